Background: an optimization exercise with open tools, aiming at small area. Do not read the settings as production practice. Where RTL was checked, it was by simulation tests only, not by an equivalence proof against the original. Runs are listed by start time; runs that overlapped did not see each other's results, and the first one shown may already differ from the original design. Some runs may be left out. An edit can pass the tests and still lose a function that they never use. The RTL of run 3 was laid out without a check of its function. Power is estimated from default activity; no workload was simulated.

$ cat flow/run.sh
#!/bin/bash
# synth_recipe.tcl (not shown) runs the flow's synth.tcl, then flattens the netlist and writes it again
# the make line also repeats each setting of config.mk as NAME=value (left out here)
make -C /OpenROAD-flow-scripts/flow DESIGN_CONFIG=/design/flow/config.mk WORK_HOME=/design/flow/orfs CLKGATE_MAP_FILE= SYNTH_SCRIPT=/design/flow/synth_recipe.tcl finish
$ cat flow/config.mk
export PLATFORM = sky130hd
export DESIGN_NAME = slpc
export DESIGN_NICKNAME = slpc
export VERILOG_FILES = /design/flow/design.v
export SDC_FILE = /design/flow/constraint.sdc
export NUM_CORES = 4
export LEC_CHECK = 0
export CAP_MARGIN = 20
export CORE_MARGIN = 2
export CORE_UTILIZATION = 40
export SLEW_MARGIN = 20
$ cat flow/constraint.sdc
create_clock -name core_clock -period 10.0 [get_ports {clk}]
set_input_delay 2.0000 -clock core_clock [delete_from_list [all_inputs] [get_ports {clk}]]
set_output_delay 2.0000 -clock core_clock [all_outputs]
set_load 0.01 [all_outputs]
$ cat flow/design.v
module slpc (
    input  wire        clk,
    input  wire        rst_n,
    input  wire        bus_sel,
    input  wire        bus_we,
    input  wire [8:0]  bus_addr,
    input  wire [31:0] bus_wdata,
    output reg  [31:0] bus_rdata,
    input  wire        line_i,
    output wire        line_o
);
    localparam integer TICK_DIV        = 2;
    localparam         IN_ACTIVE       = 1'b0;
    localparam         OUT_ACTIVE      = 1'b0;
    localparam [31:0]  SYNC_MARK_US    = 32'd2400;
    localparam [31:0]  ONE_MARK_US     = 32'd1200;
    localparam [31:0]  ZERO_MARK_US    = 32'd600;
    localparam [31:0]  DELIM_US        = 32'd600;
    localparam [31:0]  WORD_GAP_US     = 32'd30000;
    localparam [31:0]  LINE_READY_US   = 32'd1000;
    localparam [31:0]  IDLE_POLL_US    = 32'd10;
    localparam [31:0]  IDLE_TOTAL_US   = 32'd20000;
    localparam [31:0]  RX_PULSE_TO_US  = 32'd55000;
    localparam [31:0]  RX_TIMEOUT_US   = 32'd60000;
    localparam [15:0]  SYNC_LO = 16'd2000, SYNC_HI = 16'd2880;
    localparam [15:0]  ONE_LO  = 16'd1000, ONE_HI  = 16'd1440;
    localparam [15:0]  ZERO_LO = 16'd500,  ZERO_HI = 16'd720;
    localparam [3:0] OP_NOP = 4'h0, OP_WAIT_IDLE = 4'h1, OP_TX_SYNC = 4'h2,
                     OP_TX_BYTE = 4'h3, OP_TX_FRAME = 4'h4, OP_SEND = 4'h5,
                     OP_RECEIVE = 4'h6;
    localparam [2:0] PH_NONE = 3'd0, PH_IDLE = 3'd1, PH_TX = 3'd2,
                     PH_PAD = 3'd3, PH_RX = 3'd4;
    localparam [1:0] RX_WAITSYNC = 2'd0, RX_ACCUM = 2'd1, RX_DONE = 2'd2;
    localparam [1:0] SUB_WAIT_LOW = 2'd0, SUB_WAIT_EDGE = 2'd1, SUB_IN_PULSE = 2'd2;
    localparam [2:0] CL_NONE = 3'd0, CL_SYNC = 3'd1, CL_ONE = 3'd2,
                     CL_ZERO = 3'd3, CL_NOISE = 3'd4;
    localparam integer PW = (TICK_DIV > 1) ? $clog2(TICK_DIV) : 1;
    reg [PW-1:0] presc;
    reg          sync1, sync2;
    reg          drive_a;                  
    reg          busy;
    reg          line_st;
    reg  [3:0]   cur_op;
    reg          done;
    reg          rx_timeout;
    reg          idle_timeout;
    reg          pad_early;
    reg  [2:0]   phase;
    reg          err_busy, err_op, err_len;
    reg  [31:0]  idle_cnt;
    reg  [7:0]   arg_l;
    reg  [5:0]   len_l;
    reg  [32:0]  k;
    reg  [31:0]  poll_cnt;                 
    reg  [32:0]  e_cnt;                    
    reg          tx_in_sync;               
    reg          tx_mark;                  
    reg  [11:0]  tx_cnt;                   
    reg  [4:0]   tx_byte_idx;
    reg  [2:0]   tx_bit_idx;
    reg  [1:0]   rx_sub;
    reg  [15:0]  rx_width;
    reg  [15:0]  rx_w;
    reg  [15:0]  rx_e;
    reg  [4:0]   rx_len;
    reg  [4:0]   rx_count;
    reg  [1:0]   rx_state;
    reg  [2:0]   rx_bitidx;
    reg  [7:0]   rx_acc;
    reg  [15:0]  last_width;
    reg  [2:0]   last_class;
    reg  [7:0]   txbuf [0:31];
    reg  [7:0]   rxbuf [0:15];
    wire tick = (presc == PW'(TICK_DIV - 1));
    wire l_a  = (sync2 == IN_ACTIVE);      
    assign line_o = (rst_n && drive_a) ? OUT_ACTIVE : ~OUT_ACTIVE;
    wire [31:0] idle_cnt_nx = l_a ? 32'd0 :
                              (idle_cnt == 32'hFFFF_FFFF) ? idle_cnt : idle_cnt + 32'd1;
    wire        line_idle   = (idle_cnt >= LINE_READY_US);
    wire        idle_now    = (idle_cnt_nx >= LINE_READY_US);
    wire [32:0] k_nx       = k + 33'd1;
    wire        idle_poll  = (poll_cnt == 32'd0);
    wire        idle_total = (k_nx >= {1'b0, IDLE_TOTAL_US});
    wire        idle_end   = idle_poll && (idle_now || idle_total);
    wire        idle_to    = idle_poll && !idle_now && idle_total;
    wire [31:0] poll_nx    = (poll_cnt == IDLE_POLL_US - 32'd1) ? 32'd0 : poll_cnt + 32'd1;
    wire [32:0] e_nx       = e_cnt + 33'd1;
    wire        gap_filled = (e_nx >= {1'b0, WORD_GAP_US});
    wire [4:0]  tx_last_idx = (cur_op == OP_TX_BYTE) ? 5'd0 : (len_l[4:0] - 5'd1);
    wire        tx_seg_end  = (tx_cnt == 12'd1);
    wire        tx_last     = tx_seg_end && !tx_mark &&
                              (tx_in_sync ? (cur_op == OP_TX_SYNC)
                                          : (tx_bit_idx == 3'd0 && tx_byte_idx == tx_last_idx));
    wire [4:0]  tx_nbyte = tx_in_sync ? 5'd0 :
                           (tx_bit_idx == 3'd0) ? tx_byte_idx + 5'd1 : tx_byte_idx;
    wire [2:0]  tx_nbit  = tx_in_sync ? 3'd7 : tx_bit_idx - 3'd1;
    wire [7:0]  tx_nval  = (cur_op == OP_TX_BYTE) ? arg_l : txbuf[tx_nbyte];
    wire        tx_nb    = tx_nval[tx_nbit];
    wire        send_end = gap_filled || l_a;
    wire        pad_chk = (poll_cnt == IDLE_POLL_US - 32'd1);
    wire        pad_end = pad_chk && (gap_filled || l_a);
    wire [15:0] rx_e_nx   = rx_e + 16'd1;
    wire [15:0] rx_w_nx   = rx_w + 16'd1;
    wire        rx_deliver = (rx_sub == SUB_IN_PULSE) && !l_a;
    function [2:0] classify(input [15:0] w);
        if (w >= SYNC_LO && w <= SYNC_HI)       classify = CL_SYNC;
        else if (w >= ONE_LO && w <= ONE_HI)    classify = CL_ONE;
        else if (w >= ZERO_LO && w <= ZERO_HI)  classify = CL_ZERO;
        else                                    classify = CL_NOISE;
    endfunction
    wire [2:0]  rx_class    = classify(rx_width);
    wire        rx_bit      = (rx_class == CL_ONE);
    wire [3:0]  rx_bitcnt   = {1'b0, rx_bitidx} + 4'd1;
    reg  [7:0]  rx_acc_nx;
    always @* begin
        rx_acc_nx = rx_acc;
        rx_acc_nx[3'd7 - rx_bitidx] = rx_bit;
    end
    wire        rx_byte_done = rx_deliver && (rx_state == RX_ACCUM) && (rx_bitcnt == 4'd8);
    wire        rx_to_done   = rx_byte_done && (rx_count + 5'd1 == rx_len);
    wire        rx_end       = (rx_state == RX_DONE) || rx_to_done ||
                               (rx_e_nx >= RX_TIMEOUT_US[15:0]);
    reg fin_tick;
    always @* begin
        fin_tick = 1'b0;
        if (tick && busy) begin
            case (phase)
                PH_IDLE: fin_tick = idle_end && (cur_op == OP_WAIT_IDLE);
                PH_TX:   fin_tick = tx_last && ((cur_op != OP_SEND) || send_end);
                PH_PAD:  fin_tick = pad_end;
                PH_RX:   fin_tick = rx_end;
                default: fin_tick = 1'b0;
            endcase
        end
    end
    wire        busy_post   = busy && !fin_tick;
    wire [3:0]  cur_op_post = fin_tick ? OP_NOP : cur_op;
    wire [6:0]  waddr    = bus_addr[8:2];
    wire        wr       = bus_sel && bus_we;
    wire        wr_cmd   = wr && (waddr == 7'h00);
    wire        wr_stat  = wr && (waddr == 7'h01);
    wire        wr_txbuf = wr && (waddr[6:5] == 2'b10);
    wire [3:0]  c_op  = bus_wdata[3:0];
    wire [7:0]  c_arg = bus_wdata[15:8];
    wire [5:0]  c_len = bus_wdata[21:16];
    reg         c_len_ok;
    always @* begin
        case (c_op)
            OP_TX_FRAME: c_len_ok = (c_len >= 6'd1) && (c_len <= 6'd32);
            OP_SEND:     c_len_ok = (c_len >= 6'd2) && (c_len <= 6'd4);
            OP_RECEIVE:  c_len_ok = (c_len <= 6'd16);
            default:     c_len_ok = 1'b1;
        endcase
    end
    wire        c_valid  = (c_op != OP_NOP);
    wire        c_accept = wr_cmd && c_valid && !busy_post && (c_op < 4'h7) && c_len_ok;
    wire        txbuf_locked = busy_post &&
                               (cur_op_post == OP_TX_FRAME || cur_op_post == OP_SEND);
    integer i;
    always @(posedge clk) begin
        if (!rst_n) begin
            presc        <= {PW{1'b0}};
            sync1        <= ~IN_ACTIVE;
            sync2        <= ~IN_ACTIVE;
            drive_a      <= 1'b0;
            busy         <= 1'b0;
            line_st      <= 1'b0;
            cur_op       <= OP_NOP;
            done         <= 1'b0;
            rx_timeout   <= 1'b0;
            idle_timeout <= 1'b0;
            pad_early    <= 1'b0;
            phase        <= PH_NONE;
            err_busy     <= 1'b0;
            err_op       <= 1'b0;
            err_len      <= 1'b0;
            idle_cnt     <= 32'd0;
            arg_l        <= 8'd0;
            len_l        <= 6'd0;
            k            <= 33'd0;
            poll_cnt     <= 32'd0;
            e_cnt        <= 33'd0;
            tx_in_sync   <= 1'b0;
            tx_mark      <= 1'b0;
            tx_cnt       <= 12'd0;
            tx_byte_idx  <= 5'd0;
            tx_bit_idx   <= 3'd0;
            rx_sub       <= SUB_WAIT_LOW;
            rx_width     <= 16'd0;
            rx_w         <= 16'd0;
            rx_e         <= 16'd0;
            rx_len       <= 5'd0;
            rx_count     <= 5'd0;
            rx_state     <= RX_WAITSYNC;
            rx_bitidx    <= 3'd0;
            rx_acc       <= 8'd0;
            last_width   <= 16'd0;
            last_class   <= CL_NONE;
            for (i = 0; i < 32; i = i + 1) txbuf[i] <= 8'd0;
            for (i = 0; i < 16; i = i + 1) rxbuf[i] <= 8'd0;
        end else begin
            sync1 <= line_i;
            sync2 <= sync1;
            presc <= tick ? {PW{1'b0}} : presc + 1'b1;
            if (tick) begin
                line_st  <= l_a;
                idle_cnt <= idle_cnt_nx;
                drive_a  <= 1'b0;
                if (busy) begin
                    case (phase)
                        PH_IDLE: begin
                            k        <= k_nx;
                            poll_cnt <= poll_nx;
                            if (idle_end) begin
                                if (idle_to) idle_timeout <= 1'b1;
                                if (cur_op == OP_SEND) begin
                                    phase       <= PH_TX;
                                    k           <= 33'd0;
                                    e_cnt       <= 33'd0;
                                    tx_in_sync  <= 1'b1;
                                    tx_mark     <= 1'b1;
                                    tx_cnt      <= SYNC_MARK_US[11:0];
                                    tx_byte_idx <= 5'd0;
                                    tx_bit_idx  <= 3'd7;
                                end
                            end
                        end
                        PH_TX: begin
                            drive_a <= tx_mark;
                            e_cnt   <= e_nx;
                            if (!tx_seg_end) begin
                                tx_cnt <= tx_cnt - 12'd1;
                            end else if (tx_mark) begin
                                tx_mark <= 1'b0;
                                tx_cnt  <= DELIM_US[11:0];
                            end else if (!tx_last) begin
                                tx_in_sync  <= 1'b0;
                                tx_mark     <= 1'b1;
                                tx_byte_idx <= tx_nbyte;
                                tx_bit_idx  <= tx_nbit;
                                tx_cnt      <= tx_nb ? ONE_MARK_US[11:0] : ZERO_MARK_US[11:0];
                            end
                            if (tx_last && cur_op == OP_SEND) begin
                                if (!gap_filled && l_a) pad_early <= 1'b1;
                                if (!send_end) begin
                                    phase    <= PH_PAD;
                                    k        <= 33'd0;
                                    poll_cnt <= 32'd0;
                                end
                            end
                        end
                        PH_PAD: begin
                            k        <= k_nx;
                            e_cnt    <= e_nx;
                            poll_cnt <= poll_nx;
                            if (pad_chk && !gap_filled && l_a) pad_early <= 1'b1;
                        end
                        PH_RX: begin
                            rx_e <= rx_e_nx;
                            rx_w <= rx_w_nx;
                            case (rx_sub)
                                SUB_WAIT_LOW: begin
                                    if (!l_a) rx_sub <= SUB_WAIT_EDGE;
                                end
                                SUB_WAIT_EDGE: begin
                                    if (l_a) begin
                                        rx_sub   <= SUB_IN_PULSE;
                                        rx_width <= 16'd1;
                                    end
                                end
                                default: begin
                                    if (l_a) begin
                                        rx_width <= rx_width + 16'd1;
                                    end else begin
                                        rx_sub <= SUB_WAIT_EDGE;
                                        rx_w   <= 16'd0;
                                    end
                                end
                            endcase
                            if (rx_deliver) begin
                                last_width <= rx_width;
                                last_class <= rx_class;
                                if (rx_state == RX_WAITSYNC) begin
                                    if (rx_class == CL_SYNC) begin
                                        rx_state  <= RX_ACCUM;
                                        rx_bitidx <= 3'd0;
                                        rx_acc    <= 8'd0;
                                    end
                                end else if (rx_state == RX_ACCUM) begin
                                    if (rx_bitcnt == 4'd8) begin
                                        rxbuf[rx_count[3:0]] <= rx_acc_nx;
                                        rx_count        <= rx_count + 5'd1;
                                        rx_bitidx       <= 3'd0;
                                        rx_acc          <= 8'd0;
                                        if (rx_to_done) rx_state <= RX_DONE;
                                    end else begin
                                        rx_bitidx <= rx_bitcnt[2:0];
                                        rx_acc    <= rx_acc_nx;
                                    end
                                end
                            end else if (rx_w_nx >= RX_PULSE_TO_US[15:0]) begin
                                rx_sub <= l_a ? SUB_WAIT_LOW : SUB_WAIT_EDGE;
                                rx_w   <= 16'd0;
                            end
                            if (!(rx_state == RX_DONE || rx_to_done) &&
                                (rx_e_nx >= RX_TIMEOUT_US[15:0]))
                                rx_timeout <= 1'b1;
                        end
                        default: ;
                    endcase
                    if (fin_tick) begin
                        busy   <= 1'b0;
                        cur_op <= OP_NOP;
                        phase  <= PH_NONE;
                        done   <= 1'b1;
                    end
                end
            end
            if (wr_cmd && c_valid) begin
                if (busy_post)            err_busy <= 1'b1;
                else if (c_op >= 4'h7)    err_op   <= 1'b1;
                else if (!c_len_ok)       err_len  <= 1'b1;
            end
            if (c_accept) begin
                busy         <= 1'b1;
                cur_op       <= c_op;
                done         <= 1'b0;
                rx_timeout   <= 1'b0;
                idle_timeout <= 1'b0;
                pad_early    <= 1'b0;
                arg_l        <= c_arg;
                len_l        <= c_len;
                k            <= 33'd0;
                poll_cnt     <= 32'd0;
                e_cnt        <= 33'd0;
                case (c_op)
                    OP_WAIT_IDLE, OP_SEND: begin
                        phase <= PH_IDLE;
                    end
                    OP_TX_SYNC, OP_TX_FRAME: begin
                        phase       <= PH_TX;
                        tx_in_sync  <= 1'b1;
                        tx_mark     <= 1'b1;
                        tx_cnt      <= SYNC_MARK_US[11:0];
                        tx_byte_idx <= 5'd0;
                        tx_bit_idx  <= 3'd7;
                    end
                    OP_TX_BYTE: begin
                        phase       <= PH_TX;
                        tx_in_sync  <= 1'b0;
                        tx_mark     <= 1'b1;
                        tx_cnt      <= c_arg[7] ? ONE_MARK_US[11:0] : ZERO_MARK_US[11:0];
                        tx_byte_idx <= 5'd0;
                        tx_bit_idx  <= 3'd7;
                    end
                    default: begin  
                        phase      <= PH_RX;
                        for (i = 0; i < 16; i = i + 1) rxbuf[i] <= 8'd0;
                        rx_count   <= 5'd0;
                        rx_bitidx  <= 3'd0;
                        rx_acc     <= 8'd0;
                        rx_state   <= (c_len == 6'd0) ? RX_DONE : RX_WAITSYNC;
                        rx_len     <= c_len[4:0];
                        rx_sub     <= SUB_WAIT_LOW;
                        rx_width   <= 16'd0;
                        rx_w       <= 16'd0;
                        rx_e       <= 16'd0;
                        last_width <= 16'd0;
                        last_class <= CL_NONE;
                    end
                endcase
            end
            if (wr_stat) begin
                if (bus_wdata[16]) err_busy <= 1'b0;
                if (bus_wdata[17]) err_op   <= 1'b0;
                if (bus_wdata[18]) err_len  <= 1'b0;
            end
            if (wr_txbuf) begin
                if (txbuf_locked) err_busy <= 1'b1;
                else              txbuf[waddr[4:0]] <= bus_wdata[7:0];
            end
        end
    end
    always @* begin
        bus_rdata = 32'd0;
        if (bus_sel && !bus_we) begin
            case (waddr)
                7'h01: bus_rdata = {13'd0, err_len, err_op, err_busy, 1'b0, phase,
                                    pad_early, idle_timeout, rx_timeout, done,
                                    cur_op, 1'b0, line_idle, line_st, busy};
                7'h02: bus_rdata = {8'd0, rx_acc, 1'b0, rx_bitidx, 2'd0, rx_state,
                                    3'd0, rx_count};
                7'h03: bus_rdata = idle_cnt;
                7'h04: bus_rdata = SYNC_MARK_US;
                7'h05: bus_rdata = ONE_MARK_US;
                7'h06: bus_rdata = ZERO_MARK_US;
                7'h07: bus_rdata = DELIM_US;
                7'h08: bus_rdata = WORD_GAP_US;
                7'h09: bus_rdata = LINE_READY_US;
                7'h0A: bus_rdata = IDLE_POLL_US;
                7'h0B: bus_rdata = IDLE_TOTAL_US;
                7'h0C: bus_rdata = RX_PULSE_TO_US;
                7'h0D: bus_rdata = RX_TIMEOUT_US;
                7'h0E: bus_rdata = {SYNC_HI, SYNC_LO};
                7'h0F: bus_rdata = {ONE_HI, ONE_LO};
                7'h10: bus_rdata = {ZERO_HI, ZERO_LO};
                7'h12: bus_rdata = {13'd0, last_class, last_width};
                default: begin
                    if (waddr[6:5] == 2'b10)
                        bus_rdata = {24'd0, txbuf[waddr[4:0]]};
                    else if (waddr[6:4] == 3'b110)
                        bus_rdata = {24'd0, rxbuf[waddr[3:0]]};
                end
            endcase
        end
    end
endmodule
==> impl_metrics.toml, run 1 <==
[sta]
fin_ws_ns = 1.88
finalClockSkew_ns = 0.0360
fin_worst_hold_slack_ns = 0.410
timing_worst_slew_pin_value_ns = 1.25
finalCriticalPeriod_ns = 8.12
final_max_slew_viol_count = 0
fmax_mhz = 123
hold_violations = 0
slew_headroom = 0.165
setup_repair_after_global_routing_missed_its_margin = "no"
timing.final.crit_share = 0.812
finalSetupViolations = 0
fin_setup_tns_ns = 0

[floorplanning]
die-area_um2 = 97100
fp.dieW_um = 312
top_level_ports = 79
num_rows = 112
area_of_the_core_region_um2 = 93600
initial_core_util = 0.404
fp.dieH_um = 312

[critical_path]
timing.rr.start = "e_cnt[0]$_SDFFE_PP0P_"
worst_setup_path_category = "in -> out"
slowest_cell_on_the_critical_path = "sky130_fd_sc_hd__clkdlybuf4s50_1"
critPathLaunchType = "input pin"
regToRegEndpoint = "txbuf[16][1]$_SDFFCE_PN0P_"
critPathCaptureType = "output pin"
critical_path_required_ns = 8.00
worst_r2r_path_depth = 14
worstPathBufferInverterCount = 3
timing.reg2reg.setup_slack_ns = 3.77
arrival_ns = 6.12
critical_path.max_fanout = 37
critical_path.top_delay_family = "buffers and inverters"
crit_path_max_incr_delay_ns = 0.88
crit_path_cell_trace = "clkdlybuf4s50_1, nand2_1, buf_4, or3_1, o22ai_1, nand2_1, o21ai_0, clkdlybuf4s50_1"

[drt]
count_of_tritonroute_iterations_in_the_first_routing_pass = 6
drt-initial-drc-count = 4021
via_per_inst = 6.18
detailroute.via_count = 31600
avgRoutedWirePerCell_um = 23.4
detail-route-antenna-nets = 0
drc = 0
postRouteWirelength_mm = 119

[synthesis]
synth_warnings = 1
syn-mean-instance-area_um2 = 9.75
synth.distinct_cells = 98
synth_ff_type = "sky130_fd_sc_hd__edfxtp_1"
yosysSeqAreaShare = 0.451
synth-async-reset-ratio = 0
syn-instance-count = 3883
synthesis.area_um2 = 37900
edff_count_synth = 384
synth.ff_latch_count = 661

[global_route]
global_route_wire_length_before_repair_mm = 181
grt_max_degree = 158
number_of_antenna_violations_at_the_first_check_in_global_routing = 6
globalRouteTotalUtil = 0.238
grt-ovfl-total = 0
grt_pass1_vias = 29300

[flow_run]
maxCapViolations = 0

[clock_network]
clk_root_buffer_cell = "sky130_fd_sc_hd__clkbuf_16"
clock_sink_count = 661
postCtsHoldBufs = 0
cts_inserted_buffers = 75
tritoncts = "built"
cts_max_path_buffers = 3
cts-htree-levels = 3
ctsResizeCount = 0
clk_latency_ns = 0.66
postcts_setup_bufs = 0
register_clock_pin_slew_on_the_reported_worst_setup_and_hold_paths_ns = 0.05

[power_and_ir_drop]
static_power_due_to_leakage_nw = 12.9
p_per_area_nw_per_um2 = 148
ir_worst_vdd_mv = 0.156
design_power_total_mw = 6.24

[placement]
dpl.cell_count = 4972
placement.setup.worst_slack_ns = 2.08
place_area_um2 = 39500
detailedPlacementHpwl_mm = 81.0
gp_congestion = 0.927
buffer_ports.inserted = 66

[min_path]
timing.hold.worst_path_depth = 1
worst_hold_path_type = "reg -> reg"
hold-path-endpoint = "sync2$_SDFF_PN1_"
holdCritStartpoint = "sync1$_SDFF_PN1_"

[layout]
final_util = 0.450
most_common_cell_after_layout_fill_and_taps_aside = "sky130_fd_sc_hd__nor2_1"
design_area_um2 = 42100
fill_cells = 8958
syn_to_final_growth_pct = 11.1
finalNonFillerCells = 5110
num-nets-final = 3871
most-common-layout-cells = "sky130_fd_sc_hd__nor2_1, sky130_fd_sc_hd__edfxtp_1, sky130_fd_sc_hd__nand2_1"
layout_cell_share_with_drive_strength_beyond_1 = 0.123

[run_status]
outcome = "timing/DRC/antenna clean"
## sequential cells by signal, summed over array words and instances (netlist names), 3 cells and up
signal	flops
txbuf	256
rxbuf	128
e_cnt	33
k	33
idle_cnt	32
poll_cnt	32
last_width	16
rx_e	16
rx_w	16
rx_width	16
tx_cnt	12
arg_l	8
rx_acc	8
len_l	5
rx_count	5
rx_len	5
tx_byte_idx	5
cur_op	4
last_class	3
phase	3
rx_bitidx	3
tx_bit_idx	3
## area by class of cell
type,count,area [µm²],share of cell area
diodes,1,2.50,0.0000595
well taps,1254,1570,0.0373
clock inverters,33,369,0.00877
multi-input cells,2839,19300,0.458
repair buffers,158,1380,0.0327
inverters,61,229,0.00544
clock buffers,103,2170,0.0515
flip-flops and latches,661,17100,0.406
## synth_stat cells, types with 49 or more instances
cell type	count	area, µm²
sky130_fd_sc_hd__a21oi_1	191	956
sky130_fd_sc_hd__edfxtp_1	384	11500
sky130_fd_sc_hd__mux4_2	162	3650
sky130_fd_sc_hd__a22oi_1	49	368
sky130_fd_sc_hd__nand4_1	72	450
sky130_fd_sc_hd__nor2_1	459	1720
sky130_fd_sc_hd__xnor2_1	61	534
sky130_fd_sc_hd__and3_1	58	363
sky130_fd_sc_hd__o21ai_0	131	656
sky130_fd_sc_hd__dfxtp_1	277	5550
sky130_fd_sc_hd__clkbuf_1	192	721
sky130_fd_sc_hd__nor3_1	334	1670
sky130_fd_sc_hd__mux2i_1	78	781
sky130_fd_sc_hd__buf_2	62	310
sky130_fd_sc_hd__inv_1	60	225
sky130_fd_sc_hd__or3_1	58	363
sky130_fd_sc_hd__nand2_1	369	1390
sky130_fd_sc_hd__a31oi_1	68	425
sky130_fd_sc_hd__nand3_1	147	736
## worst max path at each step
stage                startpoint            to  cells after the start  slack, ns
floorplan           bus_addr[2]  bus_rdata[4]                      9       3.33
global placement    bus_addr[6]  bus_rdata[4]                      8       2.06
detailed placement  bus_addr[6]  bus_rdata[4]                      8       2.08
CTS                 bus_addr[6]  bus_rdata[4]                      8       2.07
global route        bus_addr[6]  bus_rdata[4]                      8       1.69
finish              bus_addr[6]  bus_rdata[3]                      8       1.88
## power by group
group          internal, mW  switching (mW)
Combinational         0.153           0.259
Clock                  1.66            1.19
Sequential             2.94          0.0354
Total                  4.76            1.48
## kinds of logic after synthesis
group           Yosys count  synth area share
flops                   661             0.451
buf+inv                 383            0.0458
simple gates           1733             0.224
fa+ha+maj                29           0.00958
mux                     251             0.120
compound gates          719             0.125
xor+xnor                107            0.0251
## metal layers
metal | vias to the layer above | track usage | wire [µm]
met1 | 15500 | 0.337 | 50900
met4 | 10 | 0.0695 | 3280
met3 | 214 | 0.0530 | 11400
met5 | - | 0 | 63
li1 | 14500 | - | -
met2 | 1403 | 0.366 | 53800
==> run 2: changes to the inputs <==
==> flow/design.v (replaced) <==
module slpc (
    input  wire        clk,
    input  wire        rst_n,
    input  wire        bus_sel,
    input  wire        bus_we,
    input  wire [8:0]  bus_addr,
    input  wire [31:0] bus_wdata,
    output reg  [31:0] bus_rdata,
    input  wire        line_i,
    output wire        line_o
);
    localparam [2:0] OP_NOP = 3'h0, OP_WAIT_IDLE = 3'h1, OP_TX_SYNC = 3'h2,
                     OP_TX_BYTE = 3'h3, OP_TX_FRAME = 3'h4, OP_SEND = 3'h5,
                     OP_RECEIVE = 3'h6;
    localparam [2:0] PH_NONE = 3'd0, PH_IDLE = 3'd1, PH_TX = 3'd2,
                     PH_PAD = 3'd3, PH_RX = 3'd4;
    localparam [1:0] RX_WAITSYNC = 2'd0, RX_ACCUM = 2'd1, RX_DONE = 2'd2;
    localparam [1:0] SUB_WAIT_LOW = 2'd0, SUB_WAIT_EDGE = 2'd1, SUB_IN_PULSE = 2'd2;
    localparam [2:0] CL_NONE = 3'd0, CL_SYNC = 3'd1, CL_ONE = 3'd2,
                     CL_ZERO = 3'd3, CL_NOISE = 3'd4;
    reg          presc;
    reg          sync1, sync2;
    reg          drive_a;
    reg  [2:0]   cur_op;                   
    reg  [2:0]   phase;
    reg          line_st;
    reg          done, rx_timeout, idle_timeout, pad_early;
    reg          err_busy, err_op, err_len;
    reg  [31:0]  idle_cnt;
    reg          idle_ge;                  
    reg  [7:0]   arg_l;
    reg  [4:0]   len_l;                    
    reg  [15:0]  tmr;                      
    reg  [15:0]  sub;                      
    reg          tx_in_sync, tx_mark;
    reg  [7:0]   tx_pos;                   
    reg  [1:0]   rx_sub;
    reg  [15:0]  rx_width;
    reg  [4:0]   rx_count;
    reg  [1:0]   rx_state;
    reg  [2:0]   rx_bitidx;
    reg  [7:0]   rx_acc;
    reg  [15:0]  last_width;
    reg  [2:0]   last_class;
    reg  [7:0]   txbuf [0:31];
    reg  [7:0]   rxbuf [0:15];
    wire         busy = |cur_op;
    wire         tick = presc;
    wire         l_a  = ~sync2;
    assign line_o = ~(rst_n & drive_a);
    wire ph_idle = (phase == PH_IDLE);
    wire ph_tx   = (phase == PH_TX);
    wire ph_pad  = (phase == PH_PAD);
    wire ph_rx   = (phase == PH_RX);
    wire [32:0] idle_inc  = {1'b0, idle_cnt} + 33'd1;
    wire [31:0] idle_cnt_nx = l_a ? 32'd0 : (idle_inc[31:0] | {32{idle_inc[32]}});
    wire        idle_now  = ~l_a & (idle_ge | (idle_cnt[9:0] == 10'd999));
    wire        poll0     = (sub[3:0] == 4'd0);
    wire        poll9     = sub[3] & sub[0];
    wire        idle_total = (tmr & 16'd20000) == 16'd20000;
    wire        idle_end  = poll0 & (idle_now | idle_total);
    wire        idle_to   = poll0 & ~idle_now & idle_total;
    wire        gap_filled = (tmr >= 16'd29999);
    wire        rx_to     = (tmr & 16'd59999) == 16'd59999;
    wire        win_to    = (sub & 16'd54999) == 16'd54999;
    wire [4:0]  tx_byte = tx_pos[7:3];
    wire [2:0]  tx_bit  = ~tx_pos[2:0];
    wire [7:0]  tx_val  = (cur_op == OP_TX_BYTE) ? arg_l : txbuf[tx_byte];
    wire        tx_cur  = tx_val[tx_bit];
    wire        seg_599  = (sub & 16'd599)  == 16'd599;
    wire        seg_1199 = (sub & 16'd1199) == 16'd1199;
    wire        seg_2399 = (sub & 16'd2399) == 16'd2399;
    wire        tx_seg_end = !tx_mark ? seg_599 :
                             tx_in_sync ? seg_2399 :
                             tx_cur ? seg_1199 : seg_599;
    wire        tx_last_pos = (tx_pos[2:0] == 3'd7) &&
                              ((cur_op == OP_TX_BYTE) ? (tx_byte == 5'd0)
                                                      : (tx_byte + 5'd1 == len_l));
    wire        tx_last  = tx_seg_end && !tx_mark &&
                           (tx_in_sync ? (cur_op == OP_TX_SYNC) : tx_last_pos);
    wire        send_end = gap_filled || l_a;
    wire        pad_end = poll9 && (gap_filled || l_a);
    wire        rx_deliver = (rx_sub == SUB_IN_PULSE) && !l_a;
    function [2:0] classify(input [15:0] w);
        if (w >= 16'd2000 && w <= 16'd2880)      classify = CL_SYNC;
        else if (w >= 16'd1000 && w <= 16'd1440) classify = CL_ONE;
        else if (w >= 16'd500 && w <= 16'd720)   classify = CL_ZERO;
        else                                     classify = CL_NOISE;
    endfunction
    wire [2:0]  rx_class     = classify(rx_width);
    wire        rx_bit       = (rx_class == CL_ONE);
    wire        rx_accum     = rx_deliver && (rx_state == RX_ACCUM);
    wire        rx_byte_done = rx_accum && (rx_bitidx == 3'd7);
    wire        rx_to_done   = rx_byte_done && (rx_count + 5'd1 == len_l);
    wire        rx_end       = (rx_state == RX_DONE) || rx_to_done || rx_to;
    reg fin_ph;
    always @* begin
        case (phase)
            PH_IDLE: fin_ph = idle_end && (cur_op == OP_WAIT_IDLE);
            PH_TX:   fin_ph = tx_last && ((cur_op != OP_SEND) || send_end);
            PH_PAD:  fin_ph = pad_end;
            PH_RX:   fin_ph = rx_end;
            default: fin_ph = 1'b0;
        endcase
    end
    wire fin_tick  = tick && fin_ph;
    wire busy_post = busy && !fin_tick;
    wire [6:0]  waddr    = bus_addr[8:2];
    wire        wr       = bus_sel && bus_we;
    wire        wr_cmd   = wr && (waddr == 7'h00);
    wire        wr_stat  = wr && (waddr == 7'h01);
    wire        wr_txbuf = wr && (waddr[6:5] == 2'b10);
    wire [3:0]  c_op  = bus_wdata[3:0];
    wire [7:0]  c_arg = bus_wdata[15:8];
    wire [5:0]  c_len = bus_wdata[21:16];
    reg         c_len_ok;
    always @* begin
        case (c_op)
            4'h4:    c_len_ok = (c_len >= 6'd1) && (c_len <= 6'd32);
            4'h5:    c_len_ok = (c_len >= 6'd2) && (c_len <= 6'd4);
            4'h6:    c_len_ok = (c_len <= 6'd16);
            default: c_len_ok = 1'b1;
        endcase
    end
    wire        c_valid  = (c_op != 4'h0);
    wire        c_accept = wr_cmd && c_valid && !busy_post && (c_op < 4'h7) && c_len_ok;
    wire        rx_clr   = c_accept && (c_op == 4'h6);
    wire        txbuf_locked = busy_post && (cur_op == OP_TX_FRAME || cur_op == OP_SEND);
    wire        tx_we  = wr_txbuf && !txbuf_locked;
    wire [7:0]  tx_wd  = bus_wdata[7:0] & {8{rst_n}};
    wire        rx_we  = tick && ph_rx && rx_byte_done;
    wire        rx_zero = !rst_n || rx_clr;
    wire [7:0]  rx_wd  = {rx_acc[7:1], rx_bit} & {8{!rx_zero}};
    genvar gi;
    generate
        for (gi = 0; gi < 32; gi = gi + 1) begin : g_tx
            always @(posedge clk)
                if (!rst_n || (tx_we && waddr[4:0] == gi)) txbuf[gi] <= tx_wd;
        end
        for (gi = 0; gi < 16; gi = gi + 1) begin : g_rx
            always @(posedge clk)
                if (rx_zero || (rx_we && rx_count[3:0] == gi)) rxbuf[gi] <= rx_wd;
        end
    endgenerate
    always @(posedge clk) begin
        if (!rst_n) begin
            presc        <= 1'b0;
            sync1        <= 1'b1;
            sync2        <= 1'b1;
            drive_a      <= 1'b0;
            line_st      <= 1'b0;
            cur_op       <= OP_NOP;
            done         <= 1'b0;
            rx_timeout   <= 1'b0;
            idle_timeout <= 1'b0;
            pad_early    <= 1'b0;
            phase        <= PH_NONE;
            err_busy     <= 1'b0;
            err_op       <= 1'b0;
            err_len      <= 1'b0;
            idle_cnt     <= 32'd0;
            idle_ge      <= 1'b0;
            rx_count     <= 5'd0;
            rx_state     <= RX_WAITSYNC;
            rx_bitidx    <= 3'd0;
            rx_acc       <= 8'd0;
            last_width   <= 16'd0;
            last_class   <= CL_NONE;
        end else begin
            sync1 <= line_i;
            sync2 <= sync1;
            presc <= ~presc;
            if (tick) begin
                line_st  <= l_a;
                idle_cnt <= idle_cnt_nx;
                idle_ge  <= idle_now;
                drive_a  <= ph_tx && tx_mark;
                tmr      <= tmr + 16'd1;
                sub      <= sub + 16'd1;
                case (phase)
                    PH_IDLE: begin
                        if (poll9) sub <= 16'd0;
                        if (idle_end) begin
                            if (idle_to) idle_timeout <= 1'b1;
                            if (cur_op == OP_SEND) begin
                                phase      <= PH_TX;
                                tmr        <= 16'd0;
                                sub        <= 16'd0;
                                tx_in_sync <= 1'b1;
                                tx_mark    <= 1'b1;
                                tx_pos     <= 8'd0;
                            end
                        end
                    end
                    PH_TX: begin
                        if (tx_seg_end) begin
                            sub <= 16'd0;
                            if (tx_mark) begin
                                tx_mark <= 1'b0;
                            end else begin
                                tx_in_sync <= 1'b0;
                                tx_mark    <= 1'b1;
                                if (!tx_in_sync) tx_pos <= tx_pos + 8'd1;
                            end
                        end
                        if (tx_last && cur_op == OP_SEND) begin
                            if (!gap_filled && l_a) pad_early <= 1'b1;
                            if (!send_end) phase <= PH_PAD;
                        end
                    end
                    PH_PAD: begin
                        if (poll9) sub <= 16'd0;
                        if (poll9 && !gap_filled && l_a) pad_early <= 1'b1;
                    end
                    PH_RX: begin
                        case (rx_sub)
                            SUB_WAIT_LOW: begin
                                if (!l_a) rx_sub <= SUB_WAIT_EDGE;
                            end
                            SUB_WAIT_EDGE: begin
                                if (l_a) begin
                                    rx_sub   <= SUB_IN_PULSE;
                                    rx_width <= 16'd1;
                                end
                            end
                            default: begin
                                if (l_a) rx_width <= rx_width + 16'd1;
                                else     rx_sub   <= SUB_WAIT_EDGE;
                            end
                        endcase
                        if (rx_deliver) begin
                            sub        <= 16'd0;
                            last_width <= rx_width;
                            last_class <= rx_class;
                            if (rx_state == RX_WAITSYNC) begin
                                if (rx_class == CL_SYNC) rx_state <= RX_ACCUM;
                            end else if (rx_state == RX_ACCUM) begin
                                rx_bitidx <= rx_bitidx + 3'd1;
                                if (rx_bitidx == 3'd7) begin
                                    rx_count <= rx_count + 5'd1;
                                    rx_acc   <= 8'd0;
                                    if (rx_to_done) rx_state <= RX_DONE;
                                end else begin
                                    rx_acc[~rx_bitidx] <= rx_bit;
                                end
                            end
                        end else if (win_to) begin
                            rx_sub <= l_a ? SUB_WAIT_LOW : SUB_WAIT_EDGE;
                            sub    <= 16'd0;
                        end
                        if (!(rx_state == RX_DONE || rx_to_done) && rx_to)
                            rx_timeout <= 1'b1;
                    end
                    default: ;
                endcase
                if (fin_ph) begin
                    cur_op <= OP_NOP;
                    phase  <= PH_NONE;
                    done   <= 1'b1;
                end
            end
            if (wr_cmd && c_valid) begin
                if (busy_post)            err_busy <= 1'b1;
                else if (c_op >= 4'h7)    err_op   <= 1'b1;
                else if (!c_len_ok)       err_len  <= 1'b1;
            end
            if (c_accept) begin
                cur_op       <= c_op[2:0];
                done         <= 1'b0;
                rx_timeout   <= 1'b0;
                idle_timeout <= 1'b0;
                pad_early    <= 1'b0;
                arg_l        <= c_arg;
                len_l        <= c_len[4:0];
                tmr          <= 16'd0;
                sub          <= 16'd0;
                tx_in_sync   <= (c_op != 4'h3);
                tx_mark      <= 1'b1;
                tx_pos       <= 8'd0;
                case (c_op)
                    4'h1, 4'h5: phase <= PH_IDLE;
                    4'h2, 4'h3, 4'h4: phase <= PH_TX;
                    default: begin  
                        phase      <= PH_RX;
                        rx_count   <= 5'd0;
                        rx_bitidx  <= 3'd0;
                        rx_acc     <= 8'd0;
                        rx_state   <= (c_len == 6'd0) ? RX_DONE : RX_WAITSYNC;
                        rx_sub     <= SUB_WAIT_LOW;
                        last_width <= 16'd0;
                        last_class <= CL_NONE;
                    end
                endcase
            end
            if (wr_stat) begin
                if (bus_wdata[16]) err_busy <= 1'b0;
                if (bus_wdata[17]) err_op   <= 1'b0;
                if (bus_wdata[18]) err_len  <= 1'b0;
            end
            if (wr_txbuf && txbuf_locked) err_busy <= 1'b1;
        end
    end
    always @* begin
        bus_rdata = 32'd0;
        if (bus_sel && !bus_we) begin
            case (waddr)
                7'h01: bus_rdata = {13'd0, err_len, err_op, err_busy, 1'b0, phase,
                                    pad_early, idle_timeout, rx_timeout, done,
                                    1'b0, cur_op, 1'b0, idle_ge, line_st, busy};
                7'h02: bus_rdata = {8'd0, rx_acc, 1'b0, rx_bitidx, 2'd0, rx_state,
                                    3'd0, rx_count};
                7'h03: bus_rdata = idle_cnt;
                7'h04: bus_rdata = 32'd2400;
                7'h05: bus_rdata = 32'd1200;
                7'h06: bus_rdata = 32'd600;
                7'h07: bus_rdata = 32'd600;
                7'h08: bus_rdata = 32'd30000;
                7'h09: bus_rdata = 32'd1000;
                7'h0A: bus_rdata = 32'd10;
                7'h0B: bus_rdata = 32'd20000;
                7'h0C: bus_rdata = 32'd55000;
                7'h0D: bus_rdata = 32'd60000;
                7'h0E: bus_rdata = {16'd2880, 16'd2000};
                7'h0F: bus_rdata = {16'd1440, 16'd1000};
                7'h10: bus_rdata = {16'd720, 16'd500};
                7'h12: bus_rdata = {13'd0, last_class, last_width};
                default: begin
                    if (waddr[6:5] == 2'b10)
                        bus_rdata = {24'd0, txbuf[waddr[4:0]]};
                    else if (waddr[6:4] == 3'b110)
                        bus_rdata = {24'd0, rxbuf[waddr[3:0]]};
                end
            endcase
        end
    end
endmodule
==> run 2 against run 1 <==
Against the previous run:
- sequential share of layout area grew 9.6 points
- die area is 29% lower
- worst setup slack got worse by 0.70 ns
- area after synthesis shrank 29%
- register-to-register slack gained 0.13 ns
- via count down 28%
- clock power shrank 21%
- sequential power fell by about 10%
- still clean
- design area down 27%
- wire length decreased by 8.9%
- critical path type unchanged
- critical path depth increased by 3
- non-clock buffer count grew 18
==> impl_metrics.toml, run 2 <==
[run_status]
outcome = "timing/DRC/antenna clean"

[synthesis]
syn-instance-count = 2420
synth_top_cells_by_count = "sky130_fd_sc_hd__edfxtp_1, sky130_fd_sc_hd__nand2_1, sky130_fd_sc_hd__nor2_1"
synth_ff_type = "sky130_fd_sc_hd__edfxtp_1"
synth.top_cells.by_area = "sky130_fd_sc_hd__edfxtp_1, sky130_fd_sc_hd__dfxtp_1, sky130_fd_sc_hd__a22oi_1, sky130_fd_sc_hd__nand2_1, sky130_fd_sc_hd__nor2_1"
syn-mean-instance-area_um2 = 11.1
edff_count_synth = 457
synth.distinct_cells = 91
synth.ff_latch_count = 545
yosysSeqAreaShare = 0.575
netlist.area_leader.share = 0.509
synthesis.area_um2 = 26900
yosys.area.top_type = "sky130_fd_sc_hd__edfxtp_1"
yosys.cell_count.top_type = "sky130_fd_sc_hd__edfxtp_1"
synth-async-reset-ratio = 0
synth_warnings = 3

[power_and_ir_drop]
power.share.switching = 0.239
power_switching_mw = 1.25
static_power_due_to_leakage_nw = 10.2
power.internal_mw = 3.99
ir_worst_vdd_mv = 0.129
power.share.clock = 0.426
p_per_area_nw_per_um2 = 170
p_comb_frac = 0.064
power.sequential.fraction = 0.511

[floorplanning]
initial_core_util = 0.403
fp.dieW_um = 264
fp.dieH_um = 264
area_of_the_core_region_um2 = 66900
top_level_ports = 79
num_rows = 95
die-area_um2 = 69400

[drt]
postRouteWirelength_mm = 109
detailroute.via_count = 22900
detail-route-antenna-nets = 0
via_per_inst = 6.69
drc = 0
avgRoutedWirePerCell_um = 31.9
drt-initial-drc-count = 3678
count_of_tritonroute_iterations_in_the_first_routing_pass = 6

[critical_path]
critical_path.max_fanout = 18
critPathCaptureType = "output pin"
critPathLaunchType = "input pin"
worst_setup_path_category = "in -> out"
critical_path_required_ns = 8.00
arrival_ns = 6.82

[clock_network]
cts_inserted_buffers = 58
postCtsHoldBufs = 0
clk_root_buffer_cell = "sky130_fd_sc_hd__clkbuf_16"
postcts_setup_bufs = 0
clk_latency_ns = 0.66
tritoncts = "built"
cts_max_path_buffers = 3
cts-htree-levels = 2
ctsResizeCount = 0
register_clock_pin_slew_on_the_reported_worst_setup_and_hold_paths_ns = 0.06
clock_sink_count = 545

[min_path]
worst_hold_path_type = "reg -> reg"

[sta]
fmax_mhz = 113
finalSetupViolations = 0
timing.final.crit_share = 0.882
final_max_slew_viol_count = 0
setup_repair_after_global_routing_missed_its_margin = "no"
fin_worst_hold_slack_ns = 0.419
fin_setup_tns_ns = 0
fin_ws_ns = 1.18
finalClockSkew_ns = 0.0403
finalCriticalPeriod_ns = 8.82
slew_headroom = 0.157
hold_violations = 0
timing_worst_slew_pin_value_ns = 1.26

[global_route]
globalRouteTotalUtil = 0.305
global_route_wire_length_before_repair_mm = 154
grt-ovfl-total = 0
number_of_antenna_violations_at_the_first_check_in_global_routing = 5
grt_max_degree = 69
grt_pass1_vias = 21500

[flow_run]
maxCapViolations = 0

[placement]
placement.setup.worst_slack_ns = 1.43
buffer_ports.inserted = 66
gp_congestion = 1.02
detailedPlacementHpwl_mm = 74.0

[layout]
max_flop_register = "txbuf"
layout_cell_share_with_drive_strength_beyond_1 = 0.115
largest_reg_flops = 256
most_common_cell_after_layout_fill_and_taps_aside = "sky130_fd_sc_hd__edfxtp_1"
num-nets-final = 2557
biggestRegsByFlops = "txbuf x256, rxbuf x128, idle_cnt x32"
most-common-layout-cells = "sky130_fd_sc_hd__edfxtp_1, sky130_fd_sc_hd__nand2_1, sky130_fd_sc_hd__nor2_1"
syn_to_final_growth_pct = 14.5
-- run 2: path summary, 6_finish.rpt --
path / start / to / slack (ns) / cells after the start
worst max-delay path: bus_addr[3] / bus_rdata[2] / 1.18 / 11
worst max register to register: tx_pos[3]$_SDFFCE_PP0P_ / tx_pos[5]$_SDFFCE_PP0P_ / 3.90 / 15
worst min-delay path: sync1$_SDFF_PN1_ / sync2$_SDFF_PN1_ / 0.42 / 1
worst min register to register: sync1$_SDFF_PN1_ / sync2$_SDFF_PN1_ / 0.42 / 1
-- run 2: worst max-delay path, cell delays in order --
cell and delay, ns:
sky130_fd_sc_hd__clkdlybuf4s50_1 0.98, sky130_fd_sc_hd__nand2b_1 0.55, sky130_fd_sc_hd__nor2_2 0.83, sky130_fd_sc_hd__buf_4 0.39, sky130_fd_sc_hd__a2111oi_0 0.15, sky130_fd_sc_hd__a31oi_1 0.20
sky130_fd_sc_hd__a2111oi_0 0.08, sky130_fd_sc_hd__nand2_1 0.21, sky130_fd_sc_hd__o211ai_1 0.30, sky130_fd_sc_hd__a31oi_1 0.48, sky130_fd_sc_hd__clkdlybuf4s50_1 0.64
-- run 2: kinds of logic after synthesis --
kind of cell,synth area share
and+or+nand+nor,0.149
muxes,0.0238
AOI/OAI and AO/OA,0.186
adders and majority gates,0.0107
xor gates and xnor gates,0.0215
buffers and inverters,0.0350
DFF,0.575
-- run 2: power groups by stage --
stage               clock network (mW)  registers, mW  logic [mW]
finish                            2.23           2.68       0.334
CTS                               2.25           2.67       0.322
global route                      2.34           2.68       0.345
floorplan                            0           2.68       0.170
global placement                     0           2.72       0.317
detailed placement                   0           2.72       0.322
-- run 2: cell type report --
| cell class | instances | area (µm²) |
|---|---|---|
| sequential | 545 | 15500 |
| tap | 873 | 1090 |
| multi-input combinational | 1659 | 10700 |
| antenna | 3 | 7.51 |
| fill | 6066 | 36100 |
| clock inverter | 41 | 440 |
| clock buffer | 69 | 1490 |
| timing repair buffer | 176 | 1480 |
| inverter | 48 | 180 |
-- run 2: metrics by stage --
| stage | power (mW) | utilization | area, µm² | instances |
|---|---|---|---|---|
| floorplan | 2.85 | - | 26900 | 2420 |
| global placement | 3.04 | 0.431 | 28900 | 3297 |
| CTS | 5.25 | 0.461 | 30800 | 3411 |
| finish | 5.25 | 0.461 | 30900 | 3414 |
| detailed placement | 3.04 | 0.432 | 28900 | 3301 |
| global route | 5.37 | 0.461 | 30900 | 3411 |
-- run 2: routing by layer --
layer  track usage  wire length, µm  vias up
met2         0.454            46600     1693
li1              -                -     9596
met4         0.197             8430        8
met5             0               47        -
met3        0.0670            12600      439
met1         0.402            41100    11100
==> run 3: changes to the inputs <==
--- a/flow/design.v
+++ b/flow/design.v
@@ -1 +1,7 @@
+module slpc_aoi222 (
+    input  wire a1, a2, b1, b2, c1, c2,
+    output wire y
+);
+    assign y = ~((a1 & a2) | (b1 & b2) | (c1 & c2));
+endmodule
 module slpc (
@@ -7,3 +13,3 @@
     input  wire [31:0] bus_wdata,
-    output reg  [31:0] bus_rdata,
+    output wire [31:0] bus_rdata,
     input  wire        line_i,
@@ -11,2 +17,24 @@
 );
+    localparam [31:0] SYNC_MARK_US   = 32'd2400;
+    localparam [31:0] ONE_MARK_US    = 32'd1200;
+    localparam [31:0] ZERO_MARK_US   = 32'd600;
+    localparam [31:0] DELIM_US       = 32'd600;
+    localparam [31:0] WORD_GAP_US    = 32'd30000;
+    localparam [31:0] LINE_READY_US  = 32'd1000;
+    localparam [31:0] IDLE_POLL_US   = 32'd10;
+    localparam [31:0] IDLE_TOTAL_US  = 32'd20000;
+    localparam [31:0] RX_PULSE_TO_US = 32'd55000;
+    localparam [31:0] RX_TIMEOUT_US  = 32'd60000;
+    localparam [15:0] SYNC_LO = 16'd2000, SYNC_HI = 16'd2880;
+    localparam [15:0] ONE_LO  = 16'd1000, ONE_HI  = 16'd1440;
+    localparam [15:0] ZERO_LO = 16'd500,  ZERO_HI = 16'd720;
+    localparam [15:0] M_SYNC  = SYNC_MARK_US[15:0] - 16'd1;
+    localparam [15:0] M_ONE   = ONE_MARK_US[15:0] - 16'd1;
+    localparam [15:0] M_ZERO  = ZERO_MARK_US[15:0] - 16'd1;
+    localparam [15:0] M_DELIM = DELIM_US[15:0] - 16'd1;
+    localparam [15:0] M_TOTAL = IDLE_TOTAL_US[15:0];
+    localparam [15:0] M_GAP   = WORD_GAP_US[15:0] - 16'd1;
+    localparam [15:0] M_RXTO  = RX_TIMEOUT_US[15:0] - 16'd1;
+    localparam [15:0] M_WIN   = RX_PULSE_TO_US[15:0] - 16'd1;
+    localparam [9:0]  M_READY = LINE_READY_US[9:0] - 10'd1;
     localparam [2:0] OP_NOP = 3'h0, OP_WAIT_IDLE = 3'h1, OP_TX_SYNC = 3'h2,
@@ -32,4 +60,4 @@
     reg  [4:0]   len_l;                    
-    reg  [15:0]  tmr;                      
-    reg  [15:0]  sub;                      
+    reg  [15:0]  tmr;
+    reg  [15:0]  sub;
     reg          tx_in_sync, tx_mark;
@@ -54,26 +82,27 @@
     wire ph_rx   = (phase == PH_RX);
-    wire [32:0] idle_inc  = {1'b0, idle_cnt} + 33'd1;
-    wire [31:0] idle_cnt_nx = l_a ? 32'd0 : (idle_inc[31:0] | {32{idle_inc[32]}});
-    wire        idle_now  = ~l_a & (idle_ge | (idle_cnt[9:0] == 10'd999));
-    wire        poll0     = (sub[3:0] == 4'd0);
-    wire        poll9     = sub[3] & sub[0];
-    wire        idle_total = (tmr & 16'd20000) == 16'd20000;
-    wire        idle_end  = poll0 & (idle_now | idle_total);
-    wire        idle_to   = poll0 & ~idle_now & idle_total;
-    wire        gap_filled = (tmr >= 16'd29999);
-    wire        rx_to     = (tmr & 16'd59999) == 16'd59999;
-    wire        win_to    = (sub & 16'd54999) == 16'd54999;
+    wire op_send = (cur_op == OP_SEND);
+    wire [32:0] idle_inc = {1'b0, idle_cnt} + {32'd0, tick};
+    wire        idle_now = ~l_a & (idle_ge | (idle_cnt[9:0] == M_READY));
+    wire        poll0      = (sub[3:0] == 4'd0);
+    wire        poll9      = sub[3] & sub[0];
+    wire        idle_total = (tmr & M_TOTAL) == M_TOTAL;
+    wire        idle_end   = poll0 & (idle_now | idle_total);
+    wire        idle_to    = poll0 & ~idle_now & idle_total;
+    wire        gap_filled = (tmr >= M_GAP);
+    wire        rx_to      = (tmr & M_RXTO) == M_RXTO;
+    wire        win_to     = (sub & M_WIN) == M_WIN;
     wire [4:0]  tx_byte = tx_pos[7:3];
     wire [2:0]  tx_bit  = ~tx_pos[2:0];
-    wire [7:0]  tx_val  = (cur_op == OP_TX_BYTE) ? arg_l : txbuf[tx_byte];
+    wire        op_byte = (cur_op == OP_TX_BYTE);
+    wire [7:0]  tx_val;
     wire        tx_cur  = tx_val[tx_bit];
-    wire        seg_599  = (sub & 16'd599)  == 16'd599;
-    wire        seg_1199 = (sub & 16'd1199) == 16'd1199;
-    wire        seg_2399 = (sub & 16'd2399) == 16'd2399;
-    wire        tx_seg_end = !tx_mark ? seg_599 :
-                             tx_in_sync ? seg_2399 :
-                             tx_cur ? seg_1199 : seg_599;
+    wire        seg_sync  = (sub & M_SYNC)  == M_SYNC;
+    wire        seg_one   = (sub & M_ONE)   == M_ONE;
+    wire        seg_zero  = (sub & M_ZERO)  == M_ZERO;
+    wire        seg_delim = (sub & M_DELIM) == M_DELIM;
+    wire        tx_seg_end = !tx_mark ? seg_delim :
+                             tx_in_sync ? seg_sync :
+                             tx_cur ? seg_one : seg_zero;
     wire        tx_last_pos = (tx_pos[2:0] == 3'd7) &&
-                              ((cur_op == OP_TX_BYTE) ? (tx_byte == 5'd0)
-                                                      : (tx_byte + 5'd1 == len_l));
+                              (op_byte ? (tx_byte == 5'd0) : (tx_byte + 5'd1 == len_l));
     wire        tx_last  = tx_seg_end && !tx_mark &&
@@ -84,6 +113,6 @@
     function [2:0] classify(input [15:0] w);
-        if (w >= 16'd2000 && w <= 16'd2880)      classify = CL_SYNC;
-        else if (w >= 16'd1000 && w <= 16'd1440) classify = CL_ONE;
-        else if (w >= 16'd500 && w <= 16'd720)   classify = CL_ZERO;
-        else                                     classify = CL_NOISE;
+        if (w >= SYNC_LO && w <= SYNC_HI)       classify = CL_SYNC;
+        else if (w >= ONE_LO && w <= ONE_HI)    classify = CL_ONE;
+        else if (w >= ZERO_LO && w <= ZERO_HI)  classify = CL_ZERO;
+        else                                    classify = CL_NOISE;
     endfunction
@@ -99,3 +128,3 @@
             PH_IDLE: fin_ph = idle_end && (cur_op == OP_WAIT_IDLE);
-            PH_TX:   fin_ph = tx_last && ((cur_op != OP_SEND) || send_end);
+            PH_TX:   fin_ph = tx_last && (!op_send || send_end);
             PH_PAD:  fin_ph = pad_end;
@@ -107,2 +136,3 @@
     wire busy_post = busy && !fin_tick;
+    wire tx_start  = tick && ph_idle && idle_end && op_send;
     wire [6:0]  waddr    = bus_addr[8:2];
@@ -127,9 +157,9 @@
     wire        rx_clr   = c_accept && (c_op == 4'h6);
-    wire        txbuf_locked = busy_post && (cur_op == OP_TX_FRAME || cur_op == OP_SEND);
-    wire        tx_we  = wr_txbuf && !txbuf_locked;
-    wire [7:0]  tx_wd  = bus_wdata[7:0] & {8{rst_n}};
-    wire        rx_we  = tick && ph_rx && rx_byte_done;
+    wire        txbuf_locked = busy_post && (cur_op == OP_TX_FRAME || op_send);
+    wire        tx_we   = wr_txbuf && !txbuf_locked;
+    wire [7:0]  tx_wd   = bus_wdata[7:0] & {8{rst_n}};
+    wire        rx_we   = tick && ph_rx && rx_byte_done;
     wire        rx_zero = !rst_n || rx_clr;
-    wire [7:0]  rx_wd  = {rx_acc[7:1], rx_bit} & {8{!rx_zero}};
-    genvar gi;
+    wire [7:0]  rx_wd   = {rx_acc[7:1], rx_bit} & {8{!rx_zero}};
+    genvar gi, gb;
     generate
@@ -144,2 +174,16 @@
     endgenerate
+    wire tmr_clr = c_accept || tx_start;
+    wire sub_clr = c_accept ||
+                   (tick && (((ph_idle || ph_pad) && poll9) || tx_start ||
+                             (ph_tx && tx_seg_end) ||
+                             (ph_rx && (rx_deliver || win_to))));
+    wire w_start = tick && ph_rx && (rx_sub == SUB_WAIT_EDGE) && l_a;
+    wire w_inc   = tick && ph_rx && (rx_sub == SUB_IN_PULSE) && l_a;
+    always @(posedge clk) begin
+        tmr      <= tmr_clr ? 16'd0 : tmr + {15'd0, tick};
+        sub      <= sub_clr ? 16'd0 : sub + {15'd0, tick};
+        rx_width <= w_start ? 16'd1 : rx_width + {15'd0, w_inc};
+        if (!rst_n || (tick && l_a)) idle_cnt <= 32'd0;
+        else                         idle_cnt <= idle_inc[31:0] | {32{idle_inc[32]}};
+    end
     always @(posedge clk) begin
@@ -160,3 +204,2 @@
             err_len      <= 1'b0;
-            idle_cnt     <= 32'd0;
             idle_ge      <= 1'b0;
@@ -174,16 +217,10 @@
                 line_st  <= l_a;
-                idle_cnt <= idle_cnt_nx;
                 idle_ge  <= idle_now;
                 drive_a  <= ph_tx && tx_mark;
-                tmr      <= tmr + 16'd1;
-                sub      <= sub + 16'd1;
                 case (phase)
                     PH_IDLE: begin
-                        if (poll9) sub <= 16'd0;
                         if (idle_end) begin
                             if (idle_to) idle_timeout <= 1'b1;
-                            if (cur_op == OP_SEND) begin
+                            if (op_send) begin
                                 phase      <= PH_TX;
-                                tmr        <= 16'd0;
-                                sub        <= 16'd0;
                                 tx_in_sync <= 1'b1;
@@ -196,3 +233,2 @@
                         if (tx_seg_end) begin
-                            sub <= 16'd0;
                             if (tx_mark) begin
@@ -205,3 +241,3 @@
                         end
-                        if (tx_last && cur_op == OP_SEND) begin
+                        if (tx_last && op_send) begin
                             if (!gap_filled && l_a) pad_early <= 1'b1;
@@ -211,3 +247,2 @@
                     PH_PAD: begin
-                        if (poll9) sub <= 16'd0;
                         if (poll9 && !gap_filled && l_a) pad_early <= 1'b1;
@@ -216,18 +251,7 @@
                         case (rx_sub)
-                            SUB_WAIT_LOW: begin
-                                if (!l_a) rx_sub <= SUB_WAIT_EDGE;
-                            end
-                            SUB_WAIT_EDGE: begin
-                                if (l_a) begin
-                                    rx_sub   <= SUB_IN_PULSE;
-                                    rx_width <= 16'd1;
-                                end
-                            end
-                            default: begin
-                                if (l_a) rx_width <= rx_width + 16'd1;
-                                else     rx_sub   <= SUB_WAIT_EDGE;
-                            end
+                            SUB_WAIT_LOW:  if (!l_a) rx_sub <= SUB_WAIT_EDGE;
+                            SUB_WAIT_EDGE: if (l_a)  rx_sub <= SUB_IN_PULSE;
+                            default:       if (!l_a) rx_sub <= SUB_WAIT_EDGE;
                         endcase
                         if (rx_deliver) begin
-                            sub        <= 16'd0;
                             last_width <= rx_width;
@@ -248,3 +272,2 @@
                             rx_sub <= l_a ? SUB_WAIT_LOW : SUB_WAIT_EDGE;
-                            sub    <= 16'd0;
                         end
@@ -274,4 +297,2 @@
                 len_l        <= c_len[4:0];
-                tmr          <= 16'd0;
-                sub          <= 16'd0;
                 tx_in_sync   <= (c_op != 4'h3);
@@ -302,32 +323,66 @@
     end
+    wire        rd    = bus_sel && !bus_we;
+    wire        rd_tx = rd && (waddr[6:5] == 2'b10);
+    wire        rd_rx = rd && (waddr[6:4] == 3'b110);
+    wire [31:0] status = {13'd0, err_len, err_op, err_busy, 1'b0, phase,
+                          pad_early, idle_timeout, rx_timeout, done,
+                          1'b0, cur_op, 1'b0, idle_ge, line_st, busy};
+    wire [31:0] rxstat = {8'd0, rx_acc, 1'b0, rx_bitidx, 2'd0, rx_state,
+                          3'd0, rx_count};
+    wire [31:0] rxpulse = {13'd0, last_class, last_width};
+    wire [53:0] rs;
+    wire [7:0]  rdat [0:53];
+    generate
+        for (gi = 0; gi < 32; gi = gi + 1) begin : g_rs_tx
+            assign rs[gi]   = rd_tx && (waddr[4:0] == gi);
+            assign rdat[gi] = txbuf[gi];
+        end
+        for (gi = 0; gi < 16; gi = gi + 1) begin : g_rs_rx
+            assign rs[32 + gi]   = rd_rx && (waddr[3:0] == gi);
+            assign rdat[32 + gi] = rxbuf[gi];
+        end
+    endgenerate
+    assign rs[48] = rd && (waddr == 7'h01);  assign rdat[48] = status[7:0];
+    assign rs[49] = rd && (waddr == 7'h02);  assign rdat[49] = rxstat[7:0];
+    assign rs[50] = rd && (waddr == 7'h03);  assign rdat[50] = idle_cnt[7:0];
+    assign rs[51] = rd && (waddr == 7'h12);  assign rdat[51] = rxpulse[7:0];
+    assign rs[52] = 1'b0;                    assign rdat[52] = 8'd0;
+    assign rs[53] = 1'b0;                    assign rdat[53] = 8'd0;
+    wire [7:0]  rd_lo;
+    generate
+        for (gb = 0; gb < 8; gb = gb + 1) begin : g_rb
+            wire [16:0] y;
+            for (gi = 0; gi < 17; gi = gi + 1) begin : g_a
+                slpc_aoi222 u_aoi (
+                    .a1(rdat[3*gi][gb]),     .a2(rs[3*gi]),
+                    .b1(rdat[3*gi + 1][gb]), .b2(rs[3*gi + 1]),
+                    .c1(rdat[3*gi + 2][gb]), .c2(rs[3*gi + 2]),
+                    .y(y[gi]));
+            end
+            assign rd_lo[gb] = ~(&y) | (rdat[51][gb] & rs[51]);
+        end
+    endgenerate
+    reg [31:0] rd_rest;
     always @* begin
-        bus_rdata = 32'd0;
-        if (bus_sel && !bus_we) begin
+        rd_rest = 32'd0;
+        if (rd) begin
             case (waddr)
-                7'h01: bus_rdata = {13'd0, err_len, err_op, err_busy, 1'b0, phase,
-                                    pad_early, idle_timeout, rx_timeout, done,
-                                    1'b0, cur_op, 1'b0, idle_ge, line_st, busy};
-                7'h02: bus_rdata = {8'd0, rx_acc, 1'b0, rx_bitidx, 2'd0, rx_state,
-                                    3'd0, rx_count};
-                7'h03: bus_rdata = idle_cnt;
-                7'h04: bus_rdata = 32'd2400;
-                7'h05: bus_rdata = 32'd1200;
-                7'h06: bus_rdata = 32'd600;
-                7'h07: bus_rdata = 32'd600;
-                7'h08: bus_rdata = 32'd30000;
-                7'h09: bus_rdata = 32'd1000;
-                7'h0A: bus_rdata = 32'd10;
-                7'h0B: bus_rdata = 32'd20000;
-                7'h0C: bus_rdata = 32'd55000;
-                7'h0D: bus_rdata = 32'd60000;
-                7'h0E: bus_rdata = {16'd2880, 16'd2000};
-                7'h0F: bus_rdata = {16'd1440, 16'd1000};
-                7'h10: bus_rdata = {16'd720, 16'd500};
-                7'h12: bus_rdata = {13'd0, last_class, last_width};
-                default: begin
-                    if (waddr[6:5] == 2'b10)
-                        bus_rdata = {24'd0, txbuf[waddr[4:0]]};
-                    else if (waddr[6:4] == 3'b110)
-                        bus_rdata = {24'd0, rxbuf[waddr[3:0]]};
-                end
+                7'h01: rd_rest = {status[31:8], 8'd0};
+                7'h02: rd_rest = {rxstat[31:8], 8'd0};
+                7'h03: rd_rest = {idle_cnt[31:8], 8'd0};
+                7'h04: rd_rest = SYNC_MARK_US;
+                7'h05: rd_rest = ONE_MARK_US;
+                7'h06: rd_rest = ZERO_MARK_US;
+                7'h07: rd_rest = DELIM_US;
+                7'h08: rd_rest = WORD_GAP_US;
+                7'h09: rd_rest = LINE_READY_US;
+                7'h0A: rd_rest = IDLE_POLL_US;
+                7'h0B: rd_rest = IDLE_TOTAL_US;
+                7'h0C: rd_rest = RX_PULSE_TO_US;
+                7'h0D: rd_rest = RX_TIMEOUT_US;
+                7'h0E: rd_rest = {SYNC_HI, SYNC_LO};
+                7'h0F: rd_rest = {ONE_HI, ONE_LO};
+                7'h10: rd_rest = {ZERO_HI, ZERO_LO};
+                7'h12: rd_rest = {rxpulse[31:8], 8'd0};
+                default: rd_rest = 32'd0;
             endcase
@@ -335,2 +390,27 @@
     end
+    assign bus_rdata = rd_rest | {24'd0, rd_lo};
+    wire [32:0] ts;
+    generate
+        for (gi = 0; gi < 32; gi = gi + 1) begin : g_ts
+            if (gi == 0) begin : g0
+                assign ts[gi] = (tx_byte == 5'd0) && !op_byte;
+            end else begin : gn
+                assign ts[gi] = (tx_byte == gi);
+            end
+        end
+    endgenerate
+    assign ts[32] = op_byte;
+    generate
+        for (gb = 0; gb < 8; gb = gb + 1) begin : g_tb
+            wire [10:0] y;
+            for (gi = 0; gi < 11; gi = gi + 1) begin : g_a
+                slpc_aoi222 u_aoi (
+                    .a1(txbuf[3*gi][gb]),                               .a2(ts[3*gi]),
+                    .b1(txbuf[3*gi + 1][gb]),                           .b2(ts[3*gi + 1]),
+                    .c1(gi == 10 ? arg_l[gb] : txbuf[(3*gi + 2) % 32][gb]), .c2(ts[3*gi + 2]),
+                    .y(y[gi]));
+            end
+            assign tx_val[gb] = ~(&y);
+        end
+    endgenerate
 endmodule
--- a/flow/config.mk
+++ b/flow/config.mk
@@ -10,2 +10,5 @@
 export CORE_UTILIZATION = 40
+export GPL_TIMING_DRIVEN = 0
 export SLEW_MARGIN = 20
+export SYNTH_HIERARCHICAL = 1
+export SYNTH_MINIMUM_KEEP_SIZE = 0
==> run 3 against run 2 <==
Against the previous run:
- still clean
- via count is 16% lower
- clock-buffer cell count is 8 higher
- first-iteration DRC count is 18% lower
- largest power group unchanged
==> impl_metrics.toml, run 3 <==
[drt]
m1WireLength_mm = 32.4
top_signal_layer_used = "met5"
postRouteWirelength_mm = 81.9
drt-initial-drc-count = 3006
detailroute.via_count = 19300
detail-route-antenna-nets = 0
via_per_inst = 6.47
drc = 0
count_of_tritonroute_iterations_in_the_first_routing_pass = 11
wl_met3_mm = 7.98
avgRoutedWirePerCell_um = 27.5
routed-wl-met2_mm = 37.6

[clock_network]
postCtsHoldBufs = 0
clk_latency_ns = 0.64
tritoncts = "built"
clk_root_buffer_cell = "sky130_fd_sc_hd__clkbuf_16"
cts_max_path_buffers = 3
ctsResizeCount = 0
cts_inserted_buffers = 58
clock_sink_count = 545
postcts_setup_bufs = 0
cts-htree-levels = 2
register_clock_pin_slew_on_the_reported_worst_setup_and_hold_paths_ns = 0.05

[critical_path]
critPathLaunchType = "input pin"
critPathCaptureType = "output pin"
arrival_ns = 7.43
startpoint = "bus_addr[6]"
timing.reg2reg.setup_slack_ns = 5.32
timing.rr.start = "tx_pos[3]$_SDFFCE_PP0P_"
critical_path_required_ns = 8.00
worst_r2r_path_depth = 14
cp-endpoint = "bus_rdata[3]"
critical_path.max_fanout = 10
regToRegEndpoint = "sub[14]$_SDFF_PP0_"
worst_setup_path_category = "in -> out"

[sta]
slew_headroom = 0.225
hold_violations = 0
setup_repair_after_global_routing_missed_its_margin = "no"
timing_worst_slew_pin_value_ns = 1.15
finalClockSkew_ns = 0.0332
fin_setup_tns_ns = 0
fmax_mhz = 106
fin_ws_ns = 0.568
finalSetupViolations = 0
finalCriticalPeriod_ns = 9.43
final_max_slew_viol_count = 0
timing.final.crit_share = 0.943

[placement]
place_area_um2 = 26100
buffer_ports.inserted = 63
gp_congestion = 1.04
placement.setup.worst_slack_ns = 0.902
detailedPlacementHpwl_mm = 59.5

[synthesis]
synth-async-reset-ratio = 0
synth.top_cells.by_area = "sky130_fd_sc_hd__edfxtp_1, sky130_fd_sc_hd__dfxtp_1, sky130_fd_sc_hd__a222oi_1, sky130_fd_sc_hd__nor2_1, sky130_fd_sc_hd__nand2_1"
edff_count_synth = 409
syn-instance-count = 2021
synth.ff_latch_count = 545
synth_ff_type = "sky130_fd_sc_hd__edfxtp_1"
yosys.area.top_type = "sky130_fd_sc_hd__edfxtp_1"
netlist.area_leader.share = 0.504
synth_top_cells_by_count = "sky130_fd_sc_hd__edfxtp_1, sky130_fd_sc_hd__a222oi_1, sky130_fd_sc_hd__nor2_1"
yosysSeqAreaShare = 0.616
syn-mean-instance-area_um2 = 12.1
synth.distinct_cells = 77
synth_warnings = 11
yosys.cell_count.top_type = "sky130_fd_sc_hd__edfxtp_1"
synthesis.area_um2 = 24400

[floorplanning]
area_of_the_core_region_um2 = 60200
die-area_um2 = 62900
initial_core_util = 0.405
fp.dieH_um = 251
top_level_ports = 79
fp.dieW_um = 251
num_rows = 90

[min_path]
timing.hold.worst_path_depth = 1
worst_hold_path_type = "reg -> reg"

[layout]
largest_reg_flops = 256
max_flop_register = "txbuf"
biggestRegsByFlops = "txbuf x256, rxbuf x128, idle_cnt x32"
most-common-layout-cells = "sky130_fd_sc_hd__edfxtp_1, sky130_fd_sc_hd__a222oi_1, sky130_fd_sc_hd__nor2_1"
most_common_cell_after_layout_fill_and_taps_aside = "sky130_fd_sc_hd__edfxtp_1"
syn_to_final_growth_pct = 14.8
layout_cell_share_with_drive_strength_beyond_1 = 0.0642
num-nets-final = 2223
design_area_um2 = 28000

[global_route]
global_route_wire_length_before_repair_mm = 121
number_of_antenna_violations_at_the_first_check_in_global_routing = 3
grt-ovfl-total = 0
grt_max_degree = 33
globalRouteTotalUtil = 0.255
grt_pass1_vias = 18600

[power_and_ir_drop]
p_per_area_nw_per_um2 = 182
static_power_due_to_leakage_nw = 9.52
ir_worst_vdd_mv = 0.163
design_power_total_mw = 5.09

[run_status]
outcome = "timing/DRC/antenna clean"

[flow_run]
maxCapViolations = 0
==> run 3: cell count changes after synthesis, moves of 35 or more <==
| cell | change |
|---|---|
| sky130_fd_sc_hd__a21oi_1 | -38 |
| sky130_fd_sc_hd__clkbuf_1 | -51 |
| sky130_fd_sc_hd__a221oi_1 | -35 |
| sky130_fd_sc_hd__a22oi_1 | -117 |
| sky130_fd_sc_hd__dfxtp_1 | +48 |
| sky130_fd_sc_hd__nand2_1 | -57 |
| sky130_fd_sc_hd__o21ai_0 | -63 |
| sky130_fd_sc_hd__edfxtp_1 | -48 |
| sky130_fd_sc_hd__a222oi_1 | +209 |
==> run 3: worst min path at each step <==
stage | from | to | slack (ns)
3_5_place_dp | sync1$_SDFF_PN1_ | sync2$_SDFF_PN1_ | 0.42
5_1_grt | sync1$_SDFF_PN1_ | sync2$_SDFF_PN1_ | 0.44
6_report | sync1$_SDFF_PN1_ | sync2$_SDFF_PN1_ | 0.42
3_3_place_gp | sync1$_SDFF_PN1_ | sync2$_SDFF_PN1_ | 0.40
4_1_cts | sync1$_SDFF_PN1_ | sync2$_SDFF_PN1_ | 0.43
2_1_floorplan | sync1$_SDFF_PN1_ | sync2$_SDFF_PN1_ | 0.39
==> run 3: power by group <==
part	leakage (nW)	switching (mW)	internal, mW
registers	5.19	0.0868	2.57
logic	3.40	0.183	0.0912
clock network	0.931	0.908	1.25
==> run 3: logic make-up (layout without fill, tap and decap cells) <==
family          count (synthesis)  in the layout  share of synthesized area
simple gates                  741            741                      0.152
flops                         545            545                      0.616
compound gates                497            497                      0.166
buf+inv                       120            291                     0.0208
xor+xnor                       87             87                     0.0313
fa+ha+maj                      25             25                     0.0128
mux                             5              5                    0.00205
other cells                     1              6                   0.000154
==> run 3: Yosys stat by module, one instance, submodules excluded <==
| module | cell area [µm²] | flops+latches | copies in the design |
|---|---|---|---|
| slpc | 22100 | 545 | 1 |
| slpc_aoi222 | 10.0 | 0 | 224 |
==> run 3: layer usage <==
metal	track usage	up-vias
li1	-	8510
met1	0.334	9508
met4	0.119	4
met2	0.406	1064
met5	0	-
met3	0.0568	181
==> run 3: through the flow <==
step	util	cells	hold WS, ns
2_1_floorplan	-	2025	0.386
3_3_place_gp	0.432	2870	0.397
3_5_place_dp	0.433	2873	0.421
4_1_cts	0.464	2977	0.430
5_1_grt	0.465	2978	0.436
6_report	0.465	2979	0.424
==> run 3: worst max-delay path: stages <==
cell,delay [ns]
sky130_fd_sc_hd__clkdlybuf4s50_1,0.62
sky130_fd_sc_hd__inv_1,0.29
sky130_fd_sc_hd__or3_1,0.15
sky130_fd_sc_hd__clkbuf_1,0.45
sky130_fd_sc_hd__clkbuf_1,0.56
sky130_fd_sc_hd__nor2_1,0.31
sky130_fd_sc_hd__a222oi_1,0.68
sky130_fd_sc_hd__nand4_1,0.27
sky130_fd_sc_hd__nor4_1,0.88
sky130_fd_sc_hd__nand4_1,0.33
sky130_fd_sc_hd__a21oi_1,0.20
sky130_fd_sc_hd__o31ai_1,0.14
sky130_fd_sc_hd__clkdlybuf4s50_1,0.54
==> run 3: final cells by class <==
type                            instances  area [µm²]
Clock buffer                           77        1600
Clock inverter                         27         314
Inverter                               34         128
Multi-Input combinational cell       1360        8900
Tap cell                              782         978
Buffer                                 86         380
Fill cell                            5454       32300
Sequential cell                       545       15000
Timing Repair Buffer                   67         686
Antenna cell                            1        2.50
==> run 4: changes to the inputs <==
--- a/flow/design.v
+++ b/flow/design.v
@@ -6,2 +6,8 @@
 endmodule
+module slpc_oai22 (
+    input  wire a1, a2, b1, b2,
+    output wire y
+);
+    assign y = ~((a1 | a2) & (b1 | b2));
+endmodule
 module slpc (
@@ -72,4 +78,6 @@
     reg  [2:0]   last_class;
-    reg  [7:0]   txbuf [0:31];
-    reg  [7:0]   rxbuf [0:15];
+    reg  [7:0]   txq [0:31];               
+    reg  [7:0]   rxq [0:15];               
+    reg  [3:0]   rot_hi;                   
+    reg          tx_bitval;                
     wire         busy = |cur_op;
@@ -96,4 +104,4 @@
     wire        op_byte = (cur_op == OP_TX_BYTE);
-    wire [7:0]  tx_val;
-    wire        tx_cur  = tx_val[tx_bit];
+    wire [4:0]  rot     = {rot_hi, presc};
+    wire        tx_cur  = op_byte ? arg_l[tx_bit] : tx_bitval;
     wire        seg_sync  = (sub & M_SYNC)  == M_SYNC;
@@ -158,16 +166,37 @@
     wire        txbuf_locked = busy_post && (cur_op == OP_TX_FRAME || op_send);
+    genvar gi, gb;
+    wire [4:0]  tx_slot = waddr[4:0] - rot;          
     wire        tx_we   = wr_txbuf && !txbuf_locked;
     wire [7:0]  tx_wd   = bus_wdata[7:0] & {8{rst_n}};
-    wire        rx_we   = tick && ph_rx && rx_byte_done;
-    wire        rx_zero = !rst_n || rx_clr;
-    wire [7:0]  rx_wd   = {rx_acc[7:1], rx_bit} & {8{!rx_zero}};
-    genvar gi, gb;
     generate
         for (gi = 0; gi < 32; gi = gi + 1) begin : g_tx
-            always @(posedge clk)
-                if (!rst_n || (tx_we && waddr[4:0] == gi)) txbuf[gi] <= tx_wd;
+            wire       en = !rst_n || (tx_we && (tx_slot == ((gi + 1) % 32)));
+            wire [7:0] wx = (gi % 2 == 0) ? ~tx_wd : tx_wd;
+            wire [7:0] d;
+            for (gb = 0; gb < 8; gb = gb + 1) begin : g_b
+                slpc_oai22 u_st (.a1(txq[(gi + 1) % 32][gb]), .a2(en),
+                                 .b1(wx[gb]), .b2(!en), .y(d[gb]));
+            end
+            always @(posedge clk) txq[gi] <= d;
         end
+    endgenerate
+    always @(posedge clk) begin
+        if (!rst_n) rot_hi <= 4'd0;
+        else        rot_hi <= rot_hi + {3'd0, presc};
+        if (rot == tx_byte) tx_bitval <= txq[0][tx_bit];
+    end
+    wire        presc_nx = rst_n && !presc;
+    wire        rx_we    = tick && ph_rx && rx_byte_done;
+    wire        rx_zero  = !rst_n || rx_clr;
+    wire [7:0]  rx_wd    = {rx_acc[7:1], rx_bit} & {8{!rx_zero}};
+    wire [7:0]  rx_wx    = ~(rx_wd ^ {8{presc_nx}});
+    generate
         for (gi = 0; gi < 16; gi = gi + 1) begin : g_rx
-            always @(posedge clk)
-                if (rx_zero || (rx_we && rx_count[3:0] == gi)) rxbuf[gi] <= rx_wd;
+            wire       en = rx_zero || (rx_we && rx_count[3:0] == gi);
+            wire [7:0] d;
+            for (gb = 0; gb < 8; gb = gb + 1) begin : g_b
+                slpc_oai22 u_st (.a1(rxq[gi][gb]), .a2(en),
+                                 .b1(rx_wx[gb]), .b2(!en), .y(d[gb]));
+            end
+            always @(posedge clk) rxq[gi] <= d;
         end
@@ -332,20 +361,22 @@
     wire [31:0] rxpulse = {13'd0, last_class, last_width};
-    wire [53:0] rs;
-    wire [7:0]  rdat [0:53];
+    wire [19:0] te_s;
+    wire [7:0]  te_d [0:19];
+    wire [15:0] to_s;
+    wire [7:0]  to_d [0:15];
+    wire [15:0] tr_s;
+    wire [7:0]  tr_d [0:15];
     generate
-        for (gi = 0; gi < 32; gi = gi + 1) begin : g_rs_tx
-            assign rs[gi]   = rd_tx && (waddr[4:0] == gi);
-            assign rdat[gi] = txbuf[gi];
-        end
-        for (gi = 0; gi < 16; gi = gi + 1) begin : g_rs_rx
-            assign rs[32 + gi]   = rd_rx && (waddr[3:0] == gi);
-            assign rdat[32 + gi] = rxbuf[gi];
+        for (gi = 0; gi < 16; gi = gi + 1) begin : g_rs
+            assign te_s[gi] = rd_tx && (tx_slot == 2 * gi);
+            assign te_d[gi] = txq[2 * gi];
+            assign to_s[gi] = rd_tx && (tx_slot == 2 * gi + 1);
+            assign to_d[gi] = txq[2 * gi + 1];
+            assign tr_s[gi] = rd_rx && (waddr[3:0] == gi);
+            assign tr_d[gi] = rxq[gi];
         end
     endgenerate
-    assign rs[48] = rd && (waddr == 7'h01);  assign rdat[48] = status[7:0];
-    assign rs[49] = rd && (waddr == 7'h02);  assign rdat[49] = rxstat[7:0];
-    assign rs[50] = rd && (waddr == 7'h03);  assign rdat[50] = idle_cnt[7:0];
-    assign rs[51] = rd && (waddr == 7'h12);  assign rdat[51] = rxpulse[7:0];
-    assign rs[52] = 1'b0;                    assign rdat[52] = 8'd0;
-    assign rs[53] = 1'b0;                    assign rdat[53] = 8'd0;
+    assign te_s[16] = rd && (waddr == 7'h01);  assign te_d[16] = status[7:0];
+    assign te_s[17] = rd && (waddr == 7'h02);  assign te_d[17] = rxstat[7:0];
+    assign te_s[18] = rd && (waddr == 7'h03);  assign te_d[18] = idle_cnt[7:0];
+    assign te_s[19] = rd && (waddr == 7'h12);  assign te_d[19] = rxpulse[7:0];
     wire [7:0]  rd_lo;
@@ -353,11 +384,35 @@
         for (gb = 0; gb < 8; gb = gb + 1) begin : g_rb
-            wire [16:0] y;
-            for (gi = 0; gi < 17; gi = gi + 1) begin : g_a
-                slpc_aoi222 u_aoi (
-                    .a1(rdat[3*gi][gb]),     .a2(rs[3*gi]),
-                    .b1(rdat[3*gi + 1][gb]), .b2(rs[3*gi + 1]),
-                    .c1(rdat[3*gi + 2][gb]), .c2(rs[3*gi + 2]),
-                    .y(y[gi]));
+            wire [5:0] ye;
+            wire [5:0] yo;
+            wire [5:0] yr;
+            for (gi = 0; gi < 5; gi = gi + 1) begin : g_a
+                slpc_aoi222 u_e (
+                    .a1(te_d[3*gi][gb]),     .a2(te_s[3*gi]),
+                    .b1(te_d[3*gi + 1][gb]), .b2(te_s[3*gi + 1]),
+                    .c1(te_d[3*gi + 2][gb]), .c2(te_s[3*gi + 2]),
+                    .y(ye[gi]));
+                slpc_aoi222 u_o (
+                    .a1(to_d[3*gi][gb]),     .a2(to_s[3*gi]),
+                    .b1(to_d[3*gi + 1][gb]), .b2(to_s[3*gi + 1]),
+                    .c1(to_d[3*gi + 2][gb]), .c2(to_s[3*gi + 2]),
+                    .y(yo[gi]));
+                slpc_aoi222 u_r (
+                    .a1(tr_d[3*gi][gb]),     .a2(tr_s[3*gi]),
+                    .b1(tr_d[3*gi + 1][gb]), .b2(tr_s[3*gi + 1]),
+                    .c1(tr_d[3*gi + 2][gb]), .c2(tr_s[3*gi + 2]),
+                    .y(yr[gi]));
             end
-            assign rd_lo[gb] = ~(&y) | (rdat[51][gb] & rs[51]);
+            slpc_aoi222 u_e5 (
+                .a1(te_d[15][gb]), .a2(te_s[15]),
+                .b1(te_d[16][gb]), .b2(te_s[16]),
+                .c1(te_d[17][gb]), .c2(te_s[17]),
+                .y(ye[5]));
+            wire ye6 = ~((te_d[18][gb] & te_s[18]) | (te_d[19][gb] & te_s[19]));
+            assign yo[5] = ~(to_d[15][gb] & to_s[15]);
+            assign yr[5] = ~(tr_d[15][gb] & tr_s[15]);
+            wire e_or = ~(&ye) | ~ye6;
+            wire o_or = ~(&yo);
+            wire r_or = ~(&yr);
+            assign rd_lo[gb] = e_or | (rd_tx && tx_slot[0] && !o_or) |
+                               (rd_rx && (r_or ^ presc));
         end
@@ -391,26 +446,2 @@
     assign bus_rdata = rd_rest | {24'd0, rd_lo};
-    wire [32:0] ts;
-    generate
-        for (gi = 0; gi < 32; gi = gi + 1) begin : g_ts
-            if (gi == 0) begin : g0
-                assign ts[gi] = (tx_byte == 5'd0) && !op_byte;
-            end else begin : gn
-                assign ts[gi] = (tx_byte == gi);
-            end
-        end
-    endgenerate
-    assign ts[32] = op_byte;
-    generate
-        for (gb = 0; gb < 8; gb = gb + 1) begin : g_tb
-            wire [10:0] y;
-            for (gi = 0; gi < 11; gi = gi + 1) begin : g_a
-                slpc_aoi222 u_aoi (
-                    .a1(txbuf[3*gi][gb]),                               .a2(ts[3*gi]),
-                    .b1(txbuf[3*gi + 1][gb]),                           .b2(ts[3*gi + 1]),
-                    .c1(gi == 10 ? arg_l[gb] : txbuf[(3*gi + 2) % 32][gb]), .c2(ts[3*gi + 2]),
-                    .y(y[gi]));
-            end
-            assign tx_val[gb] = ~(&y);
-        end
-    endgenerate
 endmodule
==> run 4 against run 3 <==
Against the previous run:
- still clean
- fmax is 1.9% lower
- core utilization is 0.67 points higher
- global-route usage is 2.3 points higher
- non-clock buffer count is 20 higher
- area after synthesis is 6.7% lower
- critical endpoint is now bus_rdata[4]
- largest cell class unchanged
==> impl_metrics.toml, run 4 <==
[power_and_ir_drop]
ir_worst_vdd_mv = 0.162
p_comb_frac = 0.086
power.internal_mw = 3.93
power.sequential.fraction = 0.481
static_power_due_to_leakage_nw = 9.37
power_switching_mw = 1.38
power.share.clock = 0.433
p_per_area_nw_per_um2 = 200
power.share.switching = 0.260

[layout]
final_util = 0.471
finalNonFillerCells = 3349
num-nets-final = 2615
largest_reg_flops = 256
layout_cell_share_with_drive_strength_beyond_1 = 0.0672
most_common_cell_after_layout_fill_and_taps_aside = "sky130_fd_sc_hd__dfxtp_1"
combined_area_of_the_multi_input_logic_cells_um2 = 10900
syn_to_final_growth_pct = 16.6
seq_area_um2 = 11300
most-common-layout-cells = "sky130_fd_sc_hd__dfxtp_1, sky130_fd_sc_hd__o22ai_1, sky130_fd_sc_hd__nand2_1"
fill_cells = 5326
max_flop_register = "txq"
biggestRegsByFlops = "txq x256, rxq x128, idle_cnt x32"

[floorplanning]
num_rows = 87
fp.dieH_um = 242
die-area_um2 = 58800
area_of_the_core_region_um2 = 56300
top_level_ports = 79
initial_core_util = 0.404
fp.dieW_um = 242

[sta]
fin_ws_ns = 0.386
hold_violations = 0
setup_repair_after_global_routing_missed_its_margin = "no"
timing_worst_slew_pin_value_ns = 1.27
fmax_mhz = 104
finalClockSkew_ns = 0.0303
final_max_slew_viol_count = 0
fin_setup_tns_ns = 0
slew_headroom = 0.133
finalCriticalPeriod_ns = 9.61
timing.final.crit_share = 0.961
fin_worst_hold_slack_ns = 0.418
finalSetupViolations = 0

[synthesis]
synth_ff_type = "sky130_fd_sc_hd__dfxtp_1"
synth.distinct_cells = 87
yosys.cell_count.top_type = "sky130_fd_sc_hd__dfxtp_1"
synth.top_cells.by_area = "sky130_fd_sc_hd__dfxtp_1, sky130_fd_sc_hd__o22ai_1, sky130_fd_sc_hd__a222oi_1, sky130_fd_sc_hd__edfxtp_1, sky130_fd_sc_hd__nand2_1"
synth_warnings = 11
netlist.area_leader.share = 0.461
synth.ff_latch_count = 550
syn-mean-instance-area_um2 = 9.45
synthesis.area_um2 = 22700
synth-async-reset-ratio = 0
syn-instance-count = 2406
edff_count_synth = 26
yosys.area.top_type = "sky130_fd_sc_hd__dfxtp_1"
yosysSeqAreaShare = 0.495
synth_top_cells_by_count = "sky130_fd_sc_hd__dfxtp_1, sky130_fd_sc_hd__o22ai_1, sky130_fd_sc_hd__nand2_1"

[clock_network]
postcts_setup_bufs = 0
postCtsHoldBufs = 0
clock_sink_count = 550
cts-htree-levels = 2
cts_max_path_buffers = 3
clk_latency_ns = 0.64
tritoncts = "built"
clk_root_buffer_cell = "sky130_fd_sc_hd__clkbuf_16"
ctsResizeCount = 0
register_clock_pin_slew_on_the_reported_worst_setup_and_hold_paths_ns = 0.06
cts_inserted_buffers = 59

[drt]
detailroute.via_count = 21700
via_per_inst = 6.49
drc = 0
drt-initial-drc-count = 3152
detail-route-antenna-nets = 0
postRouteWirelength_mm = 84.5
count_of_tritonroute_iterations_in_the_first_routing_pass = 14
avgRoutedWirePerCell_um = 25.2

[critical_path]
slowest_cell_on_the_critical_path = "sky130_fd_sc_hd__a2111oi_0"
arrival_ns = 7.61
timing.reg2reg.setup_slack_ns = 5.38
crit_path_max_incr_delay_ns = 1.04
worst_setup_path_category = "in -> out"
critPathCaptureType = "output pin"
crit_path_cell_trace = "clkbuf_1, clkinv_1, ha_1, inv_1, fa_1, a21o_1, a21oi_1, xor2_1, nand2_1, clkbuf_1, nor2_1, a222oi_1, nand2_1, a2111oi_0, a211o_1, clkdlybuf4s50_1"
critPathLaunchType = "input pin"
critical_path_required_ns = 8.00
critical_path.max_fanout = 10

[flow_run]
maxCapViolations = 0

[run_status]
outcome = "timing/DRC/antenna clean"

[placement]
detailedPlacementHpwl_mm = 60.5
buffer_ports.inserted = 63
placement.setup.worst_slack_ns = 0.689
gp_congestion = 0.992
dpl.cell_count = 3236

[min_path]
worst_hold_path_type = "reg -> reg"

[global_route]
grt-ovfl-total = 0
grt_pass1_vias = 21200
global_route_wire_length_before_repair_mm = 128
number_of_antenna_violations_at_the_first_check_in_global_routing = 3
grt_max_degree = 18
globalRouteTotalUtil = 0.278
run 4: kinds of logic (layout without fill, tap and decap cells):
family	Yosys count	count (layout)	share of synthesized area
other	1	8	0.000165
DFF	550	550	0.495
adders and majority gates	28	28	0.0157
AOI/OAI and AO/OA	859	859	0.262
xor gates and xnor gates	109	109	0.0423
muxes	16	16	0.00930
buffers and inverters	142	322	0.0266
and+or+nand+nor	701	701	0.148
run 4: per-module statistics from Yosys (local to each module, per instance):
module / times used / flip-flops and latches
slpc: 1 / 550
slpc_oai22: 384 / 0
slpc_aoi222: 128 / 0
run 4: critical path: cells and delay by family:
| family | cells | cell delay, ns |
|---|---|---|
| buffers and inverters | 5 | 1.88 |
| xor gates and xnor gates | 1 | 0.19 |
| adders and majority gates | 2 | 0.57 |
| and+or+nand+nor | 3 | 0.80 |
| AOI/OAI and AO/OA | 5 | 2.18 |
run 4: layout make-up:
| type | count | share of cell area |
|---|---|---|
| repair buffers | 70 | 0.0266 |
| diodes | 3 | 0.000283 |
| clock inverters | 31 | 0.0145 |
| multi-input cells | 1718 | 0.413 |
| well taps | 756 | 0.0357 |
| clock buffers | 79 | 0.0627 |
| flip-flops and latches | 550 | 0.425 |
| inverters | 39 | 0.00552 |
| plain buffers | 103 | 0.0173 |
run 4: routing by layer:
layer  vias to the layer above  GRT usage  wire (µm)
met5                         -          0         11
met4                         2      0.130       3960
met3                       237     0.0450       7010
met2                      1228      0.441      37900
met1                     10600      0.371      35700
li1                       9689          -          -
run 4: final timing paths:
path,start,end,cells past startpoint
worst min register to register,sync1$_SDFF_PN1_,sync2$_SDFF_PN1_,1
worst max-delay path,bus_addr[2],bus_rdata[4],16
worst min-delay path,sync1$_SDFF_PN1_,sync2$_SDFF_PN1_,1
worst max register to register,rx_count[0]$_SDFF_PN0_,rxq[11][3]$_DFF_P_,12
run 4: metrics by stage:
step / cell area, µm² / power, mW
after floorplan: 22800 / 2.84
after global placement: 24300 / 3.01
after detailed placement: 24500 / 3.03
after CTS: 26500 / 5.31
after global routing: 26500 / 5.48
final: 26500 / 5.31
run 4: power by group through the flow:
stage	sequential [mW]	combinational (mW)	clock, mW
2_1_floorplan	2.54	0.297	0
4_1_cts	2.55	0.443	2.32
6_report	2.55	0.457	2.30
3_5_place_dp	2.59	0.442	0
5_1_grt	2.57	0.490	2.42
3_3_place_gp	2.59	0.425	0
==> run 5: changes to the inputs <==
--- a/flow/design.v
+++ b/flow/design.v
@@ -12,2 +12,9 @@
 endmodule
+module slpc_ha (
+    input  wire a, b,
+    output wire s, c
+);
+    assign s = a ^ b;
+    assign c = a & b;
+endmodule
 module slpc (
@@ -91,3 +98,23 @@
     wire op_send = (cur_op == OP_SEND);
-    wire [32:0] idle_inc = {1'b0, idle_cnt} + {32'd0, tick};
+    wire [31:0] idle_sum;
+    wire [32:0] idle_c;
+    wire [15:0] tmr_sum, sub_sum, width_sum;
+    wire [16:0] tmr_c, sub_c, width_c;
+    wire        w_inc;
+    assign idle_c[0]  = tick;
+    assign tmr_c[0]   = tick;
+    assign sub_c[0]   = tick;
+    assign width_c[0] = w_inc;
+    genvar gc;
+    generate
+        for (gc = 0; gc < 32; gc = gc + 1) begin : g_idle_inc
+            slpc_ha u_ha (.a(idle_cnt[gc]), .b(idle_c[gc]), .s(idle_sum[gc]), .c(idle_c[gc + 1]));
+        end
+        for (gc = 0; gc < 16; gc = gc + 1) begin : g_inc
+            slpc_ha u_tmr   (.a(tmr[gc]),      .b(tmr_c[gc]),   .s(tmr_sum[gc]),   .c(tmr_c[gc + 1]));
+            slpc_ha u_sub   (.a(sub[gc]),      .b(sub_c[gc]),   .s(sub_sum[gc]),   .c(sub_c[gc + 1]));
+            slpc_ha u_width (.a(rx_width[gc]), .b(width_c[gc]), .s(width_sum[gc]), .c(width_c[gc + 1]));
+        end
+    endgenerate
+    wire        idle_sat = idle_c[32];     
     wire        idle_now = ~l_a & (idle_ge | (idle_cnt[9:0] == M_READY));
@@ -209,9 +236,9 @@
     wire w_start = tick && ph_rx && (rx_sub == SUB_WAIT_EDGE) && l_a;
-    wire w_inc   = tick && ph_rx && (rx_sub == SUB_IN_PULSE) && l_a;
+    assign w_inc = tick && ph_rx && (rx_sub == SUB_IN_PULSE) && l_a;
     always @(posedge clk) begin
-        tmr      <= tmr_clr ? 16'd0 : tmr + {15'd0, tick};
-        sub      <= sub_clr ? 16'd0 : sub + {15'd0, tick};
-        rx_width <= w_start ? 16'd1 : rx_width + {15'd0, w_inc};
+        tmr      <= tmr_clr ? 16'd0 : tmr_sum;
+        sub      <= sub_clr ? 16'd0 : sub_sum;
+        rx_width <= w_start ? 16'd1 : width_sum;
         if (!rst_n || (tick && l_a)) idle_cnt <= 32'd0;
-        else                         idle_cnt <= idle_inc[31:0] | {32{idle_inc[32]}};
+        else                         idle_cnt <= idle_sum | {32{idle_sat}};
     end
==> flow/flow/run.sh (new file) <==
#!/bin/bash
# The standard ORFS layout (standard.sh, standard synthesis unchanged) with
# two layout options: input/output port buffers use sky130_fd_sc_hd__buf_1, and the
# clock tree is built without dummy loads, with larger sink clusters.
# ORFS writes each step's full log under orfs/logs/; make's own output goes to
# standard.log in this folder.
set -e
cat >> config.mk <<'EOF'
export BUFFER_PORTS_ARGS = -buffer_cell sky130_fd_sc_hd__buf_1
export CTS_ARGS = -sink_clustering_enable -repair_clock_nets -dont_use_dummy_load -sink_clustering_size 24 -sink_clustering_max_diameter 80
EOF
bash standard.sh > standard.log 2>&1
==> flow/standard.sh (new file) <==
#!/bin/bash
# synth_recipe.tcl (not shown) runs the flow's synth.tcl, then flattens the netlist and writes it again
# the make line also repeats each setting of config.mk as NAME=value (left out here)
make -C /OpenROAD-flow-scripts/flow DESIGN_CONFIG=/design/flow/config.mk WORK_HOME=/design/flow/orfs CLKGATE_MAP_FILE= SYNTH_SCRIPT=/design/flow/synth_recipe.tcl "${@:-finish}"
--- a/flow/config.mk
+++ b/flow/config.mk
@@ -9,3 +9,3 @@
 export CORE_MARGIN = 2
-export CORE_UTILIZATION = 40
+export CORE_UTILIZATION = 55
 export GPL_TIMING_DRIVEN = 0
@@ -14 +14,3 @@
 export SYNTH_MINIMUM_KEEP_SIZE = 0
+export BUFFER_PORTS_ARGS = -buffer_cell sky130_fd_sc_hd__buf_1
+export CTS_ARGS = -sink_clustering_enable -repair_clock_nets -dont_use_dummy_load -sink_clustering_size 24 -sink_clustering_max_diameter 80
removed: flow/run.sh
==> run 5 against run 4 <==
Against the previous run:
- area after synthesis down 1.4%
- first-iteration DRC count down 12%
- die area down 28%
- combinational power down 11%
- wire length down 6.8%
- clock-buffer cell count down 49
- core utilization up 13 points
- fmax up 0.22%
- final cell count down 13%
- critical path type unchanged
- largest cell class unchanged
==> impl_metrics.toml, run 5 <==
[sta]
hold_violations = 0
fmax_mhz = 104
finalClockSkew_ns = 0.0478
fin_worst_hold_slack_ns = 0.416
finalSetupViolations = 0
fin_setup_tns_ns = 0
timing.final.crit_share = 0.959
finalCriticalPeriod_ns = 9.59
timing_worst_slew_pin_value_ns = 1.20
slew_headroom = 0.181
fin_ws_ns = 0.407
final_max_slew_viol_count = 0
setup_repair_after_global_routing_missed_its_margin = "no"

[critical_path]
worst_r2r_path_depth = 35
critPathCaptureType = "output pin"
worst_setup_path_category = "in -> out"
timing.reg2reg.setup_slack_ns = 2.62
startpoint = "bus_addr[2]"
timing.rr.start = "presc$_SDFF_PN0_"
critPathLaunchType = "input pin"
critical_path.max_fanout = 10
arrival_ns = 7.59
critical_path_required_ns = 8.00
regToRegEndpoint = "idle_cnt[29]$_SDFF_PP0_"
cp-endpoint = "bus_rdata[6]"

[placement]
detailedPlacementHpwl_mm = 57.1
dpl.cell_count = 2866
buffer_ports.inserted = 63
gp_congestion = 1.01
placement.setup.worst_slack_ns = 0.790

[clock_network]
clk_root_buffer_cell = "sky130_fd_sc_hd__clkbuf_16"
register_clock_pin_slew_on_the_reported_worst_setup_and_hold_paths_ns = 0.07
postcts_setup_bufs = 0
tritoncts = "built"
cts_max_path_buffers = 3
postCtsHoldBufs = 0
cts_inserted_buffers = 30
cts-htree-levels = 1
ctsResizeCount = 0
clock_sink_count = 550
clk_latency_ns = 0.62

[drt]
postRouteWirelength_mm = 78.8
drc = 0
via_per_inst = 7.11
detailroute.via_count = 20600
detail-route-antenna-nets = 0
drt-initial-drc-count = 2761
avgRoutedWirePerCell_um = 27.2
count_of_tritonroute_iterations_in_the_first_routing_pass = 10

[global_route]
grt-ovfl-total = 0
number_of_antenna_violations_at_the_first_check_in_global_routing = 2
grt_pass1_vias = 19800
globalRouteTotalUtil = 0.366
global_route_wire_length_before_repair_mm = 119
grt_max_degree = 25

[floorplanning]
die-area_um2 = 42400
fp.dieW_um = 206
fp.dieH_um = 206
num_rows = 73
top_level_ports = 79
initial_core_util = 0.561
area_of_the_core_region_um2 = 40000

[min_path]
worst_hold_path_type = "reg -> reg"

[layout]
most_common_cell_after_layout_fill_and_taps_aside = "sky130_fd_sc_hd__dfxtp_1"
biggestRegsByFlops = "txq x256, rxq x128, idle_cnt x32"
max_flop_register = "txq"
fill_cells = 3512
syn_to_final_growth_pct = 7.61
finalNonFillerCells = 2897
most-common-layout-cells = "sky130_fd_sc_hd__dfxtp_1, sky130_fd_sc_hd__o22ai_1, sky130_fd_sc_hd__nor2_1"
largest_reg_flops = 256
num-nets-final = 2518
layout_cell_share_with_drive_strength_beyond_1 = 0.0295

[synthesis]
yosys.area.top_type = "sky130_fd_sc_hd__dfxtp_1"
synth.top_cells.by_area = "sky130_fd_sc_hd__dfxtp_1, sky130_fd_sc_hd__o22ai_1, sky130_fd_sc_hd__a222oi_1, sky130_fd_sc_hd__ha_1, sky130_fd_sc_hd__edfxtp_1"
synth.distinct_cells = 78
yosys.cell_count.top_type = "sky130_fd_sc_hd__dfxtp_1"
synthesis.area_um2 = 22400
synth_ff_type = "sky130_fd_sc_hd__dfxtp_1"
yosysSeqAreaShare = 0.503
edff_count_synth = 26
synth-async-reset-ratio = 0
synth.ff_latch_count = 550
netlist.area_leader.share = 0.468
syn-mean-instance-area_um2 = 9.87
syn-instance-count = 2272
synth_warnings = 11
synth_top_cells_by_count = "sky130_fd_sc_hd__dfxtp_1, sky130_fd_sc_hd__o22ai_1, sky130_fd_sc_hd__nor2_1"

[power_and_ir_drop]
ir_worst_vdd_mv = 0.158
p_per_area_nw_per_um2 = 172
static_power_due_to_leakage_nw = 8.84

[run_status]
outcome = "timing/DRC/antenna clean"

[flow_run]
maxCapViolations = 0
==> run 5: changes by cell type after synthesis, moves of 14 or more <==
cell,delta
sky130_fd_sc_hd__a21oi_1,-43
sky130_fd_sc_hd__nor2_1,-20
sky130_fd_sc_hd__and2_1,+33
sky130_fd_sc_hd__buf_2,-14
sky130_fd_sc_hd__xnor2_1,-23
sky130_fd_sc_hd__xor2_1,-37
sky130_fd_sc_hd__nand3_1,-29
sky130_fd_sc_hd__ha_1,+71
sky130_fd_sc_hd__o21ai_0,+22
sky130_fd_sc_hd__nand2_1,-75
sky130_fd_sc_hd__a31oi_1,+14
==> run 5: worst min-delay path by stage <==
stage,startpoint,to,slack [ns],cells after the start
global placement,sync1$_SDFF_PN1_,sync2$_SDFF_PN1_,0.39,1
CTS,sync1$_SDFF_PN1_,sync2$_SDFF_PN1_,0.42,1
detailed placement,sync1$_SDFF_PN1_,sync2$_SDFF_PN1_,0.41,1
global route,txq[8][7]$_DFF_P_,txq[7][7]$_DFF_P_,0.42,1
floorplan,sync1$_SDFF_PN1_,sync2$_SDFF_PN1_,0.39,1
finish,sync1$_SDFF_PN1_,sync2$_SDFF_PN1_,0.42,1
==> run 5: routing by layer <==
| metal | global-route usage | routed length [µm] | up-vias |
|---|---|---|---|
| met5 | 0 | 11 | - |
| met4 | 0.126 | 3180 | 2 |
| met3 | 0.0743 | 8010 | 216 |
| met2 | 0.595 | 35700 | 1215 |
| met1 | 0.486 | 32000 | 9993 |
| li1 | - | - | 9176 |
==> run 5: cells by family after synthesis <==
logic type,after synthesis,share of synthesized area
xor+xnor,48,0.0187
flops,550,0.503
mux,12,0.00770
other cells,1,0.000167
buf+inv,125,0.0223
compound gates,849,0.264
fa+ha+maj,99,0.0556
simple gates,588,0.129
==> run 5: per-stage QoR <==
step | utilization | instance area (µm²) | power, mW
4_1_cts | 0.603 | 24100 | 4.15
6_report | 0.603 | 24100 | 4.15
3_3_place_gp | 0.583 | 23300 | 2.93
2_1_floorplan | - | 22400 | 2.79
5_1_grt | 0.603 | 24100 | 4.29
3_5_place_dp | 0.584 | 23400 | 2.95
==> run 5: power by group <==
part	total (mW)	switching, mW	internal [mW]
Sequential	2.52	0.124	2.39
Combinational	0.405	0.265	0.141
Clock	1.23	0.698	0.531
Total	4.15	1.09	3.07
==> run 5: layout make-up <==
| type | count | area [µm²] | area share |
|---|---|---|---|
| sequential | 550 | 11300 | 0.467 |
| multi-input combinational | 1601 | 10700 | 0.443 |
| clock buffer | 30 | 751 | 0.0311 |
| tap | 525 | 657 | 0.0272 |
| buffer | 83 | 342 | 0.0142 |
| timing repair buffer | 65 | 251 | 0.0104 |
| inverter | 42 | 158 | 0.00653 |
| antenna | 1 | 2.50 | 0.000104 |
==> run 5: critical path, stage by stage <==
cell                       delay, ns
sky130_fd_sc_hd__clkbuf_1       0.43
sky130_fd_sc_hd__clkinv_1       0.52
sky130_fd_sc_hd__ha_1           0.36
sky130_fd_sc_hd__inv_1          0.09
sky130_fd_sc_hd__fa_1           0.25
sky130_fd_sc_hd__a21o_1         0.13
sky130_fd_sc_hd__a21oi_1        0.10
sky130_fd_sc_hd__xnor2_1        0.16
sky130_fd_sc_hd__nand2_1        0.26
sky130_fd_sc_hd__clkbuf_1       0.45
sky130_fd_sc_hd__nor2_1         0.28
sky130_fd_sc_hd__a222oi_1       0.81
sky130_fd_sc_hd__and4_1         0.42
sky130_fd_sc_hd__nand3_1        0.25
sky130_fd_sc_hd__a221oi_1       0.35
sky130_fd_sc_hd__o21ai_0        0.19
sky130_fd_sc_hd__a211o_1        0.38
sky130_fd_sc_hd__buf_1          0.15
==> run 5: Yosys stat by module, one instance, submodules excluded <==
module | flip-flops and latches | times used
slpc | 550 | 1
slpc_oai22 | 0 | 384
slpc_ha | 0 | 80
slpc_aoi222 | 0 | 128
==> run 6: changes to the inputs <==
--- a/flow/flow/run.sh
+++ b/flow/flow/run.sh
@@ -9,3 +9,3 @@
 export BUFFER_PORTS_ARGS = -buffer_cell sky130_fd_sc_hd__buf_1
-export CTS_ARGS = -sink_clustering_enable -repair_clock_nets -dont_use_dummy_load -sink_clustering_size 24 -sink_clustering_max_diameter 80
+export CTS_ARGS = -sink_clustering_enable -repair_clock_nets -dont_use_dummy_load -sink_clustering_size 20 -sink_clustering_max_diameter 60
 EOF
--- a/flow/config.mk
+++ b/flow/config.mk
@@ -15,2 +15,2 @@
 export BUFFER_PORTS_ARGS = -buffer_cell sky130_fd_sc_hd__buf_1
-export CTS_ARGS = -sink_clustering_enable -repair_clock_nets -dont_use_dummy_load -sink_clustering_size 24 -sink_clustering_max_diameter 80
+export CTS_ARGS = -sink_clustering_enable -repair_clock_nets -dont_use_dummy_load -sink_clustering_size 20 -sink_clustering_max_diameter 60
==> run 6 against run 5 <==
Against the previous run:
- still clean
- clock power increased by 15%
- flip-flop and latch count unchanged
- design area increased by 0.83%
- total power increased by 4.3%
- largest power group unchanged
==> impl_metrics.toml, run 6 <==
[synthesis]
netlist.area_leader.share = 0.468
synthesis.area_um2 = 22400
synth_mux_area_frac = 0.00770
edff_count_synth = 26
synth_top_cells_by_count = "sky130_fd_sc_hd__dfxtp_1, sky130_fd_sc_hd__o22ai_1, sky130_fd_sc_hd__nor2_1"
syn-instance-count = 2272
yosys.area.top_type = "sky130_fd_sc_hd__dfxtp_1"
complex_gate_fraction_of_the_synthesized_area = 0.264
yosysSeqAreaShare = 0.503
syn-mean-instance-area_um2 = 9.87
synth.distinct_cells = 78
post_synth_fa_ha_maj_area_fraction = 0.0556
synth_ff_type = "sky130_fd_sc_hd__dfxtp_1"
synth_comb_area_leader = "compound AO/OA/AOI/OAI gates"
synth_warnings = 11
post_synth_and_or_nand_nor_area_fraction = 0.129
synth.ff_latch_count = 550
yosys.cell_count.top_type = "sky130_fd_sc_hd__dfxtp_1"
post_synth_xor_area_fraction = 0.0187
synth.top_cells.by_area = "sky130_fd_sc_hd__dfxtp_1, sky130_fd_sc_hd__o22ai_1, sky130_fd_sc_hd__a222oi_1, sky130_fd_sc_hd__ha_1, sky130_fd_sc_hd__edfxtp_1"
synth-async-reset-ratio = 0

[global_route]
grt-ovfl-total = 0
number_of_antenna_violations_at_the_first_check_in_global_routing = 2
grt_max_degree = 21
globalRouteTotalUtil = 0.370
grt_pass1_vias = 19900
global_route_wire_length_before_repair_mm = 119

[drt]
drc = 0
detailroute.via_count = 20700
postRouteWirelength_mm = 79.0
via_per_inst = 7.11
detail-route-antenna-nets = 0
drt-initial-drc-count = 2763
avgRoutedWirePerCell_um = 27.2
count_of_tritonroute_iterations_in_the_first_routing_pass = 11

[clock_network]
clk_root_buffer_cell = "sky130_fd_sc_hd__clkbuf_16"
cts_max_path_buffers = 3
ctsResizeCount = 0
postcts_setup_bufs = 0
tritoncts = "built"
register_clock_pin_slew_on_the_reported_worst_setup_and_hold_paths_ns = 0.06
cts-htree-levels = 2
postCtsHoldBufs = 0
cts_inserted_buffers = 38
clock_sink_count = 550
clk_latency_ns = 0.59

[sta]
finalSetupViolations = 0
fin_setup_tns_ns = 0
hold_violations = 0
finalClockSkew_ns = 0.0681
timing_worst_slew_pin_value_ns = 1.28
final_max_slew_viol_count = 0
timing.final.crit_share = 0.951
fmax_mhz = 105
finalCriticalPeriod_ns = 9.51
slew_headroom = 0.137
setup_repair_after_global_routing_missed_its_margin = "no"

[floorplanning]
die-area_um2 = 42400
fp.dieH_um = 206
fp.dieW_um = 206
num_rows = 73
top_level_ports = 79
area_of_the_core_region_um2 = 40000
initial_core_util = 0.561

[power_and_ir_drop]
ir_worst_vdd_mv = 0.163
power_switching_mw = 1.12
static_power_due_to_leakage_nw = 8.94
power.share.switching = 0.259
p_per_area_nw_per_um2 = 178
power.internal_mw = 3.21
p_comb_frac = 0.093
power.sequential.fraction = 0.582
power.share.clock = 0.325

[critical_path]
worst_setup_path_category = "in -> out"
critical_path.max_fanout = 10
critPathLaunchType = "input pin"
critPathCaptureType = "output pin"
critical_path_required_ns = 8.00
timing.reg2reg.setup_slack_ns = 2.61
regToRegEndpoint = "idle_cnt[4]$_SDFF_PP0_"
arrival_ns = 7.51
worst_r2r_path_depth = 35
timing.rr.start = "presc$_SDFF_PN0_"

[placement]
buffer_ports.inserted = 63
gp_congestion = 1.01
detailedPlacementHpwl_mm = 57.1
place_area_um2 = 23400

[min_path]
hold-path-endpoint = "sync2$_SDFF_PN1_"
worst_hold_path_type = "reg -> reg"
timing.hold.worst_path_depth = 1
holdCritStartpoint = "sync1$_SDFF_PN1_"

[layout]
max_flop_register = "txq"
biggestRegsByFlops = "txq x256, rxq x128, idle_cnt x32"
largest_reg_flops = 256
design_area_um2 = 24300
fill_cells = 3479
num-nets-final = 2526
syn_to_final_growth_pct = 8.50
layout_cell_share_with_drive_strength_beyond_1 = 0.0328
most_common_cell_after_layout_fill_and_taps_aside = "sky130_fd_sc_hd__dfxtp_1"
most-common-layout-cells = "sky130_fd_sc_hd__dfxtp_1, sky130_fd_sc_hd__o22ai_1, sky130_fd_sc_hd__nor2_1"

[run_status]
outcome = "timing/DRC/antenna clean"

[flow_run]
maxCapViolations = 0
[run 6: worst max-delay path by stage]
stage | start | endpoint | slack, ns | depth (start not counted)
after CTS | bus_addr[2] | bus_rdata[2] | 0.76 | 18
after detailed placement | bus_addr[2] | bus_rdata[2] | 0.79 | 18
after global routing | bus_addr[2] | bus_rdata[2] | 0.31 | 18
after floorplan | bus_addr[2] | bus_rdata[1] | 2.76 | 17
after global placement | bus_addr[2] | bus_rdata[6] | 0.77 | 18
final | bus_addr[2] | bus_rdata[2] | 0.49 | 18
[run 6: per-module statistics from Yosys (local to each module, per instance)]
module | cells | times used
slpc | 1680 | 1
slpc_oai22 | 1 | 384
slpc_ha | 1 | 80
slpc_aoi222 | 1 | 128
[run 6: kinds of logic after synthesis]
group                      count (synthesis)
and+or+nand+nor                          588
AOI/OAI and AO/OA                        849
buffers and inverters                    125
muxes                                     12
DFF                                      550
adders and majority gates                 99
xor gates and xnor gates                  48
other                                      1
[run 6: worst max-delay path: stages]
cell,delay [ns]
sky130_fd_sc_hd__clkbuf_1,0.44
sky130_fd_sc_hd__clkinv_1,0.53
sky130_fd_sc_hd__ha_1,0.37
sky130_fd_sc_hd__inv_1,0.08
sky130_fd_sc_hd__fa_1,0.25
sky130_fd_sc_hd__a21o_1,0.13
sky130_fd_sc_hd__a21oi_1,0.10
sky130_fd_sc_hd__xnor2_1,0.16
sky130_fd_sc_hd__nand2_1,0.26
sky130_fd_sc_hd__clkbuf_1,0.44
sky130_fd_sc_hd__nor2_1,0.26
sky130_fd_sc_hd__a222oi_1,0.82
sky130_fd_sc_hd__and4_1,0.42
sky130_fd_sc_hd__nand3_1,0.26
sky130_fd_sc_hd__a221oi_1,0.29
sky130_fd_sc_hd__o21ai_0,0.17
sky130_fd_sc_hd__a211o_1,0.37
sky130_fd_sc_hd__buf_1,0.15
[run 6: power by group through the flow]
stage                     clock network (mW)  logic, mW  registers (mW)
final                                   1.41      0.404            2.52
after global routing                    1.50      0.435            2.54
after CTS                               1.42      0.391            2.51
after detailed placement                   0      0.390            2.56
after global placement                     0      0.378            2.56
after floorplan                            0      0.267            2.52
[run 6: layout make-up]
class / instances / area (µm²) / share of cell area
sequential: 550 / 11300 / 0.463
multi-input combinational: 1601 / 10700 / 0.440
inverter: 42 / 158 / 0.00648
clock buffer: 38 / 951 / 0.0391
buffer: 83 / 342 / 0.0140
tap: 525 / 657 / 0.0270
timing repair buffer: 65 / 251 / 0.0103
antenna: 1 / 2.50 / 0.000103
[run 6: metrics by stage]
step	hold slack [ns]	cells	worst slack [ns]	utilization	power, mW
2_1_floorplan	0.386	2276	2.76	-	2.79
3_3_place_gp	0.393	2864	0.767	0.583	2.93
3_5_place_dp	0.408	2866	0.790	0.584	2.95
4_1_cts	0.415	2904	0.762	0.608	4.33
5_1_grt	0.449	2904	0.313	0.608	4.47
6_report	0.416	2905	0.491	0.608	4.33
[run 6: routing by layer]
metal | vias to the layer above | part of all wire | GRT usage
li1 | 9191 | - | -
met1 | 9922 | 0.40 | 0.492
met2 | 1289 | 0.45 | 0.589
met3 | 253 | 0.11 | 0.0710
met4 | 2 | 0.049 | 0.158
met5 | - | 0.00014 | 0
==> run 7: changes to the inputs <==
==> flow/flow/run.sh (replaced) <==
#!/bin/bash
# The standard ORFS layout (standard.sh, standard synthesis unchanged) with
# layout options: input/output port buffers use sky130_fd_sc_hd__buf_1, the clock
# tree is built without dummy loads and with larger sink clusters, and the buffers
# that synthesis inserted are removed at floorplan (repair_design re-buffers as needed).
# ORFS writes each step's full log under orfs/logs/; make's own output goes to
# standard.log in this folder.
set -e
cat >> config.mk <<'EOF'
export BUFFER_PORTS_ARGS = -buffer_cell sky130_fd_sc_hd__buf_1
export CTS_ARGS = -sink_clustering_enable -repair_clock_nets -dont_use_dummy_load -sink_clustering_size 24 -sink_clustering_max_diameter 80
export REMOVE_ABC_BUFFERS = 1
EOF
bash standard.sh > standard.log 2>&1
--- a/flow/config.mk
+++ b/flow/config.mk
@@ -15,2 +15,3 @@
 export BUFFER_PORTS_ARGS = -buffer_cell sky130_fd_sc_hd__buf_1
-export CTS_ARGS = -sink_clustering_enable -repair_clock_nets -dont_use_dummy_load -sink_clustering_size 20 -sink_clustering_max_diameter 60
+export CTS_ARGS = -sink_clustering_enable -repair_clock_nets -dont_use_dummy_load -sink_clustering_size 24 -sink_clustering_max_diameter 80
+export REMOVE_ABC_BUFFERS = 1
==> run 7 against run 6 <==
Against the previous run:
- final cell count shrank 2.8%
- via count is 4.0% lower
- non-clock buffer count shrank 73
- sequential power barely moved
- die area did not move
- flip-flop and latch count did not move
- largest cell class unchanged
- largest power group unchanged
==> impl_metrics.toml, run 7 <==
[run_status]
outcome = "timing/DRC/antenna clean"

[power_and_ir_drop]
ir_worst_vdd_mv = 0.136
static_power_due_to_leakage_nw = 8.76
p_per_area_nw_per_um2 = 173

[critical_path]
critPathCaptureType = "output pin"
critical_path.top_delay_family = "compound AO/OA/AOI/OAI gates"
worst_r2r_path_depth = 35
critical_path_required_ns = 8.00
slowest_cell_on_the_critical_path = "sky130_fd_sc_hd__a222oi_1"
timing.reg2reg.setup_slack_ns = 2.66
cpMostUsedCell = "sky130_fd_sc_hd__buf_1"
crit_path_cell_trace = "buf_1, clkinv_1, ha_1, inv_1, fa_1, a21o_1, a21oi_1, xor2_1, nand2_1, nor2_1, a222oi_1, nand4_1, a211o_1, a221oi_1, o211ai_1, buf_1"
worstPathBufferInverterCount = 4
timing.rr.start = "presc$_SDFF_PN0_"
critPathLaunchType = "input pin"
worst_setup_path_category = "in -> out"
arrival_ns = 7.38
crit_path_max_incr_delay_ns = 0.69
regToRegEndpoint = "idle_cnt[0]$_SDFF_PP0_"
critical_path.max_fanout = 18

[drt]
avgRoutedWirePerCell_um = 26.0
detailroute.via_count = 19800
count_of_tritonroute_iterations_in_the_first_routing_pass = 10
detail-route-antenna-nets = 0
via_per_inst = 7.03
drt-initial-drc-count = 2819
postRouteWirelength_mm = 73.5
drc = 0

[clock_network]
clock_sink_count = 550
ctsResizeCount = 0
register_clock_pin_slew_on_the_reported_worst_setup_and_hold_paths_ns = 0.10
clk_latency_ns = 0.63
postcts_setup_bufs = 0
postCtsHoldBufs = 0
cts_inserted_buffers = 30
clk_root_buffer_cell = "sky130_fd_sc_hd__clkbuf_16"
cts_max_path_buffers = 3
tritoncts = "built"
cts-htree-levels = 1

[global_route]
grt_pass1_vias = 18700
globalRouteTotalUtil = 0.341
grt-ovfl-total = 0
number_of_antenna_violations_at_the_first_check_in_global_routing = 2
global_route_wire_length_before_repair_mm = 111
grt_max_degree = 49

[synthesis]
synth.top_cells.by_area = "sky130_fd_sc_hd__dfxtp_1, sky130_fd_sc_hd__o22ai_1, sky130_fd_sc_hd__a222oi_1, sky130_fd_sc_hd__ha_1, sky130_fd_sc_hd__edfxtp_1"
syn-instance-count = 2272
syn-mean-instance-area_um2 = 9.87
yosysSeqAreaShare = 0.503
synth_ff_type = "sky130_fd_sc_hd__dfxtp_1"
yosys.area.top_type = "sky130_fd_sc_hd__dfxtp_1"
yosys.cell_count.top_type = "sky130_fd_sc_hd__dfxtp_1"
edff_count_synth = 26
synthesis.area_um2 = 22400
synth_top_cells_by_count = "sky130_fd_sc_hd__dfxtp_1, sky130_fd_sc_hd__o22ai_1, sky130_fd_sc_hd__nor2_1"
synth.distinct_cells = 78
netlist.area_leader.share = 0.468
synth.ff_latch_count = 550
synth_warnings = 11
synth-async-reset-ratio = 0

[layout]
fill_cells = 3528
num-nets-final = 2445
final_util = 0.598
most-common-layout-cells = "sky130_fd_sc_hd__dfxtp_1, sky130_fd_sc_hd__o22ai_1, sky130_fd_sc_hd__nor2_1"
syn_to_final_growth_pct = 6.76
biggestRegsByFlops = "txq x256, rxq x128, idle_cnt x32"
layout_cell_share_with_drive_strength_beyond_1 = 0.0331
most_common_cell_after_layout_fill_and_taps_aside = "sky130_fd_sc_hd__dfxtp_1"
num_antenna_cells = 0
largest_reg_flops = 256
max_flop_register = "txq"
design_area_um2 = 23900

[min_path]
timing.hold.worst_path_depth = 1
worst_hold_path_type = "reg -> reg"
hold-path-endpoint = "txq[23][0]$_DFF_P_"
holdCritStartpoint = "txq[24][0]$_DFF_P_"

[sta]
fmax_mhz = 107
timing.final.crit_share = 0.938
setup_repair_after_global_routing_missed_its_margin = "no"
fin_setup_tns_ns = 0
slew_headroom = 0.173
final_max_slew_viol_count = 0
finalSetupViolations = 0
finalClockSkew_ns = 0.0726
timing_worst_slew_pin_value_ns = 1.23
finalCriticalPeriod_ns = 9.38
hold_violations = 0

[placement]
place_area_um2 = 23200
detailedPlacementHpwl_mm = 52.5
gp_congestion = 0.920
buffer_ports.inserted = 66

[floorplanning]
initial_core_util = 0.561
top_level_ports = 79
die-area_um2 = 42400
num_rows = 73
fp.dieH_um = 206
area_of_the_core_region_um2 = 40000
fp.dieW_um = 206

[flow_run]
maxCapViolations = 0
-- run 7: cell counts after synthesis --
No cell type changed its count.
-- run 7: cell type report --
type,instances,area [µm²],share of cell area
Clock buffer,30,751,0.0314
Multi-Input combinational cell,1601,10700,0.448
Inverter,42,158,0.00659
Sequential cell,550,11300,0.471
Timing Repair Buffer,75,373,0.0156
Tap cell,525,657,0.0274
-- run 7: where the power goes --
group | internal (mW) | switching (mW)
registers | 2.39 | 0.122
logic | 0.140 | 0.253
clock network | 0.530 | 0.700
total | 3.06 | 1.07
-- run 7: layer usage --
layer  global-route usage  vias to the layer above  share of wire  wire length (µm)
met5                    0                        -        0.00037                27
met3               0.0582                      137           0.10              7390
li1                     -                     9004              -                 -
met2                0.519                     1075           0.44             32100
met4                0.118                        4          0.036              2670
met1                0.490                     9612           0.43             31400
-- run 7: worst max-delay path by stage --
stage	cells after the start	to	slack, ns	start
floorplan	15	bus_rdata[1]	3.07	bus_addr[2]
detailed placement	17	bus_rdata[1]	0.78	bus_addr[2]
global placement	17	bus_rdata[1]	0.80	bus_addr[2]
finish	16	bus_rdata[7]	0.62	bus_addr[2]
global route	16	bus_rdata[4]	0.39	bus_addr[2]
CTS	17	bus_rdata[6]	0.78	bus_addr[2]
-- run 7: kinds of logic after synthesis --
family                   after synthesis  synth area share
flip-flops                           550             0.503
multiplexers                          12           0.00770
AO/OA/AOI/OAI                        849             0.264
other                                  1          0.000167
XOR/XNOR                              48            0.0187
adder cells (fa/ha/maj)               99            0.0556
AND/OR/NAND/NOR                      588             0.129
buffers and inverters                125            0.0223
-- run 7: stage by stage --
step / worst slack (ns) / std cells / hold slack [ns] / power, mW
2_1_floorplan: 3.07 / 2193 / 0.386 / 2.77
3_3_place_gp: 0.799 / 2784 / 0.392 / 2.92
3_5_place_dp: 0.780 / 2792 / 0.398 / 2.94
4_1_cts: 0.777 / 2822 / 0.407 / 4.14
5_1_grt: 0.386 / 2823 / 0.424 / 4.29
6_report: 0.615 / 2823 / 0.409 / 4.14
-- run 7: Yosys stat by module, one instance, submodules excluded --
module	cells	area, µm²	flops+latches
slpc	1680	17700	550
slpc_ha	1	12.5	0
slpc_aoi222	1	10.0	0
slpc_oai22	1	6.26	0
==> run 8: changes to the inputs <==
--- a/flow/flow/run.sh
+++ b/flow/flow/run.sh
@@ -4,3 +4,4 @@
 # tree is built without dummy loads and with larger sink clusters, and the buffers
-# that synthesis inserted are removed at floorplan (repair_design re-buffers as needed).
+# that synthesis inserted are removed at floorplan (repair_design re-buffers as needed), and
+# gates off the critical paths are downsized after global routing.
 # ORFS writes each step's full log under orfs/logs/; make's own output goes to
@@ -12,2 +13,4 @@
 export REMOVE_ABC_BUFFERS = 1
+export RECOVER_POWER = 100
+export MATCH_CELL_FOOTPRINT = 0
 EOF
--- a/flow/config.mk
+++ b/flow/config.mk
@@ -17 +17,3 @@
 export REMOVE_ABC_BUFFERS = 1
+export RECOVER_POWER = 100
+export MATCH_CELL_FOOTPRINT = 0
==> run 8 against run 7 <==
Against the previous run:
- the layout now fails its checks (capacitance limit, slew limit)
- combinational power is 1% lower
- area after synthesis is the same
- total power barely moved
- clock power hardly changed
- core utilization is 0.32 points lower
- die area unchanged
==> impl_metrics.toml, run 8 <==
[run_status]
outcome = "failed layout checks"
so_faults = "capacitance limit, slew limit"

[drt]
detail-route-antenna-nets = 0
via_per_inst = 7.06
detailroute.via_count = 19900
count_of_tritonroute_iterations_in_the_first_routing_pass = 10
avgRoutedWirePerCell_um = 26.1
drt-initial-drc-count = 2759
drc = 0
postRouteWirelength_mm = 73.6

[power_and_ir_drop]
design_power_total_mw = 4.14
ir_worst_vdd_mv = 0.136
p_per_area_nw_per_um2 = 174
static_power_due_to_leakage_nw = 8.69

[sta]
fin_ws_ns = 0.579
finalCriticalPeriod_ns = 9.42
finalClockSkew_ns = 0.0734
fin_setup_tns_ns = 0
hold_violations = 0
timing_worst_slew_pin_value_ns = 4.41
timing.final.crit_share = 0.942
finalSetupViolations = 0
fmax_mhz = 106
slew_headroom = -2.02
setup_repair_after_global_routing_missed_its_margin = "no"
fin_worst_hold_slack_ns = 0.410
final_max_slew_viol_count = 91

[floorplanning]
die-area_um2 = 42400
num_rows = 73
initial_core_util = 0.561
area_of_the_core_region_um2 = 40000
fp.dieH_um = 206
top_level_ports = 79
fp.dieW_um = 206

[synthesis]
yosys.cell_count.top_type = "sky130_fd_sc_hd__dfxtp_1"
edff_count_synth = 26
yosysSeqAreaShare = 0.503
syn-instance-count = 2272
syn-mean-instance-area_um2 = 9.87
synth.distinct_cells = 78
synth_top_cells_by_count = "sky130_fd_sc_hd__dfxtp_1, sky130_fd_sc_hd__o22ai_1, sky130_fd_sc_hd__nor2_1"
synth.top_cells.by_area = "sky130_fd_sc_hd__dfxtp_1, sky130_fd_sc_hd__o22ai_1, sky130_fd_sc_hd__a222oi_1, sky130_fd_sc_hd__ha_1, sky130_fd_sc_hd__edfxtp_1"
netlist.area_leader.share = 0.468
synthesis.area_um2 = 22400
synth_ff_type = "sky130_fd_sc_hd__dfxtp_1"
synth.ff_latch_count = 550
synth_warnings = 11
yosys.area.top_type = "sky130_fd_sc_hd__dfxtp_1"
synth-async-reset-ratio = 0

[placement]
gp_congestion = 0.920
detailedPlacementHpwl_mm = 52.5
buffer_ports.inserted = 66
placement.setup.worst_slack_ns = 0.780
dpl.cell_count = 2792

[clock_network]
ctsResizeCount = 0
cts_max_path_buffers = 3
clk_root_buffer_cell = "sky130_fd_sc_hd__clkbuf_16"
clock_sink_count = 550
cts_inserted_buffers = 30
register_clock_pin_slew_on_the_reported_worst_setup_and_hold_paths_ns = 0.10
postcts_setup_bufs = 0
postCtsHoldBufs = 0
clk_latency_ns = 0.63
tritoncts = "built"
cts-htree-levels = 1

[layout]
layout_cell_share_with_drive_strength_beyond_1 = 0.0248
num_antenna_cells = 0
most-common-layout-cells = "sky130_fd_sc_hd__dfxtp_1, sky130_fd_sc_hd__o22ai_1, sky130_fd_sc_hd__nor2_1"
syn_to_final_growth_pct = 6.18
finalNonFillerCells = 2823
largest_reg_flops = 256
num-nets-final = 2445
max_flop_register = "txq"
seq_area_um2 = 11300
combined_area_of_the_multi_input_logic_cells_um2 = 10700
biggestRegsByFlops = "txq x256, rxq x128, idle_cnt x32"
most_common_cell_after_layout_fill_and_taps_aside = "sky130_fd_sc_hd__dfxtp_1"
fill_cells = 3549

[global_route]
grt_max_degree = 49
globalRouteTotalUtil = 0.341
grt-ovfl-total = 0
number_of_antenna_violations_at_the_first_check_in_global_routing = 2
global_route_wire_length_before_repair_mm = 111
grt_pass1_vias = 18700

[critical_path]
critical_path_required_ns = 8.00
worst_r2r_path_depth = 11
timing.reg2reg.setup_slack_ns = 1.49
arrival_ns = 7.42
critPathCaptureType = "output pin"
critical_path.max_fanout = 18
worst_setup_path_category = "in -> out"
critPathLaunchType = "input pin"

[flow_run]
maxCapViolations = 3

[min_path]
timing.hold.worst_path_depth = 1
worst_hold_path_type = "reg -> reg"
==> run 8: cell families after synthesis <==
| group | Yosys count | share of synthesized area |
|---|---|---|
| compound gates | 849 | 0.264 |
| xor+xnor | 48 | 0.0187 |
| fa+ha+maj | 99 | 0.0556 |
| buf+inv | 125 | 0.0223 |
| flops | 550 | 0.503 |
| mux | 12 | 0.00770 |
| other cells | 1 | 0.000167 |
| simple gates | 588 | 0.129 |
==> run 8: path summary, 6_finish.rpt <==
| path | start | to |
|---|---|---|
| max | bus_addr[2] | bus_rdata[4] |
| min | txq[24][0]$_DFF_P_ | txq[23][0]$_DFF_P_ |
| max reg2reg | rx_count[0]$_SDFF_PN0_ | last_class[2]$_SDFF_PN0_ |
| min reg2reg | txq[24][0]$_DFF_P_ | txq[23][0]$_DFF_P_ |
==> run 8: power breakdown <==
part	leakage (nW)	switching [mW]	internal (mW)
Combinational	3.71	0.252	0.136
Clock	0.370	0.702	0.530
Sequential	4.61	0.121	2.39
==> run 8: metal layers <==
| layer | vias up | track usage | wire [µm] |
|---|---|---|---|
| met5 | - | 0 | 27 |
| met4 | 4 | 0.118 | 2880 |
| met3 | 151 | 0.0582 | 7280 |
| met2 | 1106 | 0.519 | 31900 |
| met1 | 9656 | 0.490 | 31500 |
| li1 | 9027 | - | - |
==> run 8: layout make-up <==
| cell class | count | area share |
|---|---|---|
| multi-input cells | 1601 | 0.448 |
| flip-flops and latches | 550 | 0.473 |
| well taps | 525 | 0.0276 |
| clock buffers | 30 | 0.0315 |
| inverters | 42 | 0.00662 |
| repair buffers | 75 | 0.0128 |
==> run 8: per-stage QoR <==
stage | util | instance area (µm²)
floorplan | - | 22100
global placement | 0.575 | 23000
detailed placement | 0.579 | 23200
CTS | 0.598 | 23900
global route | 0.595 | 23800
finish | 0.595 | 23800
==> run 8: modules after synthesis (local to each module, per instance) <==
module       flip-flops and latches  times used  cell area [µm²]  cells inside
slpc                            550           1            17700          1680
slpc_ha                           0          80             12.5             1
slpc_aoi222                       0         128             10.0             1
slpc_oai22                        0         384             6.26             1
==> run 8: critical path, cell delays in order <==
cell	delay, ns
sky130_fd_sc_hd__clkbuf_1	0.59
sky130_fd_sc_hd__clkinv_1	0.56
sky130_fd_sc_hd__ha_1	0.36
sky130_fd_sc_hd__inv_1	0.08
sky130_fd_sc_hd__fa_1	0.24
sky130_fd_sc_hd__a21o_1	0.13
sky130_fd_sc_hd__a21oi_1	0.10
sky130_fd_sc_hd__xor2_1	0.20
sky130_fd_sc_hd__nand2_1	0.49
sky130_fd_sc_hd__nor2_1	0.35
sky130_fd_sc_hd__a222oi_1	0.84
sky130_fd_sc_hd__nand4_1	0.38
sky130_fd_sc_hd__a211o_1	0.32
sky130_fd_sc_hd__a221oi_1	0.31
sky130_fd_sc_hd__o211ai_1	0.25
sky130_fd_sc_hd__buf_1	0.18
==> run 9: changes to the inputs <==
==> flow/flow/run.sh (replaced) <==
#!/bin/bash
# The standard ORFS layout (standard.sh, standard synthesis unchanged) with
# layout options: input/output port buffers use sky130_fd_sc_hd__buf_1, the clock
# tree is built without dummy loads and with larger sink clusters, and the buffers
# that synthesis inserted are removed at floorplan (repair_design re-buffers as needed).
# ORFS writes each step's full log under orfs/logs/; make's own output goes to
# standard.log in this folder.
set -e
cat >> config.mk <<'EOF'
export BUFFER_PORTS_ARGS = -buffer_cell sky130_fd_sc_hd__buf_1
export CTS_ARGS = -sink_clustering_enable -repair_clock_nets -dont_use_dummy_load -buf_list sky130_fd_sc_hd__clkbuf_8 -sink_clustering_size 16 -sink_clustering_max_diameter 60
export REMOVE_ABC_BUFFERS = 1
EOF
bash standard.sh > standard.log 2>&1
--- a/flow/config.mk
+++ b/flow/config.mk
@@ -15,5 +15,3 @@
 export BUFFER_PORTS_ARGS = -buffer_cell sky130_fd_sc_hd__buf_1
-export CTS_ARGS = -sink_clustering_enable -repair_clock_nets -dont_use_dummy_load -sink_clustering_size 24 -sink_clustering_max_diameter 80
+export CTS_ARGS = -sink_clustering_enable -repair_clock_nets -dont_use_dummy_load -buf_list sky130_fd_sc_hd__clkbuf_8 -sink_clustering_size 16 -sink_clustering_max_diameter 60
 export REMOVE_ABC_BUFFERS = 1
-export RECOVER_POWER = 100
-export MATCH_CELL_FOOTPRINT = 0
==> run 9 against run 8 <==
Against the previous run:
- the run now finishes clean
- global-route usage is 0.23 points higher
- clock skew is 0.0011 ns lower
- die area stayed put
- worst setup slack worse by 0.00095 ns
- final cell count is 0.53% higher
- clock-buffer cell count is 14 higher
- combinational power is 1% higher
- via count is 0.13% higher
- critical path type unchanged
==> impl_metrics.toml, run 9 <==
[drt]
count_of_tritonroute_iterations_in_the_first_routing_pass = 8
detailroute.via_count = 20000
via_per_inst = 7.04
detail-route-antenna-nets = 0
avgRoutedWirePerCell_um = 26.0
postRouteWirelength_mm = 73.9
drt-initial-drc-count = 2887
drc = 0

[synthesis]
syn-mean-instance-area_um2 = 9.87
yosysSeqAreaShare = 0.503
synthesis.area_um2 = 22400
synth.distinct_cells = 78
synth-async-reset-ratio = 0
yosys.area.top_type = "sky130_fd_sc_hd__dfxtp_1"
synth_ff_type = "sky130_fd_sc_hd__dfxtp_1"
synth.ff_latch_count = 550
syn-instance-count = 2272
synth.top_cells.by_area = "sky130_fd_sc_hd__dfxtp_1, sky130_fd_sc_hd__o22ai_1, sky130_fd_sc_hd__a222oi_1, sky130_fd_sc_hd__ha_1, sky130_fd_sc_hd__edfxtp_1"
synth_warnings = 11
netlist.area_leader.share = 0.468
edff_count_synth = 26
yosys.cell_count.top_type = "sky130_fd_sc_hd__dfxtp_1"
synth_top_cells_by_count = "sky130_fd_sc_hd__dfxtp_1, sky130_fd_sc_hd__o22ai_1, sky130_fd_sc_hd__nor2_1"

[sta]
fin_ws_ns = 0.578
setup_repair_after_global_routing_missed_its_margin = "no"
fin_worst_hold_slack_ns = 0.395
final_max_slew_viol_count = 0
fmax_mhz = 106
finalSetupViolations = 0
timing_worst_slew_pin_value_ns = 1.23
finalCriticalPeriod_ns = 9.42
fin_setup_tns_ns = 0
timing.final.crit_share = 0.942
hold_violations = 0
slew_headroom = 0.174
finalClockSkew_ns = 0.0723

[clock_network]
clk_root_buffer_cell = "sky130_fd_sc_hd__clkbuf_8"
cts_inserted_buffers = 44
ctsResizeCount = 0
postcts_setup_bufs = 0
cts-htree-levels = 2
clk_latency_ns = 0.68
clock_sink_count = 550
cts_max_path_buffers = 3
tritoncts = "built"
postCtsHoldBufs = 0
register_clock_pin_slew_on_the_reported_worst_setup_and_hold_paths_ns = 0.11

[layout]
finalNonFillerCells = 2838
syn_to_final_growth_pct = 6.11
design_area_um2 = 23800
most-common-layout-cells = "sky130_fd_sc_hd__dfxtp_1, sky130_fd_sc_hd__o22ai_1, sky130_fd_sc_hd__nor2_1"
biggestRegsByFlops = "txq x256, rxq x128, idle_cnt x32"
max_flop_register = "txq"
largest_reg_flops = 256
num-nets-final = 2458
most_common_cell_after_layout_fill_and_taps_aside = "sky130_fd_sc_hd__dfxtp_1"
fill_cells = 3545
layout_cell_share_with_drive_strength_beyond_1 = 0.0385

[global_route]
grt-ovfl-total = 0
globalRouteTotalUtil = 0.344
global_route_wire_length_before_repair_mm = 111
grt_max_degree = 49
grt_pass1_vias = 18800
number_of_antenna_violations_at_the_first_check_in_global_routing = 3

[critical_path]
timing.reg2reg.setup_slack_ns = 2.65
critical_path.max_fanout = 18
critPathCaptureType = "output pin"
critPathLaunchType = "input pin"
critical_path_required_ns = 8.00
regToRegEndpoint = "idle_cnt[0]$_SDFF_PP0_"
worst_setup_path_category = "in -> out"
worst_r2r_path_depth = 35
timing.rr.start = "presc$_SDFF_PN0_"
arrival_ns = 7.42

[placement]
placement.setup.worst_slack_ns = 0.780
place_area_um2 = 23200
buffer_ports.inserted = 66
detailedPlacementHpwl_mm = 52.5
dpl.cell_count = 2792
gp_congestion = 0.920

[flow_run]
maxCapViolations = 0

[min_path]
timing.hold.worst_path_depth = 1
holdCritStartpoint = "txq[24][0]$_DFF_P_"
hold-path-endpoint = "txq[23][0]$_DFF_P_"
worst_hold_path_type = "reg -> reg"

[floorplanning]
area_of_the_core_region_um2 = 40000
die-area_um2 = 42400
num_rows = 73
fp.dieW_um = 206
fp.dieH_um = 206
initial_core_util = 0.561
top_level_ports = 79

[power_and_ir_drop]
p_per_area_nw_per_um2 = 169
ir_worst_vdd_mv = 0.122
static_power_due_to_leakage_nw = 8.70

[run_status]
outcome = "timing/DRC/antenna clean"
[run 9: cell counts after synthesis]
Identical to the previous run, type by type.
[run 9: kinds of logic after synthesis]
kind of cell	share of synthesized area
simple gates	0.129
xor+xnor	0.0187
other cells	0.000167
buf+inv	0.0223
fa+ha+maj	0.0556
flops	0.503
compound gates	0.264
mux	0.00770
[run 9: area by class of cell]
class	count	area (µm²)	area share
sequential	550	11300	0.474
multi-input combinational	1601	10700	0.451
tap	525	657	0.0276
clock buffer	44	606	0.0255
timing repair buffer	74	368	0.0155
inverter	42	158	0.00663
antenna	2	5.00	0.000210
[run 9: power by group]
group	internal [mW]	switching (mW)	leakage, nW
clock network	0.395	0.708	0.316
registers	2.39	0.121	4.61
logic	0.140	0.253	3.78
[run 9: metal layers]
| metal | global-route usage | routed length (µm) |
|---|---|---|
| met5 | 0 | 32 |
| met4 | 0.122 | 2710 |
| met3 | 0.0703 | 7880 |
| met2 | 0.519 | 31900 |
| met1 | 0.488 | 31400 |
[run 9: worst max-delay path, stage by stage]
cell                       delay [ns]
sky130_fd_sc_hd__buf_1           0.58
sky130_fd_sc_hd__clkinv_1        0.56
sky130_fd_sc_hd__ha_1            0.36
sky130_fd_sc_hd__inv_1           0.08
sky130_fd_sc_hd__fa_1            0.24
sky130_fd_sc_hd__a21o_1          0.13
sky130_fd_sc_hd__a21oi_1         0.10
sky130_fd_sc_hd__xnor2_1         0.17
sky130_fd_sc_hd__nand2_1         0.49
sky130_fd_sc_hd__nor2_1          0.28
sky130_fd_sc_hd__a222oi_1        0.80
sky130_fd_sc_hd__and4_1          0.38
sky130_fd_sc_hd__nand3_1         0.21
sky130_fd_sc_hd__a221oi_1        0.32
sky130_fd_sc_hd__o21ai_0         0.18
sky130_fd_sc_hd__a211o_1         0.37
sky130_fd_sc_hd__buf_1           0.14
[run 9: worst max path at each step]
stage	from	to	depth (start not counted)
final	bus_addr[2]	bus_rdata[6]	17
after global routing	bus_addr[2]	bus_rdata[6]	17
after CTS	bus_addr[2]	bus_rdata[6]	17
after detailed placement	bus_addr[2]	bus_rdata[1]	17
after global placement	bus_addr[2]	bus_rdata[1]	17
after floorplan	bus_addr[2]	bus_rdata[1]	15
[run 9: per-module statistics from Yosys, one instance, submodules excluded]
module	times used	flops+latches	area (µm²)
slpc	1	550	17700
slpc_ha	80	0	12.5
slpc_aoi222	128	0	10.0
slpc_oai22	384	0	6.26
[run 9: stage by stage]
step	utilization	power (mW)
6_report	0.595	4.01
5_1_grt	0.595	4.16
4_1_cts	0.594	4.01
3_5_place_dp	0.579	2.94
3_3_place_gp	0.575	2.92
2_1_floorplan	-	2.77
==> run 10: changes to the inputs <==
--- a/flow/design.v
+++ b/flow/design.v
@@ -71,10 +71,7 @@
     reg          idle_ge;                  
-    reg  [7:0]   arg_l;
-    reg  [4:0]   len_l;                    
+    reg  [7:0]   argl;                     
     reg  [15:0]  tmr;
     reg  [15:0]  sub;
-    reg          tx_in_sync, tx_mark;
-    reg  [7:0]   tx_pos;                   
-    reg  [1:0]   rx_sub;
-    reg  [15:0]  rx_width;
+    reg  [1:0]   ms;
+    reg  [15:0]  wp;
     reg  [4:0]   rx_count;
@@ -82,3 +79,3 @@
     reg  [2:0]   rx_bitidx;
-    reg  [7:0]   rx_acc;
+    reg  [7:1]   rx_acc;                   
     reg  [15:0]  last_width;
@@ -89,2 +86,9 @@
     reg          tx_bitval;                
+    wire         tx_in_sync = ms[1];
+    wire         tx_mark    = ms[0];
+    wire [1:0]   rx_sub     = ms;
+    wire [7:0]   tx_pos     = wp[7:0];
+    wire [15:0]  rx_width   = wp;
+    wire [7:0]   arg_l      = argl;
+    wire [4:0]   len_l      = argl[4:0];
     wire         busy = |cur_op;
@@ -103,2 +107,3 @@
     wire        w_inc;
+    wire        tx_inc;
     assign idle_c[0]  = tick;
@@ -106,3 +111,3 @@
     assign sub_c[0]   = tick;
-    assign width_c[0] = w_inc;
+    assign width_c[0] = w_inc | tx_inc;
     genvar gc;
@@ -115,3 +120,3 @@
             slpc_ha u_sub   (.a(sub[gc]),      .b(sub_c[gc]),   .s(sub_sum[gc]),   .c(sub_c[gc + 1]));
-            slpc_ha u_width (.a(rx_width[gc]), .b(width_c[gc]), .s(width_sum[gc]), .c(width_c[gc + 1]));
+            slpc_ha u_width (.a(wp[gc]),       .b(width_c[gc]), .s(width_sum[gc]), .c(width_c[gc + 1]));
         end
@@ -236,2 +241,5 @@
     wire w_start = tick && ph_rx && (rx_sub == SUB_WAIT_EDGE) && l_a;
+    wire tx_go   = c_accept && (c_op == 4'h2 || c_op == 4'h3 || c_op == 4'h4);
+    wire wp_clr  = tx_go || tx_start;
+    assign tx_inc = tick && ph_tx && tx_seg_end && !tx_mark && !tx_in_sync;
     assign w_inc = tick && ph_rx && (rx_sub == SUB_IN_PULSE) && l_a;
@@ -240,3 +248,5 @@
         sub      <= sub_clr ? 16'd0 : sub_sum;
-        rx_width <= w_start ? 16'd1 : width_sum;
+        if (wp_clr)       wp <= 16'd0;
+        else if (w_start) wp <= 16'd1;
+        else              wp <= width_sum;
         if (!rst_n || (tick && l_a)) idle_cnt <= 32'd0;
@@ -264,3 +274,3 @@
             rx_bitidx    <= 3'd0;
-            rx_acc       <= 8'd0;
+            rx_acc       <= 7'd0;
             last_width   <= 16'd0;
@@ -281,5 +291,3 @@
                                 phase      <= PH_TX;
-                                tx_in_sync <= 1'b1;
-                                tx_mark    <= 1'b1;
-                                tx_pos     <= 8'd0;
+                                ms         <= 2'b11;
                             end
@@ -289,9 +297,4 @@
                         if (tx_seg_end) begin
-                            if (tx_mark) begin
-                                tx_mark <= 1'b0;
-                            end else begin
-                                tx_in_sync <= 1'b0;
-                                tx_mark    <= 1'b1;
-                                if (!tx_in_sync) tx_pos <= tx_pos + 8'd1;
-                            end
+                            if (tx_mark) ms <= {tx_in_sync, 1'b0};
+                            else         ms <= 2'b01;
                         end
@@ -307,5 +310,5 @@
                         case (rx_sub)
-                            SUB_WAIT_LOW:  if (!l_a) rx_sub <= SUB_WAIT_EDGE;
-                            SUB_WAIT_EDGE: if (l_a)  rx_sub <= SUB_IN_PULSE;
-                            default:       if (!l_a) rx_sub <= SUB_WAIT_EDGE;
+                            SUB_WAIT_LOW:  if (!l_a) ms <= SUB_WAIT_EDGE;
+                            SUB_WAIT_EDGE: if (l_a)  ms <= SUB_IN_PULSE;
+                            default:       if (!l_a) ms <= SUB_WAIT_EDGE;
                         endcase
@@ -320,3 +323,3 @@
                                     rx_count <= rx_count + 5'd1;
-                                    rx_acc   <= 8'd0;
+                                    rx_acc   <= 7'd0;
                                     if (rx_to_done) rx_state <= RX_DONE;
@@ -327,3 +330,3 @@
                         end else if (win_to) begin
-                            rx_sub <= l_a ? SUB_WAIT_LOW : SUB_WAIT_EDGE;
+                            ms <= l_a ? SUB_WAIT_LOW : SUB_WAIT_EDGE;
                         end
@@ -351,10 +354,9 @@
                 pad_early    <= 1'b0;
-                arg_l        <= c_arg;
-                len_l        <= c_len[4:0];
-                tx_in_sync   <= (c_op != 4'h3);
-                tx_mark      <= 1'b1;
-                tx_pos       <= 8'd0;
+                argl         <= (c_op == 4'h3) ? c_arg : {3'd0, c_len[4:0]};
                 case (c_op)
                     4'h1, 4'h5: phase <= PH_IDLE;
-                    4'h2, 4'h3, 4'h4: phase <= PH_TX;
+                    4'h2, 4'h3, 4'h4: begin
+                        phase <= PH_TX;
+                        ms    <= {(c_op != 4'h3), 1'b1};
+                    end
                     default: begin  
@@ -363,5 +365,5 @@
                         rx_bitidx  <= 3'd0;
-                        rx_acc     <= 8'd0;
+                        rx_acc     <= 7'd0;
                         rx_state   <= (c_len == 6'd0) ? RX_DONE : RX_WAITSYNC;
-                        rx_sub     <= SUB_WAIT_LOW;
+                        ms         <= SUB_WAIT_LOW;
                         last_width <= 16'd0;
@@ -385,3 +387,3 @@
                           1'b0, cur_op, 1'b0, idle_ge, line_st, busy};
-    wire [31:0] rxstat = {8'd0, rx_acc, 1'b0, rx_bitidx, 2'd0, rx_state,
+    wire [31:0] rxstat = {8'd0, rx_acc, 1'b0, 1'b0, rx_bitidx, 2'd0, rx_state,
                           3'd0, rx_count};
==> run 10 against run 9 <==
Against the previous run:
- still clean on timing, DRC and antenna
- combinational power up 4%
- wire length up 1.9%
- die area down 1.1%
- hold slack better by 0.014 ns
- total power down 1.8%
- clock power about the same
- clock-buffer cell count unchanged
- clock skew up 0.039 ns
- sequential power down 3%
- final cell count down 0.53%
- synthesized cell count down 0.53%
==> impl_metrics.toml, run 10 <==
[run_status]
outcome = "timing/DRC/antenna clean"

[placement]
detailedPlacementHpwl_mm = 53.6
place_area_um2 = 22900
buffer_ports.inserted = 66
gp_congestion = 0.997

[critical_path]
arrival_ns = 7.67
timing.rr.start = "presc$_SDFF_PN0_"
critPathLaunchType = "input pin"
critPathCaptureType = "output pin"
worst_setup_path_category = "in -> out"
critical_path_required_ns = 8.00
startpoint = "bus_addr[2]"
critical_path.max_fanout = 18

[clock_network]
cts_inserted_buffers = 44
clock_sink_count = 534
cts-htree-levels = 2
postCtsHoldBufs = 0
tritoncts = "built"
clk_latency_ns = 0.68
postcts_setup_bufs = 0
cts_max_path_buffers = 3
clk_root_buffer_cell = "sky130_fd_sc_hd__clkbuf_8"
register_clock_pin_slew_on_the_reported_worst_setup_and_hold_paths_ns = 0.10
ctsResizeCount = 0

[synthesis]
yosys.area.top_type = "sky130_fd_sc_hd__dfxtp_1"
complex_gate_fraction_of_the_synthesized_area = 0.259
post_synth_fa_ha_maj_area_fraction = 0.0584
edff_count_synth = 11
synthesis.area_um2 = 22200
synth_mux_area_frac = 0.0226
synth.top_cells.by_area = "sky130_fd_sc_hd__dfxtp_1, sky130_fd_sc_hd__o22ai_1, sky130_fd_sc_hd__a222oi_1, sky130_fd_sc_hd__ha_1, sky130_fd_sc_hd__nor2_1"
syn-mean-instance-area_um2 = 9.81
synth_top_cells_by_count = "sky130_fd_sc_hd__dfxtp_1, sky130_fd_sc_hd__o22ai_1, sky130_fd_sc_hd__nor2_1"
yosys.cell_count.top_type = "sky130_fd_sc_hd__dfxtp_1"
synth-async-reset-ratio = 0
synth_comb_area_leader = "compound AO/OA/AOI/OAI gates"
post_synth_xor_area_fraction = 0.0154
synth.ff_latch_count = 534
post_synth_and_or_nand_nor_area_fraction = 0.131
yosysSeqAreaShare = 0.487
synth_warnings = 11
netlist.area_leader.share = 0.472
synth_ff_type = "sky130_fd_sc_hd__dfxtp_1"
syn-instance-count = 2260
synth.distinct_cells = 89

[sta]
fin_worst_hold_slack_ns = 0.409
final_max_slew_viol_count = 0
fmax_mhz = 103
timing_worst_slew_pin_value_ns = 1.14
fin_setup_tns_ns = 0
finalCriticalPeriod_ns = 9.67
slew_headroom = 0.239
timing.final.crit_share = 0.967
setup_repair_after_global_routing_missed_its_margin = "no"
finalSetupViolations = 0
hold_violations = 0
finalClockSkew_ns = 0.111

[layout]
biggestRegsByFlops = "txq x256, rxq x128, idle_cnt x32"
syn_to_final_growth_pct = 6.03
num-nets-final = 2449
most-common-layout-cells = "sky130_fd_sc_hd__dfxtp_1, sky130_fd_sc_hd__o22ai_1, sky130_fd_sc_hd__nor2_1"
design_area_um2 = 23500
most_common_cell_after_layout_fill_and_taps_aside = "sky130_fd_sc_hd__dfxtp_1"
max_flop_register = "txq"
num_antenna_cells = 0
layout_cell_share_with_drive_strength_beyond_1 = 0.0435
largest_reg_flops = 256

[global_route]
number_of_antenna_violations_at_the_first_check_in_global_routing = 1
global_route_wire_length_before_repair_mm = 113
globalRouteTotalUtil = 0.352
grt_max_degree = 43
grt_pass1_vias = 19000
grt-ovfl-total = 0

[floorplanning]
fp.dieH_um = 205
initial_core_util = 0.558
area_of_the_core_region_um2 = 39700
top_level_ports = 79
num_rows = 73
die-area_um2 = 41900
fp.dieW_um = 205

[drt]
drc = 0
detailroute.via_count = 19800
detail-route-antenna-nets = 0
avgRoutedWirePerCell_um = 26.7
postRouteWirelength_mm = 75.3
count_of_tritonroute_iterations_in_the_first_routing_pass = 14
drt-initial-drc-count = 2930
via_per_inst = 7.02

[power_and_ir_drop]
p_per_area_nw_per_um2 = 168
ir_worst_vdd_mv = 0.137
static_power_due_to_leakage_nw = 8.99

[min_path]
holdCritStartpoint = "sync1$_SDFF_PN1_"
worst_hold_path_type = "reg -> reg"

[flow_run]
maxCapViolations = 0
[run 10: changes by cell type in the layout (fill, tap and decap cells not counted), moves of 12 or more]
cell / before / now
sky130_fd_sc_hd__mux2i_1: 6 / 32
sky130_fd_sc_hd__and2_1: 48 / 61
sky130_fd_sc_hd__nor2_1: 172 / 215
sky130_fd_sc_hd__nor3_1: 35 / 23
sky130_fd_sc_hd__inv_1: 39 / 58
sky130_fd_sc_hd__edfxtp_1: 26 / 11
sky130_fd_sc_hd__nor2b_1: 32 / 14
sky130_fd_sc_hd__o21ai_0: 76 / 28
sky130_fd_sc_hd__o21ai_1: 12 / 34
sky130_fd_sc_hd__a31oi_1: 31 / 12
sky130_fd_sc_hd__a21o_1: 3 / 18
sky130_fd_sc_hd__nand2_1: 128 / 90
[run 10: layout make-up]
cell class / instances / area [µm²]
tap: 525 / 657
multi-input combinational: 1586 / 10800
inverter: 59 / 221
fill: 3562 / 16200
sequential: 534 / 10800
clock buffer: 44 / 606
timing repair buffer: 75 / 382
[run 10: per-stage QoR]
stage | std cells | setup WS [ns] | total power [mW] | utilization
finish | 2823 | 0.333 | 3.94 | 0.592
global route | 2823 | 0.183 | 4.08 | 0.592
CTS | 2822 | 0.516 | 3.94 | 0.591
detailed placement | 2778 | 0.521 | 2.89 | 0.576
global placement | 2770 | 0.637 | 2.88 | 0.572
floorplan | 2179 | 3.05 | 2.71 | -
[run 10: where the power goes]
part / switching, mW / leakage (nW) / internal, mW
combinational: 0.261 / 4.22 / 0.147
sequential: 0.128 / 4.45 / 2.32
clock: 0.685 / 0.316 / 0.394
total: 1.07 / 8.99 / 2.87
[run 10: path summary, 6_finish.rpt]
path,slack (ns),depth (start not counted),to
min,0.41,1,sync2$_SDFF_PN1_
max reg2reg,2.94,34,idle_cnt[10]$_SDFF_PP0_
max,0.33,18,bus_rdata[6]
min reg2reg,0.41,1,sync2$_SDFF_PN1_
[run 10: modules after synthesis (local to each module, per instance)]
module	cell area (µm²)	copies in the design
slpc	17500	1
slpc_ha	12.5	80
slpc_aoi222	10.0	128
slpc_oai22	6.26	384
[run 10: routing by layer]
layer,global-route usage,part of all wire,up-vias
li1,-,-,8947
met1,0.446,0.40,9605
met2,0.569,0.46,1008
met3,0.0713,0.086,244
met4,0.180,0.053,0
met5,0,0,-
[run 10: cells by family (layout without fill, tap and decap cells)]
family | count (synthesis) | count (layout)
AO/OA/AOI/OAI | 813 | 813
AND/OR/NAND/NOR | 582 | 582
flip-flops | 534 | 534
buffers and inverters | 144 | 178
adder cells (fa/ha/maj) | 103 | 103
multiplexers | 44 | 44
XOR/XNOR | 39 | 39
other | 1 | 5
[run 10: critical path, cell delays in order]
cell and delay [ns]:
sky130_fd_sc_hd__buf_1 0.58, sky130_fd_sc_hd__clkinv_1 0.53, sky130_fd_sc_hd__ha_1 0.35, sky130_fd_sc_hd__inv_1 0.08, sky130_fd_sc_hd__fa_1 0.21, sky130_fd_sc_hd__a21o_1 0.13
sky130_fd_sc_hd__a21oi_1 0.08, sky130_fd_sc_hd__xnor2_1 0.35, sky130_fd_sc_hd__inv_1 0.10, sky130_fd_sc_hd__nand2_1 0.52, sky130_fd_sc_hd__nor2_1 0.36, sky130_fd_sc_hd__a222oi_1 0.80
sky130_fd_sc_hd__and4_1 0.35, sky130_fd_sc_hd__nand3_1 0.21, sky130_fd_sc_hd__a221oi_1 0.28, sky130_fd_sc_hd__o21ai_0 0.19, sky130_fd_sc_hd__a211o_1 0.38, sky130_fd_sc_hd__buf_1 0.14
==> run 11: changes to the inputs <==
--- a/flow/config.mk
+++ b/flow/config.mk
@@ -9,3 +9,3 @@
 export CORE_MARGIN = 2
-export CORE_UTILIZATION = 55
+export CORE_UTILIZATION = 65
 export GPL_TIMING_DRIVEN = 0
==> run 11 against run 10 <==
Against the previous run:
- flip-flop and latch count is the same
- sequential power is essentially flat
- clock-buffer cell count fell by 2
- fmax is 0.51% lower
- combinational power grew 1%
- register-to-register slack worse by 0.18 ns
- die area is 15% lower
==> impl_metrics.toml, run 11 <==
[run_status]
outcome = "timing/DRC/antenna clean"

[synthesis]
synth_ff_type = "sky130_fd_sc_hd__dfxtp_1"
edff_count_synth = 11
yosys.area.top_type = "sky130_fd_sc_hd__dfxtp_1"
synth_warnings = 11
synth.top_cells.by_area = "sky130_fd_sc_hd__dfxtp_1, sky130_fd_sc_hd__o22ai_1, sky130_fd_sc_hd__a222oi_1, sky130_fd_sc_hd__ha_1, sky130_fd_sc_hd__nor2_1"
synth_mux_area_frac = 0.0226
synth_comb_area_leader = "compound AO/OA/AOI/OAI gates"
complex_gate_fraction_of_the_synthesized_area = 0.259
synthesis.area_um2 = 22200
syn-instance-count = 2260
netlist.area_leader.share = 0.472
post_synth_fa_ha_maj_area_fraction = 0.0584
synth.ff_latch_count = 534
yosysSeqAreaShare = 0.487
synth-async-reset-ratio = 0
yosys.cell_count.top_type = "sky130_fd_sc_hd__dfxtp_1"
post_synth_and_or_nand_nor_area_fraction = 0.131
synth.distinct_cells = 89
syn-mean-instance-area_um2 = 9.81
synth_top_cells_by_count = "sky130_fd_sc_hd__dfxtp_1, sky130_fd_sc_hd__o22ai_1, sky130_fd_sc_hd__nor2_1"
post_synth_xor_area_fraction = 0.0154

[drt]
drt-initial-drc-count = 3287
via_per_inst = 7.35
detail-route-antenna-nets = 0
avgRoutedWirePerCell_um = 26.8
postRouteWirelength_mm = 73.6
count_of_tritonroute_iterations_in_the_first_routing_pass = 13
detailroute.via_count = 20200
drc = 0

[global_route]
grt-ovfl-total = 0
number_of_antenna_violations_at_the_first_check_in_global_routing = 2
grt_pass1_vias = 19000
globalRouteTotalUtil = 0.401
grt_max_degree = 52
global_route_wire_length_before_repair_mm = 111

[critical_path]
critPathCaptureType = "output pin"
crit_path_max_incr_delay_ns = 0.95
critPathLaunchType = "input pin"
worst_r2r_path_depth = 35
critical_path.max_fanout = 18
critical_path_required_ns = 8.00
arrival_ns = 7.72
crit_path_cell_trace = "buf_1, clkinv_1, ha_1, inv_1, fa_1, a21o_1, a21oi_1, xnor2_1, inv_1, nand2_1, nor2_1, a222oi_1, and4_1, nand3_1, a221oi_1, o21ai_0, a211o_1, buf_1"
slowest_cell_on_the_critical_path = "sky130_fd_sc_hd__a222oi_1"
worst_setup_path_category = "in -> out"

[flow_run]
maxCapViolations = 0

[clock_network]
cts-htree-levels = 2
clk_root_buffer_cell = "sky130_fd_sc_hd__clkbuf_8"
clk_latency_ns = 0.66
postcts_setup_bufs = 0
cts_inserted_buffers = 42
clock_sink_count = 534
ctsResizeCount = 0
tritoncts = "built"
cts_max_path_buffers = 3
postCtsHoldBufs = 0
register_clock_pin_slew_on_the_reported_worst_setup_and_hold_paths_ns = 0.10

[placement]
place_area_um2 = 22800
buffer_ports.inserted = 66
dpl.cell_count = 2701
detailedPlacementHpwl_mm = 51.4
gp_congestion = 1.03

[layout]
biggestRegsByFlops = "txq x256, rxq x128, idle_cnt x32"
seq_area_um2 = 10800
combined_area_of_the_multi_input_logic_cells_um2 = 10800
num-nets-final = 2446
most-common-layout-cells = "sky130_fd_sc_hd__dfxtp_1, sky130_fd_sc_hd__o22ai_1, sky130_fd_sc_hd__nor2_1"
max_flop_register = "txq"
fill_cells = 2610
finalNonFillerCells = 2744
layout_cell_share_with_drive_strength_beyond_1 = 0.0423
largest_reg_flops = 256
design_area_um2 = 23400
syn_to_final_growth_pct = 5.39
most_common_cell_after_layout_fill_and_taps_aside = "sky130_fd_sc_hd__dfxtp_1"

[sta]
fin_setup_tns_ns = 0
timing_worst_slew_pin_value_ns = 1.18
slew_headroom = 0.206
finalSetupViolations = 0
timing.final.crit_share = 0.972
final_max_slew_viol_count = 0
fmax_mhz = 103
finalClockSkew_ns = 0.0879
setup_repair_after_global_routing_missed_its_margin = "no"
hold_violations = 0
finalCriticalPeriod_ns = 9.72

[floorplanning]
num_rows = 67
top_level_ports = 79
fp.dieH_um = 189
die-area_um2 = 35600
area_of_the_core_region_um2 = 33500
fp.dieW_um = 189
initial_core_util = 0.661

[min_path]
worst_hold_path_type = "reg -> reg"
timing.hold.worst_path_depth = 1

[power_and_ir_drop]
static_power_due_to_leakage_nw = 8.96
ir_worst_vdd_mv = 0.154
design_power_total_mw = 3.92
p_per_area_nw_per_um2 = 168
==> run 11: cell types whose count changed in the layout (fill, tap and decap cells not counted) <==
cell / change
sky130_fd_sc_hd__o21ai_1: -1
sky130_fd_sc_hd__a311o_2: -1
sky130_fd_sc_hd__buf_12: -1
sky130_fd_sc_hd__nand2_2: +1
sky130_fd_sc_hd__diode_2: +1
sky130_fd_sc_hd__a311o_1: +1
sky130_fd_sc_hd__nand2_1: -1
sky130_fd_sc_hd__o21ai_0: +1
sky130_fd_sc_hd__clkbuf_8: -2
==> run 11: logic make-up (layout without fill, tap and decap cells) <==
logic type	count (synthesis)	after routing
AOI/OAI and AO/OA	813	813
and+or+nand+nor	582	582
DFF	534	534
buffers and inverters	144	175
adders and majority gates	103	103
muxes	44	44
xor gates and xnor gates	39	39
other	1	6
==> run 11: Yosys stat by module, one instance, submodules excluded <==
module | cell area (µm²) | flops+latches | cells inside | copies in the design
slpc | 17500 | 534 | 1668 | 1
slpc_ha | 12.5 | 0 | 1 | 80
slpc_oai22 | 6.26 | 0 | 1 | 384
slpc_aoi222 | 10.0 | 0 | 1 | 128
==> run 11: per-stage QoR <==
stage / setup slack [ns] / hold slack (ns) / utilization
3_3_place_gp: 0.599 / 0.389 / 0.675
6_report: 0.283 / 0.424 / 0.697
2_1_floorplan: 3.05 / 0.386 / -
3_5_place_dp: 0.521 / 0.406 / 0.680
4_1_cts: 0.496 / 0.426 / 0.697
5_1_grt: 0.156 / 0.427 / 0.697
==> run 11: metal layers <==
layer  track usage  part of all wire
met1         0.516              0.38
met2         0.626              0.45
met3        0.0892              0.11
met4         0.224             0.060
met5             0           0.00018
==> run 11: worst max-delay path: cells and delay by family <==
family	cells	cell delay [ns]
AO/OA/AOI/OAI	6	1.93
XOR/XNOR	1	0.35
adder cells (fa/ha/maj)	2	0.55
buffers and inverters	5	1.46
AND/OR/NAND/NOR	4	1.40
==> run 11: worst paths after layout <==
kind                         start                 endpoint  slack (ns)
setup / recovery       bus_addr[2]             bus_rdata[2]        0.28
hold / removal    sync1$_SDFF_PN1_         sync2$_SDFF_PN1_        0.42
setup reg to reg  presc$_SDFF_PN0_  idle_cnt[21]$_SDFF_PP0_        2.76
hold reg to reg   sync1$_SDFF_PN1_         sync2$_SDFF_PN1_        0.42
==> run 11: cell type report <==
class                           instances  area share
Timing Repair Buffer                   74      0.0155
Inverter                               59     0.00947
Antenna cell                            1    0.000107
Tap cell                              448      0.0240
Multi-Input combinational cell       1586       0.464
Sequential cell                       534       0.462
Clock buffer                           42      0.0247
==> run 11: power by group <==
group	switching [mW]	total [mW]	internal [mW]	leakage (nW)
logic	0.266	0.413	0.147	4.21
clock network	0.678	1.06	0.378	0.302
registers	0.129	2.45	2.32	4.45

-- port drivers added, routing unchanged --
Ports are ideal in the flow. The routed layouts listed here were re-timed in OpenROAD. Step 1 assumes that a clkbuf_16 drives the clock port and a buf_2 every other input. Step 2 moves the port delays by t, midway between the first and last clock arrival at a register: inputs arrive t later, outputs are due t later. That takes back most of the time a late clock gives input paths. Slacks: ideal / step 1 / step 2; pairs: ideal / step 1.
run	t (ns)	setup slack, ns	worst setup path after step 2	pins driven straight from the clock port
run 1	0.707	1.877 / 1.853 / 1.853	input to output	1
run 2	0.702	1.176 / 1.071 / 1.071	input to output	1
run 3	0.681	0.568 / 0.547 / 0.547	input to output	1
run 4	0.688	0.386 / 0.295 / 0.295	input to output	1
run 5	0.657	0.407 / 0.381 / 0.381	input to output	1
run 6	0.612	0.491 / 0.465 / 0.465	input to output	1
run 7	0.652	0.615 / 0.553 / 0.553	input to output	1
run 8	0.653	0.579 / 0.516 / 0.092	input to register	1
run 9	0.703	0.578 / 0.517 / 0.517	input to output	1
run 10	0.678	0.333 / 0.279 / 0.279	input to output	1
run 11	0.666	0.283 / 0.244 / 0.244	input to output	1
The setup slack of run 8, which loses most, moves by -0.063 ns with the drivers and by -0.487 ns with both steps.
